Context: an optimization exercise on an open-source flow, tuned for small area. The choices shown serve that exercise and are no tape-out recipe.
At most, simulation tests tie the RTL to the original design; equivalence was not proved.
Runs are listed by start time; runs that overlapped did not see each other's results, and the first one shown may already differ from the original design.
Not every run is shown, and edits may drop behaviour that the tests do not exercise.
Only the layout flow was run in runs 3 to 5; the RTL was not checked for function there.
The flow treats the clock pin as an ideal source, which a real chip does not have.
Power figures rest on the tool's default switching activity, not on a simulated workload.

[flow/run.sh]
#!/bin/bash
# synth_recipe.tcl (not shown) runs the flow's synth.tcl, then flattens the netlist and writes it again
# the make line also repeats each setting of config.mk as NAME=value (left out here)
make -C /OpenROAD-flow-scripts/flow DESIGN_CONFIG=/design/flow/config.mk WORK_HOME=/design/flow/orfs CLKGATE_MAP_FILE= SYNTH_SCRIPT=/design/flow/synth_recipe.tcl finish
[flow/config.mk]
export PLATFORM = sky130hd
export DESIGN_NAME = pwm16
export DESIGN_NICKNAME = pwm16
export VERILOG_FILES = /design/flow/design.v
export SDC_FILE = /design/flow/constraint.sdc
export NUM_CORES = 4
export LEC_CHECK = 0
export CAP_MARGIN = 20
export CORE_MARGIN = 2
export CORE_UTILIZATION = 40
export PLACE_DENSITY = 0.6
export SLEW_MARGIN = 20
[flow/constraint.sdc]
create_clock -name core_clock -period 12.0 [get_ports {clk}]
set_input_delay 2.4000 -clock core_clock [delete_from_list [all_inputs] [get_ports {clk}]]
set_output_delay 2.4000 -clock core_clock [all_outputs]
set_load 0.01 [all_outputs]
[flow/design.v]
module pwm16 (
    input  wire        clk,
    input  wire        rst,         
    input  wire        bus_we,      
    input  wire        bus_re,      
    input  wire [7:0]  bus_addr,
    input  wire [31:0] bus_wdata,
    output reg  [31:0] bus_rdata,
    output wire [5:0]  pin_out,
    output wire [5:0]  pin_oe
);
    localparam [3:0] OP_NOP = 4'h0, OP_INIT = 4'h1, OP_WRITE = 4'h2,
                     OP_ENCODE = 4'h3, OP_ISHIGH = 4'h4;
    localparam [1:0] MODE_UNSET = 2'b00, MODE_TWO = 2'b01,
                     MODE_FOUR = 2'b10, MODE_REV = 2'b11;
    localparam [1:0] T_AUX1 = 2'd0, T_PRI = 2'd1, T_AUX2 = 2'd2;
    localparam [1:0] WGM_NORMAL = 2'b00, WGM_FPWM8 = 2'b01, WGM_FPWM_TOP = 2'b10;
    localparam [2:0] CS_NONE = 3'b000, CS_DIV1 = 3'b001, CS_DIV256 = 3'b010;
    localparam [1:0] COM_OFF = 2'b00, COM_NONINV = 2'b10, COM_INV = 2'b11;
    localparam [3:0] U_NONE        = 4'd0,
                     U_SET_MODE    = 4'd1,
                     U_SYNC_HALT   = 4'd2,
                     U_SYNC_CLEAR  = 4'd3,
                     U_SYNC_RELEASE= 4'd4,
                     U_INIT_FINISH = 4'd5,
                     U_ENC_STORE   = 4'd6,
                     U_CONFIG      = 4'd7,
                     U_QHI_STORE   = 4'd8,
                     U_WRITE_OCR   = 4'd9,
                     U_SET_DIR     = 4'd10,
                     U_STATIC      = 4'd11,
                     U_SET_LVL     = 4'd12,
                     U_SAVE_COM    = 4'd13,
                     U_RESTORE_COM = 4'd14;
    localparam UW = 4 + 2 + 1 + 3 + 1 + 1 + 1 + 16;
    function [UW-1:0] mk_uop(input [3:0] kind, input [1:0] t, input s,
                             input [2:0] p, input v, input ena, input enb,
                             input [15:0] val);
        mk_uop = {kind, t, s, p, v, ena, enb, val};
    endfunction
    reg        busy, init_done;
    reg [1:0]  mode;
    reg        halt, psrst;
    reg [7:0]  enc_low, enc_high;
    reg        enc_full_off, enc_full_on;
    reg        qres;
    reg [1:0]  wgm  [0:2];
    reg [2:0]  cs   [0:2];
    reg [1:0]  coma [0:2];
    reg [1:0]  comb [0:2];
    reg [15:0] ocra [0:2];    
    reg [15:0] ocrb [0:2];
    reg [15:0] cnt  [0:2];    
    reg [7:0]  psc  [0:2];
    reg [15:0] top;           
    reg [5:0]  dir, lvl;
    reg [31:0] cmdreg;
    reg [3:0]  upc;
    reg [1:0]  saved_com;
    function is_high_half(input [1:0] t, input [1:0] m, input half_high);
        is_high_half = (t == T_AUX1) ^ (m == MODE_REV) ^ half_high;
    endfunction
    function [17:0] encode(input [15:0] code);
        reg [15:0] adj;
        begin
            if (code == 16'hFFFF)
                encode = {1'b1, 1'b0, 8'h00, 8'h00};
            else if (code == 16'h0000)
                encode = {1'b0, 1'b1, 8'h00, 8'h00};
            else begin
                adj = code + 16'd1;
                encode = {1'b0, 1'b0, adj[15:8], adj[7:0]};
            end
        end
    endfunction
    function accept(input [31:0] w, input b, input [1:0] m, input idone);
        reg [3:0] op;
        reg ok;
        begin
            op = w[31:28];
            ok = 1'b1;
            if (b) ok = 1'b0;
            else begin
                case (op)
                    OP_NOP:    if (w[27:0] != 28'd0) ok = 1'b0;
                    OP_INIT:   if (w[27:18] != 10'd0 || w[15:0] != 16'd0 || w[17:16] == 2'b00) ok = 1'b0;
                               else if (m != MODE_UNSET) ok = 1'b0;
                    OP_WRITE:  if (w[27:18] != 10'd0) ok = 1'b0;
                               else if (!idone) ok = 1'b0;
                    OP_ENCODE: if (w[27:16] != 12'd0) ok = 1'b0;
                    OP_ISHIGH: if (w[27:19] != 9'd0 || w[15:0] != 16'd0 || w[17:16] == 2'b11) ok = 1'b0;
                    default:   ok = 1'b0;
                endcase
            end
            accept = ok;
        end
    endfunction
    function [4+UW-1:0] uprog(input [31:0] w, input [1:0] m, input [3:0] idx);
        reg [3:0]    op;
        reg [1:0]    sel;
        reg [15:0]   code;
        reg [17:0]   e;
        reg          on, off;
        reg [7:0]    h, l;
        reg          s;
        reg [1:0]    th, tl;
        reg [2:0]    ph, pl, pp;
        reg [3:0]    n;
        reg [UW-1:0] u;
        begin
            op   = w[31:28];
            sel  = w[17:16];
            code = w[15:0];
            e    = encode(code);
            on   = e[17];
            off  = e[16];
            h    = e[15:8];
            l    = e[7:0];
            s    = sel[0];
            th   = is_high_half(T_AUX1, m, 1'b1) ? T_AUX1 : T_AUX2;
            tl   = is_high_half(T_AUX1, m, 1'b1) ? T_AUX2 : T_AUX1;
            ph   = {th, s};
            pl   = {tl, s};
            pp   = {T_PRI, s};
            n    = 4'd0;
            u    = {UW{1'b0}};
            case (op)
                OP_INIT: begin
                    if (idx == n) u = mk_uop(U_SET_MODE, 2'd0, 1'b0, 3'd0, 1'b0, 1'b0, 1'b0, {14'd0, sel});
                    n = n + 4'd1;
                    if (idx == n) u = mk_uop(U_CONFIG, T_PRI, 1'b0, 3'd0, 1'b0, 1'b0, 1'b0, 16'd0);
                    n = n + 4'd1;
                    if (sel == MODE_FOUR || sel == MODE_REV) begin
                        if (idx == n) u = mk_uop(U_CONFIG, T_AUX1, 1'b0, 3'd0, 1'b0, 1'b0, 1'b0, 16'd0);
                        n = n + 4'd1;
                        if (idx == n) u = mk_uop(U_CONFIG, T_AUX2, 1'b0, 3'd0, 1'b0, 1'b0, 1'b0, 16'd0);
                        n = n + 4'd1;
                    end
                    if (idx == n) u = mk_uop(U_SYNC_HALT, 2'd0, 1'b0, 3'd0, 1'b0, 1'b0, 1'b0, 16'd0);
                    n = n + 4'd1;
                    if (idx == n) u = mk_uop(U_SYNC_CLEAR, 2'd0, 1'b0, 3'd0, 1'b0, 1'b0, 1'b0, 16'd0);
                    n = n + 4'd1;
                    if (idx == n) u = mk_uop(U_SYNC_RELEASE, 2'd0, 1'b0, 3'd0, 1'b0, 1'b0, 1'b0, 16'd0);
                    n = n + 4'd1;
                    if (idx == n) u = mk_uop(U_INIT_FINISH, 2'd0, 1'b0, 3'd0, 1'b0, 1'b0, 1'b0, 16'd0);
                    n = n + 4'd1;
                end
                OP_ENCODE: begin
                    if (idx == n) u = mk_uop(U_ENC_STORE, 2'd0, 1'b0, 3'd0, 1'b0, 1'b0, 1'b0, code);
                    n = n + 4'd1;
                end
                OP_ISHIGH: begin
                    if (idx == n) u = mk_uop(U_QHI_STORE, sel, 1'b0, 3'd0, w[18], 1'b0, 1'b0, 16'd0);
                    n = n + 4'd1;
                end
                OP_WRITE: begin
                    if (sel[1]) begin
                        if (idx == n) u = mk_uop(U_SET_DIR, 2'd0, 1'b0, pp, 1'b0, 1'b0, 1'b0, 16'd0);
                        n = n + 4'd1;
                        if (on || off) begin
                            if (idx == n) u = mk_uop(U_STATIC, 2'd0, 1'b0, pp, on, 1'b0, 1'b0, 16'd0);
                            n = n + 4'd1;
                        end else begin
                            if (idx == n) u = mk_uop(U_CONFIG, T_PRI, 1'b0, 3'd0, 1'b0, !s, s, 16'd0);
                            n = n + 4'd1;
                            if (idx == n) u = mk_uop(U_WRITE_OCR, T_PRI, s, 3'd0, 1'b0, 1'b0, 1'b0, code);
                            n = n + 4'd1;
                        end
                    end else if (m == MODE_FOUR || m == MODE_REV) begin
                        if (idx == n) u = mk_uop(U_SET_DIR, 2'd0, 1'b0, ph, 1'b0, 1'b0, 1'b0, 16'd0);
                        n = n + 4'd1;
                        if (idx == n) u = mk_uop(U_SET_DIR, 2'd0, 1'b0, pl, 1'b0, 1'b0, 1'b0, 16'd0);
                        n = n + 4'd1;
                        if (on || off) begin
                            if (idx == n) u = mk_uop(U_STATIC, 2'd0, 1'b0, ph, on, 1'b0, 1'b0, 16'd0);
                            n = n + 4'd1;
                            if (idx == n) u = mk_uop(U_STATIC, 2'd0, 1'b0, pl, on, 1'b0, 1'b0, 16'd0);
                            n = n + 4'd1;
                        end
                        if (off || (!on && (h == 8'd0 || l == 8'd0))) begin
                            if (!off) begin
                                if (idx == n) u = mk_uop(U_STATIC, 2'd0, 1'b0, (h == 8'd0) ? ph : pl,
                                                         1'b0, 1'b0, 1'b0, 16'd0);
                                n = n + 4'd1;
                            end
                            if (idx == n) u = mk_uop(U_SAVE_COM, 2'd0, 1'b0, ph, 1'b0, 1'b0, 1'b0, 16'd0);
                            n = n + 4'd1;
                            if (idx == n) u = mk_uop(U_STATIC, 2'd0, 1'b0, ph, 1'b0, 1'b0, 1'b0, 16'd0);
                            n = n + 4'd1;
                            if (idx == n) u = mk_uop(U_STATIC, 2'd0, 1'b0, pl, 1'b0, 1'b0, 1'b0, 16'd0);
                            n = n + 4'd1;
                            if (idx == n) u = mk_uop(U_SET_LVL, 2'd0, 1'b0, pl, 1'b1, 1'b0, 1'b0, 16'd0);
                            n = n + 4'd1;
                            if (idx == n) u = mk_uop(U_RESTORE_COM, 2'd0, 1'b0, ph, 1'b0, 1'b0, 1'b0, 16'd0);
                            n = n + 4'd1;
                        end
                        if (!on && !off) begin
                            if (idx == n) u = mk_uop(U_CONFIG, th, 1'b0, 3'd0, 1'b0,
                                                     !s && h != 8'd0, s && h != 8'd0, 16'd0);
                            n = n + 4'd1;
                            if (idx == n) u = mk_uop(U_CONFIG, tl, 1'b0, 3'd0, 1'b0,
                                                     !s && l != 8'd0, s && l != 8'd0, 16'd0);
                            n = n + 4'd1;
                            if (h != 8'd0) begin
                                if (idx == n) u = mk_uop(U_WRITE_OCR, th, s, 3'd0, 1'b0, 1'b0, 1'b0,
                                                         {8'd0, h - 8'd1});
                                n = n + 4'd1;
                            end
                            if (l != 8'd0) begin
                                if (idx == n) u = mk_uop(U_WRITE_OCR, tl, s, 3'd0, 1'b0, 1'b0, 1'b0,
                                                         {8'd0, l - 8'd1});
                                n = n + 4'd1;
                            end
                        end
                    end
                end
                default: ;
            endcase
            uprog = {n, u};
        end
    endfunction
    wire            cmd_wr   = bus_we && (bus_addr == 8'h00);
    wire            cmd_ok   = cmd_wr && accept(bus_wdata, busy, mode, init_done);
    wire [4+UW-1:0] new_prog = uprog(bus_wdata, mode, 4'd0);
    wire [3:0]      new_len  = new_prog[4+UW-1:UW];
    wire [4+UW-1:0] cur_prog = uprog(cmdreg, mode, upc);
    wire [3:0]      cur_len  = cur_prog[4+UW-1:UW];
    wire [UW-1:0]   uop      = cur_prog[UW-1:0];
    wire [3:0]  u_kind = uop[UW-1 -: 4];
    wire [1:0]  u_t    = uop[UW-5 -: 2];
    wire        u_s    = uop[UW-7];
    wire [2:0]  u_p    = uop[UW-8 -: 3];
    wire        u_v    = uop[UW-11];
    wire        u_ena  = uop[UW-12];
    wire        u_enb  = uop[UW-13];
    wire [15:0] u_val  = uop[15:0];
    wire [1:0]  u_pt   = u_p[2:1];    
    wire        u_ps   = u_p[0];      
    reg [5:0] pout;
    integer pi;
    always @* begin
        for (pi = 0; pi < 6; pi = pi + 1) begin : pinf
            reg [1:0]  com;
            reg [15:0] oc;
            reg        wave;
            com = (pi % 2 == 0) ? coma[pi/2] : comb[pi/2];
            oc  = (pi % 2 == 0) ? ocra[pi/2] : ocrb[pi/2];
            wave = (cnt[pi/2] <= oc);
            if (!dir[pi])
                pout[pi] = 1'b0;
            else if (com == COM_NONINV)
                pout[pi] = wave;
            else if (com == COM_INV)
                pout[pi] = !wave;
            else
                pout[pi] = lvl[pi];
        end
    end
    assign pin_out = pout;
    assign pin_oe  = dir;
    function [31:0] ctrl_word(input [1:0] w, input [2:0] c, input [1:0] a, input [1:0] b);
        ctrl_word = {20'd0, b, a, 1'b0, c, 2'b00, w};
    endfunction
    reg [31:0] rd_val;
    always @* begin
        case (bus_addr)
            8'h00: rd_val = 32'd0;
            8'h04: rd_val = {26'd0, mode, 2'b00, init_done, busy};
            8'h08: rd_val = {14'd0, enc_full_on, enc_full_off, enc_high, enc_low};
            8'h0C: rd_val = {31'd0, qres};
            8'h10: rd_val = {30'd0, psrst, halt};
            8'h20: rd_val = ctrl_word(wgm[0], cs[0], coma[0], comb[0]);
            8'h24: rd_val = {24'd0, ocra[0][7:0]};
            8'h28: rd_val = {24'd0, ocrb[0][7:0]};
            8'h2C: rd_val = {24'd0, cnt[0][7:0]};
            8'h34: rd_val = {24'd0, psc[0]};
            8'h40: rd_val = ctrl_word(wgm[1], cs[1], coma[1], comb[1]);
            8'h44: rd_val = {16'd0, ocra[1]};
            8'h48: rd_val = {16'd0, ocrb[1]};
            8'h4C: rd_val = {16'd0, cnt[1]};
            8'h50: rd_val = {16'd0, top};
            8'h54: rd_val = {24'd0, psc[1]};
            8'h60: rd_val = ctrl_word(wgm[2], cs[2], coma[2], comb[2]);
            8'h64: rd_val = {24'd0, ocra[2][7:0]};
            8'h68: rd_val = {24'd0, ocrb[2][7:0]};
            8'h6C: rd_val = {24'd0, cnt[2][7:0]};
            8'h74: rd_val = {24'd0, psc[2]};
            8'h80: rd_val = {18'd0, lvl, 2'b00, dir};
            8'h84: rd_val = {18'd0, dir, 2'b00, pout};
            default: rd_val = 32'd0;
        endcase
    end
    reg [15:0] tick_cnt [0:2];
    reg [7:0]  tick_psc [0:2];
    integer ti;
    always @* begin
        for (ti = 0; ti < 3; ti = ti + 1) begin : tickf
            reg [15:0] tp;
            reg [15:0] wmax;
            reg [7:0]  np;
            reg        run;
            np   = 8'd0;
            wmax = (ti == 1) ? 16'hFFFF : 16'h00FF;
            if (wgm[ti] == WGM_FPWM8)                    tp = 16'h00FF;
            else if (wgm[ti] == WGM_FPWM_TOP && ti == 1) tp = top;
            else                                          tp = wmax;
            run = (cs[ti] == CS_DIV1) || (cs[ti] == CS_DIV256);
            tick_cnt[ti] = cnt[ti];
            tick_psc[ti] = psc[ti];
            if (!halt && run) begin
                if (psrst) begin
                    tick_psc[ti] = 8'd0;
                end else begin
                    np = (cs[ti] == CS_DIV1) ? 8'd0 : psc[ti] + 8'd1;
                    tick_psc[ti] = np;
                    if (np == 8'd0)
                        tick_cnt[ti] = (cnt[ti] == tp) ? 16'd0 : ((cnt[ti] + 16'd1) & wmax);
                end
            end
        end
    end
    integer k;
    always @(posedge clk) begin
        if (rst) begin
            busy <= 1'b0; init_done <= 1'b0; mode <= MODE_UNSET;
            halt <= 1'b0; psrst <= 1'b0;
            enc_low <= 8'd0; enc_high <= 8'd0; enc_full_off <= 1'b0; enc_full_on <= 1'b0;
            qres <= 1'b0;
            for (k = 0; k < 3; k = k + 1) begin
                wgm[k] <= 2'd0; cs[k] <= 3'd0; coma[k] <= 2'd0; comb[k] <= 2'd0;
                ocra[k] <= 16'd0; ocrb[k] <= 16'd0; cnt[k] <= 16'd0; psc[k] <= 8'd0;
            end
            top <= 16'd0;
            dir <= 6'd0; lvl <= 6'd0;
            cmdreg <= 32'd0; upc <= 4'd0; saved_com <= 2'd0;
            bus_rdata <= 32'd0;
        end else begin
            if (bus_re)
                bus_rdata <= rd_val;
            for (k = 0; k < 3; k = k + 1) begin
                cnt[k] <= tick_cnt[k];
                psc[k] <= tick_psc[k];
            end
            if (cmd_ok) begin
                cmdreg <= bus_wdata;
                upc    <= 4'd0;
                busy   <= (new_len != 4'd0);
            end
            if (busy) begin
                case (u_kind)
                    U_SET_MODE:     mode <= u_val[1:0];
                    U_SYNC_HALT:    begin halt <= 1'b1; psrst <= 1'b1; end
                    U_SYNC_CLEAR:   for (k = 0; k < 3; k = k + 1) begin
                                        cnt[k] <= 16'd0; psc[k] <= 8'd0;
                                    end
                    U_SYNC_RELEASE: begin halt <= 1'b0; psrst <= 1'b0; end
                    U_INIT_FINISH:  init_done <= 1'b1;
                    U_ENC_STORE:    {enc_full_on, enc_full_off, enc_high, enc_low} <= encode(u_val);
                    U_CONFIG: begin
                        if (u_t == T_PRI) begin
                            wgm[1] <= WGM_FPWM_TOP;
                            cs[1]  <= CS_DIV1;
                            top    <= 16'hFFFF;
                            if (u_ena) coma[1] <= COM_NONINV;
                            if (u_enb) comb[1] <= COM_NONINV;
                        end else begin
                            wgm[u_t] <= WGM_FPWM8;
                            cs[u_t]  <= is_high_half(u_t, mode, 1'b1) ? CS_DIV256 : CS_DIV1;
                            if (u_ena) coma[u_t] <= is_high_half(u_t, mode, 1'b1) ? COM_NONINV : COM_INV;
                            if (u_enb) comb[u_t] <= is_high_half(u_t, mode, 1'b1) ? COM_NONINV : COM_INV;
                        end
                    end
                    U_QHI_STORE:    qres <= is_high_half(u_t, mode, u_v);
                    U_WRITE_OCR:    if (u_s) ocrb[u_t] <= u_val; else ocra[u_t] <= u_val;
                    U_SET_DIR:      dir[u_p] <= 1'b1;
                    U_STATIC: begin
                        if (u_ps) comb[u_pt] <= COM_OFF; else coma[u_pt] <= COM_OFF;
                        lvl[u_p] <= u_v;
                    end
                    U_SET_LVL:      lvl[u_p] <= u_v;
                    U_SAVE_COM:     saved_com <= u_ps ? comb[u_pt] : coma[u_pt];
                    U_RESTORE_COM:  if (u_ps) comb[u_pt] <= saved_com; else coma[u_pt] <= saved_com;
                    default: ;
                endcase
                upc <= upc + 4'd1;
                if (upc + 4'd1 == cur_len)
                    busy <= 1'b0;
            end
        end
    end
endmodule
==> results of run 1 <==
through the flow:
| step | setup slack [ns] | cell area (µm²) | power, mW | hold WS [ns] |
|---|---|---|---|---|
| 3_5_place_dp | 3.70 | 20100 | 1.20 | 0.448 |
| 4_1_cts | 3.68 | 21300 | 2.28 | 0.457 |
| 2_1_floorplan | 5.37 | 19000 | 1.14 | 0.425 |
| 6_report | 3.56 | 21300 | 2.26 | 0.456 |
| 5_1_grt | 2.96 | 21300 | 2.33 | 0.486 |
| 3_3_place_gp | 3.96 | 20100 | 1.19 | 0.444 |
layout by cell type (no fill, tap or decap), types with 11 or more instances in the layout:
cell type	synthesis	routed
ha_1	120	120
nand3_1	70	70
mux2i_1	42	42
a311oi_1	13	13
or3_1	20	20
nor4_1	36	34
xnor2_1	47	47
nor3_1	43	43
nand2_1	158	158
nand4_1	51	51
inv_1	144	144
o21ai_1	13	13
o31ai_1	15	15
buf_4	19	26
a31oi_1	32	32
clkdlybuf4s50_1	0	72
nand2b_1	12	12
and4_1	11	11
clkbuf_16	0	35
a221oi_1	28	28
o22ai_1	14	14
nor3b_1	12	12
and3_1	31	31
and2_1	39	39
conb_1	1	52
or2_2	12	12
o21ai_0	74	74
a211oi_1	16	16
dfxtp_1	156	156
o21a_1	20	20
edfxtp_1	120	120
a21o_1	38	38
a22oi_1	47	47
nor2_1	312	311
xor2_1	36	36
nor2b_1	20	20
a22o_1	17	17
a21oi_1	127	127
power by group through the flow:
| stage | Clock (mW) | Sequential (mW) | Combinational, mW |
|---|---|---|---|
| after global routing | 1.13 | 1.04 | 0.156 |
| after global placement | 0 | 1.06 | 0.133 |
| after detailed placement | 0 | 1.06 | 0.137 |
| after CTS | 1.10 | 1.04 | 0.138 |
| after floorplan | 0 | 1.04 | 0.0929 |
| final | 1.08 | 1.04 | 0.139 |
worst register-to-register path: stages (launching register included):
cell	delay [ns]
dfxtp_1	0.65
ha_1	0.47
nand4_4	0.25
nor4_4	0.34
buf_4	0.26
nor2_1	0.18
nand2_1	0.12
ha_1	0.22
nand3_1	0.11
mux2i_1	0.42
o211a_1	0.26
nor2_1	0.06
ha_1	0.38
xnor2_1	0.50
nand2_1	0.09
or4_1	0.41
o31ai_1	0.14
o31ai_4	0.18
o32ai_4	0.39
o31ai_1	0.14
buf_4	0.19
or3_1	0.34
nor3_1	0.77
nand2_1	0.56
nand2_1	0.65
cells by family after synthesis:
group / Yosys count
and+or+nand+nor: 881
AOI/OAI and AO/OA: 550
buffers and inverters: 280
DFF: 276
adders and majority gates: 121
xor gates and xnor gates: 83
muxes: 45
other: 1
flip-flops by register name (all words and copies together) (netlist names), 8 cells and up:
| name | flops |
|---|---|
| cnt | 48 |
| psc | 24 |
| cmdreg | 23 |
| bus_rdata | 18 |
| enc_high | 8 |
| ocrb | 48 |
| ocra | 48 |
| enc_low | 8 |
worst paths after layout:
kind	start	to	slack, ns
worst max-delay path	cmdreg[0]$_SDFFE_PP0P_	ocra[1][5]$_SDFFCE_PN0P_	3.56
worst min-delay path	bus_rdata[17]$_SDFFE_PP0P_	bus_rdata[17]$_SDFFE_PP0P_	0.46
worst max register to register	cmdreg[0]$_SDFFE_PP0P_	ocra[1][5]$_SDFFCE_PN0P_	3.56
worst min register to register	bus_rdata[17]$_SDFFE_PP0P_	bus_rdata[17]$_SDFFE_PP0P_	0.46
cells in the mapped netlist, types with 8 or more instances:
master / n
nor2b_1: 20
dfxtp_1: 156
nor2_1: 312
nand3_1: 70
o21ai_1: 13
mux2i_1: 42
or2_2: 12
a22oi_1: 47
nand4_1: 51
and3_1: 31
ha_1: 120
a32oi_1: 9
nor4b_1: 8
a22o_1: 17
xnor2_1: 47
clkbuf_1: 84
or4_1: 10
and4_1: 11
a221oi_1: 28
nor3_1: 43
inv_1: 144
nor4_1: 36
a31oi_1: 32
nand2b_1: 12
buf_2: 18
and2_1: 39
nand2_1: 158
o31ai_1: 15
a211oi_1: 16
xor2_1: 36
buf_1: 9
a21oi_1: 127
a311oi_1: 13
o21ai_0: 74
or3_1: 20
a21o_1: 38
buf_4: 19
o21a_1: 20
edfxtp_1: 120
nor3b_1: 12
o22ai_1: 14
routing by layer:
metal	wire (µm)	vias to the layer above	share of wire
li1	-	8254	-
met1	27400	8477	0.42
met2	29800	742	0.46
met3	4640	144	0.072
met4	2670	2	0.041
met5	12	-	0.00019
cell type report:
class,instances,area [µm²],share of cell area
Tap cell,607,759,0.0356
Clock inverter,17,213,0.00998
Timing Repair Buffer,99,921,0.0432
Inverter,146,548,0.0257
Sequential cell,276,6730,0.316
Clock buffer,47,978,0.0459
Multi-Input combinational cell,1732,11200,0.524
==> results.cfg, run 1 <==
[run_status]
status = no timing/DRC/antenna violations

[global_route]
first_global_vias = 16700
grt_util_all_layers = 0.256
grt_busiest_layer = met2
grt_max_degree = 75
use_met3 = 0.0432
use_met1 = 0.333
grt_overflow = 0
antenna_found_initial = 1
use_met2 = 0.422
grt_pass1_wl_mm = 99.0

[placed_design]
hpwl_mm = 49.6
gp_congestion = 0.998
post-place-cells = 2860
port_buffers = 73

[drt]
dr.pass1.iters = 6
antenna_left = 0
drt_iter0_drc = 1777
num_vias = 17600
wl_per_cell_um = 22.1
viasPerCell = 6.03
drc = 0
routed_wl_mm = 64.5

[sta]
skew_ns = 0.0242
rsz0062_at_grt = no
layout_min_cycle_time_ns = 8.44
hold_viol = 0
slew_viol_final = 0
slew_headroom = 0.291
tightest_slew_ns = 1.05
finalSetupViolations = 0
max_freq_ghz = 0.118
finalSetupTns_ns = 0
period_share = 0.704

[setup_path]
path_depth = 24
max_stage_delay_ns = 0.77
worstSetupStartpointType = flop
cp.arrival_ns = 8.64
path_buf_inv = 2
ff2ff_path_depth = 24
cpMostUsedCell = nand2_1
critPathKind = flop to flop
cp.required_ns = 12.20
endpoint_kind = flop
path_delay_family = simple AND/OR/NAND/NOR gates
path_max_fanout = 17
crit_chain = ha_1 -> nand4_4 -> nor4_4 -> buf_4 -> nor2_1 -> nand2_1 -> ha_1 -> nand3_1 -> mux2i_1 -> o211a_1 -> nor2_1 -> ha_1 -> xnor2_1 -> nand2_1 -> or4_1 -> o31ai_1 -> o31ai_4 -> o32ai_4 -> o31ai_1 -> buf_4 -> or3_1 -> nor3_1 -> nand2_1 -> nand2_1
critPathSlowestCell = nor3_1

[hold_path]
min_path_cells = 2
hold_path.class = flop to flop

[synthesis]
synthDistinctLibCells = 100
synthArstFlopShare = 0
synth-compound-area-share = 0.203
synth_warnings = 5
yosys-top-cells-area = edfxtp_1 19%, dfxtp_1 17%, ha_1 8.0%, nor2_1 6.2%, a21oi_1 3.4%
synth_area_um2 = 18900
synth_fa_ha_area_frac = 0.0802
synth_comb_area_leader = simple AND/OR/NAND/NOR gates
synth_mux_area_frac = 0.0241
synth_xor_area_frac = 0.0386
syn_area_per_cell_um2 = 8.43
synth_seq_cells = 276
synth_top_area_cell = edfxtp_1
yosysSeqAreaShare = 0.357
synth-simple-area-share = 0.235
synth_top_area_frac = 0.191
postSynthCellCount = 2237
synth_edf_count = 120
synth_ff_type = dfxtp_1

[clock_tree]
ctsHoldBuffers = 0
root_buffer = clkbuf_16
cts_setup_buffers = 0
cts_tree = done
cts_made_buffers = 35
cts_sinks = 276
clkLatencyLatePin_ns = 0.57
clockBufferDepth = 3
path_clk_slew_ns = 0.05
h-tree-depth = 2
postCtsResizedCells = 0

[finish]
diodes = 0
fillerInstances = 4513
synthToLayoutAreaGrowth_pct = 13.1
drive_above_1_share = 0.0617
final_core_util = 0.458
instances_no_fill = 2924
layout.nets = 2454

[floorplan]
die_height_um = 221
io-pin-count = 88
row_count = 79
core_um2 = 46600
die-area_um2 = 48900
die-width_um = 221
start_util = 0.405

[power_and_ir_drop]
power_switching_share = 0.244
seqPwrFrac = 0.460
peakVddDrop_v = 0.000120
comb_power_share = 0.061
power_switching_mw = 0.552
p_int_mw = 1.71
power_frac_clock = 0.479
power_leakage_nw = 8.43
powerDensity_nw_per_um2 = 106

[flow_run]
cap_viol_max_count = 0
==> inputs of run 2 (changes only) <==
==> flow/design.v (replaced) <==
module pwm16 (
    input  wire        clk,
    input  wire        rst,
    input  wire        bus_we,
    input  wire        bus_re,
    input  wire [7:0]  bus_addr,
    input  wire [31:0] bus_wdata,
    output wire [31:0] bus_rdata,
    output wire [5:0]  pin_out,
    output wire [5:0]  pin_oe
);
    reg [15:0] cnt;           
    reg [1:0]  mode;
    reg        init_done;
    reg [3:0]  st;            
    reg        kw, kx, ks;    
    reg [15:0] code;
    reg [15:0] enc_hl;        
    reg        enc_on;
    reg        qres;
    reg [15:0] ocrp0, ocrp1;  
    reg [7:0]  ocrh0, ocrh1;  
    reg [7:0]  ocrl0, ocrl1;  
    reg [5:0]  dir, lvl, com;
    reg        saved;
    reg [17:0] rdata;
    assign bus_rdata = {14'd0, rdata};
    wire busy    = |st;
    wire rev     = mode[0];               
    wire in_init = |mode & ~init_done;    
    wire init_run = in_init & (st == 4'd3 || st == 4'd4 || st == 4'd5 || st == 4'd8);
    wire halt    = in_init & (st == 4'd6 || st == 4'd7);
    wire clr     = in_init & (st == 4'd6);
    wire pri_cfg = init_done | (in_init & (st >= 4'd3));
    wire aux1_cfg = mode[1] & (init_done | (in_init & (st >= 4'd4)));
    wire aux2_cfg = mode[1] & (init_done | (in_init & (st >= 4'd5)));
    wire [3:0] op   = bus_wdata[31:28];
    wire z27_19 = ~|bus_wdata[27:19];
    wire z27_18 = z27_19 & ~bus_wdata[18];
    wire z17_16 = ~|bus_wdata[17:16];
    wire z15_0  = ~|bus_wdata[15:0];
    wire o_init = (op == 4'd1) & z27_18 & z15_0 & ~z17_16 & ~|mode;
    wire o_wr   = (op == 4'd2) & z27_18 & init_done & (bus_wdata[17] | mode[1]);
    wire o_enc  = (op == 4'd3) & z27_18 & z17_16;
    wire o_ish  = (op == 4'd4) & z27_19 & z15_0 & ~&bus_wdata[17:16];
    wire start  = bus_we & (bus_addr == 8'h00) & ~busy & (o_init | o_wr | o_enc | o_ish);
    wire ish_q  = (bus_wdata[17:16] == 2'd0) ^ (mode == 2'b11) ^ bus_wdata[18];
    wire c_lo_ff = &code[7:0];
    wire c_on    = c_lo_ff & (&code[15:8]);
    wire c_off   = ~|code;
    wire c_hz    = ~|code[15:8];
    wire v_h0    = c_hz & ~c_lo_ff & ~c_off;
    wire v_l0    = c_lo_ff & ~c_on;
    wire v_nrm   = ~c_on & ~c_off & ~v_h0 & ~v_l0;
    wire [7:0] h_m1 = code[15:8] - {7'd0, ~c_lo_ff};
    wire [16:0] adj = {1'b0, code} + 17'd1;
    wire wp = ~in_init & kw & kx;
    wire wa = ~in_init & kw & ~kx;
    wire s1 = (st == 4'd1), s2 = (st == 4'd2), s3 = (st == 4'd3), s4 = (st == 4'd4);
    wire s5 = (st == 4'd5), s6 = (st == 4'd6), s7 = (st == 4'd7), s8 = (st == 4'd8);
    wire s9 = (st == 4'd9), s10 = (st == 4'd10), s11 = (st == 4'd11);
    wire enc_step = ~in_init & ~kw & ~kx & s1;
    wire ish_step = ~in_init & ~kw & kx & s1;
    wire last = in_init ? s8 :
                ~kw     ? s1 :
                kx      ? (s3 | (s2 & (c_on | c_off))) :
                (c_on & s4) | (c_off & s9) | ((v_h0 | v_l0) & s11) | (v_nrm & s6);
    wire h_static = wa & (((c_on | c_off | v_h0) & s3) | (v_l0 & s5));
    wire l_static = wa & (((c_on | c_off) & s4) | (v_h0 & s6) | (v_l0 & s3));
    wire st_v     = c_on;
    wire l_setlvl = wa & ((c_off & s8) | ((v_h0 | v_l0) & s7));
    wire h_save   = wa & s4;
    wire h_rest   = wa & s8;
    wire h_com1   = wa & ((v_nrm & s3) | (v_l0 & s9));
    wire l_com1   = wa & ((v_nrm & s4) | (v_h0 & s10));
    wire h_ocr    = wa & ((v_nrm & s5) | (v_l0 & s11));
    wire l_ocr    = wa & ((v_nrm & s6) | (v_h0 & s11));
    wire h_dir    = wa & s1;
    wire l_dir    = wa & s2;
    wire p_dir    = wp & s1;
    wire p_static = wp & s2 & (c_on | c_off);
    wire p_com1   = wp & s2 & ~(c_on | c_off);
    wire p_ocr    = wp & s3;
    wire [5:0] hmask = rev ? {4'b0000, ks, ~ks} : {ks, ~ks, 4'b0000};
    wire [5:0] lmask = rev ? {ks, ~ks, 4'b0000} : {4'b0000, ks, ~ks};
    wire [5:0] pmask = {2'b00, ks, ~ks, 2'b00};
    wire cp0 = cnt <= ocrp0;
    wire cp1 = cnt <= ocrp1;
    wire ch0 = cnt[15:8] <= ocrh0;
    wire ch1 = cnt[15:8] <= ocrh1;
    wire cl0 = ~(cnt[7:0] <= ocrl0);
    wire cl1 = ~(cnt[7:0] <= ocrl1);
    wire [5:0] wave = {rev ? cl1 : ch1, rev ? cl0 : ch0, cp1, cp0,
                       rev ? ch1 : cl1, rev ? ch0 : cl0};
    wire [5:0] pout = dir & ((com & wave) | (~com & lvl));
    assign pin_out = pout;
    assign pin_oe  = dir;
    wire [7:0] a = bus_addr;
    wire a04 = a == 8'h04, a08 = a == 8'h08, a0c = a == 8'h0C, a10 = a == 8'h10;
    wire a20 = a == 8'h20, a24 = a == 8'h24, a28 = a == 8'h28, a2c = a == 8'h2C, a34 = a == 8'h34;
    wire a40 = a == 8'h40, a44 = a == 8'h44, a48 = a == 8'h48, a4c = a == 8'h4C, a50 = a == 8'h50;
    wire a60 = a == 8'h60, a64 = a == 8'h64, a68 = a == 8'h68, a6c = a == 8'h6C, a74 = a == 8'h74;
    wire a80 = a == 8'h80, a84 = a == 8'h84;
    wire post = init_done & mode[1];
    wire pre  = in_init & mode[1];
    wire [1:0] a1pre = {cnt[1] & cnt[0], cnt[1] & ~cnt[0]};
    wire       a2pre = cnt[1] & cnt[0];
    wire sel_h0 = rev ? a24 : a64;
    wire sel_h1 = rev ? a28 : a68;
    wire sel_l0 = rev ? a64 : a24;
    wire sel_l1 = rev ? a68 : a28;
    wire sel_clo = a4c | (post & (rev ? (a34 | a6c) : (a2c | a74)));
    wire sel_chi = post & (rev ? a2c : a6c);
    wire sel_a1 = pre & (rev ? a34 : a2c);
    wire sel_a2 = pre & (rev ? a6c : a74);
    wire enc_off = (enc_hl == 16'h0001);
    wire [17:0] rd =
        ({18{a04}} & {12'd0, (st == 4'd1 && !init_done) ? 2'b00 : mode, 2'b00, init_done, busy}) |
        ({18{a08}} & {enc_on, enc_off, enc_hl[15:1], enc_hl[0] & ~enc_off}) |
        ({18{a0c}} & {17'd0, qres}) |
        ({18{a10}} & {16'd0, halt, halt}) |
        ({18{a20}} & {6'd0, com[1], com[1] & ~rev, com[0], com[0] & ~rev, 2'b00,
                      aux1_cfg & rev, aux1_cfg & ~rev, 3'b000, aux1_cfg}) |
        ({18{a40}} & {6'd0, com[3], 1'b0, com[2], 1'b0, 3'b000, pri_cfg, 2'b00, pri_cfg, 1'b0}) |
        ({18{a60}} & {6'd0, com[5], com[5] & rev, com[4], com[4] & rev, 2'b00,
                      aux2_cfg & ~rev, aux2_cfg & rev, 3'b000, aux2_cfg}) |
        ({18{sel_h0}} & {10'd0, ocrh0}) |
        ({18{sel_h1}} & {10'd0, ocrh1}) |
        ({18{sel_l0}} & {10'd0, ocrl0}) |
        ({18{sel_l1}} & {10'd0, ocrl1}) |
        ({18{a44}} & {2'd0, ocrp0}) |
        ({18{a48}} & {2'd0, ocrp1}) |
        ({18{a4c}} & {2'd0, cnt[15:8], 8'd0}) |
        ({18{sel_clo}} & {10'd0, cnt[7:0]}) |
        ({18{sel_chi}} & {10'd0, cnt[15:8]}) |
        ({18{sel_a1}} & {16'd0, a1pre}) |
        ({18{sel_a2}} & {17'd0, a2pre}) |
        ({18{a50}} & {2'd0, {16{pri_cfg}}}) |
        ({18{a80}} & {4'd0, lvl, 2'b00, dir}) |
        ({18{a84}} & {4'd0, dir, 2'b00, pout});
    always @(posedge clk) begin
        if (!busy) begin
            code <= bus_wdata[15:0];
            kw   <= op == 4'd2;
            kx   <= (op == 4'd2) ? bus_wdata[17] : (op == 4'd4);
            ks   <= (op == 4'd4) ? ish_q : bus_wdata[16];
        end
        if (h_save)
            saved <= |(com & hmask);
    end
    always @(posedge clk) begin
        if (rst) begin
            cnt <= 16'd0; mode <= 2'b00; init_done <= 1'b0; st <= 4'd0;
            enc_hl <= 16'd0; enc_on <= 1'b0; qres <= 1'b0;
            ocrp0 <= 16'd0; ocrp1 <= 16'd0;
            ocrh0 <= 8'd0; ocrh1 <= 8'd0; ocrl0 <= 8'd0; ocrl1 <= 8'd0;
            dir <= 6'd0; lvl <= 6'd0; com <= 6'd0;
            rdata <= 18'd0;
        end else begin
            if (bus_re)
                rdata <= rd;
            if (clr)
                cnt <= 16'd0;
            else if (init_run | init_done)
                cnt <= cnt + 16'd1;
            if (start) begin
                st <= 4'd1;
                if (op == 4'd1)
                    mode <= bus_wdata[17:16];
            end else if (busy) begin
                if (last)
                    st <= 4'd0;
                else if (in_init & s2 & ~mode[1])
                    st <= 4'd5;
                else
                    st <= st + 4'd1;
            end
            if (in_init & s8)
                init_done <= 1'b1;
            if (enc_step) begin
                enc_hl <= adj[15:0];
                enc_on <= adj[16];
            end
            if (ish_step)
                qres <= ks;
            if (p_ocr & ~ks) ocrp0 <= code;
            if (p_ocr &  ks) ocrp1 <= code;
            if (h_ocr & ~ks) ocrh0 <= h_m1;
            if (h_ocr &  ks) ocrh1 <= h_m1;
            if (l_ocr & ~ks) ocrl0 <= code[7:0];
            if (l_ocr &  ks) ocrl1 <= code[7:0];
            dir <= dir | ({6{h_dir}} & hmask) | ({6{l_dir}} & lmask) | ({6{p_dir}} & pmask);
            lvl <= (lvl & ~({6{h_static}} & hmask) & ~({6{l_static | l_setlvl}} & lmask)
                        & ~({6{p_static}} & pmask))
                 | ({6{h_static & st_v}} & hmask)
                 | ({6{(l_static & st_v) | l_setlvl}} & lmask)
                 | ({6{p_static & st_v}} & pmask);
            com <= (com & ~({6{h_static | h_rest | h_com1}} & hmask) & ~({6{l_static | l_com1}} & lmask)
                        & ~({6{p_static | p_com1}} & pmask))
                 | ({6{(h_rest & saved) | h_com1}} & hmask)
                 | ({6{l_com1}} & lmask)
                 | ({6{p_com1}} & pmask);
        end
    end
endmodule
==> run 2 against run 1 <==
Against the previous run:
- highest routed layer is now met4
- via count decreased by 45%
- critical endpoint is now pin_out[1]
- worst hold slack improved by 0.032 ns
- critical path type is now flop to primary output
- final cell count decreased by 45%
- largest cell class unchanged
- non-clock buffer count decreased by 17
- largest power group is now sequential cells
- core utilization increased by 0.66 points
- register-to-register slack improved by 5.2 ns
==> results.cfg, run 2 <==
[clock_tree]
clkLatencyLatePin_ns = 0.44
root_buffer = clkbuf_16
postCtsResizedCells = 0
cts_sinks = 161
cts_tree = done
ctsHoldBuffers = 0
cts_setup_buffers = 0
clockBufferDepth = 2
cts_made_buffers = 17
path_clk_slew_ns = 0.07
h-tree-depth = 4

[setup_path]
endpoint_kind = primary output
cp.required_ns = 9.60
worstSetupStartpointType = flop
crit_path_start = cnt[11]$_SDFFE_PP0P_
critPathKind = flop to primary output
cp.arrival_ns = 3.36
ff2ff_path_depth = 8
reg2reg_from = st[0]$_SDFFE_PP0P_
path_max_fanout = 10

[synthesis]
synth_seq_cells = 161
synth_fa_ha_area_frac = 0.0916
syn_area_per_cell_um2 = 8.26
synth_top_area_frac = 0.275
synth-compound-area-share = 0.202
synth_ff_type = dfxtp_1
synth_edf_count = 20
synth_xor_area_frac = 0.0316
synthArstFlopShare = 0
postSynthCellCount = 1241
synth_mux_area_frac = 0.0376
synth_area_um2 = 10200
yosysSeqAreaShare = 0.334
synthDistinctLibCells = 91
synth_comb_area_leader = simple AND/OR/NAND/NOR gates
yosys-top-cells-area = dfxtp_1 28%, ha_1 9.2%, edfxtp_1 5.9%, nor2_1 5.3%, nand2_1 4.5%
synth_warnings = 1
synth-simple-area-share = 0.233
synth_top_area_cell = dfxtp_1
yosys-top-cells-count = 145 x nor2_1, 141 x dfxtp_1, 123 x nand2_1
synth_most_common_cell = nor2_1

[finish]
synthToLayoutAreaGrowth_pct = 14.1
fillerInstances = 2517
layout.nets = 1391
final_area_um2 = 11700
largest_register_ffs = 18
final_cell_mix = 145 x nor2_1, 141 x dfxtp_1, 123 x nand2_1, 80 x inv_1, 75 x ha_1
final_common_cell = nor2_1
instances_no_fill = 1615
top_register = rdata
diodes = 0
drive_above_1_share = 0.0607

[global_route]
antenna_found_initial = 0
grt_max_degree = 98
grt_overflow = 0
grt_pass1_wl_mm = 56.8
grt_util_all_layers = 0.285
first_global_vias = 9073

[sta]
max_freq_ghz = 0.174
finalSetupViolations = 0
skew_ns = 0.00937
finalSetupTns_ns = 0
slew_viol_final = 0
hold_viol = 0
period_share = 0.480
layout_min_cycle_time_ns = 5.76
setup_slack_ns = 6.24
tightest_slew_ns = 1.13
slew_headroom = 0.248
rsz0062_at_grt = no

[floorplan]
start_util = 0.407
die_height_um = 164
core_um2 = 25200
die-width_um = 164
die-area_um2 = 26900
row_count = 58
io-pin-count = 88

[power_and_ir_drop]
power_leakage_nw = 4.02
peakVddDrop_v = 0.0000934
powerDensity_nw_per_um2 = 120
fin_total_pwr_mw = 1.40

[hold_path]
hold_path.class = flop to flop
hp-start = ocrp1[5]$_SDFFE_PP0P_
min_path_cells = 2

[run_status]
status = no timing/DRC/antenna violations

[placed_design]
port_buffers = 73
post_dp_cell_area_um2 = 11100
hpwl_mm = 28.9
gp_congestion = 0.965
post-place-cells = 1583
dpl_worst_slack_ns = 6.53

[drt]
wl_per_cell_um = 23.5
viasPerCell = 6.00
routed_wl_mm = 38.0
num_vias = 9685
antenna_left = 0
dr.pass1.iters = 6
drt_iter0_drc = 1047
drc = 0

[flow_run]
cap_viol_max_count = 0
[run 2: power by group]
part	switching (mW)	total (mW)	internal, mW
clock network	0.253	0.564	0.310
registers	0.0760	0.659	0.583
logic	0.103	0.176	0.0729
total	0.432	1.40	0.966
[run 2: logic make-up (layout without fill, tap and decap cells)]
kind of cell | count (synthesis) | count (layout)
muxes | 37 | 37
and+or+nand+nor | 475 | 475
xor gates and xnor gates | 37 | 37
buffers and inverters | 165 | 196
AOI/OAI and AO/OA | 290 | 290
DFF | 161 | 161
other | 1 | 14
adders and majority gates | 75 | 75
[run 2: metal layers]
layer  vias to the layer above  global-route usage  wire length, µm  share of wire
li1                       4551                   -                -              -
met1                      4660               0.386            16800           0.44
met2                       413               0.452            17100           0.45
met3                        61              0.0515             2680          0.070
met4                         0               0.109             1430          0.038
met5                         -                   0                0              0
[run 2: stage by stage]
step           hold WS (ns)  utilization
6_report              0.487        0.464
5_1_grt               0.513        0.464
4_1_cts               0.477        0.465
3_5_place_dp          0.469        0.442
3_3_place_gp          0.465        0.441
2_1_floorplan         0.449            -
[run 2: critical path, cell delays in order (launching register included)]
cell,delay [ns]
dfxtp_1,0.59
ha_1,0.32
and3_1,0.20
a221o_1,0.35
o211ai_1,0.46
nand2_1,0.10
o311ai_0,0.15
o211a_1,0.22
clkdlybuf4s50_1,0.53
[run 2: layout make-up]
type                       instances  area (µm²)  share of cell area
sequential                       161        3420               0.293
inverter                          82         308              0.0263
multi-input combinational        928        6170               0.528
timing repair buffer              82         798              0.0683
clock inverter                    13         149              0.0127
tap                              330         413              0.0353
clock buffer                      19         433              0.0370
[run 2: worst paths after layout]
kind | slack, ns | to
min reg2reg | 0.49 | ocrp1[5]$_SDFFE_PP0P_
max reg2reg | 8.76 | cnt[15]$_SDFFE_PP0P_
max | 6.24 | pin_out[1]
min | 0.49 | ocrp1[5]$_SDFFE_PP0P_
==> inputs of run 3 (changes only) <==
--- a/flow/design.v
+++ b/flow/design.v
@@ -27,2 +27,45 @@
     assign bus_rdata = {14'd0, rdata};
+    function lemaj16(input [15:0] nx, input [15:0] y);
+        integer i;
+        reg r;
+        begin
+            r = nx[0] | y[0];
+            for (i = 1; i < 16; i = i + 1)
+                r = (nx[i] & y[i]) | (nx[i] & r) | (y[i] & r);
+            lemaj16 = r;
+        end
+    endfunction
+    function lemaj8(input [7:0] nx, input [7:0] y);
+        integer i;
+        reg r;
+        begin
+            r = nx[0] | y[0];
+            for (i = 1; i < 8; i = i + 1)
+                r = (nx[i] & y[i]) | (nx[i] & r) | (y[i] & r);
+            lemaj8 = r;
+        end
+    endfunction
+    function [16:0] inc16(input [15:0] x, input ci);
+        integer i;
+        reg c;
+        begin
+            c = ci;
+            for (i = 0; i < 16; i = i + 1) begin
+                inc16[i] = x[i] ^ c;
+                c = c & x[i];
+            end
+            inc16[16] = c;
+        end
+    endfunction
+    function [7:0] dec8(input [7:0] x, input bi);
+        integer i;
+        reg b;
+        begin
+            b = bi;
+            for (i = 0; i < 8; i = i + 1) begin
+                dec8[i] = x[i] ^ b;
+                b = b & ~x[i];
+            end
+        end
+    endfunction
     wire busy    = |st;
@@ -54,4 +97,4 @@
     wire v_nrm   = ~c_on & ~c_off & ~v_h0 & ~v_l0;
-    wire [7:0] h_m1 = code[15:8] - {7'd0, ~c_lo_ff};
-    wire [16:0] adj = {1'b0, code} + 17'd1;
+    wire [7:0] h_m1 = dec8(code[15:8], ~c_lo_ff);
+    wire [16:0] adj = inc16(code, 1'b1);
     wire wp = ~in_init & kw & kx;
@@ -86,8 +129,9 @@
     wire [5:0] pmask = {2'b00, ks, ~ks, 2'b00};
-    wire cp0 = cnt <= ocrp0;
-    wire cp1 = cnt <= ocrp1;
-    wire ch0 = cnt[15:8] <= ocrh0;
-    wire ch1 = cnt[15:8] <= ocrh1;
-    wire cl0 = ~(cnt[7:0] <= ocrl0);
-    wire cl1 = ~(cnt[7:0] <= ocrl1);
+    wire [15:0] ncnt = ~cnt;
+    wire cp0 = lemaj16(ncnt, ocrp0);
+    wire cp1 = lemaj16(ncnt, ocrp1);
+    wire ch0 = lemaj8(ncnt[15:8], ocrh0);
+    wire ch1 = lemaj8(ncnt[15:8], ocrh1);
+    wire cl0 = ~lemaj8(ncnt[7:0], ocrl0);
+    wire cl1 = ~lemaj8(ncnt[7:0], ocrl1);
     wire [5:0] wave = {rev ? cl1 : ch1, rev ? cl0 : ch0, cp1, cp0,
@@ -140,2 +184,21 @@
         ({18{a84}} & {4'd0, dir, 2'b00, pout});
+    wire        nr     = ~rst;
+    wire [15:0] code_z = code & {16{nr}};
+    wire [7:0]  hm1_z  = h_m1 & {8{nr}};
+    wire [16:0] run_c  = inc16(cnt, init_run | init_done);
+    always @(posedge clk) begin
+        cnt <= run_c[15:0] & {16{nr & ~clr}};
+        if (rst | bus_re)
+            rdata <= rd & {18{nr}};
+        if (rst | enc_step) begin
+            enc_hl <= adj[15:0] & {16{nr}};
+            enc_on <= adj[16] & nr;
+        end
+        if (rst | (p_ocr & ~ks)) ocrp0 <= code_z;
+        if (rst | (p_ocr &  ks)) ocrp1 <= code_z;
+        if (rst | (h_ocr & ~ks)) ocrh0 <= hm1_z;
+        if (rst | (h_ocr &  ks)) ocrh1 <= hm1_z;
+        if (rst | (l_ocr & ~ks)) ocrl0 <= code_z[7:0];
+        if (rst | (l_ocr &  ks)) ocrl1 <= code_z[7:0];
+    end
     always @(posedge clk) begin
@@ -152,15 +215,6 @@
         if (rst) begin
-            cnt <= 16'd0; mode <= 2'b00; init_done <= 1'b0; st <= 4'd0;
-            enc_hl <= 16'd0; enc_on <= 1'b0; qres <= 1'b0;
-            ocrp0 <= 16'd0; ocrp1 <= 16'd0;
-            ocrh0 <= 8'd0; ocrh1 <= 8'd0; ocrl0 <= 8'd0; ocrl1 <= 8'd0;
+            mode <= 2'b00; init_done <= 1'b0; st <= 4'd0;
+            qres <= 1'b0;
             dir <= 6'd0; lvl <= 6'd0; com <= 6'd0;
-            rdata <= 18'd0;
         end else begin
-            if (bus_re)
-                rdata <= rd;
-            if (clr)
-                cnt <= 16'd0;
-            else if (init_run | init_done)
-                cnt <= cnt + 16'd1;
             if (start) begin
@@ -179,14 +233,4 @@
                 init_done <= 1'b1;
-            if (enc_step) begin
-                enc_hl <= adj[15:0];
-                enc_on <= adj[16];
-            end
             if (ish_step)
                 qres <= ks;
-            if (p_ocr & ~ks) ocrp0 <= code;
-            if (p_ocr &  ks) ocrp1 <= code;
-            if (h_ocr & ~ks) ocrh0 <= h_m1;
-            if (h_ocr &  ks) ocrh1 <= h_m1;
-            if (l_ocr & ~ks) ocrl0 <= code[7:0];
-            if (l_ocr &  ks) ocrl1 <= code[7:0];
             dir <= dir | ({6{h_dir}} & hmask) | ({6{l_dir}} & lmask) | ({6{p_dir}} & pmask);
--- a/flow/config.mk
+++ b/flow/config.mk
@@ -10,2 +10,4 @@
 export CORE_UTILIZATION = 40
+export CTS_BUF_LIST = sky130_fd_sc_hd__clkbuf_4 sky130_fd_sc_hd__clkbuf_8
+export CTS_CLUSTER_SIZE = 30
 export PLACE_DENSITY = 0.6
==> run 3 against run 2 <==
Against the previous run:
- clock power is 33% lower
- routed wire length is 20% lower
- largest power group unchanged
- non-clock buffer count is 2 higher
- register-to-register slack worse by 1.3 ns
- via count is 18% lower
- worst hold slack better by 0.029 ns
- core utilization is 0.35 points higher
- first-iteration DRC count is 0.86% higher
- worst setup slack worse by 0.078 ns
==> results.cfg, run 3 <==
[floorplan]
start_util = 0.409
die_height_um = 156
die-width_um = 156
row_count = 55
core_um2 = 22700
die-area_um2 = 24500
io-pin-count = 88

[finish]
top_register = rdata
diodes = 0
final_cell_mix = 119 x edfxtp_1, 78 x nor2_1, 72 x clkdlybuf4s50_1, 59 x nand2_1, 46 x inv_1
drive_above_1_share = 0.0706
layout.nets = 1065
synthToLayoutAreaGrowth_pct = 14.3
instances_no_fill = 1277
fillerInstances = 2100
final_common_cell = edfxtp_1
largest_register_ffs = 18

[clock_tree]
cts_tree = done
root_buffer = clkbuf_8
ctsHoldBuffers = 0
postCtsResizedCells = 0
clkLatencyLatePin_ns = 0.48
cts_setup_buffers = 0
cts_made_buffers = 17
clockBufferDepth = 2
cts_sinks = 161
h-tree-depth = 4
path_clk_slew_ns = 0.09

[setup_path]
max_stage_delay_ns = 0.55
critPathSlowestCell = clkdlybuf4s50_1
cp.required_ns = 9.60
endpoint_kind = primary output
rrSetupSlack_ns = 7.49
path_max_fanout = 10
crit_chain = nor3b_2 -> o41ai_1 -> maj3_2 -> maj3_2 -> maj3_2 -> o21a_1 -> o21ai_1 -> o21a_1 -> clkdlybuf4s50_1
crit_path_start = cnt[0]$_DFF_P_
worstSetupStartpointType = flop
cpMostUsedCell = maj3_2
path_depth = 9
ff2ff_path_depth = 21
cp.arrival_ns = 3.44
critPathKind = flop to primary output
reg2reg_from = st[0]$_SDFFE_PP0P_
path_buf_inv = 1
endpoint = pin_out[1]
r2r_end = cnt[15]$_DFF_P_
path_delay_family = adder cells

[synthesis]
synth_seq_cells = 161
synthDistinctLibCells = 83
postSynthCellCount = 915
yosysSeqAreaShare = 0.475
synth_ff_type = edfxtp_1
synth_edf_count = 119
synth_top_area_frac = 0.384
synth_warnings = 1
synth_top_area_cell = edfxtp_1
syn_area_per_cell_um2 = 10.2
synth_most_common_cell = edfxtp_1
synth_area_um2 = 9300
synthArstFlopShare = 0
yosys-top-cells-count = 119 x edfxtp_1, 78 x nor2_1, 59 x nand2_1
yosys-top-cells-area = edfxtp_1 38%, dfxtp_1 9.0%, ha_1 5.7%, nor2_1 3.1%, nor2b_1 2.9%

[power_and_ir_drop]
peakVddDrop_v = 0.0000625
fin_total_pwr_mw = 1.31
power_leakage_nw = 3.75
powerDensity_nw_per_um2 = 123

[drt]
drt_iter0_drc = 1056
drc = 0
wl_per_cell_um = 23.7
routed.top_layer = met5
wl_met3_mm = 3.41
dr.pass1.iters = 6
wl_met1_mm = 12.6
dr_wl_met2_mm = 13.1
viasPerCell = 6.25
num_vias = 7981
antenna_left = 0
routed_wl_mm = 30.3

[run_status]
status = no timing/DRC/antenna violations

[sta]
rsz0062_at_grt = no
layout_min_cycle_time_ns = 5.84
hold_viol = 0
skew_ns = 0.0224
finalSetupTns_ns = 0
finalSetupViolations = 0
max_freq_ghz = 0.171
period_share = 0.487
slew_headroom = 0.220
tightest_slew_ns = 1.16
slew_viol_final = 0

[global_route]
grt_overflow = 0
grt_pass1_wl_mm = 45.4
grt_max_degree = 80
first_global_vias = 7392
antenna_found_initial = 1
grt_util_all_layers = 0.251

[hold_path]
hold_path.class = flop to flop
hp-start = qres$_SDFFE_PP0P_

[placed_design]
port_buffers = 73
gp_congestion = 0.955
post-place-cells = 1245
hpwl_mm = 23.4

[flow_run]
cap_viol_max_count = 0
run 3: changes by cell type after synthesis, sizes merged, moves of 34 or more:
cell	delta
edfxtp	+99
dfxtp	-99
nor2b	+34
inv	-36
nand2	-65
a211oi	-35
nor2	-70
run 3: kinds of logic (layout without fill, tap and decap cells):
group,Yosys count,in the layout,synth area share
flops,161,161,0.475
buf+inv,98,162,0.0467
mux,6,6,0.00807
other cells,1,14,0.000403
compound gates,242,242,0.190
simple gates,342,342,0.200
fa+ha+maj,58,58,0.0741
xor+xnor,7,7,0.00659
run 3: how the worst min path moves through the flow:
stage	end	cells after the start	slack (ns)
2_1_floorplan	lvl[1]$_SDFF_PP0_	2	0.44
3_3_place_gp	qres$_SDFFE_PP0P_	2	0.48
3_5_place_dp	qres$_SDFFE_PP0P_	2	0.50
4_1_cts	qres$_SDFFE_PP0P_	2	0.52
5_1_grt	lvl[0]$_SDFF_PP0_	2	0.54
6_report	qres$_SDFFE_PP0P_	2	0.52
run 3: cell type report:
type | count | area (µm²) | share of cell area
multi-input combinational | 669 | 4520 | 0.425
sequential | 161 | 4410 | 0.415
timing repair buffer | 84 | 808 | 0.0761
tap | 285 | 357 | 0.0336
clock buffer | 19 | 249 | 0.0234
inverter | 46 | 173 | 0.0162
clock inverter | 13 | 110 | 0.0104
run 3: where the power goes:
part           total [mW]  internal, mW  leakage (nW)  switching, mW
Clock               0.380         0.168         0.180          0.212
Sequential          0.752         0.673          1.57         0.0794
Combinational       0.175        0.0674          2.00          0.108
Total                1.31         0.908          3.75          0.400
run 3: per-layer routing:
layer	GRT usage	up-vias
li1	-	3623
met1	0.350	3779
met2	0.375	502
met3	0.0557	75
met4	0.107	2
met5	0	-
run 3: worst min-delay path, stage by stage, from the launching register on:
cell and delay, ns:
dfxtp_1 0.34, mux2i_1 0.07, nor2_1 0.08
run 3: metrics by stage:
| step | hold slack (ns) | area, µm² | worst slack, ns | util |
|---|---|---|---|---|
| 3_3_place_gp | 0.478 | 10300 | 6.30 | 0.452 |
| 5_1_grt | 0.541 | 10600 | 6.03 | 0.468 |
| 6_report | 0.516 | 10600 | 6.16 | 0.468 |
| 2_1_floorplan | 0.441 | 9350 | 7.51 | - |
| 3_5_place_dp | 0.501 | 10300 | 6.58 | 0.452 |
| 4_1_cts | 0.518 | 10600 | 6.16 | 0.468 |
==> inputs of run 4 (changes only) <==
--- a/flow/config.mk
+++ b/flow/config.mk
@@ -7,2 +7,3 @@
 export LEC_CHECK = 0
+export ABC_AREA = 1
 export CAP_MARGIN = 20
==> run 4 against run 3 <==
Against the previous run:
- total power grew 1.7%
- area after synthesis rose by 3.9%
- via count up 8.5%
- critical path depth up 2
- largest power group unchanged
- first-iteration DRC count shrank 19%
==> results.cfg, run 4 <==
[placed_design]
post_dp_cell_area_um2 = 10700
hpwl_mm = 27.1
gp_congestion = 0.986
port_buffers = 73
dpl_worst_slack_ns = 6.74

[setup_path]
crit_chain = inv_1 -> o22ai_1 -> inv_1 -> o21bai_1 -> a31oi_1 -> o21bai_1 -> o21ai_0 -> nand2_1 -> nand3_1 -> and2_1 -> clkdlybuf4s50_1
cp.arrival_ns = 3.09
rrSetupSlack_ns = 7.45
max_stage_delay_ns = 0.51
critPathSlowestCell = dfxtp_1
crit_path_start = cnt[9]$_DFF_P_
path_max_fanout = 8
reg2reg_from = st[0]$_SDFFE_PP0P_
critPathKind = flop to primary output
worstSetupStartpointType = flop
r2r_end = cnt[15]$_DFF_P_
cp.required_ns = 9.60
ff2ff_path_depth = 23
endpoint_kind = primary output
endpoint = pin_out[5]

[power_and_ir_drop]
peakVddDrop_v = 0.0000793
powerDensity_nw_per_um2 = 119
fin_total_pwr_mw = 1.33
power_leakage_nw = 4.70

[floorplan]
row_count = 56
die-area_um2 = 25400
die_height_um = 159
io-pin-count = 88
start_util = 0.409
core_um2 = 23600
die-width_um = 159

[finish]
final_common_cell = nand2_1
diodes = 0
final_core_util = 0.472
final_area_um2 = 11100
top_register = rdata
drive_above_1_share = 0.0796
synthToLayoutAreaGrowth_pct = 15.3
largest_register_ffs = 18
final_cell_mix = 226 x nand2_1, 199 x inv_1, 146 x nor2_1, 119 x edfxtp_1, 72 x clkdlybuf4s50_1
layout.nets = 1354

[drt]
num_vias = 8656
drt_iter0_drc = 857
routed_wl_mm = 33.8
wl_per_cell_um = 21.1
drc = 0
antenna_left = 0
viasPerCell = 5.41
dr.pass1.iters = 6

[sta]
skew_ns = 0.0202
finalSetupViolations = 0
layout_min_cycle_time_ns = 5.49
slew_headroom = 0.317
rsz0062_at_grt = no
tightest_slew_ns = 1.02
period_share = 0.458
finalSetupTns_ns = 0
slew_viol_final = 0
max_freq_ghz = 0.182
hold_viol = 0
setup_slack_ns = 6.51

[global_route]
use_met3 = 0.0485
first_global_vias = 8252
grt_util_all_layers = 0.268
use_met2 = 0.409
antenna_found_initial = 0
grt_overflow = 0
grt_max_degree = 72
grt_pass1_wl_mm = 50.8
grt_busiest_layer = met2
use_met1 = 0.378

[synthesis]
synth_warnings = 1
yosys-top-cells-count = 226 x nand2_1, 199 x inv_1, 146 x nor2_1
syn_area_per_cell_um2 = 8.10
synth_area_um2 = 9660
synth_top_area_cell = edfxtp_1
yosys-top-cells-area = edfxtp_1 37%, nand2_1 8.8%, dfxtp_1 8.7%, inv_1 7.7%, nor2_1 5.7%
synth_ff_type = edfxtp_1
synthDistinctLibCells = 65
synth_seq_cells = 161
synth_most_common_cell = nand2_1
yosysSeqAreaShare = 0.457
synth_edf_count = 119
postSynthCellCount = 1192
synthArstFlopShare = 0
synth_top_area_frac = 0.370

[clock_tree]
clockBufferDepth = 2
postCtsResizedCells = 0
path_clk_slew_ns = 0.12
cts_tree = done
h-tree-depth = 4
cts_sinks = 161
root_buffer = clkbuf_8
clkLatencyLatePin_ns = 0.49
ctsHoldBuffers = 0
cts_made_buffers = 17
cts_setup_buffers = 0

[hold_path]
hold_path.class = flop to flop
min_path_cells = 2

[run_status]
status = no timing/DRC/antenna violations

[flow_run]
cap_viol_max_count = 0
[run 4: how the worst min path moves through the flow]
stage | start | end | slack [ns]
2_1_floorplan | lvl[2]$_SDFF_PP0_ | lvl[2]$_SDFF_PP0_ | 0.44
3_3_place_gp | lvl[2]$_SDFF_PP0_ | lvl[2]$_SDFF_PP0_ | 0.45
3_5_place_dp | lvl[2]$_SDFF_PP0_ | lvl[2]$_SDFF_PP0_ | 0.47
4_1_cts | lvl[2]$_SDFF_PP0_ | lvl[2]$_SDFF_PP0_ | 0.49
5_1_grt | lvl[2]$_SDFF_PP0_ | lvl[2]$_SDFF_PP0_ | 0.52
6_report | lvl[2]$_SDFF_PP0_ | lvl[2]$_SDFF_PP0_ | 0.49
[run 4: logic make-up after synthesis]
| group | synth area share |
|---|---|
| simple gates | 0.227 |
| buf+inv | 0.111 |
| compound gates | 0.146 |
| flops | 0.457 |
| fa+ha+maj | 0.0544 |
| xor+xnor | 0.00272 |
| other cells | 0.000388 |
| mux | 0.00117 |
[run 4: where the power goes]
| part | switching [mW] | internal, mW | leakage (nW) |
|---|---|---|---|
| sequential | 0.0477 | 0.656 | 1.58 |
| clock | 0.256 | 0.199 | 0.222 |
| combinational | 0.115 | 0.0547 | 2.91 |
| total | 0.419 | 0.910 | 4.70 |
[run 4: metal layers]
layer | wire [µm] | vias up
li1 | - | 4128
met1 | 15600 | 4029
met2 | 14600 | 432
met5 | 0 | -
met4 | 1150 | 0
met3 | 2510 | 67
[run 4: layout make-up]
| cell class | instances | area, µm² |
|---|---|---|
| fillers | 2377 | 12500 |
| flip-flops and latches | 161 | 4410 |
| multi-input cells | 778 | 4220 |
| inverters | 231 | 882 |
| repair buffers | 79 | 771 |
| well taps | 319 | 399 |
| clock buffers | 17 | 234 |
| clock inverters | 15 | 216 |
[run 4: critical path: cells and delay by family (launching register included)]
family / cells / cell delay (ns)
AOI/OAI and AO/OA: 5 / 0.90
buffers and inverters: 3 / 0.83
DFF: 1 / 0.51
and+or+nand+nor: 3 / 0.34
[run 4: per-stage QoR]
step	hold WS [ns]	std cells
after CTS	0.489	1600
after floorplan	0.439	1205
after detailed placement	0.473	1568
after global placement	0.452	1568
final	0.489	1600
after global routing	0.517	1600
==> inputs of run 5 (changes only) <==
==> flow/flow/run.sh (new file) <==
#!/bin/bash
# Own layout flow: the standard ORFS flow (standard.sh) with two changes:
#  - synthesis is the standard flow's own script, except that ABC maps the logic with the
#    area-oriented script flow/abc_area.script (registers are mapped before ABC
#    and are the same as in the standard synthesis);
#  - every input and output port is buffered with sky130_fd_sc_hd__buf_1;
#  - clock tree synthesis takes its arguments from flow/cts_args (no dummy loads).
# Each tool's output stays in orfs/logs/...; make's own output is in flow_make.log.
set -euo pipefail
W=$(pwd)
# ORFS synth.tcl with ABC's script replaced
awk -v scr="$W/flow/abc_area.script" '
  { print }
  /source \$::env\(SCRIPTS_DIR\)\/synth_preamble.tcl/ {
    print "set abc_args [list -script " scr " {*}$lib_args {*}$lib_dont_use_args -constr $::env(OBJECTS_DIR)/abc.constr]"
  }' "$FLOW_HOME/scripts/synth.tcl" > "$W/own_synth_body.tcl"
grep -q "abc_area.script" "$W/own_synth_body.tcl"
# The standard flow's synthesis script, sourcing the copy above
sed "s#\$::env(SCRIPTS_DIR)/synth.tcl#$W/own_synth_body.tcl#" synth_recipe.tcl > "$W/own_synth.tcl"
grep -q "own_synth_body.tcl" "$W/own_synth.tcl"
CTS_ARGS=$(tr '\n' ' ' < "$W/flow/cts_args")
bash standard.sh SYNTH_SCRIPT="$W/own_synth.tcl" \
  "BUFFER_PORTS_ARGS=-buffer_cell sky130_fd_sc_hd__buf_1" "CTS_ARGS=$CTS_ARGS" finish > "$W/flow_make.log" 2>&1
test -s out/final.def
==> flow/flow/abc_area.script (new file) <==
strash
&get -n
&st
&dch -f
&nf -a
&put
topo
dnsize -c
==> flow/flow/cts_args (new file) <==
-sink_clustering_enable -repair_clock_nets -dont_use_dummy_load -sink_clustering_size 30 -buf_list sky130_fd_sc_hd__clkbuf_8
==> flow/standard.sh (new file) <==
#!/bin/bash
# synth_recipe.tcl (not shown) runs the flow's synth.tcl, then flattens the netlist and writes it again
# the make line also repeats each setting of config.mk as NAME=value (left out here)
make -C /OpenROAD-flow-scripts/flow DESIGN_CONFIG=/design/flow/config.mk WORK_HOME=/design/flow/orfs CLKGATE_MAP_FILE= SYNTH_SCRIPT=/design/flow/synth_recipe.tcl "${@:-finish}"
--- a/flow/config.mk
+++ b/flow/config.mk
@@ -7,3 +7,2 @@
 export LEC_CHECK = 0
-export ABC_AREA = 1
 export CAP_MARGIN = 20
@@ -11,4 +10,2 @@
 export CORE_UTILIZATION = 40
-export CTS_BUF_LIST = sky130_fd_sc_hd__clkbuf_4 sky130_fd_sc_hd__clkbuf_8
-export CTS_CLUSTER_SIZE = 30
 export PLACE_DENSITY = 0.6
removed: flow/run.sh
==> run 5 against run 4 <==
Against the previous run:
- clock skew shrank 0.0024 ns
- area after synthesis shrank 11%
- design area shrank 15%
- fmax shrank 5.9%
- clock-buffer cell count is the same
- critical endpoint is now pin_out[3]
- routed wire length shrank 15%
- die area shrank 11%
- total power shrank 14%
==> results.cfg, run 5 <==
[run_status]
status = no timing/DRC/antenna violations

[power_and_ir_drop]
fin_total_pwr_mw = 1.14
peakVddDrop_v = 0.0000643
power_leakage_nw = 3.32
powerDensity_nw_per_um2 = 120

[global_route]
grt_overflow = 0
antenna_found_initial = 0
grt_util_all_layers = 0.257
grt_max_degree = 63
first_global_vias = 6939
grt_pass1_wl_mm = 42.7

[floorplan]
io-pin-count = 88
die-width_um = 151
core_um2 = 21100
die_height_um = 151
row_count = 53
die-area_um2 = 22700
start_util = 0.408

[sta]
finalSetupTns_ns = 0
rsz0062_at_grt = no
slew_headroom = 0.213
hold_viol = 0
slew_viol_final = 0
tightest_slew_ns = 1.17
layout_min_cycle_time_ns = 5.84
period_share = 0.486
max_freq_ghz = 0.171
finalSetupViolations = 0
skew_ns = 0.0178

[setup_path]
crit_chain = clkinv_1 -> a221oi_1 -> o221ai_1 -> a222oi_1 -> o221ai_1 -> a222oi_1 -> o221ai_1 -> a222oi_1 -> o21ai_0 -> o211a_1 -> buf_1
critPathKind = flop to primary output
worstSetupStartpointType = flop
cp.arrival_ns = 3.44
path_max_fanout = 6
cp.required_ns = 9.60
endpoint_kind = primary output
max_stage_delay_ns = 0.40
critPathSlowestCell = dfxtp_1

[clock_tree]
clkLatencyLatePin_ns = 0.46
ctsHoldBuffers = 0
cts_tree = done
path_clk_slew_ns = 0.08
clockBufferDepth = 2
cts_made_buffers = 17
h-tree-depth = 4
cts_sinks = 161
cts_setup_buffers = 0
postCtsResizedCells = 0
root_buffer = clkbuf_8

[drt]
drt_iter0_drc = 1197
drc = 0
wl_per_cell_um = 23.7
dr.pass1.iters = 10
num_vias = 7679
viasPerCell = 6.36
antenna_left = 0
routed_wl_mm = 28.7

[flow_run]
cap_viol_max_count = 0

[synthesis]
synth_top_area_cell = edfxtp_1
synthDistinctLibCells = 56
yosys-top-cells-count = 119 x edfxtp_1, 92 x nor2_1, 86 x nand2_1
yosys-top-cells-area = edfxtp_1 42%, dfxtp_1 9.8%, ha_1 6.1%, nor2_1 4.0%, nand2_1 3.8%
synthArstFlopShare = 0
yosysSeqAreaShare = 0.513
synth_seq_cells = 161
synth_warnings = 1
synth_ff_type = edfxtp_1
postSynthCellCount = 832
synth_top_area_frac = 0.416
synth_edf_count = 119
syn_area_per_cell_um2 = 10.3
synth_most_common_cell = edfxtp_1
synth_area_um2 = 8600

[finish]
top_register = rdata
final_cell_mix = 119 x edfxtp_1, 92 x nor2_1, 86 x nand2_1, 72 x buf_1, 45 x a21oi_1
final_common_cell = edfxtp_1
final_area_um2 = 9520
synthToLayoutAreaGrowth_pct = 10.7
drive_above_1_share = 0.0386
diodes = 0
layout.nets = 1021
largest_register_ffs = 18

[hold_path]
hold_path.class = flop to flop

[placed_design]
port_buffers = 73
hpwl_mm = 22.0
post_dp_cell_area_um2 = 9290
gp_congestion = 1.08
==> run 5: changes by cell type after synthesis, moves of 28 or more <==
cell / previous run / this run
a22oi_1: 0 / 28
clkinv_1: 3 / 43
inv_1: 199 / 0
nand2_1: 226 / 86
nand3_1: 58 / 25
nor2_1: 146 / 92
nor2b_1: 0 / 32
==> run 5: final cells by class <==
class	count	area (µm²)
Timing Repair Buffer	85	365
Multi-Input combinational cell	627	4000
Inverter	43	161
Fill cell	2066	11600
Clock buffer	17	234
Sequential cell	161	4410
Tap cell	275	344
==> run 5: kinds of logic after synthesis <==
family / share of synthesized area
AO/OA/AOI/OAI: 0.207
XOR/XNOR: 0.00509
adder cells (fa/ha/maj): 0.0611
buffers and inverters: 0.0310
flip-flops: 0.513
multiplexers: 0.00233
other: 0.000436
AND/OR/NAND/NOR: 0.179
==> run 5: report_power, final <==
| group | leakage (nW) | internal, mW | switching, mW |
|---|---|---|---|
| logic | 1.62 | 0.0376 | 0.0859 |
| registers | 1.58 | 0.660 | 0.0559 |
| clock network | 0.122 | 0.125 | 0.180 |
| total | 3.32 | 0.823 | 0.321 |
==> run 5: stage by stage <==
| stage | utilization | hold slack, ns | std cells | setup WS, ns |
|---|---|---|---|---|
| after global routing | 0.451 | 0.547 | 1208 | 5.84 |
| after detailed placement | 0.440 | 0.490 | 1191 | 6.69 |
| final | 0.451 | 0.505 | 1208 | 6.16 |
| after global placement | 0.440 | 0.497 | 1191 | 6.69 |
| after floorplan | - | 0.448 | 845 | 7.23 |
| after CTS | 0.451 | 0.507 | 1208 | 6.16 |
==> run 5: final timing paths <==
path                                         start           endpoint  slack (ns)  depth (start not counted)
worst min-delay path             qres$_SDFFE_PP0P_  qres$_SDFFE_PP0P_        0.51                          2
worst min register to register   qres$_SDFFE_PP0P_  qres$_SDFFE_PP0P_        0.51                          2
worst max-delay path                cnt[2]$_DFF_P_         pin_out[3]        6.16                         11
worst max register to register  st[0]$_SDFFE_PP0P_    cnt[15]$_DFF_P_        7.44                         22
==> run 5: per-layer routing <==
layer  GRT usage  share of wire  vias to the layer above  wire length, µm
met5           0              0                        -                0
met2       0.401           0.45                      528            12800
met3      0.0509           0.11                       59             3050
met1       0.364           0.42                     3642            12100
li1            -              -                     3450                -
met4      0.0734          0.026                        0              740
==> run 5: worst max-delay path: cells and delay by family (launching register included) <==
| family | cells | cell delay [ns] |
|---|---|---|
| buf+inv | 2 | 0.33 |
| compound gates | 9 | 2.23 |
| flops | 1 | 0.40 |
==> inputs of run 6 (changes only) <==
--- a/flow/design.v
+++ b/flow/design.v
@@ -17,4 +17,4 @@
     reg [15:0] code;
-    reg [15:0] enc_hl;        
-    reg        enc_on;
+    reg [15:0] enc_c;         
+    reg        enc_v;         
     reg        qres;
@@ -97,4 +97,2 @@
     wire v_nrm   = ~c_on & ~c_off & ~v_h0 & ~v_l0;
-    wire [7:0] h_m1 = dec8(code[15:8], ~c_lo_ff);
-    wire [16:0] adj = inc16(code, 1'b1);
     wire wp = ~in_init & kw & kx;
@@ -141,8 +139,8 @@
     assign pin_oe  = dir;
-    wire [7:0] a = bus_addr;
-    wire a04 = a == 8'h04, a08 = a == 8'h08, a0c = a == 8'h0C, a10 = a == 8'h10;
-    wire a20 = a == 8'h20, a24 = a == 8'h24, a28 = a == 8'h28, a2c = a == 8'h2C, a34 = a == 8'h34;
-    wire a40 = a == 8'h40, a44 = a == 8'h44, a48 = a == 8'h48, a4c = a == 8'h4C, a50 = a == 8'h50;
-    wire a60 = a == 8'h60, a64 = a == 8'h64, a68 = a == 8'h68, a6c = a == 8'h6C, a74 = a == 8'h74;
-    wire a80 = a == 8'h80, a84 = a == 8'h84;
+    wire [8:0] a = {~rst, bus_addr};    
+    wire a04 = a == 9'h104, a08 = a == 9'h108, a0c = a == 9'h10C, a10 = a == 9'h110;
+    wire a20 = a == 9'h120, a24 = a == 9'h124, a28 = a == 9'h128, a2c = a == 9'h12C, a34 = a == 9'h134;
+    wire a40 = a == 9'h140, a44 = a == 9'h144, a48 = a == 9'h148, a4c = a == 9'h14C, a50 = a == 9'h150;
+    wire a60 = a == 9'h160, a64 = a == 9'h164, a68 = a == 9'h168, a6c = a == 9'h16C, a74 = a == 9'h174;
+    wire a80 = a == 9'h180, a84 = a == 9'h184;
     wire post = init_done & mode[1];
@@ -159,6 +157,7 @@
     wire sel_a2 = pre & (rev ? a6c : a74);
-    wire enc_off = (enc_hl == 16'h0001);
+    wire        enc_zero = ~|enc_c;
+    wire [16:0] enc_inc  = inc16(enc_c, 1'b1);
     wire [17:0] rd =
         ({18{a04}} & {12'd0, (st == 4'd1 && !init_done) ? 2'b00 : mode, 2'b00, init_done, busy}) |
-        ({18{a08}} & {enc_on, enc_off, enc_hl[15:1], enc_hl[0] & ~enc_off}) |
+        ({18{a08}} & {enc_inc[16], enc_v & enc_zero, enc_inc[15:1], enc_inc[0] & ~enc_zero}) |
         ({18{a0c}} & {17'd0, qres}) |
@@ -186,3 +185,3 @@
     wire [15:0] code_z = code & {16{nr}};
-    wire [7:0]  hm1_z  = h_m1 & {8{nr}};
+    wire [7:0]  hm1_z  = dec8(code_z[15:8], nr & ~c_lo_ff);
     wire [16:0] run_c  = inc16(cnt, init_run | init_done);
@@ -191,6 +190,6 @@
         if (rst | bus_re)
-            rdata <= rd & {18{nr}};
+            rdata <= rd;
         if (rst | enc_step) begin
-            enc_hl <= adj[15:0] & {16{nr}};
-            enc_on <= adj[16] & nr;
+            enc_c <= code_z;
+            enc_v <= nr;
         end
--- a/flow/flow/run.sh
+++ b/flow/flow/run.sh
@@ -1,3 +1,3 @@
 #!/bin/bash
-# Own layout flow: the standard ORFS flow (standard.sh) with two changes:
+# Own layout flow: the standard ORFS flow (standard.sh) with these changes:
 #  - synthesis is the standard flow's own script, except that ABC maps the logic with the
@@ -6,3 +6,4 @@
 #  - every input and output port is buffered with sky130_fd_sc_hd__buf_1;
-#  - clock tree synthesis takes its arguments from flow/cts_args (no dummy loads).
+#  - clock tree synthesis takes its arguments from flow/cts_args (no dummy loads);
+#  - no buffers are inserted for outputs driven by a constant (SYNTH_INSBUF=0).
 # Each tool's output stays in orfs/logs/...; make's own output is in flow_make.log.
@@ -22,3 +23,3 @@
 bash standard.sh SYNTH_SCRIPT="$W/own_synth.tcl" \
-  "BUFFER_PORTS_ARGS=-buffer_cell sky130_fd_sc_hd__buf_1" "CTS_ARGS=$CTS_ARGS" finish > "$W/flow_make.log" 2>&1
+  "BUFFER_PORTS_ARGS=-buffer_cell sky130_fd_sc_hd__buf_1" "CTS_ARGS=$CTS_ARGS" SYNTH_INSBUF=0 finish > "$W/flow_make.log" 2>&1
 test -s out/final.def
==> run 6 against run 5 <==
Against the previous run:
- still clean on timing, DRC and antenna
- synthesized cell count shrank 4.4%
- worst hold slack got worse by 0.0071 ns
- area after synthesis fell by 2.1%
- global-route usage down 0.39 points
- via count decreased by 4.7%
- worst setup slack worse by 0.83 ns
- routed wire length shrank 4.3%
- clock skew grew 0.014 ns
- critical path depth rose by 1
- sequential power about the same
- fmax is 12% lower
- first-iteration DRC count fell by 20%
- largest cell class unchanged
- largest power group unchanged
- highest routed layer unchanged
==> results.cfg, run 6 <==
[hold_path]
hold_path.class = flop to flop
min_path_cells = 2

[power_and_ir_drop]
power_switching_share = 0.277
comb_power_share = 0.112
power_switching_mw = 0.316
power_frac_clock = 0.264
seqPwrFrac = 0.624
p_int_mw = 0.827
power_leakage_nw = 3.30
peakVddDrop_v = 0.0000671
powerDensity_nw_per_um2 = 121

[run_status]
status = no timing/DRC/antenna violations

[synthesis]
synth_area_um2 = 8420
synthArstFlopShare = 0
yosys-top-cells-count = 119 x edfxtp_1, 88 x nand2_1, 72 x nor2_1
synth_most_common_cell = edfxtp_1
synth_seq_cells = 161
synth_top_area_frac = 0.424
synth_ff_type = edfxtp_1
yosys-top-cells-area = edfxtp_1 42%, dfxtp_1 10%, ha_1 6.4%, nand2_1 3.9%, nor2_1 3.2%
yosysSeqAreaShare = 0.524
syn_area_per_cell_um2 = 10.6
synth_top_area_cell = edfxtp_1
synth_warnings = 1
synth_edf_count = 119
synthDistinctLibCells = 55
postSynthCellCount = 795

[floorplan]
die_height_um = 149
die-area_um2 = 22200
core_um2 = 20800
row_count = 53
start_util = 0.404
die-width_um = 149
io-pin-count = 88

[sta]
finalSetupViolations = 0
layout_min_cycle_time_ns = 6.66
setup_slack_ns = 5.34
hold_slack_ns = 0.498
tightest_slew_ns = 1.07
hold_viol = 0
rsz0062_at_grt = no
skew_ns = 0.0321
slew_headroom = 0.289
period_share = 0.555
finalSetupTns_ns = 0
max_freq_ghz = 0.150
slew_viol_final = 0

[placed_design]
dpl_worst_slack_ns = 5.83
port_buffers = 73
hpwl_mm = 21.1
gp_congestion = 0.969

[finish]
drive_above_1_share = 0.0341
top_register = rdata
final_cell_mix = 119 x edfxtp_1, 88 x nand2_1, 72 x buf_1, 71 x nor2_1, 47 x clkinv_1
final_common_cell = edfxtp_1
layout.nets = 997
synthToLayoutAreaGrowth_pct = 11.8
diodes = 0
largest_register_ffs = 18
final_core_util = 0.452

[clock_tree]
root_buffer = clkbuf_8
cts_sinks = 161
cts_made_buffers = 17
path_clk_slew_ns = 0.09
cts_tree = done
h-tree-depth = 4
postCtsResizedCells = 0
clkLatencyLatePin_ns = 0.47
cts_setup_buffers = 0
clockBufferDepth = 2
ctsHoldBuffers = 0

[global_route]
grt_overflow = 0
first_global_vias = 6849
grt_pass1_wl_mm = 41.2
use_met3 = 0.0489
grt_util_all_layers = 0.253
antenna_found_initial = 0
grt_busiest_layer = met2
use_met1 = 0.345
grt_max_degree = 46
use_met2 = 0.396

[flow_run]
cap_viol_max_count = 0

[drt]
num_vias = 7316
drc = 0
dr.pass1.iters = 7
drt_iter0_drc = 959
routed_wl_mm = 27.4
antenna_left = 0
viasPerCell = 6.18
wl_per_cell_um = 23.2

[setup_path]
cp.required_ns = 9.60
worstSetupStartpointType = flop
critPathKind = flop to primary output
cp.arrival_ns = 4.26
endpoint_kind = primary output
ff2ff_path_depth = 21
path_max_fanout = 9
==> run 6: final timing paths <==
kind,from,slack (ns),end
max,cnt[1]$_DFF_P_,5.34,pin_out[5]
min,qres$_SDFFE_PP0P_,0.50,qres$_SDFFE_PP0P_
max reg2reg,mode[1]$_SDFFE_PP0P_,7.41,cnt[15]$_DFF_P_
min reg2reg,qres$_SDFFE_PP0P_,0.50,qres$_SDFFE_PP0P_
==> run 6: cell families after synthesis <==
family | Yosys count | synth area share
fa+ha+maj | 59 | 0.0829
mux | 6 | 0.00743
xor+xnor | 5 | 0.00520
other cells | 1 | 0.000445
compound gates | 205 | 0.180
buf+inv | 47 | 0.0209
flops | 161 | 0.524
simple gates | 311 | 0.179
==> run 6: stage by stage <==
step	instance area [µm²]	power, mW	std cells
after floorplan	8470	0.779	808
final	9420	1.14	1183
after global routing	9420	1.19	1183
after CTS	9420	1.14	1183
after global placement	9180	0.848	1166
after detailed placement	9180	0.850	1166
==> run 6: worst max-delay path: stages, from the launching register on <==
cell and delay, ns:
dfxtp_1 0.51, clkinv_1 0.14, maj3_1 0.37, maj3_1 0.36, maj3_1 0.37, maj3_1 0.36
maj3_1 0.36, maj3_1 0.36, maj3_1 0.46, a21oi_1 0.18, nor2b_1 0.07, nor2_1 0.10
buf_1 0.16
==> run 6: final cells by class <==
type	count	area, µm²
inverter	47	176
timing repair buffer	83	350
multi-input combinational	600	3900
fill	2033	11400
clock buffer	17	234
sequential	161	4410
tap	275	344
==> run 6: layer usage <==
metal  wire, µm  share of wire
met3       2350          0.086
met1      11600           0.42
met5          0              0
met4       1080          0.039
met2      12400           0.45
==> run 6: power groups by stage <==
stage	logic, mW	clock network [mW]	registers (mW)
after floorplan	0.0726	0	0.706
after global placement	0.125	0	0.723
after detailed placement	0.126	0	0.724
after CTS	0.126	0.306	0.712
after global routing	0.141	0.326	0.718
final	0.128	0.302	0.713
==> inputs of run 7 (changes only) <==
--- a/flow/flow/run.sh
+++ b/flow/flow/run.sh
@@ -7,3 +7,4 @@
 #  - clock tree synthesis takes its arguments from flow/cts_args (no dummy loads);
-#  - no buffers are inserted for outputs driven by a constant (SYNTH_INSBUF=0).
+#  - no buffers are inserted for outputs driven by a constant (SYNTH_INSBUF=0);
+#  - adders are left to ABC (ADDER_MAP_FILE empty) instead of half-adder cells.
 # Each tool's output stays in orfs/logs/...; make's own output is in flow_make.log.
@@ -23,3 +24,3 @@
 bash standard.sh SYNTH_SCRIPT="$W/own_synth.tcl" \
-  "BUFFER_PORTS_ARGS=-buffer_cell sky130_fd_sc_hd__buf_1" "CTS_ARGS=$CTS_ARGS" SYNTH_INSBUF=0 finish > "$W/flow_make.log" 2>&1
+  "BUFFER_PORTS_ARGS=-buffer_cell sky130_fd_sc_hd__buf_1" "CTS_ARGS=$CTS_ARGS" SYNTH_INSBUF=0 ADDER_MAP_FILE= finish > "$W/flow_make.log" 2>&1
 test -s out/final.def
==> flow/flow/abc_area.script (replaced) <==
strash
&get -n
&st
&deepsyn -T 60
&st
&dch -f
&nf -a
&st
&dch -f
&nf -a
&put
topo
dnsize -c
==> run 7 against run 6 <==
Against the previous run:
- still clean on timing, DRC and antenna
- synthesized cell count shrank 2.5%
- register-to-register slack improved by 0.43 ns
- area after synthesis down 4.8%
- global-route usage is 1.9 points higher
- non-clock buffer count rose by 1
- via count up 0.22%
- fmax grew 11%
- clock power about the same
- total power down 11%
- die area fell by 4.7%
- critical path depth did not move
- clock skew increased by 0.0084 ns
==> results.cfg, run 7 <==
[hold_path]
hold_path.class = flop to flop
hp-start = cnt[7]$_DFF_P_
min_path_cells = 2
hold_path_end = cnt[7]$_DFF_P_

[clock_tree]
postCtsResizedCells = 0
path_clk_slew_ns = 0.09
cts_made_buffers = 17
root_buffer = clkbuf_8
cts_setup_buffers = 0
ctsHoldBuffers = 0
cts_sinks = 161
clkLatencyLatePin_ns = 0.47
clockBufferDepth = 2
cts_tree = done
h-tree-depth = 4

[sta]
layout_min_cycle_time_ns = 6.00
skew_ns = 0.0405
rsz0062_at_grt = no
finalSetupTns_ns = 0
slew_viol_final = 0
slew_headroom = 0.282
tightest_slew_ns = 1.07
max_freq_ghz = 0.167
hold_viol = 0
period_share = 0.500
finalSetupViolations = 0
hold_slack_ns = 0.512

[drt]
dr.pass1.iters = 7
num_vias = 7332
drc = 0
drt_iter0_drc = 1283
routed_wl_mm = 29.1
antenna_left = 0
wl_per_cell_um = 25.2
viasPerCell = 6.35

[setup_path]
cpMostUsedCell = maj3_1
ff2ff_path_depth = 12
critPathSlowestCell = dfxtp_1
path_max_fanout = 7
crit_chain = clkinv_1 -> maj3_1 -> a21oi_1 -> o2bb2ai_1 -> maj3_1 -> maj3_1 -> a21oi_1 -> a2bb2oi_1 -> o22ai_1 -> a31oi_1 -> nor2b_1 -> buf_1
path_buf_inv = 2
r2r_end = cnt[15]$_DFF_P_
reg2reg_from = mode[1]$_SDFFE_PP0P_
cp.required_ns = 9.60
path_delay_family = compound AO/OA/AOI/OAI gates
max_stage_delay_ns = 0.42
critPathKind = flop to primary output
cp.arrival_ns = 3.60
worstSetupStartpointType = flop
endpoint_kind = primary output
rrSetupSlack_ns = 7.84

[synthesis]
yosysSeqAreaShare = 0.551
synth_top_area_frac = 0.446
synth_edf_count = 119
synthDistinctLibCells = 56
synth_seq_cells = 161
synth_ff_type = edfxtp_1
synth_top_area_cell = edfxtp_1
postSynthCellCount = 775
synth_area_um2 = 8010
synthArstFlopShare = 0
synth_most_common_cell = edfxtp_1
synth_warnings = 1
yosys-top-cells-area = edfxtp_1 45%, dfxtp_1 10%, nor2_1 3.8%, nand2_1 3.7%, a222oi_1 2.7%
yosys-top-cells-count = 119 x edfxtp_1, 82 x nor2_1, 78 x nand2_1
syn_area_per_cell_um2 = 10.3

[placed_design]
gp_congestion = 1.02
hpwl_mm = 22.8
port_buffers = 73

[floorplan]
die-area_um2 = 21200
io-pin-count = 88
start_util = 0.409
row_count = 51
die_height_um = 146
die-width_um = 146
core_um2 = 19600

[finish]
final_common_cell = edfxtp_1
top_register = rdata
drive_above_1_share = 0.0349
multi_input_area_um2 = 3560
largest_register_ffs = 18
seq_area_um2 = 4410
fillerInstances = 1913
diodes = 0
final_cell_mix = 119 x edfxtp_1, 82 x nor2_1, 78 x nand2_1, 73 x buf_1, 43 x a21oi_1
synthToLayoutAreaGrowth_pct = 12.3
layout.nets = 935

[flow_run]
cap_viol_max_count = 0

[global_route]
grt_busiest_layer = met2
grt_util_all_layers = 0.272
grt_overflow = 0
use_met3 = 0.0690
grt_max_degree = 36
antenna_found_initial = 0
grt_pass1_wl_mm = 42.6
first_global_vias = 6572
use_met1 = 0.377
use_met2 = 0.406

[power_and_ir_drop]
power_leakage_nw = 3.01
peakVddDrop_v = 0.0000609
powerDensity_nw_per_um2 = 113

[run_status]
status = no timing/DRC/antenna violations
## run 7: power by group
group | internal (mW) | switching, mW
Sequential | 0.627 | 0.0291
Combinational | 0.0182 | 0.0417
Clock | 0.125 | 0.174
Total | 0.770 | 0.245
## run 7: how the worst max path moves through the flow
stage | to | start | cells past startpoint | slack, ns
3_3_place_gp | pin_out[0] | cnt[9]$_DFF_P_ | 12 | 6.57
3_5_place_dp | pin_out[0] | cnt[9]$_DFF_P_ | 12 | 6.52
6_report | pin_out[0] | cnt[9]$_DFF_P_ | 12 | 6.00
4_1_cts | pin_out[0] | cnt[9]$_DFF_P_ | 12 | 6.02
2_1_floorplan | pin_out[0] | cnt[9]$_DFF_P_ | 11 | 7.18
5_1_grt | pin_out[0] | cnt[9]$_DFF_P_ | 12 | 5.83
## run 7: kinds of logic after synthesis
group           Yosys count  synth area share
compound gates          248             0.215
other cells               1          0.000468
buf+inv                  26            0.0122
fa+ha+maj                 3           0.00375
mux                       3           0.00546
simple gates            321             0.200
xor+xnor                 12            0.0131
flops                   161             0.551
## run 7: cell type report
class | instances | area share
flip-flops and latches | 161 | 0.491
multi-input cells | 601 | 0.396
repair buffers | 84 | 0.0396
well taps | 265 | 0.0368
clock buffers | 17 | 0.0260
inverters | 26 | 0.0108
## run 7: per-layer routing
metal / part of all wire / up-vias / wire length [µm]
li1: - / 3296 / -
met1: 0.42 / 3505 / 12300
met2: 0.43 / 460 / 12500
met3: 0.11 / 71 / 3130
met4: 0.041 / 0 / 1190
met5: 0 / - / 0
## run 7: worst min-delay path: stages (launching register included)
cell and delay, ns:
dfxtp_1 0.33, nor2_1 0.10, nor3_1 0.04
## run 7: per-stage QoR
stage,setup slack [ns],instance area [µm²],util,cells,power [mW]
6_report,6.00,9000,0.459,1154,1.01
3_5_place_dp,6.52,8760,0.447,1137,0.726
2_1_floorplan,7.18,8060,-,788,0.684
4_1_cts,6.02,9000,0.459,1154,1.02
3_3_place_gp,6.57,8760,0.447,1137,0.726
5_1_grt,5.83,9000,0.459,1154,1.05
==> inputs of run 8 (changes only) <==
==> flow/flow/cts_args (replaced) <==
-sink_clustering_enable -repair_clock_nets -dont_use_dummy_load -sink_clustering_size 40 -sink_clustering_max_diameter 200 -buf_list sky130_fd_sc_hd__clkbuf_16
==> run 8 against run 7 <==
Against the previous run:
- combinational power about the same
- final cell count unchanged
- area after synthesis stayed put
- core utilization rose by 0.98 points
- die area unchanged
- routed wire length about the same
- first-iteration DRC count fell by 6.5%
- via count barely moved
- fmax grew 0.86%
- worst hold slack worse by 0.0030 ns
- critical endpoint unchanged
- highest routed layer unchanged
==> results.cfg, run 8 <==
[setup_path]
path_max_fanout = 7
critPathKind = flop to primary output
worstSetupStartpointType = flop
cp.arrival_ns = 3.55
ff2ff_path_depth = 10
cpMostUsedCell = maj3_1
endpoint_kind = primary output
max_stage_delay_ns = 0.42
rrSetupSlack_ns = 7.83
r2r_end = cnt[15]$_DFF_P_
critPathSlowestCell = dfxtp_1
cp.required_ns = 9.60
crit_chain = clkinv_1 -> maj3_1 -> a21oi_1 -> o2bb2ai_1 -> maj3_1 -> maj3_1 -> a21oi_1 -> a2bb2oi_1 -> o22ai_1 -> a31oi_1 -> nor2b_1 -> buf_1
reg2reg_from = mode[1]$_SDFFE_PP0P_

[sta]
tightest_slew_ns = 1.05
finalSetupViolations = 0
slew_viol_final = 0
setup_slack_ns = 6.05
skew_ns = 0.0302
finalSetupTns_ns = 0
period_share = 0.496
slew_headroom = 0.297
layout_min_cycle_time_ns = 5.95
max_freq_ghz = 0.168
rsz0062_at_grt = no
hold_viol = 0

[synthesis]
synth_ff_type = edfxtp_1
synth_warnings = 1
syn_area_per_cell_um2 = 10.3
synth_edf_count = 119
synthDistinctLibCells = 56
synth_seq_cells = 161
yosysSeqAreaShare = 0.551
synth_most_common_cell = edfxtp_1
synth_top_area_frac = 0.446
synthArstFlopShare = 0
synth_top_area_cell = edfxtp_1
yosys-top-cells-count = 119 x edfxtp_1, 82 x nor2_1, 78 x nand2_1
postSynthCellCount = 775
yosys-top-cells-area = edfxtp_1 45%, dfxtp_1 10%, nor2_1 3.8%, nand2_1 3.7%, a222oi_1 2.7%
synth_area_um2 = 8010

[finish]
synthToLayoutAreaGrowth_pct = 14.7
seq_area_um2 = 4410
diodes = 0
fillerInstances = 1894
largest_register_ffs = 18
drive_above_1_share = 0.0349
multi_input_area_um2 = 3560
final_common_cell = edfxtp_1
final_cell_mix = 119 x edfxtp_1, 82 x nor2_1, 78 x nand2_1, 73 x buf_1, 43 x a21oi_1
layout.nets = 935
top_register = rdata

[clock_tree]
cts_made_buffers = 17
clkLatencyLatePin_ns = 0.44
h-tree-depth = 4
path_clk_slew_ns = 0.06
cts_setup_buffers = 0
cts_sinks = 161
root_buffer = clkbuf_16
postCtsResizedCells = 0
cts_tree = done
clockBufferDepth = 2
ctsHoldBuffers = 0

[power_and_ir_drop]
power_leakage_nw = 3.10
powerDensity_nw_per_um2 = 126
p_int_mw = 0.891
power_switching_mw = 0.264
comb_power_share = 0.052
peakVddDrop_v = 0.0000945
power_switching_share = 0.229
seqPwrFrac = 0.568
power_frac_clock = 0.380

[hold_path]
hp-start = cnt[7]$_DFF_P_
hold_path_end = cnt[7]$_DFF_P_
min_path_cells = 2
hold_path.class = flop to flop

[global_route]
grt_overflow = 0
grt_util_all_layers = 0.273
first_global_vias = 6552
grt_pass1_wl_mm = 42.8
antenna_found_initial = 0
grt_max_degree = 36

[drt]
dr.pass1.iters = 8
num_vias = 7336
drc = 0
wl_per_cell_um = 25.2
antenna_left = 0
routed_wl_mm = 29.1
drt_iter0_drc = 1199
viasPerCell = 6.36

[placed_design]
dpl_worst_slack_ns = 6.52
port_buffers = 73
gp_congestion = 1.02
hpwl_mm = 22.8

[floorplan]
die-width_um = 146
start_util = 0.409
io-pin-count = 88
die_height_um = 146
row_count = 51
core_um2 = 19600
die-area_um2 = 21200

[run_status]
status = no timing/DRC/antenna violations

[flow_run]
cap_viol_max_count = 0
run 8: cell counts after synthesis:
No cell type changed its count.
run 8: layout make-up:
type | count | share of cell area
flip-flops and latches | 161 | 0.480
repair buffers | 84 | 0.0388
clock buffers | 17 | 0.0463
multi-input cells | 601 | 0.388
well taps | 265 | 0.0361
inverters | 26 | 0.0106
run 8: worst max-delay path by stage:
stage                              start          to  slack (ns)  cells after the start
after global placement    cnt[9]$_DFF_P_  pin_out[0]        6.57                     12
after CTS                 cnt[9]$_DFF_P_  pin_out[0]        6.06                     12
after floorplan           cnt[9]$_DFF_P_  pin_out[0]        7.18                     11
after global routing      cnt[9]$_DFF_P_  pin_out[0]        5.89                     12
final                     cnt[9]$_DFF_P_  pin_out[0]        6.05                     12
after detailed placement  cnt[9]$_DFF_P_  pin_out[0]        6.52                     12
run 8: power by group through the flow:
stage | Sequential, mW | Combinational, mW | Clock [mW]
final | 0.656 | 0.0599 | 0.439
after global routing | 0.658 | 0.0654 | 0.468
after CTS | 0.655 | 0.0595 | 0.446
after detailed placement | 0.666 | 0.0594 | 0
after global placement | 0.667 | 0.0592 | 0
after floorplan | 0.653 | 0.0311 | 0
run 8: cell families (layout without fill, tap and decap cells):
logic type / count (synthesis) / in the layout / share of synthesized area
adder cells (fa/ha/maj): 3 / 3 / 0.00375
flip-flops: 161 / 161 / 0.551
multiplexers: 3 / 3 / 0.00546
other: 1 / 14 / 0.000468
AO/OA/AOI/OAI: 248 / 248 / 0.215
XOR/XNOR: 12 / 12 / 0.0131
buffers and inverters: 26 / 127 / 0.0122
AND/OR/NAND/NOR: 321 / 321 / 0.200
run 8: worst max-delay path: cells and delay by family, from the launching register on:
kind | cells | cell delay (ns)
simple gates | 1 | 0.08
flops | 1 | 0.42
fa+ha+maj | 3 | 1.11
compound gates | 6 | 1.14
buf+inv | 2 | 0.35
run 8: routing by layer:
metal	track usage	vias to the layer above	share of wire
met5	0	-	0
met4	0.118	0	0.039
met3	0.0630	67	0.11
met2	0.412	490	0.43
met1	0.379	3481	0.42
li1	-	3298	-
run 8: through the flow:
stage          area (µm²)  utilization  hold slack, ns  cells  total power [mW]
6_report             9190        0.469           0.509   1154              1.15
5_1_grt              9190        0.469           0.529   1154              1.19
4_1_cts              9190        0.469           0.510   1154              1.16
3_5_place_dp         8760        0.447           0.495   1137             0.726
3_3_place_gp         8760        0.447           0.487   1137             0.726
2_1_floorplan        8060            -           0.441    788             0.684
==> inputs of run 9 (changes only) <==
--- a/flow/design.v
+++ b/flow/design.v
@@ -24,3 +24,2 @@
     reg [5:0]  dir, lvl, com;
-    reg        saved;
     reg [17:0] rdata;
@@ -109,2 +108,4 @@
     wire h_static = wa & (((c_on | c_off | v_h0) & s3) | (v_l0 & s5));
+    wire h_static_com = wa & (c_on | c_off | v_h0) & s3;
+    wire com_hide = wa & v_l0 & (s6 | s7 | s8);
     wire l_static = wa & (((c_on | c_off) & s4) | (v_h0 & s6) | (v_l0 & s3));
@@ -112,4 +113,2 @@
     wire l_setlvl = wa & ((c_off & s8) | ((v_h0 | v_l0) & s7));
-    wire h_save   = wa & s4;
-    wire h_rest   = wa & s8;
     wire h_com1   = wa & ((v_nrm & s3) | (v_l0 & s9));
@@ -136,6 +135,8 @@
                        rev ? ch1 : cl1, rev ? ch0 : cl0};
-    wire [5:0] pout = dir & ((com & wave) | (~com & lvl));
+    wire [5:0] comv = com & ~({6{com_hide}} & hmask);
+    wire [5:0] pout = dir & ((comv & wave) | (~comv & lvl));
     assign pin_out = pout;
     assign pin_oe  = dir;
-    wire [8:0] a = {~rst, bus_addr};    
+    wire [8:0] a = {bus_re & ~rst, bus_addr};
+    wire rd_hold = ~bus_re & ~rst;
     wire a04 = a == 9'h104, a08 = a == 9'h108, a0c = a == 9'h10C, a10 = a == 9'h110;
@@ -164,6 +165,6 @@
         ({18{a10}} & {16'd0, halt, halt}) |
-        ({18{a20}} & {6'd0, com[1], com[1] & ~rev, com[0], com[0] & ~rev, 2'b00,
+        ({18{a20}} & {6'd0, comv[1], comv[1] & ~rev, comv[0], comv[0] & ~rev, 2'b00,
                       aux1_cfg & rev, aux1_cfg & ~rev, 3'b000, aux1_cfg}) |
         ({18{a40}} & {6'd0, com[3], 1'b0, com[2], 1'b0, 3'b000, pri_cfg, 2'b00, pri_cfg, 1'b0}) |
-        ({18{a60}} & {6'd0, com[5], com[5] & rev, com[4], com[4] & rev, 2'b00,
+        ({18{a60}} & {6'd0, comv[5], comv[5] & rev, comv[4], comv[4] & rev, 2'b00,
                       aux2_cfg & ~rev, aux2_cfg & rev, 3'b000, aux2_cfg}) |
@@ -182,3 +183,4 @@
         ({18{a80}} & {4'd0, lvl, 2'b00, dir}) |
-        ({18{a84}} & {4'd0, dir, 2'b00, pout});
+        ({18{a84}} & {4'd0, dir, 2'b00, pout}) |
+        ({18{rd_hold}} & rdata);
     wire        nr     = ~rst;
@@ -189,4 +191,3 @@
         cnt <= run_c[15:0] & {16{nr & ~clr}};
-        if (rst | bus_re)
-            rdata <= rd;
+        rdata <= rd;
         if (rst | enc_step) begin
@@ -209,4 +210,2 @@
         end
-        if (h_save)
-            saved <= |(com & hmask);
     end
@@ -240,5 +239,5 @@
                  | ({6{p_static & st_v}} & pmask);
-            com <= (com & ~({6{h_static | h_rest | h_com1}} & hmask) & ~({6{l_static | l_com1}} & lmask)
+            com <= (com & ~({6{h_static_com | h_com1}} & hmask) & ~({6{l_static | l_com1}} & lmask)
                         & ~({6{p_static | p_com1}} & pmask))
-                 | ({6{(h_rest & saved) | h_com1}} & hmask)
+                 | ({6{h_com1}} & hmask)
                  | ({6{l_com1}} & lmask)
==> flow/flow/cts_args (replaced) <==
-sink_clustering_enable -repair_clock_nets -dont_use_dummy_load -sink_clustering_size 30 -buf_list sky130_fd_sc_hd__clkbuf_8
--- a/flow/config.mk
+++ b/flow/config.mk
@@ -9,4 +9,4 @@
 export CORE_MARGIN = 2
-export CORE_UTILIZATION = 40
-export PLACE_DENSITY = 0.6
+export CORE_UTILIZATION = 65
+export PLACE_DENSITY = 0.8
 export SLEW_MARGIN = 20
==> run 9 against run 8 <==
Against the previous run:
- routed wire length shrank 3.9%
- combinational power shrank 5.5%
- still clean
- sequential power shrank 3%
- highest routed layer unchanged
- sequential share of layout area is essentially flat
- worst hold slack lost 0.040 ns
- design area shrank 4.8%
- largest cell class unchanged
==> results.cfg, run 9 <==
[run_status]
status = no timing/DRC/antenna violations

[floorplan]
die_height_um = 114
io-pin-count = 88
die-area_um2 = 13100
row_count = 40
core_um2 = 12000
die-width_um = 114
start_util = 0.663

[setup_path]
critPathKind = flop to primary output
cpMostUsedCell = maj3_1
max_stage_delay_ns = 0.50
ff2ff_path_depth = 8
critPathSlowestCell = dfxtp_1
crit_chain = clkinv_1 -> a211oi_1 -> o2bb2ai_1 -> maj3_1 -> maj3_1 -> maj3_1 -> o21ai_0 -> a21o_1 -> a21oi_1 -> a21o_1 -> and2_0 -> buf_1
worstSetupStartpointType = flop
cp.required_ns = 9.60
path_delay_family = adder cells
path_buf_inv = 2
reg2reg_from = code[6]$_DFFE_PN_
endpoint_kind = primary output
cp.arrival_ns = 3.77
path_max_fanout = 7
crit_path_start = cnt[9]$_DFF_P_
path_depth = 12

[hold_path]
hold_path.class = flop to flop
min_path_cells = 1
hp-start = rdata[17]$_DFF_P_

[flow_run]
cap_viol_max_count = 0

[finish]
synthToLayoutAreaGrowth_pct = 10.3
top_register = rdata
final_cell_mix = 100 x edfxtp_1, 82 x nor2_1, 73 x buf_1, 60 x dfxtp_1, 59 x nand2_1
final_common_cell = edfxtp_1
largest_register_ffs = 18
final_core_util = 0.731
drive_above_1_share = 0.0313
diodes = 0
layout.nets = 942

[synthesis]
synth_area_um2 = 7930
synth_ff_type = edfxtp_1
synth_warnings = 1
postSynthCellCount = 785
synth_top_area_cell = edfxtp_1
yosysSeqAreaShare = 0.530
syn_area_per_cell_um2 = 10.1
yosys-top-cells-area = edfxtp_1 38%, dfxtp_1 15%, nor2_1 4.0%, o21ai_0 3.5%, a222oi_1 3.3%
synth_top_area_frac = 0.379
synth_seq_cells = 160
synthArstFlopShare = 0
synth_edf_count = 100
yosys-top-cells-count = 100 x edfxtp_1, 84 x nor2_1, 60 x dfxtp_1
synth_most_common_cell = edfxtp_1
synthDistinctLibCells = 63

[drt]
wl_per_cell_um = 26.8
dr.pass1.iters = 7
drc = 0
routed_wl_mm = 27.9
drt_iter0_drc = 1752
viasPerCell = 7.56
num_vias = 7886
antenna_left = 0

[clock_tree]
cts_setup_buffers = 0
path_clk_slew_ns = 0.08
ctsHoldBuffers = 0
cts_sinks = 160
postCtsResizedCells = 0
clkLatencyLatePin_ns = 0.46
clockBufferDepth = 2
cts_tree = done
cts_made_buffers = 17
h-tree-depth = 4
root_buffer = clkbuf_8

[global_route]
antenna_found_initial = 0
first_global_vias = 7127
grt_overflow = 0
grt_max_degree = 38
grt_util_all_layers = 0.432
grt_pass1_wl_mm = 41.4

[power_and_ir_drop]
peakVddDrop_v = 0.000128
powerDensity_nw_per_um2 = 113
power_leakage_nw = 3.03

[placed_design]
port_buffers = 73
gp_congestion = 1.15
hpwl_mm = 21.1

[sta]
slew_headroom = 0.217
period_share = 0.514
finalSetupViolations = 0
slew_viol_final = 0
tightest_slew_ns = 1.17
hold_viol = 0
layout_min_cycle_time_ns = 6.17
rsz0062_at_grt = no
skew_ns = 0.0268
finalSetupTns_ns = 0
max_freq_ghz = 0.162
-- run 9: cell types whose count changed in the layout (fill, tap and decap cells not counted), moves of 5 or more --
cell	before	now
edfxtp_1	119	100
nand2_1	78	59
dfxtp_1	42	60
clkbuf_16	17	0
clkbuf_8	0	17
o21ai_0	38	54
o22ai_1	31	19
a31oi_1	15	6
maj3_1	3	9
a21oi_1	43	48
nand4_1	10	15
nor3_1	24	29
-- run 9: area by class of cell --
type	count	area (µm²)
clock buffers	17	234
fillers	878	3220
inverters	28	105
multi-input cells	610	3680
flip-flops and latches	160	4200
well taps	147	184
repair buffers	81	334
-- run 9: metal layers --
metal,vias to the layer above,routed length [µm],track usage
met1,3608,9660,0.570
li1,3326,-,-
met5,-,0,0.00784
met2,764,12000,0.641
met3,188,4380,0.122
met4,0,1890,0.251
-- run 9: cell families (layout without fill, tap and decap cells) --
kind of cell               Yosys count  count (layout)  synth area share
muxes                                3               3           0.00379
AOI/OAI and AO/OA                  266             266             0.237
other                                1              14          0.000473
xor gates and xnor gates            12              12            0.0133
and+or+nand+nor                    306             306             0.191
adders and majority gates            9               9            0.0114
DFF                                160             160             0.530
buffers and inverters               28             126            0.0133
-- run 9: worst reg2reg max path, stage by stage (launching register included) --
cell	delay, ns
edfxtp_1	0.42
nand4_1	0.21
o2111a_1	0.31
or4b_1	0.56
or3_1	0.44
nor2_1	0.25
nand2_1	0.11
o211a_1	0.24
nor2_1	0.63
-- run 9: report_power, final --
group / switching, mW / internal [mW]
sequential: 0.0270 / 0.610
combinational: 0.0406 / 0.0160
clock: 0.168 / 0.125
-- run 9: worst paths after layout --
check | slack, ns | to
hold reg to reg | 0.47 | rdata[17]$_DFF_P_
hold / removal | 0.47 | rdata[17]$_DFF_P_
setup / recovery | 5.83 | pin_out[5]
setup reg to reg | 8.46 | ocrl1[3]$_DFFE_PP_
-- run 9: stage by stage --
stage | instance area, µm² | hold WS, ns | worst slack, ns | std cells | power, mW
floorplan | 7980 | 0.443 | 6.88 | 798 | 0.663
global placement | 8510 | 0.455 | 6.41 | 1026 | 0.698
detailed placement | 8510 | 0.454 | 6.30 | 1026 | 0.700
CTS | 8740 | 0.473 | 5.99 | 1043 | 0.980
global route | 8740 | 0.512 | 5.70 | 1043 | 1.01
finish | 8740 | 0.469 | 5.83 | 1043 | 0.986
==> inputs of run 10 (changes only) <==
--- a/flow/flow/run.sh
+++ b/flow/flow/run.sh
@@ -8,3 +8,5 @@
 #  - no buffers are inserted for outputs driven by a constant (SYNTH_INSBUF=0);
-#  - adders are left to ABC (ADDER_MAP_FILE empty) instead of half-adder cells.
+#  - adders are left to ABC (ADDER_MAP_FILE empty) instead of half-adder cells;
+#  - after clock tree synthesis, flow/clk_downsize.tcl swaps clock buffers for
+#    smaller ones while every flip-flop clock pin stays under 115 ps of slew.
 # Each tool's output stays in orfs/logs/...; make's own output is in flow_make.log.
@@ -24,3 +26,4 @@
 bash standard.sh SYNTH_SCRIPT="$W/own_synth.tcl" \
-  "BUFFER_PORTS_ARGS=-buffer_cell sky130_fd_sc_hd__buf_1" "CTS_ARGS=$CTS_ARGS" SYNTH_INSBUF=0 ADDER_MAP_FILE= finish > "$W/flow_make.log" 2>&1
+  "BUFFER_PORTS_ARGS=-buffer_cell sky130_fd_sc_hd__buf_1" "CTS_ARGS=$CTS_ARGS" SYNTH_INSBUF=0 ADDER_MAP_FILE= \
+  POST_CTS_TCL="$W/flow/clk_downsize.tcl" finish > "$W/flow_make.log" 2>&1
 test -s out/final.def
==> flow/flow/clk_downsize.tcl (new file) <==
proc clk_pin_max_slew {} {
  set mx 0
  foreach pin [get_pins -hierarchical */CLK] {
    foreach rf {rise fall} {
      set s [get_property $pin slew_max_$rf]
      if {$s > $mx} {set mx $s}
    }
  }
  return $mx
}
set clk_slew_target 0.115
set_propagated_clock [all_clocks]
estimate_parasitics -placement
set base [clk_pin_max_slew]
puts "clock downsize: start max clock-pin slew $base"
set insts {}
foreach inst [[ord::get_db_block] getInsts] {
  if {[string match "clkbuf_*" [$inst getName]]} { lappend insts [$inst getName] }
}
foreach name $insts {
  set inst [get_cells $name]
  set orig [get_property $inst ref_name]
  foreach cand {sky130_fd_sc_hd__clkbuf_1 sky130_fd_sc_hd__clkbuf_2 sky130_fd_sc_hd__clkbuf_4} {
    if {$cand == $orig} break
    replace_cell $inst $cand
    estimate_parasitics -placement
    set s [clk_pin_max_slew]
    if {$s <= [expr max($clk_slew_target, $base)]} {
      puts "clock downsize: $name $orig -> $cand (max slew $s)"
      set orig ""
      break
    }
    replace_cell $inst $orig
  }
  if {$orig != ""} { replace_cell $inst $orig }
}
estimate_parasitics -placement
puts "clock downsize: end max clock-pin slew [clk_pin_max_slew]"
--- a/flow/config.mk
+++ b/flow/config.mk
@@ -7,6 +7,7 @@
 export LEC_CHECK = 0
-export CAP_MARGIN = 20
+export CAP_MARGIN = 0
 export CORE_MARGIN = 2
-export CORE_UTILIZATION = 65
-export PLACE_DENSITY = 0.8
-export SLEW_MARGIN = 20
+export CORE_UTILIZATION = 40
+export GPL_TIMING_DRIVEN = 0
+export PLACE_DENSITY = 0.6
+export SLEW_MARGIN = 0
==> run 10 against run 9 <==
Against the previous run:
- fmax decreased by 2.4%
- final cell count up 13%
- core utilization fell by 27 points
- clock-buffer cell count did not move
- sequential power decreased by 0.6%
- routed wire length increased by 0.44%
- clock power shrank about 10%
- synthesized cell count grew 2.4%
- flip-flop and latch count stayed put
- critical path type unchanged
- largest cell class unchanged
- largest power group unchanged
==> results.cfg, run 10 <==
[synthesis]
synth_top_area_frac = 0.377
synth_warnings = 1
synth_seq_cells = 160
synth-simple-area-share = 0.190
yosys-top-cells-count = 100 x edfxtp_1, 91 x nor2_1, 76 x nand2_1
synth_ff_type = edfxtp_1
yosysSeqAreaShare = 0.528
synth_edf_count = 100
yosys-top-cells-area = edfxtp_1 38%, dfxtp_1 15%, nor2_1 4.3%, a21oi_1 3.6%, nand2_1 3.6%
synth_fa_ha_area_frac = 0.00628
synth_xor_area_frac = 0.0154
synthDistinctLibCells = 61
synth_comb_area_leader = compound AO/OA/AOI/OAI gates
postSynthCellCount = 804
synth_top_area_cell = edfxtp_1
synthArstFlopShare = 0
synth_most_common_cell = edfxtp_1
synth_mux_area_frac = 0.00503
syn_area_per_cell_um2 = 9.91
synth_area_um2 = 7970
synth-compound-area-share = 0.237

[setup_path]
max_stage_delay_ns = 0.50
cp.arrival_ns = 3.92
path_delay_family = compound AO/OA/AOI/OAI gates
crit_chain = clkinv_1 -> maj3_1 -> maj3_1 -> o21ai_0 -> a21o_1 -> a21oi_1 -> a221oi_1 -> o21ai_0 -> a222oi_1 -> o21ai_0 -> o211a_1 -> buf_1
path_buf_inv = 2
cpMostUsedCell = o21ai_0
cp.required_ns = 9.60
path_max_fanout = 8
critPathKind = flop to primary output
endpoint_kind = primary output
critPathSlowestCell = dfxtp_1
worstSetupStartpointType = flop

[sta]
max_freq_ghz = 0.158
rsz0062_at_grt = no
finalSetupViolations = 0
hold_viol = 0
period_share = 0.527
tightest_slew_ns = 1.34
slew_viol_final = 0
setup_slack_ns = 5.68
finalSetupTns_ns = 0
slew_headroom = 0.0978
layout_min_cycle_time_ns = 6.32
skew_ns = 0.0461

[floorplan]
die_height_um = 145
start_util = 0.408
core_um2 = 19500
io-pin-count = 88
die-width_um = 145
row_count = 51
die-area_um2 = 21100

[global_route]
antenna_found_initial = 1
grt_util_all_layers = 0.266
grt_max_degree = 45
grt_pass1_wl_mm = 42.2
grt_overflow = 0
first_global_vias = 6934

[placed_design]
dpl_worst_slack_ns = 6.23
gp_congestion = 0.957
hpwl_mm = 21.9
port_buffers = 73

[power_and_ir_drop]
powerDensity_nw_per_um2 = 107
peakVddDrop_v = 0.0000586
power_leakage_nw = 2.93

[drt]
wl_per_cell_um = 23.7
routed_wl_mm = 28.1
dr.pass1.iters = 6
num_vias = 7439
viasPerCell = 6.29
antenna_left = 0
drc = 0
drt_iter0_drc = 842

[run_status]
status = no timing/DRC/antenna violations

[finish]
largest_register_ffs = 18
layout.nets = 962
final_common_cell = edfxtp_1
fillerInstances = 1963
top_register = rdata
drive_above_1_share = 0.0382
final_cell_mix = 100 x edfxtp_1, 88 x nor2_1, 76 x nand2_1, 72 x buf_1, 60 x dfxtp_1
synthToLayoutAreaGrowth_pct = 12.3

[clock_tree]
cts_tree = done
clkLatencyLatePin_ns = 0.77
path_clk_slew_ns = 0.12
cts_sinks = 160

[hold_path]
hold_path.class = flop to flop

[flow_run]
cap_viol_max_count = 0
[run 10: cell count changes after synthesis, moves of 8 or more]
cell / change
clkinv_1: +9
o21ai_0: -16
o21a_1: +8
nor2b_1: -10
nand2_1: +17
o22ai_1: +8
and3_1: -13
a21oi_1: +10
[run 10: logic make-up (layout without fill, tap and decap cells)]
family,count (synthesis),after routing
adders and majority gates,5,5
xor gates and xnor gates,14,14
muxes,4,4
DFF,160,160
and+or+nand+nor,313,313
buffers and inverters,37,136
other,1,15
AOI/OAI and AO/OA,270,270
[run 10: path summary, 6_finish.rpt]
check	slack (ns)	depth (start not counted)	endpoint	start
max	5.68	12	pin_out[3]	cnt[1]$_DFF_P_
min reg2reg	0.47	1	rdata[17]$_DFF_P_	rdata[17]$_DFF_P_
max reg2reg	7.81	12	lvl[0]$_SDFF_PP0_	code[6]$_DFFE_PN_
min	0.47	1	rdata[17]$_DFF_P_	rdata[17]$_DFF_P_
[run 10: per-layer routing]
metal | global-route usage | vias up | share of wire | wire length [µm]
met4 | 0.101 | 0 | 0.033 | 929
met3 | 0.0632 | 77 | 0.10 | 2880
li1 | - | 3374 | - | -
met1 | 0.364 | 3549 | 0.42 | 11800
met5 | 0 | - | 0 | 0
met2 | 0.410 | 439 | 0.44 | 12500
[run 10: power breakdown]
part           total (mW)  internal (mW)  switching, mW
combinational      0.0598         0.0180         0.0418
sequential          0.633          0.610         0.0233
clock               0.262         0.0945          0.168
total               0.955          0.722          0.233
[run 10: per-stage QoR]
| step | utilization | hold slack, ns | instances | power (mW) | instance area (µm²) |
|---|---|---|---|---|---|
| detailed placement | 0.449 | 0.458 | 1164 | 0.704 | 8760 |
| global placement | 0.441 | 0.456 | 1155 | 0.700 | 8620 |
| floorplan | - | 0.443 | 817 | 0.665 | 8010 |
| global route | 0.458 | 0.510 | 1182 | 0.989 | 8940 |
| finish | 0.458 | 0.473 | 1182 | 0.955 | 8940 |
[run 10: area by class of cell]
class	instances	area (µm²)	area share
inverters	37	139	0.0155
repair buffers	82	380	0.0425
multi-input cells	620	3700	0.414
well taps	265	332	0.0371
clock buffers	17	181	0.0203
flip-flops and latches	160	4200	0.470
diodes	1	2.50	0.000280
[run 10: worst reg2reg max path: stages (launching register included)]
cell and delay [ns]:
edfxtp_1 0.43, nand4_1 0.21, o2111a_1 0.32, nor4b_1 0.71, nand2_1 0.21, nor4_1 0.74
a21oi_1 0.23, o21ai_0 0.32, nor2_1 0.13, xnor2_1 0.19, nor2b_1 0.30, a21oi_1 0.11
a22o_1 0.21
==> inputs of run 11 (changes only) <==
==> flow/flow/abc_area.script (replaced) <==
strash
&get -n
&st
&deepsyn -J 50
&st
&dch -f
&nf -a -p
&st
&dch -f
&nf -a -p
&put
topo
dnsize -c
--- a/flow/config.mk
+++ b/flow/config.mk
@@ -7,7 +7,6 @@
 export LEC_CHECK = 0
-export CAP_MARGIN = 0
+export CAP_MARGIN = 20
 export CORE_MARGIN = 2
 export CORE_UTILIZATION = 40
-export GPL_TIMING_DRIVEN = 0
 export PLACE_DENSITY = 0.6
-export SLEW_MARGIN = 0
+export SLEW_MARGIN = 20
==> run 11 against run 10 <==
Against the previous run:
- area after synthesis is 0.64% lower
- routed wire length down 0.75%
- critical path depth up 1
- largest power group unchanged
==> results.cfg, run 11 <==
[finish]
final_common_cell = edfxtp_1
final_area_um2 = 8920
top_register = rdata
layout.nets = 962
synthToLayoutAreaGrowth_pct = 12.7
final_cell_mix = 100 x edfxtp_1, 85 x nor2_1, 73 x buf_1, 72 x nand2_1, 60 x dfxtp_1
drive_above_1_share = 0.0360
largest_register_ffs = 18
fillerInstances = 1944

[placed_design]
gp_congestion = 0.985
port_buffers = 73
hpwl_mm = 21.4
post_dp_cell_area_um2 = 8690

[synthesis]
synth_seq_cells = 160
yosys-top-cells-area = edfxtp_1 38%, dfxtp_1 15%, nor2_1 4.0%, o21ai_0 3.6%, nand2_1 3.4%
yosysSeqAreaShare = 0.531
synth_top_area_cell = edfxtp_1
synth_area_um2 = 7910
synth_ff_type = edfxtp_1
postSynthCellCount = 798
synth_top_area_frac = 0.379
yosys-top-cells-count = 100 x edfxtp_1, 85 x nor2_1, 72 x nand2_1
synth_edf_count = 100
synth_warnings = 1
syn_area_per_cell_um2 = 9.92
synthDistinctLibCells = 55
synth_most_common_cell = edfxtp_1
synthArstFlopShare = 0

[power_and_ir_drop]
power_leakage_nw = 2.92
powerDensity_nw_per_um2 = 109
peakVddDrop_v = 0.0000530

[hold_path]
hold_path.class = flop to flop

[sta]
slew_viol_final = 0
period_share = 0.588
layout_min_cycle_time_ns = 7.06
slew_headroom = 0.0609
finalSetupViolations = 0
hold_viol = 0
skew_ns = 0.0199
hold_slack_ns = 0.473
tightest_slew_ns = 1.41
rsz0062_at_grt = no
max_freq_ghz = 0.142
finalSetupTns_ns = 0

[setup_path]
cp.arrival_ns = 4.66
endpoint_kind = primary output
crit_chain = clkinv_1 -> o22ai_1 -> o21ai_0 -> maj3_1 -> maj3_1 -> maj3_1 -> maj3_1 -> o21ai_0 -> a2bb2oi_1 -> a211oi_1 -> a21oi_1 -> nor2b_1 -> buf_1
path_max_fanout = 6
worstSetupStartpointType = flop
critPathKind = flop to primary output
critPathSlowestCell = dfxtp_1
path_buf_inv = 2
cp.required_ns = 9.60
cpMostUsedCell = maj3_1
path_delay_family = adder cells
max_stage_delay_ns = 0.41

[global_route]
grt_pass1_wl_mm = 41.4
first_global_vias = 6723
grt_util_all_layers = 0.274
antenna_found_initial = 1
grt_max_degree = 38
grt_overflow = 0

[flow_run]
cap_viol_max_count = 0

[floorplan]
row_count = 51
die-width_um = 145
die_height_um = 145
die-area_um2 = 20900
core_um2 = 19500
start_util = 0.407
io-pin-count = 88

[clock_tree]
cts_tree = done
path_clk_slew_ns = 0.11
clkLatencyLatePin_ns = 1.39
cts_sinks = 160

[drt]
routed_wl_mm = 27.9
antenna_left = 0
dr.pass1.iters = 6
wl_per_cell_um = 23.6
drc = 0
num_vias = 7339
viasPerCell = 6.21
drt_iter0_drc = 1188

[run_status]
status = no timing/DRC/antenna violations
[run 11: worst paths after layout]
check                startpoint  slack, ns                end  cells past startpoint
max              cnt[0]$_DFF_P_       4.94         pin_out[5]                     13
min           rdata[17]$_DFF_P_       0.47  rdata[17]$_DFF_P_                      2
max reg2reg  st[1]$_SDFFE_PP0P_       7.87    cnt[15]$_DFF_P_                     14
min reg2reg   rdata[17]$_DFF_P_       0.47  rdata[17]$_DFF_P_                      2
[run 11: cell families (layout without fill, tap and decap cells)]
logic type / count (synthesis) / in the layout / share of synthesized area
AOI/OAI and AO/OA: 246 / 246 / 0.209
xor gates and xnor gates: 9 / 9 / 0.00996
adders and majority gates: 14 / 14 / 0.0177
buffers and inverters: 30 / 135 / 0.0142
DFF: 160 / 160 / 0.531
muxes: 4 / 4 / 0.00538
other: 1 / 15 / 0.000474
and+or+nand+nor: 334 / 334 / 0.212
[run 11: power by group]
part / leakage [nW] / total (mW) / internal (mW) / switching, mW
logic: 1.29 / 0.0523 / 0.0148 / 0.0375
clock network: 0.116 / 0.293 / 0.120 / 0.172
registers: 1.51 / 0.629 / 0.608 / 0.0211
[run 11: layout make-up]
class / instances / area, µm² / area share
flip-flops and latches: 160 / 4200 / 0.471
multi-input cells: 621 / 3660 / 0.410
repair buffers: 88 / 387 / 0.0433
well taps: 265 / 332 / 0.0372
clock buffers: 17 / 224 / 0.0251
inverters: 30 / 113 / 0.0126
diodes: 1 / 2.50 / 0.000281
[run 11: metal layers]
metal | wire, µm | GRT usage
met5 | 0 | 0
met4 | 1140 | 0.126
met3 | 2490 | 0.0543
met2 | 12400 | 0.416
met1 | 11900 | 0.380
[run 11: stage by stage]
stage	utilization	power, mW	instances	worst slack, ns
6_report	0.458	0.974	1182	4.94
5_1_grt	0.458	1.01	1182	4.54
3_3_place_gp	0.446	0.692	1162	6.46
2_1_floorplan	-	0.657	811	6.81
3_5_place_dp	0.446	0.693	1163	6.37
[run 11: tightest hold or removal path, delay by kind of cell, from the launching register on]
family	cells	cell delay, ns
AOI/OAI and AO/OA	1	0.06
DFF	1	0.33
and+or+nand+nor	1	0.05
==> inputs of run 12 (changes only) <==
--- a/flow/flow/run.sh
+++ b/flow/flow/run.sh
@@ -10,3 +10,4 @@
 #  - after clock tree synthesis, flow/clk_downsize.tcl swaps clock buffers for
-#    smaller ones while every flip-flop clock pin stays under 115 ps of slew.
+#    smaller ones while every flip-flop clock pin stays under 115 ps of slew;
+#  - the constant-0 outputs share one tie cell (SKIP_REPAIR_TIE_FANOUT=1).
 # Each tool's output stays in orfs/logs/...; make's own output is in flow_make.log.
@@ -27,3 +28,3 @@
   "BUFFER_PORTS_ARGS=-buffer_cell sky130_fd_sc_hd__buf_1" "CTS_ARGS=$CTS_ARGS" SYNTH_INSBUF=0 ADDER_MAP_FILE= \
-  POST_CTS_TCL="$W/flow/clk_downsize.tcl" finish > "$W/flow_make.log" 2>&1
+  POST_CTS_TCL="$W/flow/clk_downsize.tcl" SKIP_REPAIR_TIE_FANOUT=1 finish > "$W/flow_make.log" 2>&1
 test -s out/final.def
--- a/flow/flow/clk_downsize.tcl
+++ b/flow/flow/clk_downsize.tcl
@@ -15,6 +15,10 @@
 puts "clock downsize: start max clock-pin slew $base"
+# leaf buffers first, the root buffer (clkbuf_0_*) last
 set insts {}
+set roots {}
 foreach inst [[ord::get_db_block] getInsts] {
-  if {[string match "clkbuf_*" [$inst getName]]} { lappend insts [$inst getName] }
+  set n [$inst getName]
+  if {[string match "clkbuf_0_*" $n]} { lappend roots $n } elseif {[string match "clkbuf_*" $n]} { lappend insts $n }
 }
+set insts [concat [lsort $insts] $roots]
 foreach name $insts {
--- a/flow/config.mk
+++ b/flow/config.mk
@@ -9,4 +9,4 @@
 export CORE_MARGIN = 2
-export CORE_UTILIZATION = 40
-export PLACE_DENSITY = 0.6
+export CORE_UTILIZATION = 65
+export PLACE_DENSITY = 0.8
 export SLEW_MARGIN = 20
==> run 12 against run 11 <==
Against the previous run:
- routed wire length decreased by 1.7%
- die area down 38%
- area after synthesis did not move
- critical endpoint unchanged
- highest routed layer unchanged
- largest power group unchanged
- sequential share of layout area grew 1.7 points
- clock-buffer cell count is the same
- clock skew grew 0.023 ns
- flip-flop and latch count stayed put
- design area shrank 3.4%
- via count up 6.3%
- final cell count is 12% lower
==> results.cfg, run 12 <==
[sta]
hold_viol = 0
skew_ns = 0.0426
hold_slack_ns = 0.481
setup_slack_ns = 5.58
max_freq_ghz = 0.156
slew_viol_final = 0
finalSetupTns_ns = 0
layout_min_cycle_time_ns = 6.42
slew_headroom = 0.347
finalSetupViolations = 0
period_share = 0.535
tightest_slew_ns = 0.978
rsz0062_at_grt = no

[synthesis]
yosys-top-cells-area = edfxtp_1 38%, dfxtp_1 15%, nor2_1 4.0%, o21ai_0 3.6%, nand2_1 3.4%
postSynthCellCount = 798
synthArstFlopShare = 0
syn_area_per_cell_um2 = 9.92
synth_edf_count = 100
synth_seq_cells = 160
yosys-top-cells-count = 100 x edfxtp_1, 85 x nor2_1, 72 x nand2_1
synth_most_common_cell = edfxtp_1
synth_warnings = 1
synth_top_area_frac = 0.379
synth_ff_type = edfxtp_1
synth_area_um2 = 7910
synth_top_area_cell = edfxtp_1
yosysSeqAreaShare = 0.531
synthDistinctLibCells = 55

[floorplan]
start_util = 0.662
die-width_um = 114
die_height_um = 114
row_count = 40
core_um2 = 12000
die-area_um2 = 13100
io-pin-count = 88

[finish]
instances_no_fill = 1046
diodes = 0
top_register = rdata
largest_register_ffs = 18
layout.nets = 945
drive_above_1_share = 0.0356
final_core_util = 0.720
synthToLayoutAreaGrowth_pct = 8.84
final_common_cell = edfxtp_1
final_area_um2 = 8610
final_cell_mix = 100 x edfxtp_1, 84 x nor2_1, 73 x buf_1, 72 x nand2_1, 60 x dfxtp_1

[drt]
drt_iter0_drc = 1655
dr.pass1.iters = 12
dr_wl_met2_mm = 12.0
routed.top_layer = met4
wl_per_cell_um = 26.2
num_vias = 7805
viasPerCell = 7.46
routed_wl_mm = 27.4
wl_met3_mm = 3.79
antenna_left = 0
drc = 0
wl_met1_mm = 9.71

[clock_tree]
clkLatencyLatePin_ns = 0.57
cts_sinks = 160
cts_tree = done
path_clk_slew_ns = 0.09

[power_and_ir_drop]
power_leakage_nw = 2.82
power_frac_clock = 0.254
fin_total_pwr_mw = 0.915
seqPwrFrac = 0.689
comb_power_share = 0.057
power_switching_mw = 0.221
powerDensity_nw_per_um2 = 106
p_int_mw = 0.694
power_switching_share = 0.242
peakVddDrop_v = 0.0000901

[placed_design]
hpwl_mm = 20.6
dpl_worst_slack_ns = 6.34
post_dp_cell_area_um2 = 8470
port_buffers = 73
post-place-cells = 1029
gp_congestion = 1.01

[run_status]
status = no timing/DRC/antenna violations

[setup_path]
critPathKind = flop to primary output
cp.arrival_ns = 4.02
worstSetupStartpointType = flop
cp.required_ns = 9.60
endpoint_kind = primary output
path_max_fanout = 8

[global_route]
antenna_found_initial = 0
first_global_vias = 7450
grt_util_all_layers = 0.429
grt_pass1_wl_mm = 41.7
grt_max_degree = 38
grt_overflow = 0

[hold_path]
hold_path.class = flop to flop

[flow_run]
cap_viol_max_count = 0
run 12: path summary, 6_finish.rpt:
| kind | start | endpoint | slack [ns] | depth (start not counted) |
|---|---|---|---|---|
| setup / recovery | cnt[1]$_DFF_P_ | pin_out[5] | 5.58 | 13 |
| hold / removal | rdata[16]$_DFF_P_ | rdata[16]$_DFF_P_ | 0.48 | 2 |
| setup reg to reg | st[3]$_SDFFE_PP0P_ | cnt[15]$_DFF_P_ | 7.77 | 13 |
| hold reg to reg | rdata[16]$_DFF_P_ | rdata[16]$_DFF_P_ | 0.48 | 2 |
run 12: cell families after synthesis:
| family | Yosys count | synth area share |
|---|---|---|
| adder cells (fa/ha/maj) | 14 | 0.0177 |
| AND/OR/NAND/NOR | 334 | 0.212 |
| AO/OA/AOI/OAI | 246 | 0.209 |
| multiplexers | 4 | 0.00538 |
| buffers and inverters | 30 | 0.0142 |
| flip-flops | 160 | 0.531 |
| other | 1 | 0.000474 |
| XOR/XNOR | 9 | 0.00996 |
run 12: worst max-delay path: stages, from the launching register on:
cell and delay [ns]:
dfxtp_1 0.42, clkinv_1 0.25, o22ai_1 0.24, o21ai_0 0.18, maj3_1 0.40, maj3_1 0.39, maj3_1 0.36, maj3_1 0.34
o21ai_0 0.08, a2bb2oi_1 0.14, a211oi_1 0.25, a21oi_1 0.11, nor2b_1 0.14, buf_1 0.17
run 12: power groups by stage:
stage                     clock network [mW]  registers [mW]  logic [mW]
after floorplan                            0           0.631      0.0265
after global placement                     0           0.641      0.0474
after detailed placement                   0           0.641      0.0500
after global routing                   0.250           0.631      0.0559
final                                  0.232           0.630      0.0522
run 12: cell type report:
| cell class | instances | area, µm² |
|---|---|---|
| Fill cell | 910 | 3350 |
| Timing Repair Buffer | 84 | 357 |
| Multi-Input combinational cell | 608 | 3620 |
| Sequential cell | 160 | 4200 |
| Clock buffer | 17 | 140 |
| Tap cell | 147 | 184 |
| Inverter | 30 | 113 |
run 12: layer usage:
layer	GRT usage	vias to the layer above
met2	0.653	725
li1	-	3349
met5	0	-
met4	0.246	0
met1	0.541	3582
met3	0.140	149
==> inputs of run 13 (changes only) <==
--- a/flow/config.mk
+++ b/flow/config.mk
@@ -9,4 +9,4 @@
 export CORE_MARGIN = 2
-export CORE_UTILIZATION = 65
-export PLACE_DENSITY = 0.8
+export CORE_UTILIZATION = 40
+export PLACE_DENSITY = 0.6
 export SLEW_MARGIN = 20
==> run 13 against run 12 <==
Against the previous run:
- die area is 60% higher
- clock skew is 0.0046 ns lower
- worst hold slack worse by 0.012 ns
- global-route usage is 15 points lower
- via count is 5.2% lower
- clock-buffer cell count stayed put
- design area is 2.3% higher
- critical path depth stayed put
- total power is 3.7% higher
- final cell count is 11% higher
- synthesized cell count stayed put
- critical path type unchanged
- critical endpoint unchanged
- largest power group unchanged
==> results.cfg, run 13 <==
[flow_run]
cap_viol_max_count = 0

[sta]
layout_min_cycle_time_ns = 6.46
setup_slack_ns = 5.54
finalSetupTns_ns = 0
tightest_slew_ns = 1.05
slew_viol_final = 0
hold_slack_ns = 0.469
slew_headroom = 0.295
max_freq_ghz = 0.155
finalSetupViolations = 0
period_share = 0.538
rsz0062_at_grt = no
skew_ns = 0.0380
hold_viol = 0

[synthesis]
synth_top_area_frac = 0.379
postSynthCellCount = 798
synth_ff_type = edfxtp_1
synth_top_area_cell = edfxtp_1
synth_most_common_cell = edfxtp_1
synth_seq_cells = 160
yosys-top-cells-area = edfxtp_1 38%, dfxtp_1 15%, nor2_1 4.0%, o21ai_0 3.6%, nand2_1 3.4%
yosysSeqAreaShare = 0.531
synth_area_um2 = 7910
synth_edf_count = 100
yosys-top-cells-count = 100 x edfxtp_1, 85 x nor2_1, 72 x nand2_1
synthDistinctLibCells = 55
syn_area_per_cell_um2 = 9.92
synth_warnings = 1
synthArstFlopShare = 0

[finish]
top_register = rdata
largest_register_ffs = 18
final_cell_mix = 100 x edfxtp_1, 84 x nor2_1, 72 x nand2_1, 72 x buf_1, 60 x dfxtp_1
final_core_util = 0.453
synthToLayoutAreaGrowth_pct = 11.4
drive_above_1_share = 0.0378
instances_no_fill = 1166
final_area_um2 = 8810
layout.nets = 946
final_common_cell = edfxtp_1

[drt]
antenna_left = 0
wl_per_cell_um = 24.3
dr.pass1.iters = 8
drt_iter0_drc = 1255
drc = 0
viasPerCell = 6.34
num_vias = 7396
routed_wl_mm = 28.3

[placed_design]
post-place-cells = 1148
dpl_worst_slack_ns = 6.38
gp_congestion = 1.03
port_buffers = 73
hpwl_mm = 21.3
post_dp_cell_area_um2 = 8630

[clock_tree]
clkLatencyLatePin_ns = 0.77
cts_sinks = 160
cts_tree = done
path_clk_slew_ns = 0.11

[floorplan]
die-width_um = 145
die_height_um = 145
io-pin-count = 88
core_um2 = 19500
start_util = 0.407
row_count = 51
die-area_um2 = 20900

[power_and_ir_drop]
power_leakage_nw = 2.85
fin_total_pwr_mw = 0.949
peakVddDrop_v = 0.0000467
powerDensity_nw_per_um2 = 108

[setup_path]
rrSetupSlack_ns = 7.89
endpoint_kind = primary output
cp.arrival_ns = 4.06
worstSetupStartpointType = flop
cp.required_ns = 9.60
critPathKind = flop to primary output
path_max_fanout = 8

[global_route]
grt_util_all_layers = 0.276
antenna_found_initial = 1
grt_overflow = 0
grt_pass1_wl_mm = 41.7
grt_max_degree = 38
first_global_vias = 6746

[run_status]
status = no timing/DRC/antenna violations

[hold_path]
hold_path.class = flop to flop
==> run 13: power by group <==
| group | total, mW | switching [mW] | leakage, nW | internal, mW |
|---|---|---|---|---|
| Clock | 0.266 | 0.172 | 0.101 | 0.0946 |
| Combinational | 0.0526 | 0.0380 | 1.24 | 0.0147 |
| Sequential | 0.630 | 0.0224 | 1.51 | 0.608 |
==> run 13: metal layers <==
metal / share of wire / vias to the layer above / track usage
met5: 0 / - / 0
met4: 0.034 / 0 / 0.102
met3: 0.11 / 53 / 0.0675
met2: 0.43 / 520 / 0.411
met1: 0.42 / 3476 / 0.390
li1: - / 3347 / -
==> run 13: critical path, stage by stage, from the launching register on <==
cell and delay, ns:
dfxtp_1 0.41, clkinv_1 0.23, o22ai_1 0.17, o21ai_0 0.13
maj3_1 0.39, maj3_1 0.38, maj3_1 0.36, maj3_1 0.35
o21ai_0 0.08, a2bb2oi_1 0.14, a211oi_1 0.25, a21oi_1 0.11
nor2b_1 0.13, buf_1 0.16
==> run 13: path summary, 6_finish.rpt <==
kind | start | end | cells past startpoint
hold reg to reg | rdata[17]$_DFF_P_ | rdata[17]$_DFF_P_ | 2
hold / removal | rdata[17]$_DFF_P_ | rdata[17]$_DFF_P_ | 2
setup / recovery | cnt[1]$_DFF_P_ | pin_out[5] | 13
setup reg to reg | st[1]$_SDFFE_PP0P_ | cnt[15]$_DFF_P_ | 14
==> run 13: layout make-up <==
cell class | instances | area (µm²)
Tap cell | 265 | 332
Multi-Input combinational cell | 608 | 3620
Clock buffer | 17 | 181
Fill cell | 1933 | 10600
Timing Repair Buffer | 85 | 365
Inverter | 30 | 113
Antenna cell | 1 | 2.50
Sequential cell | 160 | 4200
==> run 13: cells by family after synthesis <==
kind of cell | after synthesis | share of synthesized area
mux | 4 | 0.00538
other cells | 1 | 0.000474
flops | 160 | 0.531
compound gates | 246 | 0.209
xor+xnor | 9 | 0.00996
simple gates | 334 | 0.212
buf+inv | 30 | 0.0142
fa+ha+maj | 14 | 0.0177
==> inputs of run 14 (changes only) <==
--- a/flow/design.v
+++ b/flow/design.v
@@ -11,3 +11,3 @@
 );
-    reg [15:0] cnt;           
+    reg [15:0] ncnt;          
     reg [1:0]  mode;
@@ -56,2 +56,13 @@
             inc16[16] = c;
+        end
+    endfunction
+    function [15:0] dec16(input [15:0] x, input bi);
+        integer i;
+        reg b;
+        begin
+            b = bi;
+            for (i = 0; i < 16; i = i + 1) begin
+                dec16[i] = x[i] ^ b;
+                b = b & ~x[i];
+            end
         end
@@ -126,3 +137,2 @@
     wire [5:0] pmask = {2'b00, ks, ~ks, 2'b00};
-    wire [15:0] ncnt = ~cnt;
     wire cp0 = lemaj16(ncnt, ocrp0);
@@ -148,2 +158,3 @@
     wire pre  = in_init & mode[1];
+    wire [15:0] cnt = ~ncnt;
     wire [1:0] a1pre = {cnt[1] & cnt[0], cnt[1] & ~cnt[0]};
@@ -188,5 +199,5 @@
     wire [7:0]  hm1_z  = dec8(code_z[15:8], nr & ~c_lo_ff);
-    wire [16:0] run_c  = inc16(cnt, init_run | init_done);
+    wire [15:0] dec_c  = dec16(ncnt, init_run | init_done);
     always @(posedge clk) begin
-        cnt <= run_c[15:0] & {16{nr & ~clr}};
+        ncnt <= dec_c | {16{rst | clr}};
         rdata <= rd;
==> run 14 against run 13 <==
Against the previous run:
- still clean on timing, DRC and antenna
- clock skew increased by 0.0059 ns
- non-clock buffer count shrank 3
- area after synthesis shrank 0.90%
- sequential share of layout area increased by 0.65 points
- global-route usage increased by 0.88 points
- largest cell class unchanged
==> results.cfg, run 14 <==
[run_status]
status = no timing/DRC/antenna violations

[sta]
finalSetupTns_ns = 0
finalSetupViolations = 0
hold_viol = 0
period_share = 0.533
slew_headroom = 0.244
rsz0062_at_grt = no
skew_ns = 0.0440
layout_min_cycle_time_ns = 6.39
max_freq_ghz = 0.156
setup_slack_ns = 5.61
slew_viol_final = 0
tightest_slew_ns = 1.13

[finish]
top_register = rdata
instances_no_fill = 1159
synthToLayoutAreaGrowth_pct = 10.9
final_common_cell = edfxtp_1
diodes = 0
layout.nets = 940
drive_above_1_share = 0.0324
largest_register_ffs = 18
final_cell_mix = 100 x edfxtp_1, 82 x o21ai_0, 80 x nand2_1, 77 x nor2_1, 72 x buf_1

[synthesis]
synth_mux_area_frac = 0.00399
synth_area_um2 = 7840
synth_xor_area_frac = 0.00782
synth-compound-area-share = 0.235
postSynthCellCount = 795
synth-simple-area-share = 0.213
synthArstFlopShare = 0
synth_comb_area_leader = compound AO/OA/AOI/OAI gates
yosys-top-cells-area = edfxtp_1 38%, dfxtp_1 15%, o21ai_0 5.2%, nand2_1 3.8%, nor2_1 3.7%
synth_top_area_cell = edfxtp_1
synth_seq_cells = 160
synth_fa_ha_area_frac = 0
syn_area_per_cell_um2 = 9.86
synth_edf_count = 100
synth_ff_type = edfxtp_1
yosysSeqAreaShare = 0.536
synth_warnings = 1
yosys-top-cells-count = 100 x edfxtp_1, 82 x o21ai_0, 80 x nand2_1
synth_most_common_cell = edfxtp_1
synthDistinctLibCells = 54
synth_top_area_frac = 0.383

[global_route]
grt_max_degree = 41
first_global_vias = 6863
grt_pass1_wl_mm = 42.9
grt_overflow = 0
grt_util_all_layers = 0.284
antenna_found_initial = 0

[placed_design]
hpwl_mm = 21.9
dpl_worst_slack_ns = 6.24
gp_congestion = 1.06
port_buffers = 73
post-place-cells = 1142

[power_and_ir_drop]
peakVddDrop_v = 0.0000749
powerDensity_nw_per_um2 = 109
power_leakage_nw = 2.78

[drt]
viasPerCell = 6.44
drt_iter0_drc = 1181
antenna_left = 0
wl_per_cell_um = 24.8
drc = 0
num_vias = 7464
dr.pass1.iters = 8
routed_wl_mm = 28.7

[setup_path]
path_depth = 11
cp.required_ns = 9.60
reg2reg_from = mode[0]$_SDFFE_PP0P_
rrSetupSlack_ns = 7.47
max_stage_delay_ns = 0.56
endpoint = pin_out[4]
critPathKind = flop to primary output
worstSetupStartpointType = flop
crit_path_start = mode[0]$_SDFFE_PP0P_
crit_chain = nor2_1 -> or2_0 -> nand2_1 -> nor2_1 -> nand2_1 -> a21oi_1 -> nand2b_1 -> o21ai_0 -> mux2_1 -> and2_0 -> buf_1
endpoint_kind = primary output
cp.arrival_ns = 3.99
ff2ff_path_depth = 12
path_buf_inv = 1
path_max_fanout = 19
critPathSlowestCell = dfxtp_1
r2r_end = ncnt[15]$_DFF_P_
path_delay_family = simple AND/OR/NAND/NOR gates

[floorplan]
die-area_um2 = 20700
start_util = 0.406
die-width_um = 144
core_um2 = 19300
die_height_um = 144
io-pin-count = 88
row_count = 51

[clock_tree]
cts_tree = done
path_clk_slew_ns = 0.10
cts_sinks = 160
clkLatencyLatePin_ns = 0.47

[flow_run]
cap_viol_max_count = 0

[hold_path]
hold_path.class = flop to flop
[run 14: changes by cell type after synthesis, sizes merged, moves of 5 or more]
cell    change
o21ai      +25
clkinv     -23
maj3       -14
nand3      +12
a222oi     -11
a221oi      +8
nand2       +8
nand4       -8
nor2        -8
nor2b       -8
a22oi       +6
o31ai       +6
and2        +5
[run 14: tightest hold or removal path, stage by stage (launching register included)]
cell and delay (ns):
dfxtp_1 0.33, nand2_1 0.05, o21ai_0 0.06
[run 14: layout make-up]
cell class	count	area, µm²
Timing Repair Buffer	82	343
Multi-Input combinational cell	628	3630
Fill cell	1860	10600
Inverter	7	26.3
Sequential cell	160	4200
Tap cell	265	332
Clock buffer	17	165
[run 14: power breakdown]
part | internal [mW] | switching (mW) | total (mW)
registers | 0.609 | 0.0246 | 0.634
logic | 0.0158 | 0.0406 | 0.0565
clock network | 0.0870 | 0.167 | 0.254
[run 14: logic make-up (layout without fill, tap and decap cells)]
kind of cell / after synthesis / after routing
AOI/OAI and AO/OA: 279 / 279
muxes: 3 / 3
and+or+nand+nor: 338 / 338
buffers and inverters: 7 / 106
xor gates and xnor gates: 7 / 7
DFF: 160 / 160
other: 1 / 1
[run 14: per-stage QoR]
stage | hold slack, ns | util | area (µm²) | power (mW)
3_5_place_dp | 0.452 | 0.441 | 8530 | 0.700
5_1_grt | 0.519 | 0.450 | 8700 | 0.975
3_3_place_gp | 0.453 | 0.441 | 8530 | 0.700
2_1_floorplan | 0.438 | - | 7840 | 0.663
6_report | 0.475 | 0.450 | 8700 | 0.945
[run 14: routing by layer]
metal	track usage	part of all wire
met1	0.397	0.42
met5	0	0
met3	0.0447	0.096
met4	0.121	0.041
met2	0.440	0.45
[run 14: how the worst min path moves through the flow]
stage	start	end	slack [ns]	cells past startpoint
floorplan	com[4]$_SDFF_PP0_	com[4]$_SDFF_PP0_	0.44	2
global placement	rdata[17]$_DFF_P_	rdata[17]$_DFF_P_	0.45	2
detailed placement	rdata[17]$_DFF_P_	rdata[17]$_DFF_P_	0.45	2
global route	rdata[17]$_DFF_P_	rdata[17]$_DFF_P_	0.52	2
finish	rdata[17]$_DFF_P_	rdata[17]$_DFF_P_	0.47	2
==> inputs of run 15 (changes only) <==
--- a/flow/config.mk
+++ b/flow/config.mk
@@ -9,4 +9,4 @@
 export CORE_MARGIN = 2
-export CORE_UTILIZATION = 40
-export PLACE_DENSITY = 0.6
+export CORE_UTILIZATION = 52
+export PLACE_DENSITY = 0.7
 export SLEW_MARGIN = 20
==> run 15 against run 14 <==
Against the previous run:
- first-iteration DRC count grew 14%
- combinational power increased by 4.1%
- clock power decreased by 2%
- total power shrank 0.51%
- core utilization rose by 14 points
- sequential power is essentially flat
- via count increased by 3.2%
- clock skew is 0.0032 ns higher
- worst hold slack improved by 0.023 ns
- worst setup slack improved by 0.029 ns
- clock-buffer cell count is the same
- critical path type unchanged
- critical endpoint unchanged
- largest cell class unchanged
==> results.cfg, run 15 <==
[drt]
dr_wl_met2_mm = 12.7
num_vias = 7706
drt_iter0_drc = 1342
routed_wl_mm = 28.2
drc = 0
wl_met3_mm = 3.12
wl_met1_mm = 10.9
dr.pass1.iters = 6
routed.top_layer = met4
wl_per_cell_um = 26.2
viasPerCell = 7.16
antenna_left = 0

[finish]
largest_register_ffs = 18
synthToLayoutAreaGrowth_pct = 9.40
final_common_cell = edfxtp_1
top_register = rdata
final_area_um2 = 8580
final_cell_mix = 100 x edfxtp_1, 82 x o21ai_0, 80 x nand2_1, 76 x nor2_1, 73 x buf_1
fillerInstances = 1323
diodes = 0
drive_above_1_share = 0.0314
layout.nets = 939

[setup_path]
cp.required_ns = 9.60
path_buf_inv = 1
endpoint_kind = primary output
path_max_fanout = 19
cp.arrival_ns = 3.96
path_delay_family = simple AND/OR/NAND/NOR gates
critPathSlowestCell = dfxtp_1
critPathKind = flop to primary output
max_stage_delay_ns = 0.54
crit_chain = nor2_1 -> or2_0 -> nand2_1 -> nor2_1 -> nand2_1 -> a21oi_1 -> nand2b_1 -> o21ai_0 -> mux2_1 -> and2_0 -> buf_1
worstSetupStartpointType = flop

[sta]
hold_viol = 0
skew_ns = 0.0471
finalSetupViolations = 0
layout_min_cycle_time_ns = 6.36
finalSetupTns_ns = 0
max_freq_ghz = 0.157
tightest_slew_ns = 1.29
period_share = 0.530
rsz0062_at_grt = no
slew_headroom = 0.134
slew_viol_final = 0

[global_route]
grt_util_all_layers = 0.354
first_global_vias = 7207
grt_max_degree = 41
antenna_found_initial = 0
grt_overflow = 0
grt_pass1_wl_mm = 42.8

[floorplan]
die-width_um = 127
die_height_um = 127
die-area_um2 = 16100
start_util = 0.536
row_count = 44
core_um2 = 14600
io-pin-count = 88

[power_and_ir_drop]
power_switching_share = 0.249
powerDensity_nw_per_um2 = 110
comb_power_share = 0.063
power_leakage_nw = 2.77
peakVddDrop_v = 0.0000642
power_switching_mw = 0.234
p_int_mw = 0.706
power_frac_clock = 0.265
seqPwrFrac = 0.672

[run_status]
status = no timing/DRC/antenna violations

[synthesis]
synthDistinctLibCells = 54
synth_top_area_frac = 0.383
yosys-top-cells-count = 100 x edfxtp_1, 82 x o21ai_0, 80 x nand2_1
synth_warnings = 1
synth_seq_cells = 160
postSynthCellCount = 795
synth_edf_count = 100
synthArstFlopShare = 0
syn_area_per_cell_um2 = 9.86
yosysSeqAreaShare = 0.536
synth_most_common_cell = edfxtp_1
synth_area_um2 = 7840
synth_ff_type = edfxtp_1
yosys-top-cells-area = edfxtp_1 38%, dfxtp_1 15%, o21ai_0 5.2%, nand2_1 3.8%, nor2_1 3.7%
synth_top_area_cell = edfxtp_1

[clock_tree]
cts_tree = done
cts_sinks = 160
clkLatencyLatePin_ns = 0.59
path_clk_slew_ns = 0.10

[placed_design]
post_dp_cell_area_um2 = 8420
hpwl_mm = 21.5
port_buffers = 73
gp_congestion = 0.998

[hold_path]
hold_path.class = flop to flop

[flow_run]
cap_viol_max_count = 0
==> run 15: cell counts after synthesis <==
Identical to the previous run, type by type.
==> run 15: logic make-up (layout without fill, tap and decap cells) <==
group / count (synthesis) / count (layout) / share of synthesized area
simple gates: 338 / 338 / 0.213
xor+xnor: 7 / 7 / 0.00782
mux: 3 / 3 / 0.00399
compound gates: 279 / 279 / 0.235
buf+inv: 7 / 105 / 0.00335
flops: 160 / 160 / 0.536
other cells: 1 / 1 / 0.000478
==> run 15: stage by stage <==
step                worst slack [ns]  hold slack (ns)  instances   util  power, mW
global route                    5.36            0.517       1077  0.586      0.967
finish                          5.64            0.497       1077  0.586      0.940
detailed placement              6.42            0.476       1060  0.575      0.700
floorplan                       7.13            0.438        795      -      0.663
global placement                6.53            0.453       1060  0.575      0.698
==> run 15: area by class of cell <==
type / count / area [µm²] / area share
Inverter: 7 / 26.3 / 0.00306
Timing Repair Buffer: 81 / 334 / 0.0389
Tap cell: 184 / 230 / 0.0268
Multi-Input combinational cell: 628 / 3630 / 0.423
Clock buffer: 17 / 156 / 0.0182
Sequential cell: 160 / 4200 / 0.490
==> run 15: power by group through the flow <==
stage	clock, mW	sequential [mW]	combinational [mW]
3_3_place_gp	0	0.643	0.0549
6_report	0.249	0.632	0.0588
2_1_floorplan	0	0.634	0.0291
3_5_place_dp	0	0.643	0.0567
5_1_grt	0.270	0.634	0.0631
==> run 15: final timing paths <==
kind | endpoint | slack (ns) | cells after the start | startpoint
min reg2reg | rdata[17]$_DFF_P_ | 0.50 | 2 | rdata[17]$_DFF_P_
min | rdata[17]$_DFF_P_ | 0.50 | 2 | rdata[17]$_DFF_P_
max | pin_out[4] | 5.64 | 11 | mode[0]$_SDFFE_PP0P_
max reg2reg | ncnt[15]$_DFF_P_ | 7.35 | 12 | st[3]$_SDFFE_PP0P_
==> run 15: routing by layer <==
layer / up-vias / track usage
met5: - / 0
met4: 0 / 0.158
met3: 103 / 0.0784
met2: 570 / 0.548
met1: 3676 / 0.480
li1: 3357 / -
==> run 15: worst register-to-register path, cell delays in order, from the launching register on <==
cell and delay [ns]:
dfxtp_1 0.53, or4b_1 0.59, a31oi_1 0.20, nor2_1 0.14, or4_1 0.59, or4_1 0.52
or3_1 0.42, or3_1 0.38, or2_0 0.28, or3_1 0.41, nor3_1 0.27, xnor2_1 0.16
nand2_1 0.06
==> inputs of run 16 (changes only) <==
--- a/flow/design.v
+++ b/flow/design.v
@@ -197,5 +197,11 @@
     wire        nr     = ~rst;
-    wire [15:0] code_z = code & {16{nr}};
-    wire [7:0]  hm1_z  = dec8(code_z[15:8], nr & ~c_lo_ff);
     wire [15:0] dec_c  = dec16(ncnt, init_run | init_done);
+    wire [7:0] h_m1 = dec8(code[15:8], ~c_lo_ff);
+    wire wp0 = nr & p_ocr & ~ks, wp1 = nr & p_ocr & ks;
+    wire wh0 = nr & h_ocr & ~ks, wh1 = nr & h_ocr & ks;
+    wire wl0 = nr & l_ocr & ~ks, wl1 = nr & l_ocr & ks;
+    wire we_enc = nr & enc_step, ke_enc = nr & ~enc_step;
+    wire kp0 = nr & ~(p_ocr & ~ks), kp1 = nr & ~(p_ocr & ks);
+    wire kh0 = nr & ~(h_ocr & ~ks), kh1 = nr & ~(h_ocr & ks);
+    wire kl0 = nr & ~(l_ocr & ~ks), kl1 = nr & ~(l_ocr & ks);
     always @(posedge clk) begin
@@ -203,12 +209,10 @@
         rdata <= rd;
-        if (rst | enc_step) begin
-            enc_c <= code_z;
-            enc_v <= nr;
-        end
-        if (rst | (p_ocr & ~ks)) ocrp0 <= code_z;
-        if (rst | (p_ocr &  ks)) ocrp1 <= code_z;
-        if (rst | (h_ocr & ~ks)) ocrh0 <= hm1_z;
-        if (rst | (h_ocr &  ks)) ocrh1 <= hm1_z;
-        if (rst | (l_ocr & ~ks)) ocrl0 <= code_z[7:0];
-        if (rst | (l_ocr &  ks)) ocrl1 <= code_z[7:0];
+        enc_c <= ({16{we_enc}} & code) | ({16{ke_enc}} & enc_c);
+        enc_v <= we_enc | (ke_enc & enc_v);
+        ocrp0 <= ({16{wp0}} & code) | ({16{kp0}} & ocrp0);
+        ocrp1 <= ({16{wp1}} & code) | ({16{kp1}} & ocrp1);
+        ocrh0 <= ({8{wh0}} & h_m1) | ({8{kh0}} & ocrh0);
+        ocrh1 <= ({8{wh1}} & h_m1) | ({8{kh1}} & ocrh1);
+        ocrl0 <= ({8{wl0}} & code[7:0]) | ({8{kl0}} & ocrl0);
+        ocrl1 <= ({8{wl1}} & code[7:0]) | ({8{kl1}} & ocrl1);
     end
--- a/flow/flow/run.sh
+++ b/flow/flow/run.sh
@@ -2,5 +2,6 @@
 # Own layout flow: the standard ORFS flow (standard.sh) with these changes:
-#  - synthesis is the standard flow's own script, except that ABC maps the logic with the
-#    area-oriented script flow/abc_area.script (registers are mapped before ABC
-#    and are the same as in the standard synthesis);
+#  - synthesis is the standard flow's own script, except that ABC maps the logic with each
+#    area-oriented script flow/abc_*.script and the smallest result is kept
+#    (flow/multi_abc.tcl; registers are mapped before ABC and are the same as
+#    in the standard synthesis);
 #  - every input and output port is buffered with sky130_fd_sc_hd__buf_1;
@@ -10,3 +11,3 @@
 #  - after clock tree synthesis, flow/clk_downsize.tcl swaps clock buffers for
-#    smaller ones while every flip-flop clock pin stays under 115 ps of slew;
+#    smaller ones while every flip-flop clock pin stays under 108 ps of slew (estimated);
 #  - the constant-0 outputs share one tie cell (SKIP_REPAIR_TIE_FANOUT=1).
@@ -15,9 +16,11 @@
 W=$(pwd)
-# ORFS synth.tcl with ABC's script replaced
-awk -v scr="$W/flow/abc_area.script" '
-  { print }
-  /source \$::env\(SCRIPTS_DIR\)\/synth_preamble.tcl/ {
-    print "set abc_args [list -script " scr " {*}$lib_args {*}$lib_dont_use_args -constr $::env(OBJECTS_DIR)/abc.constr]"
-  }' "$FLOW_HOME/scripts/synth.tcl" > "$W/own_synth_body.tcl"
-grep -q "abc_area.script" "$W/own_synth_body.tcl"
+# ORFS synth.tcl with ABC's mapping replaced by flow/multi_abc.tcl
+awk -v dir="$W/flow" '
+  /log_cmd abc \{\*\}\$abc_args/ {
+    print "  source " dir "/multi_abc.tcl"
+    print "  multi_abc [lsort [glob " dir "/abc_*.script]]"
+    next
+  }
+  { print }' "$FLOW_HOME/scripts/synth.tcl" > "$W/own_synth_body.tcl"
+grep -q "multi_abc \[" "$W/own_synth_body.tcl"
 # The standard flow's synthesis script, sourcing the copy above
==> flow/flow/abc_1.script (new file) <==
strash
&get -n
&st
&deepsyn -J 50
&st
&dch -f
&nf -a -p
&st
&dch -f
&nf -a -p
&put
topo
dnsize -c
==> flow/flow/abc_2.script (new file) <==
strash
&get -n
&st
&deepsyn -J 50
&st
&dch -f
&nf -a
&st
&dch -f
&nf -a
&st
&dch -f
&nf -a
&put
topo
dnsize -c
==> flow/flow/abc_3.script (new file) <==
strash
&get -n
&st
&deepsyn -J 50 -S 3
&st
&dch -f
&nf -a -p
&st
&dch -f
&nf -a -p
&put
topo
dnsize -c
==> flow/flow/abc_4.script (new file) <==
strash
&get -n
&st
&deepsyn -J 50 -S 9
&st
&dch -f
&nf -a
&st
&dch -f
&nf -a
&st
&dch -f
&nf -a
&put
topo
dnsize -c
--- a/flow/flow/clk_downsize.tcl
+++ b/flow/flow/clk_downsize.tcl
@@ -10,3 +10,3 @@
 }
-set clk_slew_target 0.115
+set clk_slew_target 0.108
 set_propagated_clock [all_clocks]
==> flow/flow/multi_abc.tcl (new file) <==
# Sourced by the own synthesis script (flow/run.sh): maps the logic with each
# ABC script flow/abc_*.script in turn and keeps the netlist of least cell area.
# Registers are mapped before this step, so every candidate has the same ones.
proc multi_abc {scripts} {
  global lib_args lib_dont_use_args
  design -save multi_abc_pre
  set best_area 1e30
  set best ""
  foreach scr $scripts {
    design -load multi_abc_pre
    abc -script $scr {*}$lib_args {*}$lib_dont_use_args -constr $::env(OBJECTS_DIR)/abc.constr
    set f $::env(OBJECTS_DIR)/multi_abc_stat.txt
    tee -q -o $f stat {*}$lib_args
    set fh [open $f r]
    set txt [read $fh]
    close $fh
    set area 1e30
    regexp {Chip area for module[^:]*:\s*([0-9.]+)} $txt -> area
    puts "multi_abc: $scr area $area"
    if {$area < $best_area} {
      set best_area $area
      set best $scr
      design -save multi_abc_best
    }
  }
  design -load multi_abc_best
  puts "multi_abc: kept $best area $best_area"
}
removed: flow/flow/abc_area.script
==> run 16 against run 15 <==
Against the previous run:
- critical path type unchanged
- clock power is 8% higher
- highest routed layer unchanged
- final cell count increased by 8.4%
- non-clock buffer count grew 4
- still clean on timing, DRC and antenna
==> results.cfg, run 16 <==
[run_status]
status = no timing/DRC/antenna violations

[finish]
drive_above_1_share = 0.0336
final_cell_mix = 141 x dfxtp_1, 100 x nand2_1, 88 x nor2_1, 80 x o21ai_0, 75 x a22o_1
final_core_util = 0.584
largest_register_ffs = 18
top_register = rdata
diodes = 0
final_area_um2 = 8460
instances_no_fill = 1167
synthToLayoutAreaGrowth_pct = 10.3
layout.nets = 1029
final_common_cell = dfxtp_1

[synthesis]
yosysSeqAreaShare = 0.443
synth_edf_count = 19
synth_seq_cells = 160
syn_area_per_cell_um2 = 8.70
synth_warnings = 1
synth_area_um2 = 7670
synth_most_common_cell = dfxtp_1
synth_top_area_frac = 0.368
yosys-top-cells-area = dfxtp_1 37%, a22o_1 8.6%, edfxtp_1 7.4%, o21ai_0 5.2%, nand2_1 4.9%
synth_top_area_cell = dfxtp_1
synthArstFlopShare = 0
yosys-top-cells-count = 141 x dfxtp_1, 100 x nand2_1, 88 x nor2_1
postSynthCellCount = 881
synthDistinctLibCells = 55
synth_ff_type = dfxtp_1

[clock_tree]
cts_tree = done
cts_sinks = 160
clkLatencyLatePin_ns = 0.46
path_clk_slew_ns = 0.11

[drt]
drt_iter0_drc = 1401
dr.pass1.iters = 6
routed_wl_mm = 28.8
wl_per_cell_um = 24.7
num_vias = 8172
viasPerCell = 7.00
antenna_left = 0
drc = 0

[placed_design]
post_dp_cell_area_um2 = 8280
gp_congestion = 1.01
dpl_worst_slack_ns = 6.65
post-place-cells = 1150
hpwl_mm = 21.6
port_buffers = 73

[sta]
finalSetupViolations = 0
max_freq_ghz = 0.169
hold_slack_ns = 0.470
hold_viol = 0
setup_slack_ns = 6.07
layout_min_cycle_time_ns = 5.93
finalSetupTns_ns = 0
slew_headroom = 0.276
slew_viol_final = 0
period_share = 0.494
tightest_slew_ns = 1.08
rsz0062_at_grt = no
skew_ns = 0.0355

[setup_path]
endpoint = pin_out[5]
path_buf_inv = 1
crit_path_start = mode[1]$_SDFFE_PP0P_
critPathKind = flop to primary output
worstSetupStartpointType = flop
cp.required_ns = 9.60
endpoint_kind = primary output
max_stage_delay_ns = 0.79
rrSetupSlack_ns = 7.32
cpMostUsedCell = nor2_1
path_delay_family = simple AND/OR/NAND/NOR gates
cp.arrival_ns = 3.53
r2r_end = ncnt[15]$_DFF_P_
reg2reg_from = st[1]$_SDFFE_PP0P_
crit_chain = nor2_1 -> nor2_1 -> nor3b_1 -> nand2_1 -> a21oi_1 -> and2_0 -> a21boi_0 -> o21ai_0 -> nor2b_1 -> buf_1
critPathSlowestCell = nor3b_1
ff2ff_path_depth = 11
path_depth = 10
path_max_fanout = 10

[power_and_ir_drop]
power_leakage_nw = 2.87
fin_total_pwr_mw = 0.861
peakVddDrop_v = 0.0000732
powerDensity_nw_per_um2 = 102

[floorplan]
die_height_um = 125
core_um2 = 14500
die-width_um = 125
die-area_um2 = 15700
io-pin-count = 88
row_count = 44
start_util = 0.529

[hold_path]
hp-start = rdata[17]$_DFF_P_
hold_path.class = flop to flop

[global_route]
antenna_found_initial = 0
grt_pass1_wl_mm = 43.2
grt_max_degree = 31
grt_overflow = 0
first_global_vias = 7176
grt_util_all_layers = 0.359

[flow_run]
cap_viol_max_count = 0
-- run 16: worst min path at each step --
stage,end,slack [ns],depth (start not counted)
after floorplan,com[4]$_SDFF_PP0_,0.43,2
after global placement,rdata[16]$_DFF_P_,0.44,2
after detailed placement,rdata[17]$_DFF_P_,0.45,2
after global routing,rdata[17]$_DFF_P_,0.50,2
final,rdata[17]$_DFF_P_,0.47,2
-- run 16: final cells by class --
type,count,area [µm²]
fill,1357,6020
timing repair buffer,85,364
inverter,13,48.8
sequential,160,3390
tap,184,230
clock buffer,17,178
multi-input combinational,708,4250
-- run 16: metal layers --
metal	up-vias	global-route usage	routed length [µm]
met5	-	0	0
met4	0	0.144	1180
met2	619	0.523	12400
li1	3673	-	-
met1	3788	0.507	11700
met3	92	0.0971	3520
-- run 16: worst reg2reg max path: stages (launching register included) --
cell	delay, ns
dfxtp_1	0.53
or4b_1	0.64
o31ai_1	0.14
a21oi_1	0.26
nor4_1	0.58
or4b_1	0.56
or3_1	0.45
or3_1	0.42
or4_1	0.50
nor3_1	0.25
xnor2_1	0.15
nand2_1	0.06
-- run 16: report_power, final --
| part | leakage (nW) | internal, mW | switching, mW | total [mW] |
|---|---|---|---|---|
| logic | 1.43 | 0.00997 | 0.0283 | 0.0383 |
| registers | 1.34 | 0.544 | 0.0104 | 0.554 |
| clock network | 0.0989 | 0.0940 | 0.174 | 0.268 |
| total | 2.87 | 0.648 | 0.213 | 0.861 |
-- run 16: logic make-up (layout without fill, tap and decap cells) --
kind of cell	count (synthesis)	in the layout	share of synthesized area
XOR/XNOR	15	15	0.0171
AO/OA/AOI/OAI	356	356	0.324
other	1	1	0.000489
buffers and inverters	13	115	0.00637
flip-flops	160	160	0.443
AND/OR/NAND/NOR	335	335	0.208
multiplexers	1	1	0.00147
==> inputs of run 17 (changes only) <==
--- a/flow/config.mk
+++ b/flow/config.mk
@@ -9,4 +9,4 @@
 export CORE_MARGIN = 2
-export CORE_UTILIZATION = 52
-export PLACE_DENSITY = 0.7
+export CORE_UTILIZATION = 40
+export PLACE_DENSITY = 0.6
 export SLEW_MARGIN = 20
==> run 17 against run 16 <==
Against the previous run:
- die area rose by 29%
- global-route usage fell by 5.8 points
- via count fell by 0.43%
- clock-buffer cell count did not move
- fmax fell by 0.18%
- clock skew rose by 0.0073 ns
- core utilization fell by 13 points
- non-clock buffer count fell by 2
- combinational power rose by 2%
- sequential power barely moved
- design area rose by 0.74%
- highest routed layer unchanged
- register-to-register slack improved by 0.08 ns
==> results.cfg, run 17 <==
[global_route]
antenna_found_initial = 0
grt_util_all_layers = 0.302
grt_pass1_wl_mm = 45.2
grt_overflow = 0
grt_max_degree = 31
first_global_vias = 7211

[drt]
dr.pass1.iters = 7
num_vias = 8137
drt_iter0_drc = 1179
antenna_left = 0
routed_wl_mm = 30.6
wl_per_cell_um = 25.2
viasPerCell = 6.70
drc = 0

[power_and_ir_drop]
power_frac_clock = 0.307
power_leakage_nw = 2.87
powerDensity_nw_per_um2 = 101
seqPwrFrac = 0.647
comb_power_share = 0.045
p_int_mw = 0.646
power_switching_mw = 0.213
power_switching_share = 0.248
peakVddDrop_v = 0.0000571

[setup_path]
cp.required_ns = 9.60
cp.arrival_ns = 3.54
worstSetupStartpointType = flop
crit_chain = nor2_1 -> nor2_1 -> nor3b_1 -> nand2_1 -> a21oi_1 -> nand2_1 -> o21ai_0 -> a21oi_1 -> nor2b_1 -> buf_1
critPathKind = flop to primary output
critPathSlowestCell = nor3b_1
reg2reg_from = st[1]$_SDFFE_PP0P_
max_stage_delay_ns = 0.76
path_buf_inv = 1
path_delay_family = simple AND/OR/NAND/NOR gates
endpoint_kind = primary output
crit_path_start = mode[1]$_SDFFE_PP0P_
path_max_fanout = 10

[floorplan]
die_height_um = 142
die-area_um2 = 20300
io-pin-count = 88
row_count = 50
die-width_um = 142
core_um2 = 18800
start_util = 0.408

[finish]
synthToLayoutAreaGrowth_pct = 11.2
final_cell_mix = 141 x dfxtp_1, 100 x nand2_1, 86 x nor2_1, 80 x o21ai_0, 75 x a22o_1
final_common_cell = dfxtp_1
layout.nets = 1027
drive_above_1_share = 0.0336
top_register = rdata
largest_register_ffs = 18
diodes = 0

[synthesis]
synth_top_area_cell = dfxtp_1
synth_top_area_frac = 0.368
synth_edf_count = 19
synthArstFlopShare = 0
syn_area_per_cell_um2 = 8.70
yosys-top-cells-area = dfxtp_1 37%, a22o_1 8.6%, edfxtp_1 7.4%, o21ai_0 5.2%, nand2_1 4.9%
yosysSeqAreaShare = 0.443
synth_warnings = 1
postSynthCellCount = 881
synth_most_common_cell = dfxtp_1
synth_ff_type = dfxtp_1
synthDistinctLibCells = 55
synth_seq_cells = 160
synth_area_um2 = 7670
yosys-top-cells-count = 141 x dfxtp_1, 100 x nand2_1, 88 x nor2_1

[clock_tree]
clkLatencyLatePin_ns = 0.47
cts_sinks = 160
path_clk_slew_ns = 0.09
cts_tree = done

[sta]
tightest_slew_ns = 1.02
rsz0062_at_grt = no
slew_viol_final = 0
hold_viol = 0
hold_slack_ns = 0.473
slew_headroom = 0.318
skew_ns = 0.0428
finalSetupTns_ns = 0
finalSetupViolations = 0
period_share = 0.495
layout_min_cycle_time_ns = 5.94
max_freq_ghz = 0.168

[placed_design]
hpwl_mm = 22.7
gp_congestion = 0.981
port_buffers = 73

[hold_path]
hp-start = rdata[16]$_DFF_P_
hold_path.class = flop to flop

[flow_run]
cap_viol_max_count = 0

[run_status]
status = no timing/DRC/antenna violations
==> run 17: cell count changes in the layout (fill, tap and decap cells not counted), sizes merged <==
| cell | before | now |
|---|---|---|
| buf | 85 | 83 |
==> run 17: metrics by stage <==
stage | total power [mW] | worst slack, ns | std cells | cell area, µm² | util
floorplan | 0.579 | 7.16 | 881 | 7670 | -
global placement | 0.605 | 6.72 | 1198 | 8340 | 0.444
detailed placement | 0.605 | 6.62 | 1198 | 8340 | 0.444
global route | 0.884 | 5.68 | 1215 | 8520 | 0.454
finish | 0.859 | 6.06 | 1215 | 8520 | 0.454
==> run 17: worst min-delay path, cell delays in order (launching register included) <==
cell     delay, ns
dfxtp_1       0.34
nand2_1       0.05
o21ai_0       0.06
==> run 17: cells by family after synthesis <==
logic type,after synthesis,synth area share
AO/OA/AOI/OAI,356,0.324
XOR/XNOR,15,0.0171
buffers and inverters,13,0.00637
flip-flops,160,0.443
multiplexers,1,0.00147
other,1,0.000489
AND/OR/NAND/NOR,335,0.208
==> run 17: power groups by stage <==
stage / Sequential, mW / Combinational, mW / Clock [mW]
floorplan: 0.561 / 0.0177 / 0
finish: 0.556 / 0.0389 / 0.264
global route: 0.556 / 0.0420 / 0.286
detailed placement: 0.568 / 0.0378 / 0
global placement: 0.568 / 0.0376 / 0
==> run 17: final timing paths <==
path                            cells after the start  slack, ns                end
worst max-delay path                               10       6.06         pin_out[0]
worst min-delay path                                2       0.47  rdata[16]$_DFF_P_
worst max register to register                     11       7.40   ncnt[15]$_DFF_P_
worst min register to register                      2       0.47  rdata[16]$_DFF_P_
==> run 17: final cells by class <==
class,count,area (µm²)
clock buffers,17,175
fillers,1927,10200
inverters,13,48.8
multi-input cells,708,4260
flip-flops and latches,160,3390
well taps,234,293
repair buffers,83,349
==> run 17: routing by layer <==
layer,track usage,up-vias,share of wire
met5,0,-,0
met4,0.125,0,0.036
met3,0.0649,81,0.11
met2,0.448,524,0.43
met1,0.425,3863,0.43
li1,-,3669,-
==> inputs of run 18 (changes only) <==
==> flow/flow/abc_5.script (new file) <==
strash
&get -n
&st
&deepsyn -J 50
&st
&dch -f
&nf -a
&st
&dch -f
&nf -a
&put
topo
dnsize -c
==> flow/flow/abc_6.script (new file) <==
strash
&get -n
&st
&deepsyn -J 50 -S 5
&st
&dch -f
&nf -a -p
&st
&dch -f
&nf -a -p
&put
topo
dnsize -c
--- a/flow/config.mk
+++ b/flow/config.mk
@@ -7,6 +7,6 @@
 export LEC_CHECK = 0
-export CAP_MARGIN = 20
+export CAP_MARGIN = 0
 export CORE_MARGIN = 2
-export CORE_UTILIZATION = 40
-export PLACE_DENSITY = 0.6
-export SLEW_MARGIN = 20
+export CORE_UTILIZATION = 52
+export PLACE_DENSITY = 0.7
+export SLEW_MARGIN = 0
==> run 18 against run 17 <==
Against the previous run:
- die area down 23%
- flip-flop and latch count unchanged
- worst hold slack better by 0.025 ns
- final cell count down 5.1%
- non-clock buffer count unchanged
- global-route usage up 7.2 points
- core utilization up 13 points
- fmax up 0.89%
- sequential power about the same
- design area down 1.3%
==> results.cfg, run 18 <==
[setup_path]
path_buf_inv = 1
path_delay_family = simple AND/OR/NAND/NOR gates
cp.arrival_ns = 3.49
worstSetupStartpointType = flop
critPathKind = flop to primary output
max_stage_delay_ns = 1.02
cp.required_ns = 9.60
critPathSlowestCell = nor3_1
path_max_fanout = 9
cpMostUsedCell = o21ai_0
endpoint_kind = primary output
crit_chain = nand4_1 -> nor3_1 -> nand3_1 -> o21ai_0 -> o32a_1 -> o21ai_0 -> nor2b_1 -> buf_1

[placed_design]
port_buffers = 73
dpl_worst_slack_ns = 6.63
hpwl_mm = 22.4
gp_congestion = 1.00

[sta]
rsz0062_at_grt = no
hold_viol = 0
skew_ns = 0.0366
max_freq_ghz = 0.170
slew_headroom = 0.175
layout_min_cycle_time_ns = 5.89
period_share = 0.491
tightest_slew_ns = 1.23
setup_slack_ns = 6.11
finalSetupTns_ns = 0
slew_viol_final = 0
finalSetupViolations = 0

[hold_path]
hold_path.class = flop to flop

[clock_tree]
cts_sinks = 160
cts_tree = done
clkLatencyLatePin_ns = 0.45
path_clk_slew_ns = 0.09

[power_and_ir_drop]
peakVddDrop_v = 0.0000849
power_leakage_nw = 2.87
fin_total_pwr_mw = 0.859
powerDensity_nw_per_um2 = 102

[synthesis]
synth_seq_cells = 160
postSynthCellCount = 869
syn_area_per_cell_um2 = 8.80
synth_edf_count = 19
synth_area_um2 = 7650
synth_warnings = 1
yosysSeqAreaShare = 0.443
yosys-top-cells-count = 141 x dfxtp_1, 105 x nand2_1, 81 x nor2_1
synth_ff_type = dfxtp_1
synth_most_common_cell = dfxtp_1
synth_top_area_cell = dfxtp_1
synthArstFlopShare = 0
synthDistinctLibCells = 53
yosys-top-cells-area = dfxtp_1 37%, a22o_1 7.9%, edfxtp_1 7.5%, nand2_1 5.2%, o21ai_0 5.0%
synth_top_area_frac = 0.369

[global_route]
grt_overflow = 0
grt_pass1_wl_mm = 44.9
first_global_vias = 7314
grt_util_all_layers = 0.374
antenna_found_initial = 0
grt_max_degree = 26

[finish]
fillerInstances = 1362
diodes = 0
drive_above_1_share = 0.0289
final_cell_mix = 141 x dfxtp_1, 105 x nand2_1, 80 x nor2_1, 76 x o21ai_0, 73 x buf_1
top_register = rdata
final_core_util = 0.581
multi_input_area_um2 = 4230
synthToLayoutAreaGrowth_pct = 9.93
final_common_cell = dfxtp_1
layout.nets = 1015
seq_area_um2 = 3390
largest_register_ffs = 18

[drt]
dr.pass1.iters = 7
drt_iter0_drc = 1383
routed_wl_mm = 29.6
antenna_left = 0
wl_per_cell_um = 25.7
drc = 0
viasPerCell = 7.06
num_vias = 8143

[flow_run]
cap_viol_max_count = 0

[floorplan]
row_count = 44
die-area_um2 = 15700
die_height_um = 125
core_um2 = 14500
io-pin-count = 88
die-width_um = 125
start_util = 0.528

[run_status]
status = no timing/DRC/antenna violations
-- run 18: cell types whose count changed after synthesis, sizes merged, moves of 5 or more --
cell    previous run  this run
nor2              88        81
nand3             32        25
a221oi            16         8
or3                6        13
a222oi            10        18
a22oi             21        29
nand2            100       105
a31oi              4         9
a221o              6         1
or4                2         9
a22o              75        69
a21oi             60        54
-- run 18: cells by family after synthesis --
| family | after synthesis | synth area share |
|---|---|---|
| flip-flops | 160 | 0.444 |
| multiplexers | 2 | 0.00262 |
| AO/OA/AOI/OAI | 348 | 0.321 |
| AND/OR/NAND/NOR | 335 | 0.212 |
| other | 1 | 0.000490 |
| XOR/XNOR | 14 | 0.0160 |
| buffers and inverters | 9 | 0.00442 |
-- run 18: final timing paths --
kind,start,to,slack (ns),cells after the start
worst max-delay path,code[6]$_DFFE_PN_,pin_out[4],6.11,8
worst min-delay path,rdata[17]$_DFF_P_,rdata[17]$_DFF_P_,0.50,1
worst max register to register,st[3]$_SDFFE_PP0P_,ncnt[15]$_DFF_P_,7.26,12
worst min register to register,rdata[17]$_DFF_P_,rdata[17]$_DFF_P_,0.50,1
-- run 18: routing by layer --
metal  wire (µm)  track usage  up-vias
li1            -            -     3650
met1       12600        0.543     3848
met2       12700        0.553      563
met3        3180       0.0723       82
met4        1170        0.144        0
met5           0            0        -
-- run 18: worst reg2reg max path, cell delays in order (launching register included) --
cell	delay (ns)
dfxtp_1	0.56
or4b_1	0.57
o31ai_1	0.12
a21oi_1	0.25
or4_1	0.57
or3_1	0.44
or4_1	0.52
or4_1	0.57
or3_1	0.39
or2_0	0.26
nor2_1	0.16
xnor2_1	0.13
nand2_1	0.07
-- run 18: cell type report --
type / instances / area share
inverters: 9 / 0.00402
clock buffers: 17 / 0.0211
repair buffers: 83 / 0.0415
multi-input cells: 700 / 0.503
well taps: 184 / 0.0274
flip-flops and latches: 160 / 0.403
-- run 18: stage by stage --
stage	hold slack, ns	area (µm²)	std cells
global placement	0.470	8230	1136
floorplan	0.441	7650	869
global route	0.503	8410	1153
finish	0.498	8410	1153
detailed placement	0.467	8230	1136
-- run 18: where the power goes --
group	switching, mW	internal (mW)	leakage (nW)
Combinational	0.0284	0.0102	1.43
Sequential	0.00915	0.544	1.34
Clock	0.173	0.0942	0.0989
Total	0.210	0.648	2.87
==> inputs of run 19 (changes only) <==
--- a/flow/config.mk
+++ b/flow/config.mk
@@ -7,3 +7,3 @@
 export LEC_CHECK = 0
-export CAP_MARGIN = 0
+export CAP_MARGIN = 20
 export CORE_MARGIN = 2
@@ -11,2 +11,2 @@
 export PLACE_DENSITY = 0.7
-export SLEW_MARGIN = 0
+export SLEW_MARGIN = 20
==> run 19 against run 18 <==
Against the previous run:
- die area unchanged
- worst setup slack gained 0.20 ns
- worst hold slack barely moved
- combinational power about the same
- register-to-register slack gained 0.04 ns
- critical path depth grew 4
- clock-buffer cell count unchanged
==> results.cfg, run 19 <==
[flow_run]
cap_viol_max_count = 0

[global_route]
grt_busiest_layer = met2
use_met1 = 0.539
first_global_vias = 7316
grt_util_all_layers = 0.376
antenna_found_initial = 0
grt_pass1_wl_mm = 45.0
grt_overflow = 0
grt_max_degree = 26
use_met2 = 0.553
use_met3 = 0.0843

[synthesis]
synth_most_common_cell = dfxtp_1
synth_top_area_frac = 0.369
synth_edf_count = 19
syn_area_per_cell_um2 = 8.80
postSynthCellCount = 869
yosysSeqAreaShare = 0.443
synth-simple-area-share = 0.212
synth-compound-area-share = 0.321
synth_comb_area_leader = compound AO/OA/AOI/OAI gates
synth_warnings = 1
synth_seq_cells = 160
synthArstFlopShare = 0
yosys-top-cells-count = 141 x dfxtp_1, 105 x nand2_1, 81 x nor2_1
synth_fa_ha_area_frac = 0
synthDistinctLibCells = 53
synth_ff_type = dfxtp_1
yosys-top-cells-area = dfxtp_1 37%, a22o_1 7.9%, edfxtp_1 7.5%, nand2_1 5.2%, o21ai_0 5.0%
synth_top_area_cell = dfxtp_1
synth_mux_area_frac = 0.00262
synth_xor_area_frac = 0.0160
synth_area_um2 = 7650

[run_status]
status = no timing/DRC/antenna violations

[sta]
hold_viol = 0
skew_ns = 0.0367
slew_viol_final = 0
setup_slack_ns = 6.31
finalSetupViolations = 0
tightest_slew_ns = 1.03
finalSetupTns_ns = 0
period_share = 0.474
layout_min_cycle_time_ns = 5.69
max_freq_ghz = 0.176
rsz0062_at_grt = no
slew_headroom = 0.308

[drt]
drt_iter0_drc = 1347
antenna_left = 0
drc = 0
wl_per_cell_um = 26.0
viasPerCell = 7.13
num_vias = 8223
dr.pass1.iters = 6
routed_wl_mm = 30.0

[finish]
layout.nets = 1016
instances_no_fill = 1154
final_cell_mix = 141 x dfxtp_1, 105 x nand2_1, 79 x nor2_1, 76 x o21ai_0, 73 x buf_1
top_register = rdata
largest_register_ffs = 18
final_common_cell = dfxtp_1
drive_above_1_share = 0.0309
final_core_util = 0.581
synthToLayoutAreaGrowth_pct = 9.91
diodes = 0

[floorplan]
start_util = 0.528
die-area_um2 = 15700
core_um2 = 14500
die-width_um = 125
row_count = 44
die_height_um = 125
io-pin-count = 88

[setup_path]
crit_path_start = ncnt[1]$_DFF_P_
reg2reg_from = st[3]$_SDFFE_PP0P_
critPathKind = flop to primary output
worstSetupStartpointType = flop
path_max_fanout = 13
cp.arrival_ns = 3.29
cp.required_ns = 9.60
endpoint_kind = primary output

[power_and_ir_drop]
power_leakage_nw = 2.87
powerDensity_nw_per_um2 = 101
peakVddDrop_v = 0.0000788

[hold_path]
hold_path.class = flop to flop
hp-start = rdata[16]$_DFF_P_

[placed_design]
post-place-cells = 1137
hpwl_mm = 22.5
port_buffers = 73
dpl_worst_slack_ns = 6.63
gp_congestion = 1.00

[clock_tree]
path_clk_slew_ns = 0.10
cts_tree = done
cts_sinks = 160
clkLatencyLatePin_ns = 0.45
run 19: cell counts after synthesis:
Identical to the previous run, type by type.
run 19: layout make-up:
class	instances	area, µm²
Fill cell	1361	6070
Multi-Input combinational cell	700	4230
Sequential cell	160	3390
Timing Repair Buffer	84	354
Tap cell	184	230
Clock buffer	17	169
Inverter	9	33.8
run 19: kinds of logic after synthesis:
kind of cell	count (synthesis)
AOI/OAI and AO/OA	348
and+or+nand+nor	335
DFF	160
other	1
buffers and inverters	9
muxes	2
xor gates and xnor gates	14
run 19: worst max-delay path, stage by stage (launching register included):
cell and delay, ns:
dfxtp_1 0.61, a211o_1 0.21, a222oi_1 0.09, o21ai_0 0.31
o21ai_0 0.15, a21oi_1 0.15, o22ai_1 0.12, a21oi_1 0.16
o22ai_1 0.08, a21oi_1 0.18, o21ai_0 0.20, a31oi_1 0.40
buf_1 0.19
run 19: final timing paths:
path	to	slack, ns	cells after the start
setup / recovery	pin_out[2]	6.31	12
hold / removal	rdata[16]$_DFF_P_	0.50	1
setup reg to reg	ncnt[15]$_DFF_P_	7.30	12
hold reg to reg	rdata[16]$_DFF_P_	0.50	1
run 19: per-stage QoR:
stage	hold slack, ns	cell area [µm²]	total power [mW]
final	0.498	8410	0.851
after floorplan	0.441	7650	0.579
after detailed placement	0.464	8240	0.602
after global routing	0.509	8410	0.877
after global placement	0.470	8230	0.602
run 19: layer usage:
| layer | wire [µm] | vias to the layer above | part of all wire |
|---|---|---|---|
| li1 | - | 3659 | - |
| met2 | 12600 | 595 | 0.42 |
| met1 | 12400 | 3884 | 0.41 |
| met4 | 1330 | 0 | 0.044 |
| met3 | 3570 | 85 | 0.12 |
| met5 | 0 | - | 0 |
run 19: power breakdown:
part           total (mW)  switching (mW)  internal [mW]
Combinational      0.0387          0.0285         0.0102
Sequential          0.553         0.00904          0.544
Clock               0.259           0.170         0.0891
Total               0.851           0.208          0.643

## port drivers added, routing unchanged
In the flow no input, the clock included, has a driving cell. The finished layouts below were timed again as built, in two steps.
Step 1 assumes that a clkbuf_16 drives the clock port and a buf_2 every other input.
Step 2 moves the port delays by t, midway between the first and last clock arrival at a register: inputs arrive t later, outputs are due t later. That takes back most of the time a late clock gives input paths.
Slacks: ideal / step 1 / step 2; pairs: ideal / step 1.
run	t (ns)	setup slack, ns	hold WS [ns]	latest minus earliest clock arrival (ns)
run 1	0.611	3.557 / 3.557 / 3.557	0.456 / 0.456 / 0.456	0.025 / 0.024
run 2	0.485	6.239 / 6.189 / 6.476	0.487 / 0.487 / 0.487	0.010 / 0.010
run 3	0.511	6.161 / 6.115 / 6.435	0.516 / 0.516 / 0.516	0.024 / 0.024
run 4	0.526	6.506 / 6.464 / 6.613	0.489 / 0.489 / 0.489	0.022 / 0.022
run 5	0.497	6.165 / 6.120 / 6.618	0.505 / 0.505 / 0.505	0.021 / 0.021
run 6	0.497	5.337 / 5.293 / 5.790	0.498 / 0.498 / 0.498	0.032 / 0.032
run 7	0.491	5.999 / 5.960 / 6.438	0.512 / 0.512 / 0.512	0.040 / 0.040
run 8	0.469	6.050 / 6.007 / 6.381	0.509 / 0.509 / 0.509	0.031 / 0.031
run 9	0.487	5.833 / 5.795 / 6.082	0.469 / 0.469 / 0.469	0.027 / 0.026
run 10	0.784	5.679 / 5.641 / 6.112	0.473 / 0.473 / 0.473	0.047 / 0.047
run 11	1.427	4.942 / 4.894 / 6.321	0.473 / 0.473 / 0.473	0.019 / 0.020
run 12	0.584	5.584 / 5.547 / 6.131	0.481 / 0.481 / 0.481	0.043 / 0.043
run 13	0.791	5.539 / 5.501 / 6.292	0.469 / 0.469 / 0.469	0.039 / 0.038
run 14	0.485	5.607 / 5.566 / 6.051	0.475 / 0.475 / 0.475	0.044 / 0.044
run 15	0.603	5.637 / 5.598 / 6.201	0.497 / 0.497 / 0.497	0.049 / 0.049
run 16	0.485	6.066 / 6.028 / 6.512	0.470 / 0.470 / 0.470	0.036 / 0.035
run 17	0.491	6.056 / 6.016 / 6.507	0.473 / 0.473 / 0.473	0.043 / 0.043
run 18	0.471	6.108 / 6.070 / 6.525	0.498 / 0.498 / 0.498	0.039 / 0.038
run 19	0.471	6.307 / 6.266 / 6.431	0.498 / 0.498 / 0.498	0.037 / 0.037
After both steps setup and hold are still met in every run listed.
